Context: an optimization exercise on an open-source flow, tuned for small area. The choices shown serve that exercise and are no tape-out recipe.
At most, simulation tests tie the RTL to the original design; equivalence was not proved.
Runs are listed by start time; runs that overlapped did not see each other's results, and the first one shown may already differ from the original design.
Some runs may be left out. An edit can pass the tests and still lose a function that they never use.
For runs 4 to 6, only the layout was checked, not whether the RTL still works.
Power and IR drop assume default switching activity.

==> design/flow/run.sh <==
#!/bin/bash
# synth_recipe.tcl (not shown) runs the flow's synth.tcl, then flattens the netlist and writes it again
# the make line also repeats each setting of config.mk as NAME=value (left out here)
make -C /OpenROAD-flow-scripts/flow DESIGN_CONFIG=/design/flow/config.mk WORK_HOME=/design/flow/orfs CLKGATE_MAP_FILE= SYNTH_SCRIPT=/design/flow/synth_recipe.tcl finish
==> design/flow/config.mk <==
export PLATFORM = sky130hd
export DESIGN_NAME = sampler_hexdump
export DESIGN_NICKNAME = sampler_hexdump
export VERILOG_FILES = /design/flow/design.v
export SDC_FILE = /design/flow/constraint.sdc
export NUM_CORES = 4
export LEC_CHECK = 0
export CAP_MARGIN = 20
export CORE_MARGIN = 2
export CORE_UTILIZATION = 40
export PLACE_DENSITY = 0.6
export SLEW_MARGIN = 20
==> design/flow/constraint.sdc <==
create_clock -name core_clock -period 10.0 [get_ports {clk}]
set_input_delay 2.0000 -clock core_clock [delete_from_list [all_inputs] [get_ports {clk}]]
set_output_delay 2.0000 -clock core_clock [all_outputs]
set_load 0.01 [all_outputs]
==> design/flow/design.v <==
module vs_unit (
    input  wire        clk,
    input  wire        rst,
    input  wire        start,       
    output wire        idle,
    output reg         done,
    output reg         noread,
    output reg         range,
    output reg  [15:0] result,
    output reg         cc_req,
    output reg  [2:0]  cc_op,
    input  wire        cc_ack,
    input  wire [15:0] cc_rdata
);
    localparam [3:0] S_RSTDIS  = 4'd0,
                     S_IDLE    = 4'd1,
                     S_ENABLE  = 4'd2,
                     S_CONFIG  = 4'd3,
                     S_SETTLE  = 4'd4,
                     S_TRIG    = 4'd5,
                     S_POLL    = 4'd6,
                     S_READ    = 4'd7,
                     S_DISABLE = 4'd8,
                     S_DIV     = 4'd9;
    localparam [2:0] OP_EN_ANALOG  = 3'd1,
                     OP_CFG_REF    = 3'd2,
                     OP_TRIG       = 3'd3,
                     OP_POLL       = 3'd4,
                     OP_RD_RAW     = 3'd5,
                     OP_DIS_ANALOG = 3'd6;
    localparam [6:0]  NSAMP         = 7'd100;
    localparam [13:0] SETTLE_CYCLES = 14'd10000;    
    localparam [31:0] NUM           = 32'd112640000;
    reg [3:0]  state;
    reg [31:0] acc;
    reg [6:0]  samp;
    reg [13:0] settle;
    reg [31:0] dvd;      
    reg [31:0] rem;
    reg [31:0] quo;
    reg [5:0]  div_cnt;
    wire [32:0] rem_sh = {rem, dvd[31]};
    wire [32:0] diff   = rem_sh - {1'b0, acc};
    assign idle = (state == S_IDLE);
    always @(*) begin
        cc_req = 1'b1;
        cc_op  = 3'd0;
        case (state)
            S_RSTDIS:  cc_op = OP_DIS_ANALOG;
            S_ENABLE:  cc_op = OP_EN_ANALOG;
            S_CONFIG:  cc_op = OP_CFG_REF;
            S_TRIG:    cc_op = OP_TRIG;
            S_POLL:    cc_op = OP_POLL;
            S_READ:    cc_op = OP_RD_RAW;
            S_DISABLE: cc_op = OP_DIS_ANALOG;
            default:   cc_req = 1'b0;
        endcase
    end
    always @(posedge clk) begin
        if (rst) begin
            state  <= S_RSTDIS;
            done   <= 1'b0;
            noread <= 1'b0;
            range  <= 1'b0;
        end else begin
            case (state)
                S_RSTDIS:
                    if (cc_ack) state <= S_IDLE;
                S_IDLE:
                    if (start) begin
                        acc    <= 32'd0;
                        samp   <= 7'd0;
                        done   <= 1'b0;
                        noread <= 1'b0;
                        range  <= 1'b0;
                        state  <= S_ENABLE;
                    end
                S_ENABLE:
                    if (cc_ack) state <= S_CONFIG;
                S_CONFIG:
                    if (cc_ack) begin
                        settle <= SETTLE_CYCLES;
                        state  <= S_SETTLE;
                    end
                S_SETTLE:
                    if (settle != 14'd0) settle <= settle - 14'd1;
                    else                 state  <= S_TRIG;
                S_TRIG:
                    if (cc_ack) state <= S_POLL;
                S_POLL:
                    if (cc_ack) state <= cc_rdata[0] ? S_POLL : S_READ;
                S_READ:
                    if (cc_ack) begin
                        acc   <= acc + {16'd0, cc_rdata};
                        samp  <= samp + 7'd1;
                        state <= (samp == NSAMP - 7'd1) ? S_DISABLE : S_TRIG;
                    end
                S_DISABLE:
                    if (cc_ack) begin
                        dvd     <= NUM;
                        rem     <= 32'd0;
                        quo     <= 32'd0;
                        div_cnt <= 6'd0;
                        state   <= S_DIV;
                    end
                S_DIV:
                    if (acc == 32'd0) begin
                        result <= 16'd0;
                        noread <= 1'b1;
                        range  <= 1'b0;
                        done   <= 1'b1;
                        state  <= S_IDLE;
                    end else if (div_cnt == 6'd32) begin
                        result <= quo[15:0];
                        noread <= 1'b0;
                        range  <= (quo[31:16] != 16'd0);
                        done   <= 1'b1;
                        state  <= S_IDLE;
                    end else begin
                        dvd <= {dvd[30:0], 1'b0};
                        if (!diff[32]) begin
                            rem <= diff[31:0];
                            quo <= {quo[30:0], 1'b1};
                        end else begin
                            rem <= rem_sh[31:0];
                            quo <= {quo[30:0], 1'b0};
                        end
                        div_cnt <= div_cnt + 6'd1;
                    end
                default:
                    state <= S_RSTDIS;
            endcase
        end
    end
endmodule
module hr_unit (
    input  wire        clk,
    input  wire        rst,
    input  wire        start,       
    input  wire        cmd_src,
    input  wire [15:0] cmd_offset,
    input  wire [15:0] cmd_count,
    output wire        idle,
    output reg         done,
    output wire        bs_req,
    output wire        bs_src,
    output wire [15:0] bs_pos,
    input  wire        bs_ack,
    input  wire [7:0]  bs_data,
    output wire        sk_valid,
    output reg  [7:0]  sk_data,
    output wire        sk_eol,
    input  wire        sk_ready
);
    localparam [3:0] H_IDLE = 4'd0,
                     H_ADDR = 4'd1,
                     H_SLOT = 4'd2,
                     H_HEX  = 4'd3,
                     H_PAD  = 4'd4,
                     H_SEP  = 4'd5,
                     H_TAIL = 4'd6,
                     H_CR   = 4'd7,
                     H_LF   = 4'd8;
    reg [3:0]  state;
    reg [15:0] addr;
    reg [15:0] count;
    reg        src;
    reg [4:0]  col;
    reg [3:0]  idx;
    reg [7:0]  cur;
    reg [7:0]  tail [0:15];
    reg [4:0]  tlen;
    function [7:0] hexdigit(input [3:0] n);
        hexdigit = (n <= 4'd9) ? (8'h30 + {4'd0, n}) : (8'h37 + {4'd0, n});
    endfunction
    function [7:0] proj(input [7:0] b);
        proj = (b >= 8'h20 && b <= 8'h7e) ? b : 8'h2e;
    endfunction
    assign idle     = (state == H_IDLE);
    assign bs_req   = (state == H_SLOT) && (count != 16'd0);
    assign bs_src   = src;
    assign bs_pos   = addr;
    assign sk_valid = (state != H_IDLE) && (state != H_SLOT);
    assign sk_eol   = (state == H_LF);
    always @(*) begin
        case (state)
            H_ADDR:  sk_data = (idx == 4'd0) ? hexdigit(addr[15:12]) :
                               (idx == 4'd1) ? hexdigit(addr[11:8])  :
                               (idx == 4'd2) ? hexdigit(addr[7:4])   :
                               (idx == 4'd3) ? hexdigit(addr[3:0])   : 8'h20;
            H_HEX:   sk_data = (idx == 4'd0) ? hexdigit(cur[7:4]) :
                               (idx == 4'd1) ? hexdigit(cur[3:0]) : 8'h20;
            H_TAIL:  sk_data = tail[idx];
            H_CR:    sk_data = 8'h0d;
            H_LF:    sk_data = 8'h0a;
            default: sk_data = 8'h20;
        endcase
    end
    always @(posedge clk) begin
        if (rst) begin
            state <= H_IDLE;
            done  <= 1'b0;
        end else begin
            case (state)
                H_IDLE:
                    if (start) begin
                        src   <= cmd_src;
                        addr  <= cmd_offset;
                        count <= cmd_count;
                        idx   <= 4'd0;
                        if (cmd_count == 16'd0) begin
                            done <= 1'b1;
                        end else begin
                            done  <= 1'b0;
                            state <= H_ADDR;
                        end
                    end
                H_ADDR:
                    if (sk_ready) begin
                        if (idx < 4'd4) begin
                            idx <= idx + 4'd1;
                        end else begin
                            idx   <= 4'd0;
                            col   <= 5'd0;
                            tlen  <= 5'd0;
                            state <= H_SLOT;
                        end
                    end
                H_SLOT:
                    if (count != 16'd0) begin
                        if (bs_ack) begin
                            cur             <= bs_data;
                            count           <= count - 16'd1;
                            addr            <= addr + 16'd1;
                            tail[tlen[3:0]] <= proj(bs_data);
                            tlen            <= tlen + 5'd1;
                            idx             <= 4'd0;
                            state           <= H_HEX;
                        end
                    end else begin
                        idx   <= 4'd0;
                        state <= H_PAD;
                    end
                H_HEX, H_PAD:
                    if (sk_ready) begin
                        if (idx < 4'd2) begin
                            idx <= idx + 4'd1;
                        end else begin
                            idx   <= 4'd0;
                            col   <= col + 5'd1;
                            state <= (col == 5'd15) ? H_SEP : H_SLOT;
                        end
                    end
                H_SEP:
                    if (sk_ready) begin
                        idx   <= 4'd0;
                        state <= H_TAIL;
                    end
                H_TAIL:
                    if (sk_ready) begin
                        if ({1'b0, idx} + 5'd1 == tlen) state <= H_CR;
                        else                            idx   <= idx + 4'd1;
                    end
                H_CR:
                    if (sk_ready) state <= H_LF;
                H_LF:
                    if (sk_ready) begin
                        if (count != 16'd0) begin
                            idx   <= 4'd0;
                            state <= H_ADDR;
                        end else begin
                            done  <= 1'b1;
                            state <= H_IDLE;
                        end
                    end
                default:
                    state <= H_IDLE;
            endcase
        end
    end
endmodule
module sampler_hexdump (
    input  wire        clk,
    input  wire        rst,
    input  wire        cmd_valid,
    input  wire [39:0] cmd_word,
    output wire        cmd_ready,
    output wire [7:0]  status,
    output wire [15:0] result,
    output wire        cc_req,
    output wire [2:0]  cc_op,
    input  wire        cc_ack,
    input  wire [15:0] cc_rdata,
    output wire        bs_req,
    output wire        bs_src,
    output wire [15:0] bs_pos,
    input  wire        bs_ack,
    input  wire [7:0]  bs_data,
    output wire        sk_valid,
    output wire [7:0]  sk_data,
    output wire        sk_eol,
    input  wire        sk_ready
);
    wire is_measure = (cmd_word == 40'h01_0000_0000);
    wire is_render  = (cmd_word[39:33] == 7'b0001000);
    wire vs_idle, hr_idle;
    wire vs_cc_req, hr_bs_req, hr_sk_valid;
    wire vs_done, vs_noread, vs_range, hr_done;
    reg  cmd_err;
    assign cmd_ready = !rst && (is_measure ? vs_idle :
                                is_render  ? hr_idle : 1'b1);
    wire accept = cmd_valid && cmd_ready;
    always @(posedge clk) begin
        if (rst)
            cmd_err <= 1'b0;
        else if (accept && !is_measure && !is_render)
            cmd_err <= 1'b1;
    end
    vs_unit u_vs (
        .clk      (clk),
        .rst      (rst),
        .start    (accept && is_measure),
        .idle     (vs_idle),
        .done     (vs_done),
        .noread   (vs_noread),
        .range    (vs_range),
        .result   (result),
        .cc_req   (vs_cc_req),
        .cc_op    (cc_op),
        .cc_ack   (cc_ack),
        .cc_rdata (cc_rdata)
    );
    hr_unit u_hr (
        .clk        (clk),
        .rst        (rst),
        .start      (accept && is_render),
        .cmd_src    (cmd_word[32]),
        .cmd_offset (cmd_word[31:16]),
        .cmd_count  (cmd_word[15:0]),
        .idle       (hr_idle),
        .done       (hr_done),
        .bs_req     (hr_bs_req),
        .bs_src     (bs_src),
        .bs_pos     (bs_pos),
        .bs_ack     (bs_ack),
        .bs_data    (bs_data),
        .sk_valid   (hr_sk_valid),
        .sk_data    (sk_data),
        .sk_eol     (sk_eol),
        .sk_ready   (sk_ready)
    );
    assign cc_req   = vs_cc_req   && !rst;
    assign bs_req   = hr_bs_req   && !rst;
    assign sk_valid = hr_sk_valid && !rst;
    assign status = {1'b0, cmd_err, hr_done, !hr_idle,
                     vs_range, vs_noread, vs_done, !vs_idle};
endmodule
==> results of run 1 <==
final cells by class:
cell class | count | area share, %
timing repair buffer | 146 | 6.215
clock buffer | 50 | 4.832
multi-input combinational | 1223 | 36.55
inverter | 80 | 1.306
tap | 615 | 3.347
sequential | 357 | 45.89
clock inverter | 28 | 1.861
sequential cells by signal, indices dropped and copies added (netlist names), named ones only:
register / cells
cmd_err: 1
u_hr.addr: 16
u_hr.col: 5
u_hr.count: 16
u_hr.cur: 8
u_hr.done: 1
u_hr.idx: 4
u_hr.src: 1
u_hr.state: 4
u_hr.tail: 128
u_hr.tlen: 5
u_vs.acc: 32
u_vs.div_cnt: 6
u_vs.done: 1
u_vs.dvd: 18
u_vs.noread: 1
u_vs.quo: 32
u_vs.range: 1
u_vs.rem: 32
u_vs.result: 16
u_vs.samp: 7
u_vs.settle: 14
u_vs.state: 4
critical path: stages:
cell	delay, ns
clkdlybuf4s50_1	0.42
nor4_1	0.47
nand4_1	0.28
nor3_1	0.43
a211oi_1	0.22
clkdlybuf4s50_1	0.52
routing by layer:
layer | wire length, um | GRT usage (%) | vias to the layer above
met5 | 0 | 0 | -
li1 | - | - | 6612
met4 | 870 | 5.127 | 0
met1 | 21410 | 25.68 | 6582
met2 | 20260 | 27.95 | 348
met3 | 2488 | 3.122 | 57
path summary, 6_finish.rpt:
| kind | from | end | slack (ns) | cells after the start |
|---|---|---|---|---|
| worst max-delay path | cmd_word[3] | cmd_ready | 3.66 | 6 |
| worst min-delay path | cmd_err$_SDFFE_PP0P_ | cmd_err$_SDFFE_PP0P_ | 0.47 | 2 |
| worst max register to register | u_vs.acc[6]$_SDFFCE_PN0P_ | u_vs.rem[21]$_SDFFCE_PN0P_ | 6.26 | 12 |
| worst min register to register | cmd_err$_SDFFE_PP0P_ | cmd_err$_SDFFE_PP0P_ | 0.47 | 2 |
layout by cell type, fill, tap and decap left out, types with 17 or more instances in the layout:
cell type,netlist,layout
edfxtp_1,340,340
nor2_1,189,189
nand2_1,126,125
clkdlybuf4s50_1,0,125
o21ai_0,85,85
inv_1,80,80
ha_1,78,78
a21oi_1,75,73
xnor2_1,70,70
and2_1,56,56
nand3_1,49,49
clkbuf_16,0,42
nor3_1,43,41
mux4_2,40,40
nand2b_1,38,38
nor4_1,33,33
nor2b_1,29,29
xor2_1,29,29
mux2i_1,26,26
a21o_1,24,24
buf_4,6,20
a211oi_1,17,17
conb_1,1,17
report_power, final:
group	leakage, nW	switching [mW]	internal (mW)
clock	0.744	0.658	1.02
combinational	4.07	0.268	0.226
sequential	3.32	0.0458	1.65
kinds of logic (layout without fill, tap and decap cells):
logic type / Yosys count / count (layout) / synth area share (%)
other: 1 / 17 / 0.01927
flip-flops: 357 / 357 / 54.21
buffers and inverters: 158 / 304 / 3.221
AO/OA/AOI/OAI: 314 / 314 / 10.11
multiplexers: 73 / 73 / 6.371
adder cells (fa/ha/maj): 80 / 80 / 5.220
XOR/XNOR: 99 / 99 / 4.455
AND/OR/NAND/NOR: 640 / 640 / 16.40
through the flow:
step | cell area (sq um) | hold WS (ns) | std cells | setup slack (ns) | util (%)
finish | 22990 | 0.4684 | 2499 | 3.659 | 48.05
CTS | 22960 | 0.4782 | 2498 | 3.573 | 47.99
floorplan | 19520 | 0.4414 | 1738 | 0.9872 | -
detailed placement | 21420 | 0.4649 | 2420 | 3.577 | 44.77
global route | 22990 | 0.5109 | 2499 | 3.496 | 48.05
global placement | 21420 | 0.4559 | 2420 | 3.618 | 44.77
==> flow_summary_export.csv, run 1 <==
group,metric,value,unit
outcome,status,"complete, no violations",
logic_synthesis,synth_ff_type,"edfxtp_1",
logic_synthesis,synthTopCellsByCount,"edfxtp_1 (340), nor2_1 (189), nand2_1 (126)",
detailed_routing,dr.first_iter.drc_count,999,
detailed_routing,routedWlPerCell,18.02,um
sta,hold_viol,0,
finish,syn2layout_area_growth,18.14,%
logic_synthesis,synth_cell_types,78,
worst_hold_path,hold_class,"register to register",
sta,worst_slew_pin_slew,0.9542,ns
power,vdd_drop_max,0.1369,mV
detailed_routing,dr.pass1.iters,6,
finish,layout-drive-gt1-share,8.174,%
global_routing,grt_overflow,0,
finish,multi_input_area,8403,sq um
critical_path,cp_max_fo,4,
logic_synthesis,synth_top_area_share,52.46,%
global_routing,grt_pass1_wl,71880,um
logic_synthesis,async_flop_share,0,%
finish,n_antenna_cell,0,
flow_run,cap_violations,0,
critical_path,endpoint_kind,"output pin",
logic_synthesis,netlist_area,19460,sq um
critical_path,crit_arrival,4.34,ns
logic_synthesis,synth_seq_cells,357,
clock_tree,cts-resized-gates,0,
sta,slew_viol_final,0,
logic_synthesis,synth-edff-count,340,
finish,fin_nets,2000,
sta,finalSetupViolations,0,
sta,finalCritPeriodShare,63.41,%
place,gp_routability_congestion,0.8868,
clock_tree,cts_hold_buf,0,
sta,max_slew_margin,35.80,%
critical_path,path_class,"input pin to output pin",
global_routing,grt_max_degree,68,
clock_tree,cts_tree,"done",
logic_synthesis,netlist_instances,1722,
logic_synthesis,ys_warn_count,3,
sta,finalCriticalPeriod,6.341,ns
clock_tree,numClockSinks,357,
sta,fin_skew,0.04840,ns
critical_path,crit_path_start_kind,"input pin",
detailed_routing,wl,45030,um
logic_synthesis,yosys.cell_count.top_type,"edfxtp_1",
logic_synthesis,avgSynthCellArea,11.30,sq um
floorplanning,initial_core_util,40.68,%
floorplanning,die_area,50440,sq um
power,leakage,8.129,nW
sta,fin_tns_setup,0,ns
logic_synthesis,synth.area.top_cells,"edfxtp_1 (52%), ha_1 (5.0%), mux4_2 (4.6%), nor2_1 (3.6%), xnor2_1 (3.2%)",
global_routing,grt_pass1_vias,13120,
logic_synthesis,yosysSeqAreaShare,54.21,%
place,dpl.hpwl,31530,um
place,port_buffers,125,
floorplanning,fp.dieW,224.6,um
sta,rsz0062_at_grt,"false",
clock_tree,clkLatencyLatePin,0.60,ns
detailed_routing,via_count,13600,
clock_tree,htreeDepth,2,
floorplanning,core-area,47850,sq um
floorplanning,rows,80,
power,power_density,168.1,nW/um^2
logic_synthesis,synth_top_area_cell,"edfxtp_1",
power,p_total,3.865,mW
clock_tree,clock_tree.root_cell,"clkbuf_16",
clock_tree,cts_buffer_depth,3,
clock_tree,path_clk_slew,0.06,ns
detailed_routing,ant_nets,0,
detailed_routing,viasPerCell,5.442,
clock_tree,post_cts_buffers,0,
critical_path,required,8.00,ns
finish,fillers,4289,
floorplanning,die_y,224.6,um
global_routing,grt_usage,17.90,%
detailed_routing,drc,0,
sta,max_freq,157.7,MHz
finish,seqCellArea,10550,sq um
global_routing,antenna_found_initial,0,
floorplanning,io_pins,127,
clock_tree,cts_buffers,42,
==> inputs of run 2 (changes only) <==
==> design/flow/design.v (replaced) <==
module vs_unit (
    input  wire        clk,
    input  wire        rst,
    input  wire        start,       
    output wire        idle,
    output wire        done,
    output wire        noread,
    output wire        range,
    output reg  [15:0] result,
    output wire        cc_req,
    output wire [2:0]  cc_op,
    input  wire        cc_ack,
    input  wire [15:0] cc_rdata
);
    localparam [5:0] S_IDLE_D  = 6'o00,    
                     S_IDLE_N  = 6'o10,    
                     S_ENABLE  = 6'o01,
                     S_CONFIG  = 6'o02,
                     S_TRIG    = 6'o03,
                     S_POLL    = 6'o04,
                     S_READ    = 6'o05,
                     S_DISABLE = 6'o06,
                     S_RSTDIS  = 6'o16,
                     S_SETTLE  = 6'o07,
                     S_DIV0    = 6'o45;    
    localparam integer TAP_A = 15;
    localparam integer TAP_B = 12;
    localparam [15:0]  SEED  = 16'h0000;
    localparam [15:0]  M_END = 16'h1dbb, P_END = 16'h1dab;
    reg [5:0]  st;
    reg [22:0] acc;      
    reg [22:0] rem;      
    wire div = st[5];
    wire nz  = |acc;
    assign cc_op  = st[2:0];
    assign cc_req = !div && (st[2:0] != 3'd0) && (st[2:0] != 3'd7);
    assign idle   = !div && (st[2:0] == 3'd0);
    assign done   = idle && !st[3];
    assign noread = done && !nz;
    assign range  = done && nz && (acc <= 23'd1718);    
    reg dbit;
    always @(*) begin
        case (st[4:0])
            5'd5, 5'd6, 5'd8, 5'd10, 5'd11, 5'd13, 5'd14, 5'd16, 5'd17: dbit = 1'b1;
            default: dbit = 1'b0;
        endcase
    end
    wire [23:0] rem_sh = {rem, dbit & div};
    wire [22:0] asum;
    wire [23:0] ac;
    wire [23:0] diff;
    wire [24:0] dc;
    assign ac[0] = 1'b0;
    assign dc[0] = 1'b1;
    genvar i;
    generate
        for (i = 0; i < 23; i = i + 1) begin : g_acc
            wire b = (i < 16) ? cc_rdata[i] : 1'b0;
            assign asum[i]  = acc[i] ^ b ^ ac[i];
            assign ac[i+1]  = (acc[i] & b) | (ac[i] & (acc[i] ^ b));
        end
        for (i = 0; i < 24; i = i + 1) begin : g_div
            wire b = (i < 23) ? ~acc[i] : 1'b1;
            assign diff[i]  = rem_sh[i] ^ b ^ dc[i];
            assign dc[i+1]  = (rem_sh[i] & b) | (dc[i] & (rem_sh[i] ^ b));
        end
    endgenerate
    wire        ge     = dc[24];
    wire        qbit   = ge && nz;
    wire fb     = ~(result[TAP_A] ^ result[TAP_B]);
    wire m_end  = ((result & M_END) == P_END);
    wire rd_hs  = (st == S_READ) && cc_ack;
    always @(posedge clk) begin
        if (rst) begin
            st <= S_RSTDIS;
        end else if (div) begin
            st <= st + 6'd1;
        end else begin
            case (st[2:0])
                3'd0: if (start) st <= S_ENABLE;
                3'd1: if (cc_ack) st <= S_CONFIG;
                3'd2: if (cc_ack) st <= S_SETTLE;
                3'd3: if (cc_ack) st <= S_POLL;
                3'd4: if (cc_ack && !cc_rdata[0]) st <= S_READ;
                3'd5: if (cc_ack) st <= m_end ? S_DISABLE : S_TRIG;
                3'd6: if (cc_ack) st <= st[3] ? S_IDLE_N : S_DIV0;
                3'd7: if (m_end) st <= S_TRIG;
            endcase
        end
        if (start)
            acc <= 23'd0;
        else if (rd_hs)
            acc <= asum;
        rem <= (div && ge) ? diff[22:0] : rem_sh[22:0];
        if ((st == S_CONFIG) && cc_ack)
            result <= SEED;
        else if ((st == S_SETTLE) || rd_hs || div)
            result <= {result[14:0], div ? qbit : fb};
    end
endmodule
module hr_unit (
    input  wire        clk,
    input  wire        rst,
    input  wire        start,       
    input  wire        cmd_src,
    input  wire [15:0] cmd_offset,
    input  wire [15:0] cmd_count,
    output wire        idle,
    output wire        done,
    output wire        bs_req,
    output wire        bs_src,
    output wire [15:0] bs_pos,
    input  wire        bs_ack,
    input  wire [7:0]  bs_data,
    output wire        sk_valid,
    output reg  [7:0]  sk_data,
    output wire        sk_eol,
    input  wire        sk_ready
);
    localparam [3:0] H_IDLE0 = 4'b0000,    
                     H_IDLE1 = 4'b0001,    
                     H_RD    = 4'b0010,    
                     H_WR    = 4'b0011,    
                     H_TAILW = 4'b0100,    
                     H_ADDR  = 4'b1000,    
                     H_HEXH  = 4'b1001,
                     H_HEXL  = 4'b1010,
                     H_SP    = 4'b1011,
                     H_SEP   = 4'b1100,
                     H_TAILP = 4'b1101,
                     H_CR    = 4'b1110,
                     H_LF    = 4'b1111;
    reg [3:0]   hs;
    reg [15:0]  addr;
    reg [11:0]  hi;       
    reg [3:0]   lo;       
    reg         src;
    reg [3:0]   k;        
    reg [7:0]   cur;      
    reg [3:0]   ph;       
    reg [111:0] ring;     
    function [7:0] hexdigit(input [3:0] n);
        hexdigit = (n <= 4'd9) ? (8'h30 + {4'd0, n}) : (8'h37 + {4'd0, n});
    endfunction
    function [6:0] proj(input [7:0] b);
        proj = (b >= 8'h20 && b <= 8'h7e) ? b[6:0] : 7'h2e;
    endfunction
    wire [3:0] kn     = k + 4'd1;
    wire       hi_nz  = |hi;
    wire       has_k  = hi_nz || (k < lo);       
    wire       has_kn = hi_nz || (kn < lo);      
    wire       match  = (ph == k);
    wire       k15    = (k == 4'd15);
    assign idle     = (hs[3:1] == 3'b000);
    assign done     = (hs == H_IDLE1);
    assign bs_req   = (hs == H_RD);
    assign bs_src   = src;
    assign bs_pos   = addr;
    assign sk_valid = hs[3];
    assign sk_eol   = (hs == H_LF);
    reg [3:0] nib;
    always @(*) begin
        case (k[1:0])
            2'd3: nib = addr[15:12];
            2'd0: nib = addr[11:8];
            2'd1: nib = addr[7:4];
            default: nib = addr[3:0];
        endcase
        case (hs)
            H_ADDR:  sk_data = k15 ? 8'h20 : hexdigit(nib);
            H_HEXH:  sk_data = has_k ? hexdigit(cur[7:4]) : 8'h20;
            H_HEXL:  sk_data = has_k ? hexdigit(cur[3:0]) : 8'h20;
            H_TAILP: sk_data = {1'b0, cur[6:0]};
            H_CR:    sk_data = 8'h0d;
            H_LF:    sk_data = 8'h0a;
            default: sk_data = 8'h20;
        endcase
    end
    wire wr = (hs == H_WR) && match;
    always @(posedge clk) begin
        ring <= {wr ? proj(cur) : ring[6:0], ring[111:7]};
        if (rst) begin
            hs <= H_IDLE0;
            ph <= 4'd0;
        end else begin
            ph <= ph + 4'd1;
            case (hs)
                H_IDLE0, H_IDLE1:
                    if (start) begin
                        src  <= cmd_src;
                        addr <= cmd_offset;
                        hi   <= cmd_count[15:4];
                        lo   <= cmd_count[3:0];
                        k    <= 4'd11;
                        hs   <= (cmd_count == 16'd0) ? H_IDLE1 : H_ADDR;
                    end
                H_ADDR:
                    if (sk_ready) begin
                        k <= kn;
                        if (k15) hs <= H_RD;
                    end
                H_RD:
                    if (bs_ack) begin
                        cur  <= bs_data;
                        addr <= addr + 16'd1;
                        hs   <= H_HEXH;
                    end
                H_HEXH:
                    if (sk_ready) hs <= H_HEXL;
                H_HEXL:
                    if (sk_ready) hs <= H_SP;
                H_SP:
                    if (sk_ready) hs <= H_WR;
                H_WR:
                    if (match) begin
                        k  <= kn;
                        hs <= k15 ? H_SEP : has_kn ? H_RD : H_HEXH;
                    end
                H_SEP:
                    if (sk_ready) hs <= H_TAILW;
                H_TAILW:
                    if (match) begin
                        cur <= {1'b0, ring[6:0]};
                        hs  <= H_TAILP;
                    end
                H_TAILP:
                    if (sk_ready) begin
                        k  <= kn;
                        hs <= (k15 || !has_kn) ? H_CR : H_TAILW;
                    end
                H_CR:
                    if (sk_ready) hs <= H_LF;
                H_LF:
                    if (sk_ready) begin
                        if (!hi_nz || (hi == 12'd1 && lo == 4'd0)) begin
                            hs <= H_IDLE1;
                        end else begin
                            hi <= hi - 12'd1;
                            k  <= 4'd11;
                            hs <= H_ADDR;
                        end
                    end
                default:
                    hs <= H_IDLE0;
            endcase
        end
    end
endmodule
module sampler_hexdump (
    input  wire        clk,
    input  wire        rst,
    input  wire        cmd_valid,
    input  wire [39:0] cmd_word,
    output wire        cmd_ready,
    output wire [7:0]  status,
    output wire [15:0] result,
    output wire        cc_req,
    output wire [2:0]  cc_op,
    input  wire        cc_ack,
    input  wire [15:0] cc_rdata,
    output wire        bs_req,
    output wire        bs_src,
    output wire [15:0] bs_pos,
    input  wire        bs_ack,
    input  wire [7:0]  bs_data,
    output wire        sk_valid,
    output wire [7:0]  sk_data,
    output wire        sk_eol,
    input  wire        sk_ready
);
    wire is_measure = (cmd_word == 40'h01_0000_0000);
    wire is_render  = (cmd_word[39:33] == 7'b0001000);
    wire vs_idle, hr_idle;
    wire vs_cc_req, hr_bs_req, hr_sk_valid;
    wire vs_done, vs_noread, vs_range, hr_done;
    reg  cmd_err;
    assign cmd_ready = !rst && (is_measure ? vs_idle :
                                is_render  ? hr_idle : 1'b1);
    wire accept = cmd_valid && cmd_ready;
    always @(posedge clk) begin
        if (rst)
            cmd_err <= 1'b0;
        else if (accept && !is_measure && !is_render)
            cmd_err <= 1'b1;
    end
    vs_unit u_vs (
        .clk      (clk),
        .rst      (rst),
        .start    (accept && is_measure),
        .idle     (vs_idle),
        .done     (vs_done),
        .noread   (vs_noread),
        .range    (vs_range),
        .result   (result),
        .cc_req   (vs_cc_req),
        .cc_op    (cc_op),
        .cc_ack   (cc_ack),
        .cc_rdata (cc_rdata)
    );
    hr_unit u_hr (
        .clk        (clk),
        .rst        (rst),
        .start      (accept && is_render),
        .cmd_src    (cmd_word[32]),
        .cmd_offset (cmd_word[31:16]),
        .cmd_count  (cmd_word[15:0]),
        .idle       (hr_idle),
        .done       (hr_done),
        .bs_req     (hr_bs_req),
        .bs_src     (bs_src),
        .bs_pos     (bs_pos),
        .bs_ack     (bs_ack),
        .bs_data    (bs_data),
        .sk_valid   (hr_sk_valid),
        .sk_data    (sk_data),
        .sk_eol     (sk_eol),
        .sk_ready   (sk_ready)
    );
    assign cc_req   = vs_cc_req   && !rst;
    assign bs_req   = hr_bs_req   && !rst;
    assign sk_valid = hr_sk_valid && !rst;
    assign status = {1'b0, cmd_err, hr_done, !hr_idle,
                     vs_range, vs_noread, vs_done, !vs_idle};
endmodule
==> run 2 against run 1 <==
  * Sequential power decreased by 31%
  * Setup slack got worse by 3.2 ns
  * Global-route usage decreased by 1.5 points
  * Total power decreased by 25%
  * Clock-buffer cell count decreased by 15
  * Worst hold slack got worse by 0.15 ns
  * Highest routed layer unchanged
  * Still clean on timing, DRC and antenna
  * Critical path depth increased by 24
  * Via count decreased by 47%
  * Sequential share of layout area decreased by 4.7 points
  * Clock power decreased by 44%
==> flow_summary_export.csv, run 2 <==
group,metric,value,unit
outcome,status,"complete, no violations",
critical_path,critPathMaxStageDelay,0.41,ns
power,vdd_drop_max,0.1248,mV
finish,largest_reg_flops,112,
floorplanning,core-area,24960,sq um
sta,fin_skew,0.009345,ns
critical_path,endpoint_kind,"register",
clock_tree,cts_buffer_depth,3,
clock_tree,cts_tree,"done",
critical_path,r2r_end,"u_vs.result[0]$_SDFFE_PP0P_",
critical_path,path_depth,30,
detailed_routing,dr.pass1.iters,5,
logic_synthesis,synth_cell_types,72,
floorplanning,io_pins,127,
power,intPower,1.991,mW
worst_hold_path,hold_class,"register to register",
power,switching_share,31.25,%
worst_hold_path,hold_path_end,"u_hr.ring[48]$_DFF_P_",
logic_synthesis,yosysSeqAreaShare,51.18,%
global_routing,antenna_found_initial,0,
finish,layout-drive-gt1-share,6.983,%
clock_tree,cts_hold_buf,0,
logic_synthesis,ys_warn_count,3,
sta,rsz0062_at_grt,"false",
floorplanning,fp.dieW,162.7,um
floorplanning,rows,58,
detailed_routing,drc,0,
logic_synthesis,synth_top_area_share,37.76,%
logic_synthesis,netlist_instances,978,
finish,fin_nets,1241,
clock_tree,clkLatencyLatePin,0.53,ns
place,dpl_cell_area,11600,sq um
finish,fin_area,12510,sq um
clock_tree,htreeDepth,1,
detailed_routing,dr.first_iter.drc_count,419,
sta,finalCriticalPeriod,9.557,ns
critical_path,cp_top_family,"adder cells",
critical_path,cp_slowest_cell,"fa_1",
sta,worst_slew_pin_slew,1.039,ns
clock_tree,path_clk_slew,0.06,ns
floorplanning,die_area,26470,sq um
power,switchingPower,0.9050,mW
logic_synthesis,async_flop_share,0,%
critical_path,worstReg2RegStart,"u_vs.acc[0]$_SDFFE_PP0P_",
finish,layout_commonest_cell,"dfxtp_1",
detailed_routing,via_count,7206,
power,power_frac_clock,32.6,%
critical_path,crit_arrival,10.02,ns
detailed_routing,ant_nets,0,
critical_path,path_common_cell,"fa_1",
critical_path,path_buf_inv,3,
clock_tree,clock_tree.root_cell,"clkbuf_16",
power,p_comb_share,26.9,%
logic_synthesis,yosys.cell_count.top_type,"dfxtp_1",
critical_path,required,10.46,ns
global_routing,grt_overflow,0,
critical_path,startpoint,"u_vs.acc[0]$_SDFFE_PP0P_",
clock_tree,numClockSinks,235,
sta,whs,0.3202,ns
worst_hold_path,holdPathStages,0,
sta,fin_tns_setup,0,ns
power,p_seq_share,40.5,%
detailed_routing,wl,21930,um
sta,finalSetupViolations,0,
sta,max_freq,104.6,MHz
finish,final_cell_mix,"dfxtp_1 (190), clkdlybuf4s50_1 (124), nand2_1 (106)",
power,power_density,231.6,nW/um^2
logic_synthesis,synth_ff_type,"dfxtp_1",
sta,finalWorstSetupSlack,0.4430,ns
detailed_routing,viasPerCell,4.980,
place,port_buffers,124,
floorplanning,die_y,162.7,um
global_routing,grt_usage,16.42,%
sta,hold_viol,0,
global_routing,grt_max_degree,34,
place,pre_cts_slack,0.07685,ns
logic_synthesis,synth_top_area_cell,"dfxtp_1",
place,dpl.hpwl,15790,um
place,gp_routability_congestion,0.8266,
critical_path,reg2reg_depth,30,
global_routing,grt_pass1_vias,6998,
floorplanning,initial_core_util,40.35,%
sta,slew_viol_final,0,
critical_path,cp_max_fo,5,
logic_synthesis,netlist_area,10070,sq um
sta,finalCritPeriodShare,95.57,%
detailed_routing,routedWlPerCell,15.15,um
finish,syn2layout_area_growth,24.17,%
worst_hold_path,worstHoldStart,"u_hr.ring[55]$_DFF_P_",
logic_synthesis,synthTopCellsByCount,"dfxtp_1 (190), nand2_1 (106), nor2_1 (83)",
logic_synthesis,synth-edff-count,45,
logic_synthesis,avgSynthCellArea,10.30,sq um
clock_tree,cts_buffers,27,
finish,top_regs,"u_hr.ring (112), u_vs.acc (23), u_vs.rem (23)",
power,leakage,4.843,nW
finish,n_antenna_cell,0,
global_routing,grt_pass1_wl,35250,um
logic_synthesis,synth_seq_cells,235,
sta,max_slew_margin,30.47,%
finish,fin_cells,1447,
logic_synthesis,synth.area.top_cells,"dfxtp_1 (38%), edfxtp_1 (13%), fa_1 (7.4%), ha_1 (4.6%), nand2_1 (4.0%)",
critical_path,crit_path_start_kind,"register",
critical_path,reg2reg_slack,0.44,ns
flow_run,cap_violations,0,
critical_path,path_class,"register to register",
place,place_inst,1395,
==> run 2: cell type report <==
cell class,count,area [sq um]
multi-input combinational,640,4517
timing repair buffer,134,1341
fill,2313,12460
clock inverter,14,112.6
tap,330,412.9
sequential,235,5155
inverter,59,221.5
clock buffer,35,747.0
==> run 2: repair_timing <==
action                                  in CTS  in global routing
resized for setup                            0                  2
setup buffers                                0                  2
endpoints found under the setup margin       0                 18
==> run 2: kinds of logic after synthesis <==
logic type               share of synthesized area [%]
other                                          0.03723
AND/OR/NAND/NOR                                  14.87
AO/OA/AOI/OAI                                    10.72
buffers and inverters                            4.323
flip-flops                                       51.18
multiplexers                                     3.702
XOR/XNOR                                         3.217
adder cells (fa/ha/maj)                          11.95
==> run 2: worst max path at each step <==
stage                                  end  slack (ns)
2_1_floorplan         u_vs.rem[10]$_DFF_P_        0.43
6_report       u_vs.result[0]$_SDFFE_PP0P_        0.44
5_1_grt        u_vs.result[0]$_SDFFE_PP0P_        0.04
4_1_cts        u_vs.result[0]$_SDFFE_PP0P_        0.26
3_3_place_gp     u_vs.acc[21]$_SDFFE_PP0P_        0.16
3_5_place_dp     u_vs.acc[21]$_SDFFE_PP0P_        0.08
==> run 2: stage by stage <==
step | power (mW) | util [%]
floorplan | 1.712 | -
global placement | 1.952 | 46.47
detailed placement | 1.965 | 46.47
CTS | 2.916 | 49.91
global route | 3.115 | 50.10
finish | 2.896 | 50.10
==> run 2: power groups by stage <==
stage	Clock, mW	Sequential, mW	Combinational [mW]
2_1_floorplan	0	1.15	0.558
3_3_place_gp	0	1.19	0.762
3_5_place_dp	0	1.19	0.776
4_1_cts	0.969	1.17	0.777
5_1_grt	1.01	1.19	0.918
6_report	0.945	1.17	0.780
==> run 2: routing by layer <==
metal | up-vias | part of all wire, % | global-route usage [%]
met5 | - | 0 | 0
li1 | 3612 | - | -
met4 | 0 | 2.1 | 4.867
met3 | 30 | 4.9 | 3.030
met1 | 3421 | 47 | 21.85
met2 | 143 | 46 | 27.35
==> inputs of run 3 (changes only) <==
--- a/design/flow/design.v
+++ b/design/flow/design.v
@@ -30,6 +30,6 @@
     reg [5:0]  st;
-    reg [22:0] acc;      
+    reg [22:0] nsum;     
     reg [22:0] rem;      
     wire div = st[5];
-    wire nz  = |acc;
+    wire nz  = |nsum;
     assign cc_op  = st[2:0];
@@ -39,3 +39,3 @@
     assign noread = done && !nz;
-    assign range  = done && nz && (acc <= 23'd1718);    
+    assign range  = done && (nsum >= 23'h7ff94a);
     reg dbit;
@@ -48,22 +48,15 @@
     wire [23:0] rem_sh = {rem, dbit & div};
-    wire [22:0] asum;
-    wire [23:0] ac;
-    wire [23:0] diff;
-    wire [24:0] dc;
-    assign ac[0] = 1'b0;
-    assign dc[0] = 1'b1;
+    wire [23:0] opa = div ? rem_sh : {8'hff, ~cc_rdata};
+    wire [23:0] opb = {1'b1, nsum};
+    wire [23:0] sum;
+    wire [24:0] c;
+    assign c[0] = !div;
     genvar i;
     generate
-        for (i = 0; i < 23; i = i + 1) begin : g_acc
-            wire b = (i < 16) ? cc_rdata[i] : 1'b0;
-            assign asum[i]  = acc[i] ^ b ^ ac[i];
-            assign ac[i+1]  = (acc[i] & b) | (ac[i] & (acc[i] ^ b));
-        end
-        for (i = 0; i < 24; i = i + 1) begin : g_div
-            wire b = (i < 23) ? ~acc[i] : 1'b1;
-            assign diff[i]  = rem_sh[i] ^ b ^ dc[i];
-            assign dc[i+1]  = (rem_sh[i] & b) | (dc[i] & (rem_sh[i] ^ b));
+        for (i = 0; i < 24; i = i + 1) begin : g_add
+            assign sum[i] = opa[i] ^ opb[i] ^ c[i];
+            assign c[i+1] = (opa[i] & opb[i]) | (c[i] & (opa[i] ^ opb[i]));
         end
     endgenerate
-    wire        ge     = dc[24];
+    wire        ge     = c[24];
     wire        qbit   = ge && nz;
@@ -90,6 +83,6 @@
         if (start)
-            acc <= 23'd0;
+            nsum <= 23'd0;
         else if (rd_hs)
-            acc <= asum;
-        rem <= (div && ge) ? diff[22:0] : rem_sh[22:0];
+            nsum <= sum[22:0];
+        rem <= (div && ge) ? sum[22:0] : rem_sh[22:0];
         if ((st == S_CONFIG) && cc_ack)
@@ -162,12 +155,20 @@
     always @(*) begin
-        case (k[1:0])
-            2'd3: nib = addr[15:12];
-            2'd0: nib = addr[11:8];
-            2'd1: nib = addr[7:4];
-            default: nib = addr[3:0];
-        endcase
-        case (hs)
-            H_ADDR:  sk_data = k15 ? 8'h20 : hexdigit(nib);
-            H_HEXH:  sk_data = has_k ? hexdigit(cur[7:4]) : 8'h20;
-            H_HEXL:  sk_data = has_k ? hexdigit(cur[3:0]) : 8'h20;
+        if (hs == H_ADDR) begin
+            case (k[1:0])
+                2'd3: nib = addr[15:12];
+                2'd0: nib = addr[11:8];
+                2'd1: nib = addr[7:4];
+                default: nib = addr[3:0];
+            endcase
+        end else begin
+            nib = hs[1] ? cur[3:0] : cur[7:4];    
+        end
+    end
+    wire [7:0] hexd   = hexdigit(nib);
+    wire       is_hex = (hs == H_ADDR) ? !k15 :
+                        (hs == H_HEXH || hs == H_HEXL) ? has_k : 1'b0;
+    always @(*) begin
+        if (is_hex)
+            sk_data = hexd;
+        else case (hs)
             H_TAILP: sk_data = {1'b0, cur[6:0]};
==> run 3 against run 2 <==
  * The layout now fails its checks (negative setup slack)
  * Maximum frequency down 6.7%
  * Final cell count unchanged
  * Clock power down 7.6%
  * Register-to-register slack better by 0.30 ns
  * Routed wire length up 4.4%
  * Via count up 1.9%
  * Synthesized cell count down 0.10%
  * Setup slack worse by 0.69 ns
  * Worst hold slack better by 0.0038 ns
  * Critical path depth up 5
  * Combinational power up 47%
  * Sequential share of layout area up 0.24 points
  * Critical endpoint is now u_vs.rem[0]$_DFF_P_
==> flow_summary_export.csv, run 3 <==
group,metric,value,unit
outcome,status,"failed layout checks",
outcome,violations,"negative setup slack",
finish,layout_commonest_cell,"dfxtp_1",
critical_path,cp_slowest_cell,"fa_2",
logic_synthesis,synth_top_area_cell,"dfxtp_1",
detailed_routing,drc,0,
logic_synthesis,synth_seq_cells,235,
power,power_density,263.5,nW/um^2
logic_synthesis,synth_mux_area_share,2.705,%
power,leakage,4.735,nW
finish,syn2layout_area_growth,28.02,%
critical_path,cp_max_fo,2,
finish,final_cell_mix,"dfxtp_1 (190), clkdlybuf4s50_1 (122), nand2_1 (103)",
power,vdd_drop_max,0.1241,mV
logic_synthesis,synth_ff_type,"dfxtp_1",
sta,fin_tns_setup,-4.968,ns
logic_synthesis,synthXorXnorAreaFrac,2.976,%
finish,n_antenna_cell,0,
logic_synthesis,synth.area.top_cells,"dfxtp_1 (39%), edfxtp_1 (14%), fa_1 (4.7%), nand2_1 (4.6%), o21ai_0 (4.3%)",
sta,finalWorstSetupSlack,-0.2478,ns
logic_synthesis,synth-edff-count,45,
floorplanning,core-area,24110,sq um
floorplanning,io_pins,127,
finish,fin_nets,1220,
critical_path,worstReg2RegStart,"u_vs.st[5]$_SDFF_PP0_",
finish,fillers,2294,
logic_synthesis,netlist_instances,977,
flow_run,cap_violations,0,
finish,seqCellArea,5155,sq um
logic_synthesis,synth_compound_area_share,13.05,%
clock_tree,numClockSinks,235,
sta,worst_slew_pin_slew,1.027,ns
place,port_buffers,124,
clock_tree,clock_tree.root_cell,"clkbuf_16",
clock_tree,cts_tree,"done",
critical_path,required,10.40,ns
detailed_routing,dr.pass1.iters,5,
critical_path,path_common_cell,"fa_2",
critical_path,path_class,"input pin to register",
finish,largest_reg_flops,112,
logic_synthesis,synth_top_area_share,39.17,%
critical_path,crit_path_start_kind,"input pin",
logic_synthesis,netlist_area,9712,sq um
finish,layout-drive-gt1-share,13.62,%
detailed_routing,viasPerCell,5.073,
logic_synthesis,synth_comb_area_leader,"simple AND/OR/NAND/NOR gates",
place,pre_cts_slack,-1.081,ns
logic_synthesis,ys_warn_count,3,
critical_path,critPathMaxStageDelay,0.37,ns
place,gp_routability_congestion,0.8079,
floorplanning,die_y,159.8,um
sta,fin_skew,0.01031,ns
sta,finalSetupViolations,25,
global_routing,grt_usage,17.73,%
sta,slew_viol_final,0,
global_routing,antenna_found_initial,0,
global_routing,use_met3,4.208,%
finish,top_regs,"u_hr.ring (112), u_vs.nsum (23), u_vs.rem (23)",
detailed_routing,dr.first_iter.drc_count,393,
logic_synthesis,synth-adder-area-share,7.704,%
clock_tree,clkLatencyLatePin,0.52,ns
floorplanning,rows,57,
logic_synthesis,avgSynthCellArea,9.940,sq um
clock_tree,cts_hold_buf,0,
sta,max_freq,97.58,MHz
finish,utilization,51.58,%
logic_synthesis,synth_cell_types,69,
sta,max_slew_margin,31.31,%
floorplanning,die_area,25540,sq um
sta,finalCriticalPeriod,10.25,ns
detailed_routing,via_count,7341,
sta,finalCritPeriodShare,102.5,%
global_routing,grt_overflow,0,
global_routing,grt_max_degree,46,
worst_hold_path,hold_class,"register to register",
clock_tree,cts_buffers,25,
global_routing,grt_pass1_vias,7234,
floorplanning,fp.dieW,159.8,um
clock_tree,path_clk_slew,0.06,ns
logic_synthesis,synth-simple-area-share,15.78,%
critical_path,startpoint,"cc_rdata[0]",
detailed_routing,ant_nets,0,
logic_synthesis,yosys.cell_count.top_type,"dfxtp_1",
critical_path,endpoint_kind,"register",
place,dpl.hpwl,15910,um
detailed_routing,routedWlPerCell,15.82,um
sta,rsz0062_at_grt,"true",
sta,hold_viol,0,
global_routing,grt_util_met1,23.48,%
global_routing,grt_pass1_wl,37430,um
worst_hold_path,worstHoldStart,"u_hr.ring[35]$_DFF_P_",
global_routing,busiest_layer,"met2",
logic_synthesis,synthTopCellsByCount,"dfxtp_1 (190), nand2_1 (120), nor2_1 (93)",
logic_synthesis,yosysSeqAreaShare,53.08,%
global_routing,met2_usage,28.57,%
finish,multi_input_area,4349,sq um
critical_path,crit_arrival,10.65,ns
critical_path,reg2reg_slack,0.74,ns
clock_tree,htreeDepth,1,
floorplanning,initial_core_util,40.29,%
detailed_routing,wl,22900,um
clock_tree,cts_buffer_depth,3,
logic_synthesis,async_flop_share,0,%
[run 3: cell types whose count changed after synthesis, sizes merged, moves of 6 or more]
cell / change
mux2i: -11
ha: -14
nand2: +14
nand3: -6
fa: -14
nor3: -7
nand4: +8
a21oi: +21
xor2: -6
clkbuf: +8
nor2: +10
[run 3: final cells by class]
cell class | instances | area share [%]
Clock buffer | 32 | 5.324
Clock inverter | 14 | 0.9560
Inverter | 55 | 1.660
Multi-Input combinational cell | 639 | 34.98
Sequential cell | 235 | 41.46
Tap cell | 324 | 3.261
Timing Repair Buffer | 148 | 12.36
[run 3: through the flow]
step | hold slack (ns) | power (mW) | instance area (sq um) | instances
floorplan | 0.3096 | 1.918 | 9811 | 978
global placement | 0.3102 | 2.250 | 11320 | 1389
detailed placement | 0.3121 | 2.265 | 11320 | 1389
CTS | 0.3253 | 3.219 | 12290 | 1445
global route | 0.3293 | 3.496 | 12430 | 1447
finish | 0.3240 | 3.277 | 12430 | 1447
[run 3: path summary, 6_finish.rpt]
check / end / cells past startpoint
min reg2reg: u_hr.ring[28]$_DFF_P_ / 0
min: u_hr.ring[28]$_DFF_P_ / 0
max reg2reg: u_vs.rem[0]$_DFF_P_ / 35
max: u_vs.rem[0]$_DFF_P_ / 35
[run 3: critical path, delay by kind of cell]
family,cells,cell delay [ns]
buffers and inverters,9,0.72
muxes,1,0.13
AOI/OAI and AO/OA,1,0.05
adders and majority gates,23,7.65
and+or+nand+nor,1,0.09
[run 3: logic make-up after synthesis]
kind of cell             Yosys count
AO/OA/AOI/OAI                    209
XOR/XNOR                          33
adder cells (fa/ha/maj)           46
buffers and inverters            105
flip-flops                       235
multiplexers                      25
other                              1
AND/OR/NAND/NOR                  323
[run 3: where the power goes]
part / switching (mW) / internal, mW / total, mW / leakage [nW]
Combinational: 0.606 / 0.549 / 1.15 / 2.41
Sequential: 0.148 / 1.10 / 1.25 / 1.94
Clock: 0.373 / 0.499 / 0.873 / 0.382
Total: 1.13 / 2.15 / 3.28 / 4.74
[run 3: metal layers]
layer  vias up  share of wire (%)
li1       3633                  -
met1      3493                 45
met2       176                 46
met3        39                6.0
met4         0                2.9
met5         -                  0
[run 3: what timing repair did]
action	in CTS	in global routing
gates resized for setup	21	58
cloned	4	1
endpoints found under the setup margin	26	25
pin swaps	5	9
setup buffers	6	3
==> inputs of run 4 (changes only) <==
--- a/design/flow/design.v
+++ b/design/flow/design.v
@@ -30,6 +30,6 @@
     reg [5:0]  st;
-    reg [22:0] nsum;     
+    reg [22:0] acc;      
     reg [22:0] rem;      
     wire div = st[5];
-    wire nz  = |nsum;
+    wire nz  = |acc;
     assign cc_op  = st[2:0];
@@ -39,3 +39,3 @@
     assign noread = done && !nz;
-    assign range  = done && (nsum >= 23'h7ff94a);
+    assign range  = done && nz && (acc <= 23'd1718);    
     reg dbit;
@@ -48,15 +48,22 @@
     wire [23:0] rem_sh = {rem, dbit & div};
-    wire [23:0] opa = div ? rem_sh : {8'hff, ~cc_rdata};
-    wire [23:0] opb = {1'b1, nsum};
-    wire [23:0] sum;
-    wire [24:0] c;
-    assign c[0] = !div;
+    wire [22:0] asum;
+    wire [23:0] ac;
+    wire [23:0] diff;
+    wire [24:0] dc;
+    assign ac[0] = 1'b0;
+    assign dc[0] = 1'b1;
     genvar i;
     generate
-        for (i = 0; i < 24; i = i + 1) begin : g_add
-            assign sum[i] = opa[i] ^ opb[i] ^ c[i];
-            assign c[i+1] = (opa[i] & opb[i]) | (c[i] & (opa[i] ^ opb[i]));
+        for (i = 0; i < 23; i = i + 1) begin : g_acc
+            wire b = (i < 16) ? cc_rdata[i] : 1'b0;
+            assign asum[i]  = acc[i] ^ b ^ ac[i];
+            assign ac[i+1]  = (acc[i] & b) | (ac[i] & (acc[i] ^ b));
+        end
+        for (i = 0; i < 24; i = i + 1) begin : g_div
+            wire b = (i < 23) ? ~acc[i] : 1'b1;
+            assign diff[i]  = rem_sh[i] ^ b ^ dc[i];
+            assign dc[i+1]  = (rem_sh[i] & b) | (dc[i] & (rem_sh[i] ^ b));
         end
     endgenerate
-    wire        ge     = c[24];
+    wire        ge     = dc[24];
     wire        qbit   = ge && nz;
@@ -83,6 +90,6 @@
         if (start)
-            nsum <= 23'd0;
+            acc <= 23'd0;
         else if (rd_hs)
-            nsum <= sum[22:0];
-        rem <= (div && ge) ? sum[22:0] : rem_sh[22:0];
+            acc <= asum;
+        rem <= (div && ge) ? diff[22:0] : rem_sh[22:0];
         if ((st == S_CONFIG) && cc_ack)
--- a/design/flow/config.mk
+++ b/design/flow/config.mk
@@ -10,2 +10,3 @@
 export CORE_UTILIZATION = 40
+export CTS_BUF_LIST = sky130_fd_sc_hd__clkbuf_4
 export PLACE_DENSITY = 0.6
==> run 4 against run 3 <==
  * The run now finishes clean
  * Largest cell class unchanged
  * Clock-buffer cell count increased by 62
  * Via count decreased by 0.16%
  * Register-to-register slack worse by 0.34 ns
  * Critical path type is now register to register
  * Area after synthesis up 2.5%
  * Non-clock buffer count fell by 11
  * Critical path depth shrank 4
  * Clock skew rose by 0.024 ns
==> flow_summary_export.csv, run 4 <==
group,metric,value,unit
sta,finalWorstSetupSlack,0.3950,ns
detailed_routing,viasPerCell,4.959,
power,power_density,235.2,nW/um^2
logic_synthesis,synth_top_area_cell,"dfxtp_1",
global_routing,grt_overflow,0,
logic_synthesis,synthTopCellsByCount,"dfxtp_1 (190), nand2_1 (126), o21ai_0 (71)",
logic_synthesis,ys_warn_count,3,
place,dpl.hpwl,15890,um
clock_tree,clkLatencyLatePin,0.69,ns
global_routing,grt_usage,17.07,%
critical_path,crit_arrival,10.13,ns
detailed_routing,dr.first_iter.drc_count,516,
sta,hold_viol,0,
critical_path,critPathMaxStageDelay,0.40,ns
sta,finalCriticalPeriod,9.605,ns
flow_run,cap_violations,0,
clock_tree,cts_hold_buf,0,
critical_path,crit_path_start_kind,"register",
clock_tree,numClockSinks,235,
floorplanning,die_area,26170,sq um
sta,fin_tns_setup,0,ns
logic_synthesis,synth_top_area_share,38.21,%
sta,fin_skew,0.03458,ns
finish,fillers,2307,
sta,max_slew_margin,35.62,%
global_routing,antenna_found_initial,1,
detailed_routing,ant_nets,0,
sta,finalSetupViolations,0,
detailed_routing,dr.pass1.iters,5,
finish,fin_nets,1242,
floorplanning,io_pins,127,
logic_synthesis,yosysSeqAreaShare,51.78,%
logic_synthesis,avgSynthCellArea,10.50,sq um
place,place_inst,1364,
detailed_routing,routedWlPerCell,15.04,um
finish,layout_commonest_cell,"dfxtp_1",
floorplanning,die_y,161.8,um
place,gp_routability_congestion,0.8635,
logic_synthesis,synth-edff-count,45,
critical_path,endpoint_kind,"register",
sta,rsz0062_at_grt,"false",
critical_path,cp_max_fo,38,
worst_hold_path,holdPathStages,0,
critical_path,reg2reg_slack,0.40,ns
detailed_routing,wl,22230,um
clock_tree,cts_buffer_depth,3,
critical_path,cp_slowest_cell,"fa_1",
logic_synthesis,netlist_area,9956,sq um
logic_synthesis,synth-simple-area-share,14.16,%
logic_synthesis,netlist_instances,948,
logic_synthesis,synthXorXnorAreaFrac,3.079,%
sta,finalCritPeriodShare,96.05,%
critical_path,reg2reg_depth,31,
logic_synthesis,synth_comb_area_leader,"simple AND/OR/NAND/NOR gates",
finish,seqCellArea,5155,sq um
finish,final_cell_mix,"dfxtp_1 (190), nand2_1 (126), clkdlybuf4s50_1 (124)",
sta,slew_viol_final,0,
critical_path,path_buf_inv,4,
sta,whs,0.3032,ns
detailed_routing,drc,0,
detailed_routing,via_count,7329,
logic_synthesis,synth_mux_area_share,3.456,%
clock_tree,htreeDepth,2,
place,pre_cts_slack,0.1854,ns
global_routing,grt_pass1_vias,7091,
floorplanning,rows,57,
worst_hold_path,hold_path_end,"u_hr.ring[48]$_DFF_P_",
logic_synthesis,synth_cell_types,69,
finish,fin_cells,1478,
finish,syn2layout_area_growth,23.65,%
worst_hold_path,hold_class,"register to register",
logic_synthesis,synth_seq_cells,235,
logic_synthesis,async_flop_share,0,%
clock_tree,cts_tree,"done",
finish,largest_reg_flops,112,
outcome,status,"complete, no violations",
floorplanning,core-area,24390,sq um
clock_tree,clock_tree.root_cell,"clkbuf_4",
critical_path,r2r_end,"u_vs.rem[17]$_DFF_P_",
logic_synthesis,yosys.cell_count.top_type,"dfxtp_1",
critical_path,worstReg2RegStart,"u_vs.dbit$_DFF_P_",
logic_synthesis,synth_ff_type,"dfxtp_1",
critical_path,required,10.53,ns
clock_tree,cts_buffers,61,
global_routing,grt_max_degree,39,
critical_path,path_common_cell,"fa_1",
power,vdd_drop_max,0.1165,mV
critical_path,cp_top_family,"adder cells",
worst_hold_path,worstHoldStart,"u_hr.ring[55]$_DFF_P_",
global_routing,grt_pass1_wl,36160,um
place,port_buffers,124,
logic_synthesis,synth.area.top_cells,"dfxtp_1 (38%), edfxtp_1 (14%), fa_1 (7.4%), nand2_1 (4.8%), ha_1 (3.9%)",
finish,top_regs,"u_hr.ring (112), u_vs.acc (23), u_vs.rem (23)",
sta,worst_slew_pin_slew,0.9658,ns
power,leakage,4.855,nW
finish,multi_input_area,4394,sq um
sta,max_freq,104.1,MHz
critical_path,path_class,"register to register",
floorplanning,initial_core_util,40.82,%
logic_synthesis,synth_compound_area_share,11.69,%
floorplanning,fp.dieW,161.8,um
clock_tree,path_clk_slew,0.06,ns
finish,layout-drive-gt1-share,12.84,%
logic_synthesis,synth-adder-area-share,11.34,%
[run 4: changes by cell type after synthesis, sizes merged, moves of 8 or more]
cell	before	now
a21oi	56	39
clkbuf	38	26
fa	23	37
ha	23	31
mux2i	15	23
nor2	93	63
o21ai	86	78
[run 4: worst reg2reg max path: cells and delay by family (launching register included)]
| family | cells | cell delay (ns) |
|---|---|---|
| adders and majority gates | 23 | 8.37 |
| and+or+nand+nor | 2 | 0.14 |
| AOI/OAI and AO/OA | 2 | 0.21 |
| buffers and inverters | 4 | 0.43 |
| DFF | 1 | 0.33 |
[run 4: timing repair]
item / 4_1_cts / 5_1_grt
setup buffers: 0 / 0
resized for setup: 0 / 2
endpoints found under the hold margin: 0 / 0
endpoints found under the setup margin: 0 / 19
[run 4: worst max-delay path by stage]
| stage | startpoint | to | slack, ns | depth (start not counted) |
|---|---|---|---|---|
| 6_report | u_vs.dbit$_DFF_P_ | u_vs.rem[17]$_DFF_P_ | 0.40 | 31 |
| 3_3_place_gp | cc_rdata[0] | u_vs.acc[22]$_SDFFE_PP0P_ | 0.30 | 28 |
| 3_5_place_dp | cc_rdata[0] | u_vs.acc[22]$_SDFFE_PP0P_ | 0.19 | 28 |
| 4_1_cts | u_vs.st[5]$_SDFF_PP0_ | u_vs.rem[17]$_DFF_P_ | 0.27 | 31 |
| 2_1_floorplan | u_vs.st[5]$_SDFF_PP0_ | u_vs.rem[10]$_DFF_P_ | 0.25 | 33 |
| 5_1_grt | u_vs.dbit$_DFF_P_ | u_vs.rem[18]$_DFF_P_ | 0.03 | 31 |
[run 4: through the flow]
stage	util, %	instance area [sq um]	power, mW
after floorplan	-	9960	1.806
final	50.47	12310	2.895
after global routing	50.47	12310	3.134
after global placement	47.11	11490	2.083
after CTS	50.38	12290	2.941
after detailed placement	47.13	11490	2.106
[run 4: routing by layer]
metal  up-vias  wire length, um  global-route usage, %
met5         -                0                      0
met4         0              444                  5.994
met3        34             1561                  4.903
met2       220            10050                  26.34
met1      3445            10180                  22.99
li1       3630                -                      -
[run 4: kinds of logic (layout without fill, tap and decap cells)]
family	Yosys count	in the layout
simple gates	291	291
fa+ha+maj	68	68
compound gates	184	184
mux	32	32
other cells	1	3
flops	235	235
xor+xnor	35	35
buf+inv	102	306
[run 4: layout make-up]
cell class                 count  area share [%]
antenna                        1         0.02033
clock inverter                18          0.7115
clock buffer                  94           5.732
inverter                      57           1.738
sequential                   235           41.87
multi-input combinational    612           35.69
timing repair buffer         137           10.94
tap                          324           3.293
[run 4: report_power, final]
| group | internal, mW | leakage [nW] | switching, mW | total [mW] |
|---|---|---|---|---|
| Clock | 0.431 | 0.475 | 0.378 | 0.809 |
| Sequential | 1.08 | 1.94 | 0.130 | 1.21 |
| Combinational | 0.413 | 2.44 | 0.464 | 0.877 |
| Total | 1.92 | 4.86 | 0.972 | 2.89 |
==> inputs of run 5 (changes only) <==
--- a/design/flow/design.v
+++ b/design/flow/design.v
@@ -30,6 +30,6 @@
     reg [5:0]  st;
-    reg [22:0] acc;      
+    reg [22:0] nacc;     
     reg [22:0] rem;      
     wire div = st[5];
-    wire nz  = |acc;
+    wire nz  = !(&nacc);
     assign cc_op  = st[2:0];
@@ -39,11 +39,10 @@
     assign noread = done && !nz;
-    assign range  = done && nz && (acc <= 23'd1718);    
-    reg dbit;
-    always @(*) begin
-        case (st[4:0])
-            5'd5, 5'd6, 5'd8, 5'd10, 5'd11, 5'd13, 5'd14, 5'd16, 5'd17: dbit = 1'b1;
-            default: dbit = 1'b0;
-        endcase
-    end
+    assign range  = done && nz && (nacc >= 23'h7ff949);
+    localparam [31:0] DROM = (32'd1 << 5) | (32'd1 << 6) | (32'd1 << 8) |
+                             (32'd1 << 10) | (32'd1 << 11) | (32'd1 << 13) |
+                             (32'd1 << 14) | (32'd1 << 16) | (32'd1 << 17);
+    wire dbit = DROM[st[4:0]];
     wire [23:0] rem_sh = {rem, dbit & div};
+    wire        rd_hs = (st == S_READ) && cc_ack;
+    wire [15:0] nrd   = ~cc_rdata & {16{rd_hs}};
     wire [22:0] asum;
@@ -52,3 +51,3 @@
     wire [24:0] dc;
-    assign ac[0] = 1'b0;
+    assign ac[0] = rd_hs;
     assign dc[0] = 1'b1;
@@ -57,8 +56,8 @@
         for (i = 0; i < 23; i = i + 1) begin : g_acc
-            wire b = (i < 16) ? cc_rdata[i] : 1'b0;
-            assign asum[i]  = acc[i] ^ b ^ ac[i];
-            assign ac[i+1]  = (acc[i] & b) | (ac[i] & (acc[i] ^ b));
+            wire b = (i < 16) ? nrd[i] : rd_hs;
+            assign asum[i]  = nacc[i] ^ b ^ ac[i];
+            assign ac[i+1]  = (nacc[i] & b) | (ac[i] & (nacc[i] ^ b));
         end
         for (i = 0; i < 24; i = i + 1) begin : g_div
-            wire b = (i < 23) ? ~acc[i] : 1'b1;
+            wire b = (i < 23) ? nacc[i] : 1'b1;
             assign diff[i]  = rem_sh[i] ^ b ^ dc[i];
@@ -71,3 +70,2 @@
     wire m_end  = ((result & M_END) == P_END);
-    wire rd_hs  = (st == S_READ) && cc_ack;
     always @(posedge clk) begin
@@ -90,5 +88,5 @@
         if (start)
-            acc <= 23'd0;
-        else if (rd_hs)
-            acc <= asum;
+            nacc <= {23{1'b1}};
+        else
+            nacc <= asum;
         rem <= (div && ge) ? diff[22:0] : rem_sh[22:0];
==> design/flow/flow/run.sh (new file) <==
#!/bin/bash
# Standard ORFS layout (standard.sh, unchanged synthesis) with two
# layout choices: port buffers use the smallest buffer cell, and clock-tree
# synthesis clusters more sinks per leaf buffer without dummy loads.
set -euo pipefail
export BUFFER_PORTS_ARGS="-buffer_cell sky130_fd_sc_hd__buf_1"
export CTS_ARGS="-sink_clustering_enable -repair_clock_nets -dont_use_dummy_load -sink_clustering_size 12 -sink_clustering_max_diameter 60 -buf_list sky130_fd_sc_hd__clkbuf_8"
bash standard.sh > standard.log 2>&1
==> design/flow/standard.sh (new file) <==
#!/bin/bash
# synth_recipe.tcl (not shown) runs the flow's synth.tcl, then flattens the netlist and writes it again
# the make line also repeats each setting of config.mk as NAME=value (left out here)
make -C /OpenROAD-flow-scripts/flow DESIGN_CONFIG=/design/flow/config.mk WORK_HOME=/design/flow/orfs CLKGATE_MAP_FILE= SYNTH_SCRIPT=/design/flow/synth_recipe.tcl "${@:-finish}"
--- a/design/flow/config.mk
+++ b/design/flow/config.mk
@@ -10,3 +10,2 @@
 export CORE_UTILIZATION = 40
-export CTS_BUF_LIST = sky130_fd_sc_hd__clkbuf_4
 export PLACE_DENSITY = 0.6
removed: design/flow/run.sh
==> run 5 against run 4 <==
  * First-iteration DRC count down 42%
  * Clock-buffer cell count decreased by 69
  * Total power down 21%
  * Non-clock buffer count rose by 19
  * Flip-flop and latch count fell by 1
  * Die area fell by 0.53%
  * Global-route usage down 1.5 points
  * Design area down 7.9%
  * The layout now fails its checks (negative setup slack)
  * Sequential power down 4%
  * Worst hold slack got worse by 0.0058 ns
  * Area after synthesis down 0.54%
==> flow_summary_export.csv, run 5 <==
group,metric,value,unit
logic_synthesis,netlist_instances,888,
power,switching_share,32.31,%
sta,rsz0062_at_grt,"true",
floorplanning,die_y,161.3,um
global_routing,grt_usage,15.61,%
floorplanning,io_pins,127,
floorplanning,rows,57,
logic_synthesis,synth_ff_type,"dfxtp_1",
sta,fin_tns_setup,-0.1588,ns
power,intPower,1.549,mW
critical_path,crit_arrival,10.55,ns
finish,n_antenna_cell,0,
place,place_inst,1318,
clock_tree,clkLatencyLatePin,0.55,ns
detailed_routing,routedWlPerCell,15.26,um
power,power_frac_clock,22.5,%
detailed_routing,dr.pass1.iters,5,
power,p_total,2.288,mW
global_routing,grt_pass1_wl,33240,um
critical_path,cp_slowest_cell,"fa_2",
detailed_routing,dr.first_iter.drc_count,301,
clock_tree,numClockSinks,234,
flow_run,cap_violations,0,
place,dpl_cell_area,10850,sq um
detailed_routing,viasPerCell,4.964,
detailed_routing,ant_nets,0,
global_routing,grt_overflow,0,
global_routing,antenna_found_initial,0,
critical_path,required,10.39,ns
sta,finalCriticalPeriod,10.16,ns
power,power_density,201.7,nW/um^2
place,pre_cts_slack,-0.7379,ns
clock_tree,cts_tree,"done",
critical_path,critPathMaxStageDelay,0.36,ns
finish,utilization,46.64,%
floorplanning,die_area,26030,sq um
critical_path,reg2reg_slack,0.34,ns
power,leakage,4.569,nW
sta,finalSetupViolations,1,
logic_synthesis,ys_warn_count,3,
clock_tree,htreeDepth,1,
finish,final_cell_mix,"dfxtp_1 (187), buf_1 (123), nor2_1 (72)",
clock_tree,cts_buffers,25,
critical_path,endpoint_kind,"register",
power,switchingPower,0.7394,mW
finish,fin_cells,1350,
logic_synthesis,synth_top_area_cell,"dfxtp_1",
finish,fin_area,11340,sq um
worst_hold_path,hold_class,"register to register",
finish,syn2layout_area_growth,14.56,%
logic_synthesis,async_flop_share,0,%
sta,hold_viol,0,
sta,fin_skew,0.06135,ns
sta,whs,0.2974,ns
detailed_routing,wl,20600,um
place,dpl.hpwl,14860,um
clock_tree,path_clk_slew,0.08,ns
sta,max_freq,98.44,MHz
outcome,violations,"negative setup slack",
finish,top_regs,"u_hr.ring (112), u_vs.nacc (23), u_vs.rem (23)",
clock_tree,cts_hold_buf,0,
critical_path,crit_path_start_kind,"input pin",
logic_synthesis,synthTopCellsByCount,"dfxtp_1 (189), nor2_1 (72), nand2_1 (60)",
logic_synthesis,synth-edff-count,45,
critical_path,worstReg2RegStart,"u_vs.st[0]$_SDFFE_PP0P_",
power,p_seq_share,50.9,%
detailed_routing,drc,0,
logic_synthesis,synth_seq_cells,234,
critical_path,cp_max_fo,4,
logic_synthesis,avgSynthCellArea,11.15,sq um
sta,worst_slew_pin_slew,1.070,ns
finish,layout-drive-gt1-share,15.89,%
clock_tree,clock_tree.root_cell,"clkbuf_8",
floorplanning,core-area,24320,sq um
global_routing,grt_pass1_vias,6559,
logic_synthesis,yosys.cell_count.top_type,"dfxtp_1",
critical_path,startpoint,"cc_ack",
logic_synthesis,synth_top_area_share,38.21,%
floorplanning,initial_core_util,40.72,%
logic_synthesis,synth.area.top_cells,"dfxtp_1 (38%), edfxtp_1 (14%), fa_1 (8.9%), mux2_2 (3.1%), ha_1 (3.0%)",
floorplanning,fp.dieW,161.3,um
sta,slew_viol_final,0,
finish,largest_reg_flops,112,
logic_synthesis,synth_cell_types,72,
power,p_comb_share,26.6,%
detailed_routing,via_count,6702,
sta,finalCritPeriodShare,101.6,%
finish,fin_nets,1166,
power,vdd_drop_max,0.1245,mV
critical_path,path_common_cell,"fa_2",
place,gp_routability_congestion,0.8067,
clock_tree,cts_buffer_depth,3,
place,port_buffers,124,
sta,finalWorstSetupSlack,-0.1588,ns
outcome,status,"failed layout checks",
logic_synthesis,yosysSeqAreaShare,51.86,%
global_routing,grt_max_degree,34,
logic_synthesis,netlist_area,9902,sq um
worst_hold_path,worstHoldStart,"u_hr.ring[25]$_DFF_P_",
sta,max_slew_margin,28.41,%
critical_path,path_class,"input pin to register",
finish,layout_commonest_cell,"dfxtp_1",
run 5: cell count changes in the layout (fill, tap and decap cells not counted), sizes merged, moves of 9 or more:
cell,delta
clkinv,-17
nor2,+9
a21oi,-15
nand2,-66
buf,+142
or2,+23
clkbuf,-69
inv,-22
nand4,+9
mux2,+18
o21ai,-27
clkdlybuf4s50,-124
run 5: final timing paths:
kind | endpoint | cells after the start
max | u_vs.nacc[22]$_SDFF_PP1_ | 29
min | u_hr.ring[18]$_DFF_P_ | 0
min reg2reg | u_hr.ring[18]$_DFF_P_ | 0
max reg2reg | u_vs.rem[1]$_DFF_P_ | 36
run 5: power by group through the flow:
stage	registers (mW)	logic, mW	clock network (mW)
detailed placement	1.18	0.603	0
finish	1.16	0.609	0.516
CTS	1.16	0.611	0.546
floorplan	1.16	0.453	0
global route	1.18	0.689	0.582
global placement	1.18	0.592	0
run 5: area by class of cell:
type                       instances  area, sq um
clock buffer                      25        344.1
sequential                       234         5140
tap                              324        405.4
inverter                          37        142.6
timing repair buffer             156        775.7
fill                            2283        12980
multi-input combinational        574         4536
run 5: cells by family (layout without fill, tap and decap cells):
group | count (synthesis) | in the layout | share of synthesized area, %
adder cells (fa/ha/maj) | 68 | 68 | 11.93
buffers and inverters | 81 | 218 | 3.702
multiplexers | 48 | 48 | 5.193
XOR/XNOR | 36 | 36 | 3.184
AO/OA/AOI/OAI | 143 | 143 | 9.667
AND/OR/NAND/NOR | 277 | 277 | 14.43
flip-flops | 234 | 234 | 51.86
other | 1 | 2 | 0.03787
run 5: repair_timing:
item,in CTS,in global routing
endpoints found under the setup margin,25,24
pin swaps,1,2
resized for setup,13,9
setup buffers,3,3
cloned,1,0
run 5: critical path, delay by kind of cell:
family / cells / cell delay (ns)
and+or+nand+nor: 3 / 0.45
buffers and inverters: 2 / 0.19
adders and majority gates: 22 / 7.57
xor gates and xnor gates: 2 / 0.31
run 5: layer usage:
metal	vias up	share of wire [%]	track usage, %
li1	3370	-	-
met1	3173	47	21.21
met2	138	46	25.78
met3	21	5.1	2.825
met4	0	1.6	4.140
met5	-	0	0
==> inputs of run 6 (changes only) <==
==> design/flow/flow/run.sh (replaced) <==
#!/bin/bash
# Standard ORFS layout (standard.sh, unchanged synthesis) with two
# layout choices: port buffers use the smallest buffer cell, and clock-tree
# synthesis clusters more sinks per leaf buffer without dummy loads.
set -euo pipefail
export BUFFER_PORTS_ARGS="-buffer_cell sky130_fd_sc_hd__buf_1"
export CTS_ARGS="-sink_clustering_enable -repair_clock_nets -dont_use_dummy_load -sink_clustering_size 16 -sink_clustering_max_diameter 80 -buf_list sky130_fd_sc_hd__clkbuf_8"
bash standard.sh > standard.log 2>&1
==> run 6 against run 5 <==
  * The layout still fails its checks (negative setup slack)
  * Worst hold slack improved by 0.012 ns
  * Flip-flop and latch count did not move
  * Via count decreased by 0.19%
  * Total power down 2.5%
  * Clock-buffer cell count shrank 6
  * First-iteration DRC count increased by 15%
  * Clock skew decreased by 0.028 ns
  * Sequential share of layout area grew 0.31 points
  * Register-to-register slack about the same
  * Combinational power about the same
  * Critical path type unchanged
==> flow_summary_export.csv, run 6 <==
group,metric,value,unit
logic_synthesis,yosysSeqAreaShare,51.86,%
power,switchingPower,0.7332,mW
sta,hold_viol,0,
outcome,violations,"negative setup slack",
global_routing,grt_max_degree,34,
finish,fillers,2304,
sta,max_freq,98.62,MHz
clock_tree,path_clk_slew,0.10,ns
sta,worst_slew_pin_slew,1.018,ns
power,switching_share,32.87,%
critical_path,cp_top_family,"adder cells",
logic_synthesis,synth-edff-count,45,
critical_path,startpoint,"cc_ack",
sta,finalWorstSetupSlack,-0.1400,ns
place,dpl_cell_area,10850,sq um
clock_tree,clkLatencyLatePin,0.51,ns
place,gp_routability_congestion,0.8067,
critical_path,worstReg2RegStart,"u_vs.st[0]$_SDFFE_PP0P_",
clock_tree,numClockSinks,234,
critical_path,cp_slowest_cell,"fa_2",
global_routing,grt_pass1_vias,6490,
sta,rsz0062_at_grt,"true",
logic_synthesis,netlist_instances,888,
global_routing,grt_usage,15.61,%
sta,finalSetupViolations,1,
finish,largest_reg_flops,112,
global_routing,met2_usage,25.76,%
clock_tree,cts_buffers,19,
logic_synthesis,synth-adder-area-share,11.93,%
detailed_routing,viasPerCell,4.977,
sta,whs,0.3096,ns
global_routing,antenna_found_initial,0,
clock_tree,cts_hold_buf,0,
logic_synthesis,synth.area.top_cells,"dfxtp_1 (38%), edfxtp_1 (14%), fa_1 (8.9%), mux2_2 (3.1%), ha_1 (3.0%)",
flow_run,cap_violations,0,
logic_synthesis,synth_compound_area_share,9.666,%
logic_synthesis,synth_mux_area_share,5.193,%
worst_hold_path,worstHoldStart,"u_hr.ring[101]$_DFF_P_",
clock_tree,clock_tree.root_cell,"clkbuf_8",
sta,fin_skew,0.03301,ns
place,place_inst,1318,
floorplanning,die_y,161.3,um
global_routing,grt_util_met1,21.40,%
logic_synthesis,avgSynthCellArea,11.15,sq um
critical_path,endpoint_kind,"register",
sta,finalCritPeriodShare,101.4,%
global_routing,grt_overflow,0,
logic_synthesis,synth_top_area_cell,"dfxtp_1",
detailed_routing,routedWlPerCell,15.26,um
logic_synthesis,synth-simple-area-share,14.43,%
detailed_routing,wl,20510,um
finish,syn2layout_area_growth,13.77,%
logic_synthesis,netlist_area,9902,sq um
finish,fin_nets,1160,
floorplanning,die_area,26030,sq um
critical_path,critPathMaxStageDelay,0.36,ns
logic_synthesis,synth_top_area_share,38.21,%
finish,fin_area,11270,sq um
power,intPower,1.497,mW
logic_synthesis,synth_cell_types,72,
floorplanning,io_pins,127,
finish,fin_cells,1344,
finish,layout-drive-gt1-share,15.39,%
floorplanning,core-area,24320,sq um
finish,layout_commonest_cell,"dfxtp_1",
global_routing,grt_pass1_wl,33240,um
power,power_density,198.0,nW/um^2
finish,top_regs,"u_hr.ring (112), u_vs.nacc (23), u_vs.rem (23)",
critical_path,cp_max_fo,4,
power,vdd_drop_max,0.1173,mV
critical_path,path_class,"input pin to register",
logic_synthesis,synth_comb_area_leader,"simple AND/OR/NAND/NOR gates",
power,power_frac_clock,20.6,%
detailed_routing,ant_nets,0,
place,dpl.hpwl,14860,um
logic_synthesis,ys_warn_count,3,
worst_hold_path,hold_class,"register to register",
detailed_routing,via_count,6689,
critical_path,reg2reg_depth,36,
global_routing,busiest_layer,"met2",
logic_synthesis,async_flop_share,0,%
finish,final_cell_mix,"dfxtp_1 (187), buf_1 (123), nor2_1 (72)",
clock_tree,htreeDepth,1,
logic_synthesis,synthXorXnorAreaFrac,3.184,%
finish,utilization,46.32,%
worst_hold_path,holdPathStages,0,
detailed_routing,drc,0,
floorplanning,fp.dieW,161.3,um
detailed_routing,dr.first_iter.drc_count,347,
logic_synthesis,synth_seq_cells,234,
floorplanning,rows,57,
clock_tree,cts_tree,"done",
sta,slew_viol_final,0,
critical_path,path_common_cell,"fa_2",
logic_synthesis,yosys.cell_count.top_type,"dfxtp_1",
global_routing,use_met3,2.953,%
critical_path,path_buf_inv,2,
detailed_routing,dr.pass1.iters,5,
sta,fin_tns_setup,-0.1400,ns
finish,n_antenna_cell,0,
finish,multi_input_area,4541,sq um
logic_synthesis,synth_ff_type,"dfxtp_1",
critical_path,required,10.41,ns
floorplanning,initial_core_util,40.72,%
finish,seqCellArea,5140,sq um
sta,finalCriticalPeriod,10.14,ns
clock_tree,cts_buffer_depth,3,
outcome,status,"failed layout checks",
critical_path,path_depth,29,
power,p_comb_share,27.3,%
critical_path,crit_path_start_kind,"input pin",
power,leakage,4.528,nW
sta,max_slew_margin,31.56,%
place,port_buffers,124,
power,p_seq_share,52.1,%
logic_synthesis,synthTopCellsByCount,"dfxtp_1 (189), nor2_1 (72), nand2_1 (60)",
critical_path,crit_arrival,10.55,ns
-- run 6: routing by layer --
layer / part of all wire (%) / vias up
li1: - / 3358
met1: 46 / 3170
met2: 47 / 136
met3: 5.5 / 25
met4: 1.3 / 0
met5: 0 / -
-- run 6: kinds of logic (layout without fill, tap and decap cells) --
kind of cell	after synthesis	count (layout)
xor gates and xnor gates	36	36
muxes	48	48
and+or+nand+nor	277	277
other	1	2
buffers and inverters	81	212
AOI/OAI and AO/OA	143	143
DFF	234	234
adders and majority gates	68	68
-- run 6: worst paths after layout --
path	to	slack, ns
worst max-delay path	u_vs.nacc[22]$_SDFF_PP1_	-0.14
worst min-delay path	u_hr.ring[94]$_DFF_P_	0.31
worst max register to register	u_vs.rem[1]$_DFF_P_	0.34
worst min register to register	u_hr.ring[94]$_DFF_P_	0.31
-- run 6: layout make-up --
| class | count | area share [%] |
|---|---|---|
| Inverter | 37 | 1.266 |
| Tap cell | 324 | 3.598 |
| Clock buffer | 19 | 2.321 |
| Timing Repair Buffer | 156 | 6.886 |
| Sequential cell | 234 | 45.62 |
| Multi-Input combinational cell | 574 | 40.30 |
-- run 6: per-stage QoR --
step | setup slack (ns) | power (mW)
after floorplan | -0.7119 | 1.613
after global placement | -0.6492 | 1.776
after detailed placement | -0.7379 | 1.786
after CTS | -0.1241 | 2.259
after global routing | -0.2869 | 2.390
final | -0.1400 | 2.231
-- run 6: worst reg2reg max path: cells and delay by family, from the launching register on --
kind	cells	cell delay, ns
flops	1	0.38
fa+ha+maj	24	7.80
compound gates	1	0.08
simple gates	4	0.39
mux	1	0.32
buf+inv	6	0.60
-- run 6: timing repair --
item / 4_1_cts / 5_1_grt
gates cloned: 1 / 0
setup buffers: 5 / 1
pin swaps: 1 / 2
endpoints found under the setup margin: 25 / 26
resized for setup: 12 / 10
-- run 6: power groups by stage --
stage | registers, mW | clock network, mW | logic, mW
floorplan | 1.16 | 0 | 0.453
global placement | 1.18 | 0 | 0.592
detailed placement | 1.18 | 0 | 0.603
CTS | 1.16 | 0.485 | 0.611
global route | 1.18 | 0.522 | 0.689
finish | 1.16 | 0.460 | 0.608
==> inputs of run 7 (changes only) <==
--- a/design/flow/design.v
+++ b/design/flow/design.v
@@ -24,7 +24,7 @@
                      S_SETTLE  = 6'o07,
-                     S_DIV0    = 6'o45;    
+                     S_DIV0    = 6'o40;    
     localparam integer TAP_A = 15;
-    localparam integer TAP_B = 12;
-    localparam [15:0]  SEED  = 16'h0000;
-    localparam [15:0]  M_END = 16'h1dbb, P_END = 16'h1dab;
+    localparam integer TAP_B = 10;
+    localparam [15:0]  SEED  = 16'hd6d8;
+    localparam [15:0]  M_END = 16'h95ef, P_END = 16'h8187;
     reg [5:0]  st;
@@ -40,6 +40,4 @@
     assign range  = done && nz && (nacc >= 23'h7ff949);
-    localparam [31:0] DROM = (32'd1 << 5) | (32'd1 << 6) | (32'd1 << 8) |
-                             (32'd1 << 10) | (32'd1 << 11) | (32'd1 << 13) |
-                             (32'd1 << 14) | (32'd1 << 16) | (32'd1 << 17);
-    wire dbit = DROM[st[4:0]];
+    wire dbit = result[15] & !st[4];
+    wire div_end = st[4] & st[3] & st[1];    
     wire [23:0] rem_sh = {rem, dbit & div};
@@ -55,6 +53,12 @@
     generate
-        for (i = 0; i < 23; i = i + 1) begin : g_acc
-            wire b = (i < 16) ? nrd[i] : rd_hs;
-            assign asum[i]  = nacc[i] ^ b ^ ac[i];
-            assign ac[i+1]  = (nacc[i] & b) | (ac[i] & (nacc[i] ^ b));
+        for (i = 0; i < 16; i = i + 1) begin : g_acc
+            assign asum[i]  = nacc[i] ^ nrd[i] ^ ac[i];
+            assign ac[i+1]  = (nacc[i] & nrd[i]) | (ac[i] & (nacc[i] ^ nrd[i]));
+        end
+        for (i = 16; i < 23; i = i + 1) begin : g_acc_hi
+            wire bw = (i == 16) ? (rd_hs & !ac[16]) : ac[i];
+            assign asum[i]  = nacc[i] ^ bw;
+            if (i < 22) begin : g_bw
+                assign ac[i+1] = bw & !nacc[i];
+            end
         end
@@ -74,3 +78,3 @@
         end else if (div) begin
-            st <= st + 6'd1;
+            st <= div_end ? S_IDLE_D : st + 6'd1;
         end else begin
@@ -92,3 +96,3 @@
         rem <= (div && ge) ? diff[22:0] : rem_sh[22:0];
-        if ((st == S_CONFIG) && cc_ack)
+        if (((st == S_CONFIG) || (st == S_DISABLE)) && cc_ack)
             result <= SEED;
@@ -140,3 +144,10 @@
     function [7:0] hexdigit(input [3:0] n);
-        hexdigit = (n <= 4'd9) ? (8'h30 + {4'd0, n}) : (8'h37 + {4'd0, n});
+        reg g;
+        begin
+            g = n[3] & (n[2] | n[1]);
+            hexdigit = {1'b0, g, !g, !g, n[3] & !g,
+                        n[2] ^ (g & !(n[1] | n[0])),
+                        n[1] ^ (g & !n[0]),
+                        n[0] ^ g};
+        end
     endfunction
==> design/flow/flow/run.sh (replaced) <==
#!/bin/bash
# Layout flow: the standard ORFS flow (standard.sh) with three changes
# that do not touch the registers or the constraints:
#  1. synthesis is the standard synthesis script, except that ABC maps
#     the combinational logic with an area-oriented script (abc_area.script);
#  2. the port buffers are the smallest buffer cell (buf_1);
#  3. clock-tree synthesis uses clkbuf_8 leaf buffers, larger sink clusters
#     and no dummy loads.
# Each tool's output goes to the ORFS logs under orfs/logs; make's output
# goes to standard.log here.
set -euo pipefail
WD=$(pwd)
FD="$WD/flow"

# synthesis script: ORFS synth.tcl with the ABC script replaced
sed "/synth_preamble.tcl/a set abc_args [lreplace \$abc_args 1 1 $FD/abc_area.script]" \
    "$FLOW_HOME/scripts/synth.tcl" > "$WD/synth_area.tcl"
grep -q "abc_area.script" "$WD/synth_area.tcl"
sed "s#source \$::env(SCRIPTS_DIR)/synth.tcl#source $WD/synth_area.tcl#" \
    "$WD/synth_recipe.tcl" > "$WD/synth_recipe_area.tcl"
grep -q "synth_area.tcl" "$WD/synth_recipe_area.tcl"

export BUFFER_PORTS_ARGS="-buffer_cell sky130_fd_sc_hd__buf_1"
export CTS_ARGS="-sink_clustering_enable -repair_clock_nets -dont_use_dummy_load -sink_clustering_size 16 -sink_clustering_max_diameter 80 -buf_list sky130_fd_sc_hd__clkbuf_8"

bash standard.sh SYNTH_SCRIPT="$WD/synth_recipe_area.tcl" finish > standard.log 2>&1
==> design/flow/flow/abc_area.script (new file) <==
strash
dch
amap
strash
dch
amap
topo
==> run 7 against run 6 <==
  * Now clean on timing, DRC and antenna
  * Critical path type is now register to register
  * Non-clock buffer count decreased by 19
  * Final cell count decreased by 2.5%
  * Maximum frequency increased by 5.5%
  * Critical path depth increased by 5
  * Sequential power increased by 7%
  * Routed wire length decreased by 1.0%
  * Global-route usage increased by 1.4 points
==> flow_summary_export.csv, run 7 <==
group,metric,value,unit
floorplanning,initial_core_util,40.89,%
detailed_routing,viasPerCell,5.021,
global_routing,grt_overflow,0,
worst_hold_path,hold_path_end,"u_hr.ring[47]$_DFF_P_",
detailed_routing,wl,20300,um
power,p_total,2.379,mW
sta,fin_tns_setup,0,ns
clock_tree,path_clk_slew,0.11,ns
finish,n_antenna_cell,0,
clock_tree,clkLatencyLatePin,0.52,ns
power,intPower,1.546,mW
floorplanning,fp.dieW,156.4,um
finish,top_regs,"u_hr.ring (112), u_vs.nacc (23), u_vs.rem (23)",
finish,layout_commonest_cell,"dfxtp_1",
logic_synthesis,synth_ff_type,"dfxtp_1",
sta,max_slew_margin,42.25,%
logic_synthesis,synth_top_area_share,40.75,%
sta,finalCritPeriodShare,96.07,%
power,switching_share,35.02,%
detailed_routing,drc,0,
critical_path,worstReg2RegStart,"u_vs.st[4]$_SDFFE_PP0P_",
logic_synthesis,netlist_area,9285,sq um
logic_synthesis,synth_cell_types,46,
logic_synthesis,synth-edff-count,45,
worst_hold_path,holdPathStages,0,
power,power_frac_clock,18.7,%
critical_path,endpoint_kind,"register",
detailed_routing,dr.first_iter.drc_count,318,
global_routing,grt_usage,17.04,%
global_routing,grt_pass1_wl,33690,um
critical_path,cp_slowest_cell,"fa_1",
worst_hold_path,worstHoldStart,"u_hr.ring[54]$_DFF_P_",
sta,finalCriticalPeriod,9.607,ns
sta,worst_slew_pin_slew,0.8645,ns
clock_tree,cts_buffers,18,
finish,final_cell_mix,"dfxtp_1 (188), buf_1 (124), clkinv_1 (109)",
critical_path,cp_top_family,"adder cells",
logic_synthesis,yosys.cell_count.top_type,"dfxtp_1",
critical_path,reg2reg_slack,0.39,ns
sta,hold_viol,0,
clock_tree,cts_tree,"done",
detailed_routing,dr.pass1.iters,5,
critical_path,critPathMaxStageDelay,0.40,ns
finish,syn2layout_area_growth,12.42,%
place,port_buffers,124,
outcome,status,"complete, no violations",
clock_tree,cts_buffer_depth,3,
global_routing,antenna_found_initial,0,
floorplanning,die_y,156.4,um
critical_path,path_buf_inv,8,
power,p_comb_share,29.4,%
sta,rsz0062_at_grt,"false",
logic_synthesis,avgSynthCellArea,10.58,sq um
logic_synthesis,synth_seq_cells,234,
critical_path,cp_max_fo,6,
floorplanning,die_area,24450,sq um
critical_path,reg2reg_depth,34,
floorplanning,rows,55,
sta,finalSetupViolations,0,
floorplanning,io_pins,127,
floorplanning,core-area,22710,sq um
logic_synthesis,synthTopCellsByCount,"dfxtp_1 (189), clkinv_1 (110), nor2_1 (101)",
finish,layout-drive-gt1-share,4.386,%
clock_tree,clock_tree.root_cell,"clkbuf_8",
critical_path,path_common_cell,"fa_1",
global_routing,grt_max_degree,32,
logic_synthesis,synth_top_area_cell,"dfxtp_1",
power,power_density,227.9,nW/um^2
finish,largest_reg_flops,112,
detailed_routing,ant_nets,0,
critical_path,crit_arrival,10.01,ns
logic_synthesis,ys_warn_count,3,
logic_synthesis,async_flop_share,0,%
place,dpl.hpwl,15170,um
logic_synthesis,synth.area.top_cells,"dfxtp_1 (41%), edfxtp_1 (15%), fa_1 (8.2%), clkinv_1 (4.4%), nor2_1 (4.1%)",
clock_tree,htreeDepth,1,
place,gp_routability_congestion,0.8803,
logic_synthesis,yosysSeqAreaShare,55.30,%
critical_path,path_class,"register to register",
sta,fin_skew,0.03486,ns
critical_path,r2r_end,"u_vs.rem[3]$_DFF_P_",
logic_synthesis,netlist_instances,878,
detailed_routing,routedWlPerCell,15.49,um
critical_path,required,10.40,ns
finish,fin_nets,1164,
worst_hold_path,hold_class,"register to register",
detailed_routing,via_count,6583,
flow_run,cap_violations,0,
finish,utilization,45.97,%
clock_tree,numClockSinks,234,
clock_tree,cts_hold_buf,0,
power,p_seq_share,51.9,%
power,vdd_drop_max,0.1263,mV
sta,slew_viol_final,0,
power,leakage,3.950,nW
global_routing,grt_pass1_vias,6535,
power,switchingPower,0.8332,mW
critical_path,crit_path_start_kind,"register",
sta,max_freq,104.1,MHz
## run 7: cell types whose count changed after synthesis, moves of 15 or more
cell / previous run / this run
inv_1: 37 / 0
xor2_1: 20 / 0
a22o_1: 3 / 21
nand3_1: 22 / 7
mux2_2: 27 / 0
xnor2_1: 16 / 1
clkbuf_1: 23 / 0
or2_0: 0 / 23
mux2i_1: 21 / 0
nor2_1: 72 / 101
or2_2: 23 / 0
o22ai_1: 8 / 24
clkinv_1: 0 / 110
## run 7: final cells by class
cell class,instances,area (sq um)
Tap cell,285,356.6
Sequential cell,234,5136
Clock buffer,18,247.7
Timing Repair inverter,2,11.26
Inverter,110,417.9
Fill cell,2214,12270
Multi-Input combinational cell,525,3702
Timing Repair Buffer,137,566.8
## run 7: worst reg2reg max path, delay by kind of cell, from the launching register on
family	cells	cell delay, ns
AO/OA/AOI/OAI	2	0.46
adder cells (fa/ha/maj)	23	7.88
buffers and inverters	8	0.68
flip-flops	1	0.36
AND/OR/NAND/NOR	1	0.11
## run 7: worst max-delay path by stage
stage / depth (start not counted) / end / start / slack [ns]
4_1_cts: 33 / u_vs.rem[18]$_DFF_P_ / u_vs.st[4]$_SDFFE_PP0P_ / 0.04
5_1_grt: 34 / u_vs.rem[3]$_DFF_P_ / u_vs.st[4]$_SDFFE_PP0P_ / 0.02
3_5_place_dp: 33 / u_vs.rem[15]$_DFF_P_ / u_vs.st[4]$_SDFFE_PP0P_ / -0.07
2_1_floorplan: 32 / u_vs.rem[10]$_DFF_P_ / u_vs.st[5]$_SDFF_PP0_ / 0.03
6_report: 34 / u_vs.rem[3]$_DFF_P_ / u_vs.st[4]$_SDFFE_PP0P_ / 0.39
3_3_place_gp: 33 / u_vs.rem[8]$_DFF_P_ / u_vs.st[4]$_SDFFE_PP0P_ / 0.1
## run 7: power groups by stage
stage	Sequential [mW]	Combinational [mW]	Clock, mW
6_report	1.24	0.699	0.445
4_1_cts	1.23	0.691	0.466
3_5_place_dp	1.26	0.684	0
3_3_place_gp	1.26	0.681	0
2_1_floorplan	1.24	0.477	0
5_1_grt	1.26	0.803	0.499
## run 7: per-stage QoR
step	worst slack, ns	std cells	instance area [sq um]	hold WS [ns]
finish	0.3927	1311	10440	0.3193
global route	0.02266	1311	10440	0.3311
CTS	0.04399	1306	10380	0.3194
detailed placement	-0.07447	1288	10130	0.3121
global placement	0.09814	1288	10130	0.3099
floorplan	0.02854	879	9301	0.3096
## run 7: cells by family after synthesis
group	after synthesis	share of synthesized area (%)
AND/OR/NAND/NOR	251	12.41
flip-flops	234	55.30
AO/OA/AOI/OAI	205	14.93
buffers and inverters	120	5.255
adder cells (fa/ha/maj)	66	11.97
XOR/XNOR	1	0.09434
other	1	0.04039
## run 7: what timing repair did
item                       in CTS  in global routing
cloned                          0                  2
pin swaps                       0                  1
gates resized for setup         1                 11
setup buffers                   0                  3
setup endpoints to repair      21                 24
## run 7: routing by layer
layer  track usage (%)  share of wire, %  up-vias
li1                  -                 -     3358
met1             23.65                47     3036
met2             27.94                46      165
met3             2.825               4.6       24
met4             4.019               2.0        0
met5                 0                 0        -
==> inputs of run 8 (changes only) <==
--- a/design/flow/flow/run.sh
+++ b/design/flow/flow/run.sh
@@ -23,3 +23,3 @@
 export BUFFER_PORTS_ARGS="-buffer_cell sky130_fd_sc_hd__buf_1"
-export CTS_ARGS="-sink_clustering_enable -repair_clock_nets -dont_use_dummy_load -sink_clustering_size 16 -sink_clustering_max_diameter 80 -buf_list sky130_fd_sc_hd__clkbuf_8"
+export CTS_ARGS="-sink_clustering_enable -repair_clock_nets -dont_use_dummy_load -sink_clustering_size 12 -sink_clustering_max_diameter 60 -buf_list sky130_fd_sc_hd__clkbuf_8"
 
==> run 8 against run 7 <==
  * Clock power rose by 17%
  * Non-clock buffer count unchanged
  * Combinational power about the same
  * Via count up 0.90%
  * Clock skew is 0.017 ns higher
  * Design area up 0.90%
  * Sequential share of layout area fell by 0.44 points
  * Worst hold slack worse by 0.016 ns
  * Maximum frequency fell by 0.59%
==> flow_summary_export.csv, run 8 <==
group,metric,value,unit
floorplanning,die_y,156.4,um
place,pre_cts_slack,-0.07447,ns
global_routing,grt_usage,17.14,%
critical_path,reg2reg_depth,34,
detailed_routing,via_count,6642,
critical_path,required,10.41,ns
critical_path,crit_path_start_kind,"register",
finish,layout_commonest_cell,"dfxtp_1",
detailed_routing,ant_nets,0,
global_routing,grt_pass1_vias,6589,
finish,multi_input_area,3700,sq um
clock_tree,cts_hold_buf,0,
detailed_routing,dr.pass1.iters,4,
clock_tree,cts_buffers,25,
floorplanning,die_area,24450,sq um
floorplanning,io_pins,127,
detailed_routing,dr.first_iter.drc_count,355,
detailed_routing,drc,0,
finish,utilization,46.38,%
floorplanning,core-area,22710,sq um
place,dpl_cell_area,10130,sq um
finish,final_cell_mix,"dfxtp_1 (188), buf_1 (124), clkinv_1 (109)",
finish,fin_area,10530,sq um
logic_synthesis,synth_top_area_share,40.75,%
critical_path,crit_arrival,10.07,ns
detailed_routing,routed.top_layer,"met4",
detailed_routing,viasPerCell,5.039,
logic_synthesis,synth_ff_type,"dfxtp_1",
outcome,status,"complete, no violations",
logic_synthesis,synth.area.top_cells,"dfxtp_1 (41%), edfxtp_1 (15%), fa_1 (8.2%), clkinv_1 (4.4%), nor2_1 (4.1%)",
sta,hold_viol,0,
global_routing,antenna_found_initial,0,
finish,n_antenna_cell,0,
global_routing,grt_pass1_wl,33900,um
critical_path,endpoint_kind,"register",
logic_synthesis,synth_top_area_cell,"dfxtp_1",
logic_synthesis,synth_cell_types,46,
detailed_routing,wl_met3,1004,um
detailed_routing,routedWlPerCell,15.47,um
logic_synthesis,async_flop_share,0,%
floorplanning,initial_core_util,40.89,%
finish,layout-drive-gt1-share,4.937,%
flow_run,cap_violations,0,
clock_tree,clock_tree.root_cell,"clkbuf_8",
logic_synthesis,yosys.cell_count.top_type,"dfxtp_1",
clock_tree,cts_tree,"done",
place,port_buffers,124,
worst_hold_path,holdPathStages,0,
logic_synthesis,synth_seq_cells,234,
finish,top_regs,"u_hr.ring (112), u_vs.nacc (23), u_vs.rem (23)",
floorplanning,fp.dieW,156.4,um
sta,finalSetupViolations,0,
critical_path,path_common_cell,"fa_1",
floorplanning,rows,55,
global_routing,grt_max_degree,32,
sta,slew_viol_final,0,
power,p_total,2.454,mW
sta,finalCriticalPeriod,9.664,ns
detailed_routing,dr_wl_met2,9431,um
sta,worst_slew_pin_slew,0.8408,ns
sta,max_freq,103.5,MHz
finish,fillers,2197,
clock_tree,htreeDepth,1,
sta,finalCritPeriodShare,96.64,%
logic_synthesis,ys_warn_count,3,
logic_synthesis,avgSynthCellArea,10.58,sq um
logic_synthesis,synth-edff-count,45,
global_routing,grt_overflow,0,
critical_path,critPathMaxStageDelay,0.40,ns
worst_hold_path,hold_class,"register to register",
clock_tree,path_clk_slew,0.08,ns
clock_tree,numClockSinks,234,
finish,syn2layout_area_growth,13.43,%
finish,seqCellArea,5136,sq um
sta,finalWorstSetupSlack,0.3356,ns
power,vdd_drop_max,0.1444,mV
logic_synthesis,synthTopCellsByCount,"dfxtp_1 (189), clkinv_1 (110), nor2_1 (101)",
logic_synthesis,netlist_area,9285,sq um
power,power_density,233.0,nW/um^2
detailed_routing,wl_met1,9520,um
place,gp_routability_congestion,0.8803,
power,leakage,4.002,nW
place,dpl.hpwl,15170,um
sta,fin_skew,0.05177,ns
critical_path,path_class,"register to register",
finish,largest_reg_flops,112,
sta,rsz0062_at_grt,"false",
sta,max_slew_margin,43.83,%
finish,fin_nets,1171,
clock_tree,clkLatencyLatePin,0.56,ns
critical_path,cp_max_fo,6,
logic_synthesis,netlist_instances,878,
critical_path,cp_slowest_cell,"fa_1",
logic_synthesis,yosysSeqAreaShare,55.30,%
clock_tree,cts_buffer_depth,3,
detailed_routing,wl,20400,um
run 8: logic make-up (layout without fill, tap and decap cells):
family / after synthesis / count (layout) / share of synthesized area (%)
and+or+nand+nor: 251 / 251 / 12.41
DFF: 234 / 234 / 55.30
AOI/OAI and AO/OA: 205 / 205 / 14.93
buffers and inverters: 120 / 274 / 5.255
adders and majority gates: 66 / 66 / 11.97
other: 1 / 2 / 0.04039
xor gates and xnor gates: 1 / 1 / 0.09434
run 8: routing by layer:
metal,vias up,global-route usage [%]
met4,0,4.019
met1,3092,23.43
met5,-,0
li1,3371,-
met2,145,28.19
met3,34,3.295
run 8: critical path, delay by kind of cell, from the launching register on:
| kind | cells | cell delay (ns) |
|---|---|---|
| fa+ha+maj | 23 | 7.93 |
| buf+inv | 8 | 0.69 |
| compound gates | 2 | 0.47 |
| simple gates | 1 | 0.11 |
| flops | 1 | 0.35 |
run 8: metrics by stage:
stage                     hold WS (ns)  cells  TNS, ns
final                           0.3034   1318        0
after global routing            0.2989   1318        0
after CTS                       0.2945   1313        0
after detailed placement        0.3121   1288   -1.408
after global placement          0.3099   1288        0
after floorplan                 0.3096    879        0
run 8: path summary, 6_finish.rpt:
| check | endpoint | start | slack [ns] |
|---|---|---|---|
| min | u_hr.ring[2]$_DFF_P_ | u_hr.ring[9]$_DFF_P_ | 0.30 |
| min reg2reg | u_hr.ring[2]$_DFF_P_ | u_hr.ring[9]$_DFF_P_ | 0.30 |
| max | u_vs.rem[4]$_DFF_P_ | u_vs.st[4]$_SDFFE_PP0P_ | 0.34 |
| max reg2reg | u_vs.rem[4]$_DFF_P_ | u_vs.st[4]$_SDFFE_PP0P_ | 0.34 |
run 8: layout make-up:
type,instances,area share [%]
well taps,285,3.386
flip-flops and latches,234,48.76
repair buffers,137,5.381
repair inverters,2,0.1069
multi-input cells,525,35.13
inverters,110,3.968
clock buffers,25,3.267
run 8: what timing repair did:
item | in CTS | in global routing
setup endpoints to repair | 21 | 24
pin swaps | 0 | 1
gates resized for setup | 1 | 10
setup buffers | 0 | 3
cloned | 0 | 2
run 8: where the power goes:
| part | switching (mW) | internal, mW | leakage, nW |
|---|---|---|---|
| Clock | 0.297 | 0.222 | 0.180 |
| Combinational | 0.414 | 0.285 | 1.88 |
| Sequential | 0.137 | 1.10 | 1.95 |
| Total | 0.848 | 1.61 | 4.00 |
==> inputs of run 9 (changes only) <==
--- a/design/flow/flow/run.sh
+++ b/design/flow/flow/run.sh
@@ -23,3 +23,3 @@
 export BUFFER_PORTS_ARGS="-buffer_cell sky130_fd_sc_hd__buf_1"
-export CTS_ARGS="-sink_clustering_enable -repair_clock_nets -dont_use_dummy_load -sink_clustering_size 12 -sink_clustering_max_diameter 60 -buf_list sky130_fd_sc_hd__clkbuf_8"
+export CTS_ARGS="-sink_clustering_enable -repair_clock_nets -dont_use_dummy_load -sink_clustering_size 24 -sink_clustering_max_diameter 100 -buf_list sky130_fd_sc_hd__clkbuf_16"
 
==> design/flow/flow/abc_area.script (replaced) <==
strash
dch
amap
strash
dch
amap
strash
dch
amap
topo
==> run 9 against run 8 <==
  * Worst hold slack barely moved
  * Total power up 1.3%
  * First-iteration DRC count grew 2.0%
  * Final cell count down 2.1%
  * Global-route usage fell by 0.63 points
  * Sequential power barely moved
  * Synthesized cell count fell by 2.3%
  * Register-to-register slack gained 0.06 ns
  * Clock skew rose by 0.012 ns
  * Maximum frequency is 0.59% higher
  * Combinational power grew 0.6%
==> flow_summary_export.csv, run 9 <==
group,metric,value,unit
detailed_routing,dr.first_iter.drc_count,362,
critical_path,crit_arrival,9.96,ns
sta,slew_viol_final,0,
finish,fin_area,10500,sq um
sta,finalSetupViolations,0,
global_routing,grt_usage,16.51,%
logic_synthesis,synthTopCellsByCount,"dfxtp_1 (189), clkinv_1 (99), nor2_1 (90)",
logic_synthesis,netlist_instances,858,
global_routing,use_met3,3.111,%
sta,max_freq,104.1,MHz
power,power_frac_clock,21.9,%
clock_tree,cts_buffers,14,
detailed_routing,routedWlPerCell,15.37,um
global_routing,grt_pass1_vias,6352,
clock_tree,cts_buffer_depth,3,
flow_run,cap_violations,0,
logic_synthesis,synth_top_area_cell,"dfxtp_1",
logic_synthesis,synth.area.top_cells,"dfxtp_1 (41%), edfxtp_1 (15%), fa_1 (8.2%), clkinv_1 (4.0%), ha_1 (3.8%)",
finish,utilization,46.38,%
logic_synthesis,synth-edff-count,45,
critical_path,required,10.35,ns
floorplanning,fp.dieW,155.9,um
finish,syn2layout_area_growth,13.77,%
finish,largest_reg_flops,112,
sta,finalCritPeriodShare,96.07,%
clock_tree,cts_tree,"done",
logic_synthesis,synth_top_area_share,41.00,%
logic_synthesis,yosysSeqAreaShare,55.64,%
power,switching_share,33.77,%
logic_synthesis,ys_warn_count,3,
critical_path,path_common_cell,"fa_1",
sta,rsz0062_at_grt,"false",
clock_tree,path_clk_slew,0.09,ns
clock_tree,numClockSinks,234,
logic_synthesis,synth_seq_cells,234,
critical_path,path_class,"register to register",
place,gp_routability_congestion,0.8463,
power,leakage,3.961,nW
clock_tree,clock_tree.root_cell,"clkbuf_16",
floorplanning,io_pins,127,
critical_path,cp_max_fo,12,
logic_synthesis,avgSynthCellArea,10.76,sq um
clock_tree,clkLatencyLatePin,0.50,ns
detailed_routing,wl,19830,um
critical_path,critPathMaxStageDelay,0.39,ns
detailed_routing,drc,0,
global_routing,met2_usage,27.16,%
finish,layout-drive-gt1-share,3.881,%
logic_synthesis,synth_cell_types,39,
logic_synthesis,yosys.cell_count.top_type,"dfxtp_1",
power,vdd_drop_max,0.1339,mV
clock_tree,htreeDepth,1,
global_routing,antenna_found_initial,0,
sta,worst_slew_pin_slew,0.9002,ns
power,switchingPower,0.8397,mW
finish,top_regs,"u_hr.ring (112), u_vs.nacc (23), u_vs.rem (23)",
finish,n_antenna_cell,0,
finish,fin_nets,1143,
sta,max_slew_margin,39.14,%
power,p_comb_share,28.3,%
global_routing,grt_max_degree,29,
detailed_routing,via_count,6581,
finish,fin_cells,1290,
global_routing,grt_overflow,0,
place,dpl.hpwl,14640,um
finish,final_cell_mix,"dfxtp_1 (189), buf_1 (124), clkinv_1 (98)",
global_routing,grt_pass1_wl,32400,um
finish,layout_commonest_cell,"dfxtp_1",
global_routing,busiest_layer,"met2",
sta,fin_tns_setup,0,ns
critical_path,cp_slowest_cell,"fa_1",
logic_synthesis,async_flop_share,0,%
detailed_routing,viasPerCell,5.102,
floorplanning,initial_core_util,40.76,%
worst_hold_path,hold_class,"register to register",
global_routing,grt_util_met1,22.72,%
sta,finalCriticalPeriod,9.607,ns
critical_path,crit_path_start_kind,"register",
place,port_buffers,124,
place,dpl_cell_area,10090,sq um
floorplanning,core-area,22640,sq um
sta,hold_viol,0,
detailed_routing,ant_nets,0,
logic_synthesis,netlist_area,9229,sq um
critical_path,endpoint_kind,"register",
power,intPower,1.646,mW
outcome,status,"complete, no violations",
floorplanning,die_area,24300,sq um
floorplanning,rows,55,
power,p_seq_share,49.9,%
logic_synthesis,synth_ff_type,"dfxtp_1",
place,place_inst,1272,
sta,fin_skew,0.06330,ns
floorplanning,die_y,155.9,um
detailed_routing,dr.pass1.iters,5,
power,power_density,236.8,nW/um^2
-- run 9: path summary, 6_finish.rpt --
| path | from | endpoint | cells after the start | slack (ns) |
|---|---|---|---|---|
| setup / recovery | u_vs.st[4]$_SDFFE_PP0P_ | u_vs.rem[6]$_DFF_P_ | 34 | 0.39 |
| setup reg to reg | u_vs.st[4]$_SDFFE_PP0P_ | u_vs.rem[6]$_DFF_P_ | 34 | 0.39 |
| hold / removal | u_hr.ring[22]$_DFF_P_ | u_hr.ring[15]$_DFF_P_ | 0 | 0.30 |
| hold reg to reg | u_hr.ring[22]$_DFF_P_ | u_hr.ring[15]$_DFF_P_ | 0 | 0.30 |
-- run 9: metrics by stage --
| step | hold slack (ns) | setup slack [ns] | total power [mW] |
|---|---|---|---|
| 3_5_place_dp | 0.3121 | 0.04285 | 1.952 |
| 5_1_grt | 0.3103 | 0.004260 | 2.665 |
| 4_1_cts | 0.3052 | 0.04631 | 2.500 |
| 2_1_floorplan | 0.3096 | 0.02898 | 1.730 |
| 3_3_place_gp | 0.3108 | 0.1543 | 1.953 |
| 6_report | 0.3035 | 0.3925 | 2.486 |
-- run 9: routing by layer --
layer / routed length (um) / up-vias
met5: 0 / -
met4: 375 / 0
met3: 1081 / 25
met2: 9034 / 161
met1: 9337 / 3078
li1: - / 3317
-- run 9: layout make-up --
cell class	instances	area (sq um)
Fill cell	2125	12140
Sequential cell	234	5135
Multi-Input combinational cell	516	3675
Timing Repair Buffer	140	594.3
Inverter	99	376.6
Tap cell	285	356.6
Clock buffer	14	350.3
Timing Repair inverter	2	12.51
-- run 9: kinds of logic (layout without fill, tap and decap cells) --
group / Yosys count / count (layout) / share of synthesized area (%)
buffers and inverters: 109 / 255 / 4.840
AOI/OAI and AO/OA: 205 / 205 / 15.08
and+or+nand+nor: 243 / 243 / 12.36
DFF: 234 / 234 / 55.64
other: 1 / 2 / 0.04063
adders and majority gates: 66 / 66 / 12.04
-- run 9: power groups by stage --
stage,Sequential (mW),Clock [mW],Combinational [mW]
3_3_place_gp,1.26,0,0.691
5_1_grt,1.26,0.596,0.805
2_1_floorplan,1.25,0,0.481
3_5_place_dp,1.26,0,0.692
4_1_cts,1.24,0.564,0.696
6_report,1.24,0.543,0.703
-- run 9: worst max-delay path: cells and delay by family, from the launching register on --
kind | cells | cell delay (ns)
AO/OA/AOI/OAI | 2 | 0.40
flip-flops | 1 | 0.34
buffers and inverters | 8 | 0.66
adder cells (fa/ha/maj) | 23 | 7.97
AND/OR/NAND/NOR | 1 | 0.11
-- run 9: what timing repair did --
action,4_1_cts,5_1_grt
setup buffers,0,2
gates resized for setup,0,13
endpoints found under the setup margin,0,24
hold buffers,0,0
==> inputs of run 10 (changes only) <==
--- a/design/flow/flow/run.sh
+++ b/design/flow/flow/run.sh
@@ -23,3 +23,3 @@
 export BUFFER_PORTS_ARGS="-buffer_cell sky130_fd_sc_hd__buf_1"
-export CTS_ARGS="-sink_clustering_enable -repair_clock_nets -dont_use_dummy_load -sink_clustering_size 24 -sink_clustering_max_diameter 100 -buf_list sky130_fd_sc_hd__clkbuf_16"
+export CTS_ARGS="-sink_clustering_enable -repair_clock_nets -dont_use_dummy_load -sink_clustering_size 14 -sink_clustering_max_diameter 60 -buf_list sky130_fd_sc_hd__clkbuf_8"
 
--- a/design/flow/config.mk
+++ b/design/flow/config.mk
@@ -9,4 +9,5 @@
 export CORE_MARGIN = 2
-export CORE_UTILIZATION = 40
-export PLACE_DENSITY = 0.6
+export CORE_UTILIZATION = 60
+export GPL_TIMING_DRIVEN = 0
+export PLACE_DENSITY = 0.75
 export SLEW_MARGIN = 20
==> run 10 against run 9 <==
  * Still clean on timing, DRC and antenna
  * Combinational power about the same
  * Area after synthesis did not move
  * Global-route usage up 7.0 points
  * Sequential power hardly changed
  * Total power decreased by 3.2%
  * Die area decreased by 33%
  * Routed wire length down 4.5%
  * Critical path depth unchanged
  * Highest routed layer unchanged
==> flow_summary_export.csv, run 10 <==
group,metric,value,unit
outcome,status,"complete, no violations",
finish,fillers,1196,
finish,layout_commonest_cell,"dfxtp_1",
clock_tree,path_clk_slew,0.09,ns
detailed_routing,dr.first_iter.drc_count,404,
place,gp_routability_congestion,0.9094,
logic_synthesis,ys_warn_count,3,
logic_synthesis,yosysSeqAreaShare,55.64,%
logic_synthesis,synth-edff-count,45,
logic_synthesis,async_flop_share,0,%
detailed_routing,routedWlPerCell,15.81,um
floorplanning,io_pins,127,
finish,top_regs,"u_hr.ring (112), u_vs.nacc (23), u_vs.rem (23)",
sta,worst_slew_pin_slew,1.012,ns
global_routing,grt_pass1_wl,30950,um
critical_path,cp_top_family,"adder cells",
finish,fin_area,10350,sq um
sta,max_slew_margin,32.50,%
logic_synthesis,synth_cell_types,39,
worst_hold_path,hold_class,"register to register",
finish,syn2layout_area_growth,12.12,%
place,port_buffers,124,
clock_tree,numClockSinks,234,
flow_run,cap_violations,0,
critical_path,required,10.37,ns
detailed_routing,via_count,6672,
floorplanning,die_y,128.0,um
place,dpl.hpwl,13760,um
clock_tree,cts_buffer_depth,3,
sta,finalWorstSetupSlack,0.3305,ns
clock_tree,clkLatencyLatePin,0.53,ns
floorplanning,core-area,15090,sq um
finish,fin_nets,1147,
logic_synthesis,netlist_area,9229,sq um
floorplanning,die_area,16390,sq um
finish,utilization,68.57,%
sta,slew_viol_final,0,
detailed_routing,viasPerCell,5.574,
place,dpl_cell_area,9972,sq um
clock_tree,cts_tree,"done",
logic_synthesis,synth_seq_cells,234,
critical_path,path_buf_inv,8,
finish,largest_reg_flops,112,
critical_path,critPathMaxStageDelay,0.40,ns
global_routing,grt_pass1_vias,6325,
clock_tree,clock_tree.root_cell,"clkbuf_8",
sta,hold_viol,0,
power,power_density,232.6,nW/um^2
logic_synthesis,netlist_instances,858,
critical_path,cp_max_fo,12,
logic_synthesis,synth_top_area_share,41.00,%
logic_synthesis,synth_top_area_cell,"dfxtp_1",
global_routing,antenna_found_initial,0,
critical_path,cp_slowest_cell,"fa_1",
logic_synthesis,avgSynthCellArea,10.76,sq um
detailed_routing,drc,0,
critical_path,crit_arrival,10.04,ns
detailed_routing,ant_nets,0,
sta,finalCriticalPeriod,9.669,ns
global_routing,grt_usage,23.56,%
critical_path,crit_path_start_kind,"register",
power,leakage,3.921,nW
critical_path,endpoint_kind,"register",
floorplanning,rows,45,
logic_synthesis,yosys.cell_count.top_type,"dfxtp_1",
critical_path,path_class,"register to register",
clock_tree,cts_buffers,20,
logic_synthesis,synth_ff_type,"dfxtp_1",
sta,max_freq,103.4,MHz
power,p_total,2.407,mW
floorplanning,fp.dieW,128.0,um
power,vdd_drop_max,0.1683,mV
sta,rsz0062_at_grt,"false",
detailed_routing,wl,18930,um
logic_synthesis,synth.area.top_cells,"dfxtp_1 (41%), edfxtp_1 (15%), fa_1 (8.2%), clkinv_1 (4.0%), ha_1 (3.8%)",
global_routing,grt_max_degree,29,
sta,finalSetupViolations,0,
clock_tree,cts_hold_buf,0,
finish,final_cell_mix,"dfxtp_1 (187), buf_1 (124), clkinv_1 (97)",
sta,finalCritPeriodShare,96.69,%
floorplanning,initial_core_util,61.16,%
critical_path,path_common_cell,"fa_1",
finish,layout-drive-gt1-share,5.451,%
global_routing,grt_overflow,0,
finish,n_antenna_cell,0,
place,pre_cts_slack,-0.8786,ns
logic_synthesis,synthTopCellsByCount,"dfxtp_1 (189), clkinv_1 (99), nor2_1 (90)",
detailed_routing,dr.pass1.iters,6,
sta,fin_skew,0.06023,ns
clock_tree,htreeDepth,1,
-- run 10: report_power, final --
group          switching [mW]  leakage [nW]  internal, mW  total [mW]
clock network           0.278         0.144         0.180       0.458
registers               0.143          1.94          1.10        1.25
logic                   0.409          1.84         0.295       0.703
-- run 10: layer usage --
layer	global-route usage (%)	share of wire [%]	wire length, um	vias to the layer above
met1	31.54	45	8599	3129
met2	40.04	47	8919	169
met4	5.753	2.4	448	0
met3	4.299	5.1	960	35
met5	0	0	0	-
li1	-	-	-	3339
-- run 10: worst paths after layout --
path | slack (ns) | endpoint | depth (start not counted) | start
worst max register to register | 0.33 | u_vs.rem[14]$_DFF_P_ | 34 | u_vs.st[4]$_SDFFE_PP0P_
worst min register to register | 0.29 | u_hr.ring[49]$_DFF_P_ | 0 | u_hr.ring[56]$_DFF_P_
worst min-delay path | 0.29 | u_hr.ring[49]$_DFF_P_ | 0 | u_hr.ring[56]$_DFF_P_
worst max-delay path | 0.33 | u_vs.rem[14]$_DFF_P_ | 34 | u_vs.st[4]$_SDFFE_PP0P_
-- run 10: final cells by class --
class                   count  area (sq um)  area share, %
well taps                 188         235.2          2.273
inverters                  99         377.9          3.652
repair buffers            127         500.5          4.837
multi-input cells         517          3726          36.01
plain buffers              10         75.07         0.7255
clock buffers              20         275.3          2.660
repair inverters            2         17.52         0.1693
flip-flops and latches    234          5140          49.67
-- run 10: through the flow --
stage               setup TNS, ns  hold slack [ns]  cells
global route                    0           0.2962   1197
CTS                             0           0.2794   1197
global placement           -15.28           0.3111   1171
floorplan                       0           0.3096    859
finish                          0           0.2870   1197
detailed placement         -18.32           0.3121   1172
-- run 10: repair_timing --
action	CTS	global route
setup buffers	2	0
resized for setup	10	7
pin swaps	1	0
cloned	3	0
setup endpoints to repair	24	24
-- run 10: cell families after synthesis --
group	count (synthesis)	synth area share, %
AO/OA/AOI/OAI	205	15.08
AND/OR/NAND/NOR	243	12.36
buffers and inverters	109	4.840
adder cells (fa/ha/maj)	66	12.04
flip-flops	234	55.64
other	1	0.04063
==> inputs of run 11 (changes only) <==
--- a/design/flow/flow/run.sh
+++ b/design/flow/flow/run.sh
@@ -23,3 +23,3 @@
 export BUFFER_PORTS_ARGS="-buffer_cell sky130_fd_sc_hd__buf_1"
-export CTS_ARGS="-sink_clustering_enable -repair_clock_nets -dont_use_dummy_load -sink_clustering_size 14 -sink_clustering_max_diameter 60 -buf_list sky130_fd_sc_hd__clkbuf_8"
+export CTS_ARGS="-sink_clustering_enable -repair_clock_nets -dont_use_dummy_load -sink_clustering_size 14 -sink_clustering_max_diameter 70 -buf_list sky130_fd_sc_hd__clkbuf_8"
 
--- a/design/flow/config.mk
+++ b/design/flow/config.mk
@@ -9,5 +9,4 @@
 export CORE_MARGIN = 2
-export CORE_UTILIZATION = 60
-export GPL_TIMING_DRIVEN = 0
-export PLACE_DENSITY = 0.75
+export CORE_UTILIZATION = 40
+export PLACE_DENSITY = 0.6
 export SLEW_MARGIN = 20
==> run 11 against run 10 <==
  * Core utilization down 22 points
  * Sequential power about the same
  * Die area up 48%
  * Clock-buffer cell count up 1
  * Routed wire length up 5.7%
  * Final cell count up 8.4%
  * Area after synthesis unchanged
  * Maximum frequency up 0.65%
  * Design area up 1.0%
  * Via count down 0.93%
  * Critical endpoint is now u_vs.rem[8]$_DFF_P_
  * Largest cell class unchanged
==> flow_summary_export.csv, run 11 <==
group,metric,value,unit
sta,max_freq,104.1,MHz
place,port_buffers,124,
critical_path,endpoint_kind,"register",
global_routing,grt_overflow,0,
floorplanning,core-area,22640,sq um
floorplanning,rows,55,
sta,rsz0062_at_grt,"false",
sta,finalCriticalPeriod,9.607,ns
logic_synthesis,synth-simple-area-share,12.36,%
logic_synthesis,synth_seq_cells,234,
sta,fin_tns_setup,0,ns
critical_path,crit_arrival,10.03,ns
critical_path,critPathMaxStageDelay,0.39,ns
finish,n_antenna_cell,0,
logic_synthesis,synth_ff_type,"dfxtp_1",
global_routing,grt_usage,16.57,%
clock_tree,clkLatencyLatePin,0.52,ns
logic_synthesis,synth_top_area_cell,"dfxtp_1",
finish,multi_input_area,3677,sq um
logic_synthesis,synth_compound_area_share,15.08,%
sta,slew_viol_final,0,
critical_path,cp_top_family,"adder cells",
critical_path,required,10.42,ns
logic_synthesis,synth-edff-count,45,
critical_path,path_buf_inv,8,
detailed_routing,dr.first_iter.drc_count,306,
power,power_density,231.9,nW/um^2
place,dpl.hpwl,14640,um
logic_synthesis,synth_comb_area_leader,"compound AO/OA/AOI/OAI gates",
logic_synthesis,synth-adder-area-share,12.04,%
sta,finalSetupViolations,0,
finish,layout_commonest_cell,"dfxtp_1",
logic_synthesis,synth_mux_area_share,0,%
detailed_routing,via_count,6610,
sta,fin_skew,0.04886,ns
place,pre_cts_slack,0.04285,ns
critical_path,cp_slowest_cell,"fa_1",
finish,layout-drive-gt1-share,4.644,%
sta,hold_viol,0,
clock_tree,cts_buffers,21,
sta,max_slew_margin,38.83,%
clock_tree,htreeDepth,1,
clock_tree,clock_tree.root_cell,"clkbuf_8",
critical_path,path_class,"register to register",
worst_hold_path,holdPathStages,0,
detailed_routing,wl,20000,um
finish,fin_area,10450,sq um
logic_synthesis,netlist_area,9229,sq um
worst_hold_path,hold_path_end,"u_hr.ring[80]$_DFF_P_",
floorplanning,die_area,24300,sq um
worst_hold_path,hold_class,"register to register",
finish,syn2layout_area_growth,13.27,%
floorplanning,die_y,155.9,um
finish,fin_nets,1150,
clock_tree,cts_hold_buf,0,
clock_tree,cts_tree,"done",
clock_tree,cts_buffer_depth,3,
finish,largest_reg_flops,112,
global_routing,grt_max_degree,29,
detailed_routing,ant_nets,0,
floorplanning,fp.dieW,155.9,um
global_routing,grt_pass1_wl,32570,um
logic_synthesis,synth_top_area_share,41.00,%
floorplanning,io_pins,127,
global_routing,antenna_found_initial,0,
sta,finalCritPeriodShare,96.07,%
critical_path,cp_max_fo,12,
detailed_routing,drc,0,
critical_path,worstReg2RegStart,"u_vs.st[4]$_SDFFE_PP0P_",
place,gp_routability_congestion,0.8463,
critical_path,reg2reg_slack,0.39,ns
logic_synthesis,yosysSeqAreaShare,55.64,%
worst_hold_path,worstHoldStart,"u_hr.ring[87]$_DFF_P_",
place,dpl_cell_area,10090,sq um
logic_synthesis,async_flop_share,0,%
logic_synthesis,synthTopCellsByCount,"dfxtp_1 (189), clkinv_1 (99), nor2_1 (90)",
finish,top_regs,"u_hr.ring (112), u_vs.nacc (23), u_vs.rem (23)",
finish,fillers,2123,
clock_tree,numClockSinks,234,
logic_synthesis,synth.area.top_cells,"dfxtp_1 (41%), edfxtp_1 (15%), fa_1 (8.2%), clkinv_1 (4.0%), ha_1 (3.8%)",
power,leakage,3.943,nW
logic_synthesis,synth_cell_types,39,
detailed_routing,viasPerCell,5.096,
flow_run,cap_violations,0,
critical_path,path_common_cell,"fa_1",
finish,seqCellArea,5135,sq um
detailed_routing,routedWlPerCell,15.42,um
detailed_routing,dr.pass1.iters,5,
logic_synthesis,yosys.cell_count.top_type,"dfxtp_1",
global_routing,grt_pass1_vias,6437,
outcome,status,"complete, no violations",
critical_path,path_depth,34,
power,vdd_drop_max,0.1374,mV
clock_tree,path_clk_slew,0.09,ns
critical_path,crit_path_start_kind,"register",
logic_synthesis,ys_warn_count,3,
sta,worst_slew_pin_slew,0.9157,ns
finish,final_cell_mix,"dfxtp_1 (189), buf_1 (124), clkinv_1 (98)",
sta,finalWorstSetupSlack,0.3926,ns
logic_synthesis,synthXorXnorAreaFrac,0,%
logic_synthesis,avgSynthCellArea,10.76,sq um
critical_path,reg2reg_depth,34,
critical_path,r2r_end,"u_vs.rem[8]$_DFF_P_",
logic_synthesis,netlist_instances,858,
floorplanning,initial_core_util,40.76,%
run 11: cell types whose count changed in the layout (fill, tap and decap cells not counted), sizes merged:
cell,previous run,this run
clkbuf,20,21
inv,0,2
clkinv,101,99
o21ai,62,61
buf,137,140
run 11: per-layer routing:
layer | track usage, % | vias to the layer above | part of all wire [%]
met2 | 27.20 | 148 | 45
met1 | 22.57 | 3098 | 47
li1 | - | 3331 | -
met5 | 0 | - | 0
met3 | 3.472 | 33 | 5.4
met4 | 3.932 | 0 | 2.1
run 11: area by class of cell:
class	count	share of cell area, %
Sequential cell	234	49.12
Clock buffer	21	2.765
Multi-Input combinational cell	516	35.18
Tap cell	285	3.411
Inverter	99	3.603
Timing Repair inverter	2	0.1197
Timing Repair Buffer	140	5.805
run 11: cells by family (layout without fill, tap and decap cells):
family | Yosys count | count (layout)
and+or+nand+nor | 243 | 243
DFF | 234 | 234
AOI/OAI and AO/OA | 205 | 205
buffers and inverters | 109 | 262
adders and majority gates | 66 | 66
other | 1 | 2
run 11: stage by stage:
| stage | std cells | hold WS (ns) | power (mW) | utilization (%) |
|---|---|---|---|---|
| 4_1_cts | 1293 | 0.3244 | 2.439 | 45.86 |
| 6_report | 1297 | 0.3229 | 2.424 | 46.17 |
| 5_1_grt | 1297 | 0.3251 | 2.607 | 46.17 |
| 2_1_floorplan | 859 | 0.3096 | 1.730 | - |
| 3_5_place_dp | 1272 | 0.3121 | 1.952 | 44.59 |
| 3_3_place_gp | 1271 | 0.3108 | 1.953 | 44.56 |
run 11: worst max-delay path by stage:
stage,end,start
floorplan,u_vs.rem[10]$_DFF_P_,u_vs.st[5]$_SDFF_PP0_
global placement,u_vs.rem[8]$_DFF_P_,u_vs.st[4]$_SDFFE_PP0P_
detailed placement,u_vs.result[0]$_SDFFE_PP0P_,u_vs.st[4]$_SDFFE_PP0P_
CTS,u_vs.rem[2]$_DFF_P_,u_vs.st[4]$_SDFFE_PP0P_
global route,u_vs.rem[12]$_DFF_P_,u_vs.st[4]$_SDFFE_PP0P_
finish,u_vs.rem[8]$_DFF_P_,u_vs.st[4]$_SDFFE_PP0P_
run 11: repair_timing:
action	4_1_cts	5_1_grt
endpoints found under the setup margin	0	24
gates resized for setup	0	14
setup buffers	0	2
run 11: power by group:
part,switching [mW],total [mW],internal (mW)
combinational,0.411,0.706,0.295
clock,0.291,0.479,0.188
sequential,0.137,1.24,1.10
total,0.839,2.42,1.59
==> inputs of run 12 (changes only) <==
--- a/design/flow/flow/run.sh
+++ b/design/flow/flow/run.sh
@@ -23,2 +23,3 @@
 export BUFFER_PORTS_ARGS="-buffer_cell sky130_fd_sc_hd__buf_1"
+export RECOVER_POWER=100
 export CTS_ARGS="-sink_clustering_enable -repair_clock_nets -dont_use_dummy_load -sink_clustering_size 14 -sink_clustering_max_diameter 70 -buf_list sky130_fd_sc_hd__clkbuf_8"
==> run 12 against run 11 <==
  * Still clean on timing, DRC and antenna
  * Clock power is essentially flat
  * Core utilization down 0.15 points
  * Sequential share of layout area grew 0.16 points
  * Clock-buffer cell count unchanged
  * Design area decreased by 0.32%
==> flow_summary_export.csv, run 12 <==
group,metric,value,unit
worst_hold_path,hold_class,"register to register",
sta,finalCritPeriodShare,96.18,%
sta,finalSetupViolations,0,
sta,hold_viol,0,
critical_path,endpoint_kind,"register",
clock_tree,cts_buffers,21,
finish,n_antenna_cell,0,
place,place_inst,1272,
floorplanning,rows,55,
critical_path,path_depth,34,
clock_tree,cts_buffer_depth,3,
detailed_routing,viasPerCell,5.095,
detailed_routing,wl,20010,um
critical_path,startpoint,"u_vs.st[4]$_SDFFE_PP0P_",
floorplanning,die_area,24300,sq um
place,port_buffers,124,
sta,fin_tns_setup,0,ns
logic_synthesis,yosysSeqAreaShare,55.64,%
sta,rsz0062_at_grt,"false",
global_routing,grt_overflow,0,
clock_tree,cts_tree,"done",
floorplanning,initial_core_util,40.76,%
logic_synthesis,netlist_instances,858,
critical_path,path_class,"register to register",
clock_tree,clkLatencyLatePin,0.52,ns
global_routing,antenna_found_initial,0,
place,gp_routability_congestion,0.8463,
logic_synthesis,synth.area.top_cells,"dfxtp_1 (41%), edfxtp_1 (15%), fa_1 (8.2%), clkinv_1 (4.0%), ha_1 (3.8%)",
critical_path,path_buf_inv,8,
global_routing,grt_max_degree,29,
logic_synthesis,async_flop_share,0,%
clock_tree,clock_tree.root_cell,"clkbuf_8",
detailed_routing,dr.pass1.iters,5,
logic_synthesis,synth_top_area_share,41.00,%
logic_synthesis,synth_ff_type,"dfxtp_1",
power,power_density,232.2,nW/um^2
place,dpl.hpwl,14640,um
finish,fin_cells,1297,
critical_path,cp_slowest_cell,"fa_1",
floorplanning,io_pins,127,
detailed_routing,ant_nets,0,
outcome,status,"complete, no violations",
global_routing,grt_usage,16.57,%
global_routing,grt_pass1_vias,6437,
critical_path,crit_arrival,10.03,ns
global_routing,grt_pass1_wl,32570,um
floorplanning,core-area,22640,sq um
critical_path,reg2reg_depth,34,
finish,fillers,2123,
finish,fin_nets,1150,
critical_path,cp_max_fo,6,
critical_path,crit_path_start_kind,"register",
logic_synthesis,ys_warn_count,3,
logic_synthesis,synthTopCellsByCount,"dfxtp_1 (189), clkinv_1 (99), nor2_1 (90)",
critical_path,required,10.42,ns
sta,max_slew_margin,32.91,%
finish,final_cell_mix,"dfxtp_1 (189), buf_1 (124), clkinv_1 (98)",
finish,syn2layout_area_growth,12.91,%
logic_synthesis,synth-edff-count,45,
sta,fin_skew,0.05029,ns
detailed_routing,via_count,6608,
floorplanning,die_y,155.9,um
sta,slew_viol_final,0,
critical_path,critPathMaxStageDelay,0.39,ns
finish,top_regs,"u_hr.ring (112), u_vs.nacc (23), u_vs.rem (23)",
worst_hold_path,worstHoldStart,"u_hr.ring[87]$_DFF_P_",
power,leakage,3.908,nW
logic_synthesis,synth_cell_types,39,
detailed_routing,routedWlPerCell,15.42,um
logic_synthesis,synth_seq_cells,234,
finish,layout_commonest_cell,"dfxtp_1",
power,vdd_drop_max,0.1374,mV
finish,layout-drive-gt1-share,3.755,%
sta,finalCriticalPeriod,9.618,ns
detailed_routing,dr.first_iter.drc_count,323,
finish,utilization,46.02,%
critical_path,path_common_cell,"fa_1",
logic_synthesis,avgSynthCellArea,10.76,sq um
clock_tree,numClockSinks,234,
critical_path,cp_top_family,"adder cells",
floorplanning,fp.dieW,155.9,um
critical_path,worstReg2RegStart,"u_vs.st[4]$_SDFFE_PP0P_",
flow_run,cap_violations,0,
detailed_routing,drc,0,
clock_tree,htreeDepth,1,
sta,max_freq,104.0,MHz
logic_synthesis,yosys.cell_count.top_type,"dfxtp_1",
finish,largest_reg_flops,112,
sta,worst_slew_pin_slew,1.006,ns
logic_synthesis,synth_top_area_cell,"dfxtp_1",
worst_hold_path,holdPathStages,0,
clock_tree,path_clk_slew,0.09,ns
logic_synthesis,netlist_area,9229,sq um
[run 12: changes by cell type in the layout (fill, tap and decap cells not counted)]
| cell | previous run | this run |
|---|---|---|
| buf_4 | 12 | 4 |
| buf_2 | 1 | 0 |
| clkbuf_1 | 0 | 9 |
| inv_2 | 0 | 1 |
| inv_4 | 2 | 1 |
[run 12: layer usage]
| metal | share of wire [%] | vias up | global-route usage, % |
|---|---|---|---|
| li1 | - | 3329 | - |
| met1 | 47 | 3107 | 22.57 |
| met2 | 45 | 141 | 27.20 |
| met3 | 5.2 | 31 | 3.472 |
| met4 | 2.2 | 0 | 3.932 |
| met5 | 0 | - | 0 |
[run 12: metrics by stage]
step | setup slack (ns) | power [mW] | hold slack [ns] | area (sq um)
finish | 0.3823 | 2.419 | 0.3231 | 10420
global route | 0.008509 | 2.601 | 0.3251 | 10420
CTS | 0.05601 | 2.439 | 0.3244 | 10380
detailed placement | 0.04285 | 1.952 | 0.3121 | 10090
global placement | 0.1543 | 1.953 | 0.3108 | 10090
floorplan | 0.02898 | 1.730 | 0.3096 | 9245
[run 12: report_power, final]
part	total, mW	internal (mW)	switching, mW	leakage (nW)
clock network	0.480	0.188	0.292	0.151
registers	1.24	1.10	0.137	1.94
logic	0.700	0.289	0.411	1.82
[run 12: what timing repair did]
item                       4_1_cts  5_1_grt
hold buffers                     0        0
setup buffers                    0        2
gates resized for setup          0       14
setup endpoints to repair        0       24
[run 12: area by class of cell]
cell class	instances	area, sq um	share of cell area, %
timing repair buffer	140	575.6	5.524
multi-input combinational	516	3677	35.29
inverter	99	376.6	3.614
sequential	234	5135	49.28
timing repair inverter	2	10.01	0.09606
clock buffer	21	289.0	2.774
tap	285	356.6	3.422
[run 12: path summary, 6_finish.rpt]
check	end	slack, ns
max	u_vs.rem[13]$_DFF_P_	0.38
min	u_hr.ring[80]$_DFF_P_	0.32
max reg2reg	u_vs.rem[13]$_DFF_P_	0.38
min reg2reg	u_hr.ring[80]$_DFF_P_	0.32
[run 12: logic make-up after synthesis]
family | share of synthesized area, %
fa+ha+maj | 12.04
compound gates | 15.08
other cells | 0.04063
simple gates | 12.36
buf+inv | 4.840
flops | 55.64
==> inputs of run 13 (changes only) <==
--- a/design/flow/flow/run.sh
+++ b/design/flow/flow/run.sh
@@ -1,3 +1,3 @@
 #!/bin/bash
-# Layout flow: the standard ORFS flow (standard.sh) with three changes
+# Layout flow: the standard ORFS flow (standard.sh) with four changes
 # that do not touch the registers or the constraints:
@@ -7,3 +7,5 @@
 #  3. clock-tree synthesis uses clkbuf_8 leaf buffers, larger sink clusters
-#     and no dummy loads.
+#     and no dummy loads;
+#  4. after global routing, ORFS's power recovery (RECOVER_POWER) downsizes
+#     gates on paths with timing slack to spare.
 # Each tool's output goes to the ORFS logs under orfs/logs; make's output
@@ -24,3 +26,3 @@
 export RECOVER_POWER=100
-export CTS_ARGS="-sink_clustering_enable -repair_clock_nets -dont_use_dummy_load -sink_clustering_size 14 -sink_clustering_max_diameter 70 -buf_list sky130_fd_sc_hd__clkbuf_8"
+export CTS_ARGS="-sink_clustering_enable -repair_clock_nets -dont_use_dummy_load -sink_clustering_size 16 -sink_clustering_max_diameter 60 -buf_list sky130_fd_sc_hd__clkbuf_8"
 
==> run 13 against run 12 <==
  * Area after synthesis is the same
  * Critical path type unchanged
  * Clock power grew 3%
  * Sequential power is essentially flat
  * Register-to-register slack gained 0.03 ns
  * Still clean on timing, DRC and antenna
  * Synthesized cell count is the same
  * Clock skew grew 0.042 ns
  * Critical path depth is the same
  * Flip-flop and latch count is the same
  * First-iteration DRC count grew 16%
  * Clock-buffer cell count grew 1
  * Sequential share of layout area shrank 0.059 points
==> flow_summary_export.csv, run 13 <==
group,metric,value,unit
outcome,status,"complete, no violations",
clock_tree,cts_buffers,22,
place,pre_cts_slack,0.04285,ns
critical_path,worstReg2RegStart,"u_vs.st[4]$_SDFFE_PP0P_",
detailed_routing,drc,0,
finish,n_antenna_cell,0,
critical_path,path_common_cell,"fa_1",
critical_path,cp_slowest_cell,"fa_1",
finish,fillers,2133,
floorplanning,die_area,24300,sq um
floorplanning,core-area,22640,sq um
place,place_inst,1272,
logic_synthesis,ys_warn_count,3,
detailed_routing,via_count,6601,
clock_tree,clkLatencyLatePin,0.56,ns
logic_synthesis,avgSynthCellArea,10.76,sq um
finish,syn2layout_area_growth,13.04,%
flow_run,cap_violations,0,
logic_synthesis,yosys.cell_count.top_type,"dfxtp_1",
logic_synthesis,async_flop_share,0,%
sta,max_slew_margin,32.17,%
critical_path,path_class,"register to register",
critical_path,required,10.39,ns
detailed_routing,dr.first_iter.drc_count,376,
floorplanning,initial_core_util,40.76,%
worst_hold_path,hold_path_end,"u_hr.ring[35]$_DFF_P_",
clock_tree,cts_tree,"done",
clock_tree,numClockSinks,234,
sta,finalSetupViolations,0,
clock_tree,cts_buffer_depth,3,
sta,max_freq,104.3,MHz
critical_path,cp_max_fo,6,
power,p_total,2.436,mW
global_routing,grt_max_degree,29,
sta,hold_viol,0,
detailed_routing,ant_nets,0,
sta,worst_slew_pin_slew,1.017,ns
sta,finalCriticalPeriod,9.590,ns
worst_hold_path,holdPathStages,0,
sta,finalCritPeriodShare,95.90,%
logic_synthesis,synth.area.top_cells,"dfxtp_1 (41%), edfxtp_1 (15%), fa_1 (8.2%), clkinv_1 (4.0%), ha_1 (3.8%)",
critical_path,reg2reg_slack,0.41,ns
clock_tree,clock_tree.root_cell,"clkbuf_8",
detailed_routing,routedWlPerCell,15.45,um
logic_synthesis,synth_ff_type,"dfxtp_1",
power,vdd_drop_max,0.1544,mV
global_routing,grt_pass1_wl,32540,um
clock_tree,path_clk_slew,0.10,ns
sta,fin_skew,0.09205,ns
logic_synthesis,synthTopCellsByCount,"dfxtp_1 (189), clkinv_1 (99), nor2_1 (90)",
finish,utilization,46.08,%
place,gp_routability_congestion,0.8463,
critical_path,crit_arrival,9.99,ns
logic_synthesis,synth_top_area_share,41.00,%
critical_path,endpoint_kind,"register",
detailed_routing,dr.pass1.iters,4,
place,dpl_cell_area,10090,sq um
finish,layout_commonest_cell,"dfxtp_1",
logic_synthesis,synth_cell_types,39,
finish,final_cell_mix,"dfxtp_1 (189), buf_1 (124), clkinv_1 (98)",
detailed_routing,viasPerCell,5.082,
finish,largest_reg_flops,112,
finish,fin_area,10430,sq um
logic_synthesis,netlist_instances,858,
finish,top_regs,"u_hr.ring (112), u_vs.nacc (23), u_vs.rem (23)",
global_routing,antenna_found_initial,0,
finish,fin_cells,1299,
logic_synthesis,netlist_area,9229,sq um
sta,slew_viol_final,0,
floorplanning,fp.dieW,155.9,um
critical_path,critPathMaxStageDelay,0.39,ns
logic_synthesis,yosysSeqAreaShare,55.64,%
detailed_routing,wl,20080,um
place,port_buffers,124,
worst_hold_path,hold_class,"register to register",
floorplanning,io_pins,127,
place,dpl.hpwl,14640,um
sta,rsz0062_at_grt,"false",
finish,layout-drive-gt1-share,3.945,%
sta,finalWorstSetupSlack,0.4097,ns
logic_synthesis,synth_seq_cells,234,
critical_path,reg2reg_depth,34,
power,power_density,233.5,nW/um^2
logic_synthesis,synth-edff-count,45,
sta,whs,0.2966,ns
finish,fin_nets,1152,
critical_path,r2r_end,"u_vs.rem[14]$_DFF_P_",
global_routing,grt_usage,16.57,%
global_routing,grt_overflow,0,
power,leakage,3.919,nW
sta,fin_tns_setup,0,ns
global_routing,grt_pass1_vias,6432,
worst_hold_path,worstHoldStart,"u_hr.ring[42]$_DFF_P_",
floorplanning,rows,55,
clock_tree,htreeDepth,1,
critical_path,crit_path_start_kind,"register",
floorplanning,die_y,155.9,um
logic_synthesis,synth_top_area_cell,"dfxtp_1",
run 13: cell counts after synthesis:
Identical to the previous run, type by type.
run 13: critical path, delay by kind of cell (launching register included):
family / cells / cell delay, ns
buffers and inverters: 8 / 0.63
AND/OR/NAND/NOR: 1 / 0.11
adder cells (fa/ha/maj): 23 / 7.93
AO/OA/AOI/OAI: 2 / 0.46
flip-flops: 1 / 0.34
run 13: cell type report:
class / count / area (sq um) / share of cell area, %
flip-flops and latches: 234 / 5135 / 49.22
multi-input cells: 516 / 3677 / 35.25
repair buffers: 141 / 579.3 / 5.553
inverters: 99 / 371.6 / 3.562
well taps: 285 / 356.6 / 3.418
clock buffers: 22 / 302.8 / 2.902
repair inverters: 2 / 10.01 / 0.09595
run 13: kinds of logic after synthesis:
| kind of cell | synth area share (%) |
|---|---|
| AO/OA/AOI/OAI | 15.08 |
| adder cells (fa/ha/maj) | 12.04 |
| buffers and inverters | 4.840 |
| flip-flops | 55.64 |
| other | 0.04063 |
| AND/OR/NAND/NOR | 12.36 |
run 13: how the worst max path moves through the flow:
stage,from,endpoint,cells after the start
6_report,u_vs.st[4]$_SDFFE_PP0P_,u_vs.rem[14]$_DFF_P_,34
3_3_place_gp,u_vs.st[4]$_SDFFE_PP0P_,u_vs.rem[8]$_DFF_P_,33
2_1_floorplan,u_vs.st[5]$_SDFF_PP0_,u_vs.rem[10]$_DFF_P_,32
3_5_place_dp,u_vs.st[4]$_SDFFE_PP0P_,u_vs.result[0]$_SDFFE_PP0P_,34
5_1_grt,u_vs.st[4]$_SDFFE_PP0P_,u_vs.rem[21]$_DFF_P_,34
4_1_cts,u_vs.st[4]$_SDFFE_PP0P_,u_vs.rem[7]$_DFF_P_,33
run 13: power by group:
part	switching (mW)	internal, mW
Clock	0.296	0.196
Combinational	0.412	0.290
Sequential	0.139	1.10
Total	0.847	1.59
run 13: timing repair:
item                       in CTS  in global routing
resized for setup               0                 16
setup buffers                   0                  3
setup endpoints to repair       0                 24
hold buffers                    0                  0
run 13: routing by layer:
metal	track usage (%)	wire, um	vias to the layer above	share of wire, %
li1	-	-	3338	-
met1	22.74	9598	3099	48
met2	26.89	9027	139	45
met3	3.639	1062	25	5.3
met4	3.888	388	0	1.9
met5	0	0	-	0
==> inputs of run 14 (changes only) <==
--- a/design/flow/flow/run.sh
+++ b/design/flow/flow/run.sh
@@ -26,3 +26,3 @@
 export RECOVER_POWER=100
-export CTS_ARGS="-sink_clustering_enable -repair_clock_nets -dont_use_dummy_load -sink_clustering_size 16 -sink_clustering_max_diameter 60 -buf_list sky130_fd_sc_hd__clkbuf_8"
+export CTS_ARGS="-sink_clustering_enable -repair_clock_nets -dont_use_dummy_load -sink_clustering_size 14 -sink_clustering_max_diameter 70 -buf_list sky130_fd_sc_hd__clkbuf_8"
 
--- a/design/flow/config.mk
+++ b/design/flow/config.mk
@@ -9,4 +9,4 @@
 export CORE_MARGIN = 2
-export CORE_UTILIZATION = 40
-export PLACE_DENSITY = 0.6
+export CORE_UTILIZATION = 55
+export PLACE_DENSITY = 0.7
 export SLEW_MARGIN = 20
==> run 14 against run 13 <==
  * Still clean
  * Sequential power hardly changed
  * Register-to-register slack worse by 0.07 ns
  * Die area is 27% lower
  * Critical path depth stayed put
  * Total power is 1.8% lower
  * Via count hardly changed
  * Area after synthesis stayed put
  * Combinational power is 2% lower
  * Design area is 1.4% lower
  * Synthesized cell count stayed put
  * Routed wire length is 4.6% lower
  * Core utilization is 16 points higher
  * Largest cell class unchanged
  * Highest routed layer unchanged
==> flow_summary_export.csv, run 14 <==
group,metric,value,unit
logic_synthesis,synth-adder-area-share,12.04,%
global_routing,grt_pass1_vias,6279,
detailed_routing,routedWlPerCell,15.60,um
detailed_routing,ant_nets,0,
sta,max_freq,103.5,MHz
floorplanning,core-area,16470,sq um
finish,layout_commonest_cell,"dfxtp_1",
logic_synthesis,synth_comb_area_leader,"compound AO/OA/AOI/OAI gates",
floorplanning,die_area,17830,sq um
place,pre_cts_slack,-0.04228,ns
clock_tree,numClockSinks,234,
clock_tree,clkLatencyLatePin,0.53,ns
floorplanning,io_pins,127,
logic_synthesis,ys_warn_count,3,
logic_synthesis,synthXorXnorAreaFrac,0,%
power,leakage,3.881,nW
logic_synthesis,netlist_instances,858,
critical_path,worstReg2RegStart,"u_vs.st[4]$_SDFFE_PP0P_",
critical_path,endpoint_kind,"register",
logic_synthesis,synth_seq_cells,234,
critical_path,crit_path_start_kind,"register",
flow_run,cap_violations,0,
logic_synthesis,synth_top_area_share,41.00,%
clock_tree,cts_buffers,20,
detailed_routing,wl,19160,um
logic_synthesis,synth_top_area_cell,"dfxtp_1",
place,gp_routability_congestion,0.9164,
logic_synthesis,async_flop_share,0,%
clock_tree,cts_tree,"done",
detailed_routing,drc,0,
finish,final_cell_mix,"dfxtp_1 (188), buf_1 (124), clkinv_1 (98)",
clock_tree,cts_buffer_depth,3,
sta,max_slew_margin,25.30,%
floorplanning,initial_core_util,56.05,%
power,vdd_drop_max,0.1651,mV
outcome,status,"complete, no violations",
finish,largest_reg_flops,112,
sta,worst_slew_pin_slew,1.112,ns
logic_synthesis,synth_compound_area_share,15.08,%
logic_synthesis,yosys.cell_count.top_type,"dfxtp_1",
sta,fin_skew,0.04656,ns
critical_path,path_class,"register to register",
sta,finalWorstSetupSlack,0.3405,ns
floorplanning,die_y,133.5,um
sta,whs,0.3228,ns
clock_tree,path_clk_slew,0.10,ns
power,power_density,232.4,nW/um^2
detailed_routing,via_count,6597,
logic_synthesis,synth.area.top_cells,"dfxtp_1 (41%), edfxtp_1 (15%), fa_1 (8.2%), clkinv_1 (4.0%), ha_1 (3.8%)",
logic_synthesis,yosysSeqAreaShare,55.64,%
critical_path,reg2reg_slack,0.34,ns
place,port_buffers,124,
global_routing,grt_overflow,0,
finish,utilization,62.50,%
critical_path,crit_end,"u_vs.rem[17]$_DFF_P_",
logic_synthesis,synth-edff-count,45,
logic_synthesis,synthTopCellsByCount,"dfxtp_1 (189), clkinv_1 (99), nor2_1 (90)",
logic_synthesis,synth_cell_types,39,
clock_tree,clock_tree.root_cell,"clkbuf_8",
detailed_routing,viasPerCell,5.372,
logic_synthesis,synth_ff_type,"dfxtp_1",
sta,finalSetupViolations,0,
critical_path,critPathMaxStageDelay,0.41,ns
detailed_routing,dr.pass1.iters,4,
global_routing,grt_max_degree,29,
worst_hold_path,hold_class,"register to register",
logic_synthesis,avgSynthCellArea,10.76,sq um
critical_path,startpoint,"u_vs.st[4]$_SDFFE_PP0P_",
logic_synthesis,synth_mux_area_share,0,%
critical_path,cp_max_fo,6,
sta,fin_tns_setup,0,ns
critical_path,reg2reg_depth,34,
logic_synthesis,synth-simple-area-share,12.36,%
finish,fillers,1438,
place,dpl.hpwl,14070,um
critical_path,cp_slowest_cell,"fa_1",
finish,fin_nets,1144,
sta,finalCriticalPeriod,9.660,ns
finish,syn2layout_area_growth,11.51,%
sta,hold_viol,0,
sta,finalCritPeriodShare,96.60,%
critical_path,crit_arrival,10.04,ns
critical_path,r2r_end,"u_vs.rem[17]$_DFF_P_",
finish,layout-drive-gt1-share,3.678,%
finish,top_regs,"u_hr.ring (112), u_vs.nacc (23), u_vs.rem (23)",
floorplanning,fp.dieW,133.5,um
critical_path,required,10.38,ns
floorplanning,rows,47,
clock_tree,htreeDepth,1,
global_routing,grt_pass1_wl,31060,um
critical_path,path_common_cell,"fa_1",
global_routing,antenna_found_initial,1,
sta,slew_viol_final,0,
global_routing,grt_usage,21.47,%
detailed_routing,dr.first_iter.drc_count,358,
logic_synthesis,netlist_area,9229,sq um
==> run 14: final cells by class <==
| type | instances | area [sq um] | area share [%] |
|---|---|---|---|
| inverter | 99 | 376.6 | 3.660 |
| sequential | 234 | 5136 | 49.91 |
| timing repair buffer | 135 | 533.0 | 5.179 |
| antenna | 2 | 5.005 | 0.04863 |
| multi-input combinational | 516 | 3677 | 35.73 |
| tap | 220 | 275.3 | 2.675 |
| timing repair inverter | 2 | 12.51 | 0.1216 |
| clock buffer | 20 | 275.3 | 2.675 |
==> run 14: cells by family after synthesis <==
family                     Yosys count
and+or+nand+nor                    243
DFF                                234
AOI/OAI and AO/OA                  205
buffers and inverters              109
adders and majority gates           66
other                                1
==> run 14: metrics by stage <==
stage	cells	total power [mW]	area, sq um
2_1_floorplan	859	1.730	9245
3_5_place_dp	1202	1.941	9983
5_1_grt	1227	2.553	10290
6_report	1228	2.392	10290
4_1_cts	1222	2.399	10260
3_3_place_gp	1202	1.935	9978
==> run 14: how the worst min path moves through the flow <==
stage / slack [ns] / to / from / cells past startpoint
after global routing: 0.32 / u_hr.ring[4]$_DFF_P_ / u_hr.ring[11]$_DFF_P_ / 0
after floorplan: 0.31 / u_hr.ring[0]$_DFF_P_ / u_hr.ring[7]$_DFF_P_ / 0
final: 0.32 / u_hr.ring[69]$_DFF_P_ / u_hr.ring[76]$_DFF_P_ / 0
after detailed placement: 0.31 / u_hr.ring[11]$_DFF_P_ / u_hr.ring[18]$_DFF_P_ / 0
after CTS: 0.32 / u_hr.ring[4]$_DFF_P_ / u_hr.ring[11]$_DFF_P_ / 0
after global placement: 0.31 / u_hr.ring[70]$_DFF_P_ / u_hr.ring[77]$_DFF_P_ / 0
==> run 14: metal layers <==
layer / track usage (%) / vias to the layer above / routed length (um)
met4: 5.615 / 0 / 375
met5: 0 / - / 0
met2: 34.34 / 167 / 8862
li1: - / 3323 / -
met3: 3.387 / 28 / 950
met1: 30.77 / 3079 / 8970
==> run 14: timing repair <==
item                                    4_1_cts  5_1_grt
setup buffers                                 0        2
endpoints found under the setup margin       21       24
gates cloned                                  0        2
pin swaps                                     0        1
resized for setup                             1       11
endpoints found under the hold margin         0        0
hold buffers                                  0        0
==> run 14: worst max-delay path: cells and delay by family (launching register included) <==
kind	cells	cell delay [ns]
AOI/OAI and AO/OA	2	0.38
adders and majority gates	23	8.03
buffers and inverters	8	0.68
DFF	1	0.36
and+or+nand+nor	1	0.10
==> run 14: power breakdown <==
group	switching, mW	internal [mW]
Clock	0.279	0.180
Sequential	0.140	1.10
Combinational	0.404	0.286
Total	0.824	1.57

==> port drivers added, routing unchanged <==
Ports are ideal in the flow. The routed layouts listed here were re-timed in OpenROAD. Step 1 sets driving cells, clkbuf_16 on the clock port and buf_2 on the other inputs (assumed; they add their load-dependent delay and slew). Step 2 moves the port delays by t, midway between the first and last clock arrival at a register: inputs arrive t later, outputs are due t later. That takes back most of the time a late clock gives input paths. Three values: no drivers, after step 1, after step 2; two values: the first two.
run	t (ns)	setup WS [ns]	worst register clock-pin slew, ns	pins driven straight from the clock port
run 1	0.632	3.659 / 3.635 / 3.635	0.07 / 0.07	1
run 2	0.570	0.443 / 0.443 / 0.086	0.06 / 0.06	1
run 3	0.562	-0.248 / -0.238 / -0.800	0.06 / 0.06	1
run 4	0.710	0.395 / 0.395 / 0.211	0.07 / 0.07	1
run 5	0.559	-0.159 / -0.162 / -0.721	0.08 / 0.08	1
run 6	0.542	-0.140 / -0.146 / -0.688	0.10 / 0.10	1
run 7	0.537	0.393 / 0.393 / 0.326	0.12 / 0.12	1
run 8	0.556	0.336 / 0.336 / 0.328	0.09 / 0.09	1
run 9	0.516	0.393 / 0.393 / 0.305	0.10 / 0.10	1
run 10	0.537	0.331 / 0.331 / -0.072	0.10 / 0.10	1
run 11	0.545	0.393 / 0.393 / 0.330	0.10 / 0.10	1
run 12	0.544	0.382 / 0.382 / 0.297	0.10 / 0.10	1
run 13	0.560	0.410 / 0.410 / 0.264	0.10 / 0.10	1
run 14	0.542	0.340 / 0.340 / 0.340	0.10 / 0.10	1
With both steps, setup timing fails in run 10, where it was met with ideal ports. The setup slack of run 5, which loses most, moves by -0.003 ns with the drivers and by -0.562 ns with both steps.
